What follows belongs to an exercise in optimizing a design on an open flow for small area, a short achievable clock period and few clock cycles; a production flow would make more cautious choices. At most, simulation tests tie the RTL to the original design; equivalence was not proved. The runs stand in the order in which they began. Some may have run side by side, so a run need not build on the results above it, and the first need not be the original design. The series may have gaps, and a smaller design here may also do less where the tests do not look. No functional check of the RTL was part of runs 3 to 6, 8 to 10, 12, 14 and 15.

==> design.v <==
module hexcrc (
    input  wire        clk,
    input  wire        rst,           
    input  wire        start,         
    input  wire [31:0] start_addr,
    input  wire [31:0] end_addr,
    output reg         busy,
    input  wire        in_valid,
    input  wire [7:0]  in_data,
    input  wire        in_end,        
    output wire        in_ready,
    output reg         done,          
    output reg  [1:0]  status,        
    output reg  [3:0]  err_code,      
    output reg  [15:0] crc            
);
    localparam [1:0] ST_OK = 2'd0, ST_ERR = 2'd1, ST_REFUSED = 2'd2;
    localparam [3:0] E_TOO_SHORT  = 4'd1,
                     E_BAD_START  = 4'd2,
                     E_BAD_DIGIT  = 4'd3,
                     E_LENGTH     = 4'd4,
                     E_CHECKSUM   = 4'd5,
                     E_UNKNOWN    = 4'd6,
                     E_BAD_ELA    = 4'd7,
                     E_AFTER_EOF  = 4'd8;
    localparam [2:0] P_IDLE   = 3'd0,
                     P_RUN    = 3'd1,    
                     P_GAP    = 3'd2,    
                     P_DRAIN  = 3'd3,    
                     P_TAIL   = 3'd4,    
                     P_FINISH = 3'd5;
    localparam [1:0] L_LEAD    = 2'd0,   
                     L_RECORD  = 2'd1,   
                     L_COMMENT = 2'd2,   
                     L_OTHER   = 2'd3;   
    function [15:0] crc_step;
        input [7:0]  b;
        input [15:0] s;
        integer i;
        reg [15:0] t;
        begin
            t = s ^ {b, 8'h00};
            for (i = 0; i < 8; i = i + 1)
                t = t[15] ? ({t[14:0], 1'b0} ^ 16'h1021) : {t[14:0], 1'b0};
            crc_step = t;
        end
    endfunction
    function is_ws;
        input [7:0] c;
        is_ws = (c == 8'h20) || (c == 8'h09) || (c == 8'h0A) ||
                (c == 8'h0B) || (c == 8'h0C) || (c == 8'h0D);
    endfunction
    function is_hex;
        input [7:0] c;
        is_hex = (c >= "0" && c <= "9") || (c >= "A" && c <= "F") ||
                 (c >= "a" && c <= "f");
    endfunction
    function [3:0] hex_val;
        input [7:0] c;
        hex_val = (c <= "9") ? c[3:0] : (c[3:0] + 4'd9);
    endfunction
    reg [2:0]  phase;
    reg [31:0] win_start, win_end;
    reg [15:0] acc;             
    reg [32:0] cursor;          
    reg        cursor_set;
    reg [31:0] xaddr;
    reg        eof_seen;
    reg        stopped;         
    reg        refused;         
    reg        failed;
    reg [3:0]  fail_code;
    reg [1:0]  lkind;
    reg [9:0]  pos;             
    reg [9:0]  len;             
    reg        ws_seen;         
    reg        bad_digit;
    reg [3:0]  hi_nib;
    reg [7:0]  sum;
    reg [7:0]  nbytes;          
    reg [7:0]  addr_hi;
    reg [7:0]  rtype;
    reg [7:0]  ela0, ela1;
    reg [32:0] addr;            
    reg        stop_pend;       
    reg        refuse_pend;     
    reg [7:0]  gap_byte;        
    wire       beat    = in_valid && in_ready;
    wire       c_ws    = is_ws(in_data);
    wire       c_hex   = is_hex(in_data);
    wire [3:0] c_val   = hex_val(in_data);
    wire       c_lf    = (in_data == 8'h0A);
    wire       line_end = in_end || c_lf;
    wire [8:0] bidx     = pos[9:1] - 9'd1;         
    wire [7:0] cur_byte = {hi_nib, c_val};
    wire       byte_done = (lkind == L_RECORD) && !c_ws && !line_end &&
                           (pos != 10'd0) && !pos[0] && (pos != 10'h3FF);
    wire       is_data_byte = byte_done && (rtype == 8'h00) && !eof_seen &&
                              (bidx >= 9'd4) && (bidx < ({1'b0, nbytes} + 9'd4)) &&
                              !stop_pend && !refuse_pend;
    wire       a_below  = addr < {1'b0, win_start};
    wire       a_past   = addr >= {1'b0, win_end};
    wire       a_back   = cursor_set && (addr < cursor);
    wire       a_gap    = cursor_set && (addr > cursor);
    wire [10:0] want_len = 11'd11 + {2'b00, nbytes, 1'b0};
    reg        line_err;
    reg [3:0]  line_code;
    always @* begin
        line_err  = 1'b0;
        line_code = 4'd0;
        case (lkind)
            L_OTHER: begin
                line_err  = 1'b1;
                line_code = (len < 10'd11) ? E_TOO_SHORT : E_BAD_START;
            end
            L_RECORD: begin
                line_err = 1'b1;
                if (len < 10'd11)                   line_code = E_TOO_SHORT;
                else if (bad_digit)                 line_code = E_BAD_DIGIT;
                else if ({1'b0, len} != want_len)   line_code = E_LENGTH;
                else if (sum != 8'h00)              line_code = E_CHECKSUM;
                else if (rtype == 8'h00 && eof_seen) line_code = E_AFTER_EOF;
                else if (rtype == 8'h04 && nbytes != 8'd2) line_code = E_BAD_ELA;
                else if (rtype > 8'h05)             line_code = E_UNKNOWN;
                else                                line_err = 1'b0;
            end
            default: ;
        endcase
    end
    assign in_ready = (phase == P_RUN) || (phase == P_DRAIN);
    wire [32:0] tail_from = cursor_set ? cursor : {1'b0, win_start};
    always @(posedge clk) begin
        if (rst) begin
            phase    <= P_IDLE;
            busy     <= 1'b0;
            done     <= 1'b0;
            status   <= ST_OK;
            err_code <= 4'd0;
            crc      <= 16'h0000;
        end else begin
            done <= 1'b0;
            case (phase)
                P_IDLE: begin
                    if (start) begin
                        phase      <= P_RUN;
                        busy       <= 1'b1;
                        win_start  <= start_addr;
                        win_end    <= end_addr;
                        acc        <= 16'hFFFF;
                        cursor     <= 33'd0;
                        cursor_set <= 1'b0;
                        xaddr      <= 32'd0;
                        eof_seen   <= 1'b0;
                        stopped    <= 1'b0;
                        refused    <= 1'b0;
                        failed     <= 1'b0;
                        fail_code  <= 4'd0;
                        lkind      <= L_LEAD;
                        pos        <= 10'd0;
                        len        <= 10'd0;
                        ws_seen    <= 1'b0;
                        bad_digit  <= 1'b0;
                        sum        <= 8'h00;
                        stop_pend  <= 1'b0;
                        refuse_pend <= 1'b0;
                    end
                end
                P_RUN: if (beat) begin
                    if (line_end) begin
                        if (line_err) begin
                            failed    <= 1'b1;
                            fail_code <= line_code;
                        end else if (lkind == L_RECORD) begin
                            if (rtype == 8'h01) eof_seen <= 1'b1;
                            if (rtype == 8'h04) xaddr <= {ela0, ela1, 16'h0000};
                            if (rtype == 8'h00) begin
                                stopped <= stop_pend;
                                refused <= refuse_pend;
                            end
                        end
                        lkind       <= L_LEAD;
                        pos         <= 10'd0;
                        len         <= 10'd0;
                        ws_seen     <= 1'b0;
                        bad_digit   <= 1'b0;
                        sum         <= 8'h00;
                        stop_pend   <= 1'b0;
                        refuse_pend <= 1'b0;
                        if (in_end)
                            phase <= P_FINISH;
                        else if (line_err || (lkind == L_RECORD && rtype == 8'h00 &&
                                              (stop_pend || refuse_pend)))
                            phase <= P_DRAIN;
                    end else if (c_ws) begin
                        if (lkind != L_LEAD) begin
                            ws_seen <= 1'b1;
                            if (pos != 10'h3FF) pos <= pos + 10'd1;
                        end
                    end else begin
                        if (lkind == L_LEAD) begin
                            lkind <= (in_data == ":") ? L_RECORD :
                                     (in_data == "#") ? L_COMMENT : L_OTHER;
                        end else if (ws_seen || !c_hex) begin
                            bad_digit <= 1'b1;
                        end
                        if (pos != 10'h3FF) begin
                            pos <= pos + 10'd1;
                            len <= pos + 10'd1;
                        end
                        if (pos[0]) hi_nib <= c_val;
                        if (byte_done) begin
                            sum <= sum + cur_byte;
                            case (bidx)
                                9'd0: nbytes  <= cur_byte;
                                9'd1: addr_hi <= cur_byte;
                                9'd2: addr    <= {1'b0, xaddr} + {17'd0, addr_hi, cur_byte};
                                9'd3: rtype   <= cur_byte;
                                9'd4: ela0    <= cur_byte;
                                9'd5: ela1    <= cur_byte;
                                default: ;
                            endcase
                        end
                        if (is_data_byte) begin
                            if (a_below) begin
                                addr <= addr + 33'd1;
                            end else if (a_past) begin
                                stop_pend <= 1'b1;
                            end else if (a_back) begin
                                refuse_pend <= 1'b1;
                            end else if (a_gap) begin
                                gap_byte <= cur_byte;
                                phase    <= P_GAP;
                            end else begin
                                acc        <= crc_step(cur_byte, acc);
                                cursor     <= addr + 33'd1;
                                cursor_set <= 1'b1;
                                addr       <= addr + 33'd1;
                            end
                        end
                    end
                end
                P_GAP: begin
                    if (cursor == addr) begin
                        acc    <= crc_step(gap_byte, acc);
                        cursor <= addr + 33'd1;
                        addr   <= addr + 33'd1;
                        phase  <= P_RUN;
                    end else begin
                        acc    <= crc_step(8'hFF, acc);
                        cursor <= cursor + 33'd1;
                    end
                end
                P_DRAIN: begin
                    if (beat && in_end) phase <= P_FINISH;
                end
                P_FINISH: begin
                    cursor <= tail_from;
                    phase  <= P_TAIL;
                end
                P_TAIL: begin
                    if (!failed && !refused && (cursor < {1'b0, win_end})) begin
                        acc    <= crc_step(8'hFF, acc);
                        cursor <= cursor + 33'd1;
                    end else begin
                        phase    <= P_IDLE;
                        busy     <= 1'b0;
                        done     <= 1'b1;
                        status   <= failed ? ST_ERR : (refused ? ST_REFUSED : ST_OK);
                        err_code <= failed ? fail_code : 4'd0;
                        crc      <= (failed || refused) ? 16'h0000 : acc;
                    end
                end
                default: phase <= P_IDLE;
            endcase
        end
    end
endmodule
==> run.sh <==
#!/bin/bash
# synth_recipe.tcl (not shown) runs the flow's synth.tcl, then flattens the netlist and writes it again
# the make line also repeats each setting of config.mk as NAME=value (left out here)
make -C /OpenROAD-flow-scripts/flow DESIGN_CONFIG=/design/flow/config.mk WORK_HOME=/design/flow/orfs CLKGATE_MAP_FILE= SYNTH_SCRIPT=/design/flow/synth_recipe.tcl finish
==> config.mk <==
export PLATFORM = sky130hd
export DESIGN_NAME = hexcrc
export DESIGN_NICKNAME = hexcrc
export VERILOG_FILES = /design/flow/design.v
export SDC_FILE = /design/flow/constraint.sdc
export NUM_CORES = 4
export LEC_CHECK = 0
export CAP_MARGIN = 20
export CORE_MARGIN = 2
export CORE_UTILIZATION = 40
export PLACE_DENSITY = 0.6
export SLEW_MARGIN = 20
==> constraint.sdc <==
create_clock -name core_clock -period 7.0 [get_ports {clk}]
set_input_delay 1.4000 -clock core_clock [delete_from_list [all_inputs] [get_ports {clk}]]
set_output_delay 1.4000 -clock core_clock [all_outputs]
set_load 0.01 [all_outputs]
==> results of run 1 <==
worst paths after layout:
kind	start	to	slack [ps]	depth (start not counted)
max reg2reg	pos[2]	cursor[29]	2350	15
max	in_data[0]	sum[7]	2170	17
min	crc[7]	crc[7]	450	2
min reg2reg	crc[7]	crc[7]	450	2
synth_stat cells (21+ instances only):
cell / n / area, um2
a21o_1: 25 / 188
a21oi_1: 118 / 591
a22oi_1: 21 / 158
and2_1: 36 / 225
and3_1: 22 / 138
clkbuf_1: 55 / 206
dfxtp_1: 27 / 541
edfxtp_1: 256 / 7690
ha_1: 160 / 2000
inv_1: 140 / 526
mux2i_1: 23 / 230
nand2_1: 146 / 548
nand3_1: 90 / 450
nand4_1: 44 / 275
nor2_1: 111 / 417
nor2b_1: 21 / 131
nor3_1: 25 / 125
o21ai_0: 66 / 330
o221a_1: 21 / 236
xnor2_1: 100 / 876
xor2_1: 47 / 412
per-layer routing:
metal / GRT usage (%) / up-vias / routed length, um
met2: 33.9 / 357 / 22400
met5: 0 / - / 0
met1: 28.3 / 6628 / 22100
li1: - / 6550 / -
met3: 3.09 / 64 / 2530
met4: 6.51 / 0 / 1270
area by class of cell:
type / instances / area, um2
Multi-Input combinational cell: 1247 / 8770
Fill cell: 4130 / 23500
Timing Repair Buffer: 121 / 1170
Clock buffer: 49 / 970
Inverter: 141 / 529
Tap cell: 592 / 741
Sequential cell: 283 / 8230
Clock inverter: 11 / 121
flip-flops by register name (all words and copies together) (netlist names), 10 cells and up:
name	flops
addr	33
cursor	33
win_end	32
win_start	32
acc	16
crc	16
xaddr	16
len	10
pos	10
cell families after synthesis:
family,Yosys count,share of synthesized area [%]
AOI/OAI and AO/OA,357,13.4
buffers and inverters,211,4.79
DFF,283,46.2
xor gates and xnor gates,147,7.23
and+or+nand+nor,557,15.6
adders and majority gates,161,11.4
muxes,25,1.42
through the flow:
| step | util [%] | hold WS [ps] | area [um2] | std cells |
|---|---|---|---|---|
| global placement | 44.1 | 441 | 19400 | 2383 |
| CTS | 46.5 | 454 | 20500 | 2443 |
| detailed placement | 44.1 | 446 | 19400 | 2383 |
| finish | 46.6 | 451 | 20500 | 2444 |
| floorplan | - | 476 | 17800 | 1741 |
| global route | 46.6 | 469 | 20500 | 2444 |
worst min-delay path, delay by kind of cell (launching register included):
kind            cells  cell delay (ps)
flops               1              310
simple gates        1               50
compound gates      1               50
==> flow_summary_export.csv, run 1 <==
group,metric,value,unit
outcome,status,"finished clean",
die,dieArea,0.0462,mm2
global_routing,grt_pass1_vias,13300,
clocking,cts_setup_buffers,0,
cells_and_area,syn2layout_area_growth,15.3,%
logic_synthesis,synth_edf_count,256,
routing,wl_per_cell,19.7,um
worst_setup_path,arrival,5120,ps
worst_setup_path,critPathMostFrequentCell,"a21oi_1",
cells_and_area,num_antenna_cells,0,
worst_setup_path,end_kind,"flop",
sta,setup_viol,0,
global_routing,grt_max_degree,70,
cells_and_area,fin_nets,2067,
clocking,cts_root_buf,"clkbuf_16",
die,initial_core_util,40.4,%
worst_setup_path,worstPathMaxFanout,9,
worst_setup_path,crit_chain,"clkdlybuf4s50_1, inv_1, ha_1, nor2_1, o2111ai_1, nand2_1, mux2i_1, inv_1, ha_1, a21o_1, a21oi_1, o21bai_1, a21oi_1, o21bai_1, a21oi_1, xnor2_1, nor2_1",
placed_design,place_ws,1650,ps
flow_run,drv_cap,0,
placed_design,hpwl,34700,um
sta,worst_slew_pin_slew,1060,ps
global_routing,grt_overflow_total,0,
die,die_h,215,um
logic_synthesis,ys.warnings.count,1,
sta,final.setup.tns,0,ps
worst_setup_path,cp_slowest_stage_delay,570,ps
clocking,cts-buffers-inserted,35,
clocking,cts.clk_slew.worst_paths,60,ps
worst_setup_path,required,7290,ps
clocking,clockBufferDepth,3,
clocking,h-tree-depth,2,
logic_synthesis,synthArstFlopShare,0,%
sta,finalCritPeriodShare,69.0,%
clocking,cts-hold-fix-buffers,0,
sta,report.final.hold_viol_count,0,
sta,max_freq,207,MHz
logic_synthesis,seq_area_frac_synth,46.2,%
cells_and_area,final_common_cell,"edfxtp_1",
logic_synthesis,ys.flop_type,"edfxtp_1",
die,fp-row-count,77,
routing,drc_errors,0,
cells_and_area,most-common-layout-cells,"edfxtp_1 (256), ha_1 (160), nand2_1 (146), inv_1 (140), a21oi_1 (116)",
worst_setup_path,crit_family,"compound AO/OA/AOI/OAI gates",
worst_setup_path,start_kind,"input port",
clocking,cts_tree,"built",
cells_and_area,drive_above_1_share,4.97,%
clocking,clock_latency,550,ps
logic_synthesis,synth.avg_cell_area,10.2,um2
worst_setup_path,crit_type,"in -> reg",
sta,fin_crit,4830,ps
clocking,clock-sinks,283,
worst_setup_path,cp_slowest_cell,"mux2i_1",
sta,slew-limit-headroom,28.6,%
clocking,ctsResizeCount,0,
routing,dr_total_vias,13600,
logic_synthesis,syn_nets,1979,
global_routing,antenna_found_initial,0,
die,fp.coreArea,0.0440,mm2
die,dieWidth,215,um
sta,finClkSkew,20.4,ps
sta,drv_slew,0,
die,io_pins,102,
worst_hold_path,hold_class,"reg -> reg",
logic_synthesis,ys_ff_latch,283,
logic_synthesis,synth_cells,1741,
placed_design,io_buffers,101,
placed_design,gp_congestion,0.869,
routing,vias_per_cell,5.56,
sta,worst_slack,2170,ps
routing,drt_iter0_markers,1110,
routing,first_pass_iters,5,
routing,wirelength,48300,um
routing,final_antenna_net_count,0,
global_routing,grt_pass1_wl,75400,um
logic_synthesis,ys_types,74,
worst_setup_path,crit_buf_inv,3,
global_routing,track_usage,20.7,%
sta,rsz0062_at_grt,"no",
logic_synthesis,syn_area,0.0178,mm2
Testbench counts, summed over its fixed seeds: cycles 284,062.
Power of run 1 is not shown: the default activity estimate is doubtful for this run.
==> run 2: changes to the inputs <==
==> design.v (replaced) <==
module hexcrc (
    input  wire        clk,
    input  wire        rst,           
    input  wire        start,         
    input  wire [31:0] start_addr,
    input  wire [31:0] end_addr,
    output reg         busy,
    input  wire        in_valid,
    input  wire [7:0]  in_data,
    input  wire        in_end,        
    output wire        in_ready,
    output reg         done,          
    output wire [1:0]  status,        
    output wire [3:0]  err_code,      
    output wire [15:0] crc            
);
    localparam LK = 5;             
    localparam [3:0] E_TOO_SHORT  = 4'd1,
                     E_BAD_START  = 4'd2,
                     E_BAD_DIGIT  = 4'd3,
                     E_LENGTH     = 4'd4,
                     E_CHECKSUM   = 4'd5,
                     E_UNKNOWN    = 4'd6,
                     E_BAD_ELA    = 4'd7,
                     E_AFTER_EOF  = 4'd8;
    localparam [2:0] P_IDLE = 3'd0,
                     P_RUN  = 3'd1,      
                     P_GAP  = 3'd2,      
                     P_TAIL = 3'd4;      
    localparam [1:0] L_LEAD    = 2'd0,   
                     L_RECORD  = 2'd1,   
                     L_COMMENT = 2'd2,   
                     L_OTHER   = 2'd3;   
    localparam [2:0] F_CNT  = 3'd0, F_AH = 3'd1, F_AL = 3'd2, F_TYPE = 3'd3,
                     F_DATA = 3'd4, F_CK = 3'd5, F_DONE = 3'd6, F_OVER = 3'd7;
    function [15:0] crc_step;
        input [7:0]  b;
        input [15:0] s;
        integer i;
        reg [15:0] t;
        begin
            t = s ^ {b, 8'h00};
            for (i = 0; i < 8; i = i + 1)
                t = t[15] ? ({t[14:0], 1'b0} ^ 16'h1021) : {t[14:0], 1'b0};
            crc_step = t;
        end
    endfunction
    reg [2:0]  phase;
    reg        rdy;
    reg [31:0] win_start, win_end;
    reg [15:0] acc;             
    reg [32:0] cursor;          
    reg        cursor_set;
    reg [15:0] xaddr;           
    reg [32:0] addr;            
    reg        eof_seen;
    reg        stopped;         
    reg        refused;         
    reg        failed;
    reg [3:0]  fail_code;
    reg        lt_start_q, ge_end_q, lt_cur_q, gt_cur_q;
    reg        dv, d_end, d_ws, d_lf, d_hex, d_colon, d_hash;
    reg [3:0]  d_val;
    reg [1:0]  lkind;
    reg [3:0]  cnt11;           
    reg        ge11;            
    reg        ws_seen;         
    reg        bad_digit;
    reg        par;             
    reg [3:0]  hi_nib;
    reg [7:0]  sum;
    reg [2:0]  field;
    reg [7:0]  nb;              
    reg        n_is2;
    reg        t_data, t_eof, t_ela, t_bad;
    reg        first_db;        
    reg        stop_pend;       
    reg        refuse_pend;     
    assign in_ready = rdy;
    assign status   = {refused, failed};
    assign err_code = fail_code;
    assign crc      = acc;
    wire       consume  = dv && (phase == P_RUN);
    wire       line_end = d_end || d_lf;
    wire [7:0] cur_byte = {hi_nib, d_val};
    wire       drain    = failed || stopped || refused;
    wire       nib      = (lkind == L_RECORD) && !line_end && !d_ws;
    wire       db       = nib && (field == F_DATA) && t_data && !drain;
    wire       gap_go   = db && !par && first_db && cursor_set &&
                          !lt_start_q && !ge_end_q && gt_cur_q;
    wire       emit     = db && par;
    wire [32:0] addr_inc = addr + 33'd1;
    wire [33:0] d_cur1   = {1'b0, addr} + {1'b1, ~cursor};         
    wire        cur_eq   = &d_cur1;
    wire           f_big   = |d_cur1[32:LK];
    wire           f_last  = ~|d_cur1[LK-1:0];
    wire [LK-1:0]  c_lo    = cursor[LK-1:0];
    wire [LK:0]    c_lo_inc = {1'b0, c_lo} + {{LK{1'b0}}, !f_big};
    wire [32:0]    cursor_fill = {cursor[32:LK] + (f_big | c_lo_inc[LK]), c_lo_inc[LK-1:0]};
    wire           filling = (phase == P_GAP) || (phase == P_TAIL);
    wire [15:0] step1 = crc_step(filling ? 8'hFF : cur_byte, acc);
    wire [15:0] ffk;
    assign ffk[0] = acc[0] ^ acc[1] ^ acc[6] ^ acc[7] ^ acc[10] ^ acc[12] ^ acc[13] ^ acc[14];
    assign ffk[1] = acc[1] ^ acc[2] ^ acc[7] ^ acc[8] ^ acc[11] ^ acc[13] ^ acc[14] ^ acc[15];
    assign ffk[2] = ~(acc[2] ^ acc[3] ^ acc[8] ^ acc[9] ^ acc[12] ^ acc[14] ^ acc[15]);
    assign ffk[3] = acc[0] ^ acc[3] ^ acc[4] ^ acc[9] ^ acc[10] ^ acc[13] ^ acc[15];
    assign ffk[4] = ~(acc[1] ^ acc[4] ^ acc[5] ^ acc[10] ^ acc[11] ^ acc[14]);
    assign ffk[5] = ~(acc[0] ^ acc[1] ^ acc[2] ^ acc[5] ^ acc[7] ^ acc[10] ^ acc[11] ^ acc[13] ^ acc[14] ^ acc[15]);
    assign ffk[6] = acc[1] ^ acc[2] ^ acc[3] ^ acc[6] ^ acc[8] ^ acc[11] ^ acc[12] ^ acc[14] ^ acc[15];
    assign ffk[7] = ~(acc[2] ^ acc[3] ^ acc[4] ^ acc[7] ^ acc[9] ^ acc[12] ^ acc[13] ^ acc[15]);
    assign ffk[8] = acc[3] ^ acc[4] ^ acc[5] ^ acc[8] ^ acc[10] ^ acc[13] ^ acc[14];
    assign ffk[9] = acc[0] ^ acc[4] ^ acc[5] ^ acc[6] ^ acc[9] ^ acc[11] ^ acc[14] ^ acc[15];
    assign ffk[10] = ~(acc[0] ^ acc[1] ^ acc[5] ^ acc[6] ^ acc[7] ^ acc[10] ^ acc[12] ^ acc[15]);
    assign ffk[11] = acc[0] ^ acc[1] ^ acc[2] ^ acc[6] ^ acc[7] ^ acc[8] ^ acc[11] ^ acc[13];
    assign ffk[12] = acc[2] ^ acc[3] ^ acc[6] ^ acc[8] ^ acc[9] ^ acc[10] ^ acc[13];
    assign ffk[13] = acc[3] ^ acc[4] ^ acc[7] ^ acc[9] ^ acc[10] ^ acc[11] ^ acc[14];
    assign ffk[14] = acc[4] ^ acc[5] ^ acc[8] ^ acc[10] ^ acc[11] ^ acc[12] ^ acc[15];
    assign ffk[15] = ~(acc[0] ^ acc[5] ^ acc[6] ^ acc[9] ^ acc[11] ^ acc[12] ^ acc[13]);
    reg        line_err;
    reg [3:0]  line_code;
    always @* begin
        line_err  = 1'b0;
        line_code = 4'd0;
        case (lkind)
            L_OTHER: begin
                line_err  = 1'b1;
                line_code = ge11 ? E_BAD_START : E_TOO_SHORT;
            end
            L_RECORD: begin
                line_err = 1'b1;
                if (!ge11)                     line_code = E_TOO_SHORT;
                else if (bad_digit)            line_code = E_BAD_DIGIT;
                else if (field != F_DONE)      line_code = E_LENGTH;
                else if (sum != 8'h00)         line_code = E_CHECKSUM;
                else if (t_data && eof_seen)   line_code = E_AFTER_EOF;
                else if (t_ela && !n_is2)      line_code = E_BAD_ELA;
                else if (t_bad)                line_code = E_UNKNOWN;
                else                           line_err = 1'b0;
            end
            default: ;
        endcase
    end
    always @(posedge clk) begin
        if (rst)
            dv <= 1'b0;
        else if (rdy)
            dv <= in_valid;
        else if (consume)
            dv <= 1'b0;
        if (rdy) begin
            d_end   <= in_end;
            d_lf    <= (in_data == 8'h0A);
            d_ws    <= (in_data == 8'h20) || (in_data == 8'h09) ||
                       (in_data >= 8'h0A && in_data <= 8'h0D);
            d_hex   <= (in_data >= "0" && in_data <= "9") ||
                       (in_data >= "A" && in_data <= "F") ||
                       (in_data >= "a" && in_data <= "f");
            d_val   <= in_data[6] ? (in_data[3:0] + 4'd9) : in_data[3:0];
            d_colon <= (in_data == ":");
            d_hash  <= (in_data == "#");
        end
    end
    always @(posedge clk) begin
        lt_start_q <= addr < {1'b0, win_start};
        ge_end_q   <= !(addr < {1'b0, win_end});
        lt_cur_q   <= d_cur1[33] && !cur_eq;
        gt_cur_q   <= !d_cur1[33];
    end
    always @(posedge clk) begin
        if (rst) begin
            phase <= P_IDLE;
            busy  <= 1'b0;
            done  <= 1'b0;
            rdy   <= 1'b0;
        end else begin
            done <= 1'b0;
            if (rdy && in_valid && in_end)
                rdy <= 1'b0;
            case (phase)
                P_IDLE: begin
                    if (start) begin
                        phase       <= P_RUN;
                        busy        <= 1'b1;
                        rdy         <= 1'b1;
                        win_start   <= start_addr;
                        win_end     <= end_addr;
                        acc         <= 16'hFFFF;
                        cursor      <= {1'b0, start_addr};
                        cursor_set  <= 1'b0;
                        xaddr       <= 16'd0;
                        eof_seen    <= 1'b0;
                        stopped     <= 1'b0;
                        refused     <= 1'b0;
                        failed      <= 1'b0;
                        fail_code   <= 4'd0;
                        lkind       <= L_LEAD;
                        cnt11       <= 4'd0;
                        ge11        <= 1'b0;
                        ws_seen     <= 1'b0;
                        bad_digit   <= 1'b0;
                        par         <= 1'b0;
                        sum         <= 8'h00;
                        field       <= F_CNT;
                        stop_pend   <= 1'b0;
                        refuse_pend <= 1'b0;
                    end
                end
                P_RUN: if (consume) begin
                    if (line_end) begin
                        if (!drain) begin
                            if (line_err) begin
                                failed    <= 1'b1;
                                fail_code <= line_code;
                            end else if (lkind == L_RECORD) begin
                                if (t_eof) eof_seen <= 1'b1;
                                if (t_data) begin
                                    stopped <= stop_pend;
                                    refused <= refuse_pend;
                                end
                            end
                        end
                        lkind       <= L_LEAD;
                        cnt11       <= 4'd0;
                        ge11        <= 1'b0;
                        ws_seen     <= 1'b0;
                        bad_digit   <= 1'b0;
                        par         <= 1'b0;
                        sum         <= 8'h00;
                        field       <= F_CNT;
                        stop_pend   <= 1'b0;
                        refuse_pend <= 1'b0;
                        if (d_end) begin
                            phase <= P_TAIL;
                            addr  <= {1'b0, win_end};
                        end
                    end else if (d_ws) begin
                        if (lkind != L_LEAD) begin
                            ws_seen <= 1'b1;
                            if (cnt11 != 4'd15) cnt11 <= cnt11 + 4'd1;
                        end
                    end else begin
                        if (lkind == L_LEAD) begin
                            lkind <= d_colon ? L_RECORD : d_hash ? L_COMMENT : L_OTHER;
                            cnt11 <= 4'd1;
                        end else begin
                            if (cnt11 != 4'd15) cnt11 <= cnt11 + 4'd1;
                            if (cnt11 >= 4'd10) ge11 <= 1'b1;
                        end
                        if (nib) begin
                            if (ws_seen || !d_hex) bad_digit <= 1'b1;
                            par <= !par;
                            if (field == F_DONE || field == F_OVER) begin
                                field <= F_OVER;
                            end else if (!par) begin
                                hi_nib <= d_val;
                            end else begin
                                sum <= sum + cur_byte;
                                case (field)
                                    F_CNT: begin
                                        nb    <= cur_byte;
                                        n_is2 <= (cur_byte == 8'd2);
                                        field <= F_AH;
                                    end
                                    F_AH: begin
                                        addr[15:8] <= cur_byte;
                                        field      <= F_AL;
                                    end
                                    F_AL: begin
                                        addr  <= {1'b0, xaddr, addr[15:8], cur_byte};
                                        field <= F_TYPE;
                                    end
                                    F_TYPE: begin
                                        t_data   <= (cur_byte == 8'h00);
                                        t_eof    <= (cur_byte == 8'h01);
                                        t_ela    <= (cur_byte == 8'h04);
                                        t_bad    <= (cur_byte > 8'h05);
                                        first_db <= 1'b1;
                                        field    <= (nb == 8'd0) ? F_CK : F_DATA;
                                    end
                                    F_DATA: begin
                                        nb       <= nb - 8'd1;
                                        first_db <= 1'b0;
                                        if (nb == 8'd1) field <= F_CK;
                                        if (t_ela && !drain) begin
                                            if (nb[0]) xaddr[7:0]  <= cur_byte;
                                            else       xaddr[15:8] <= cur_byte;
                                        end
                                    end
                                    default: field <= F_DONE;    
                                endcase
                            end
                        end
                        if (gap_go) begin
                            phase  <= P_GAP;
                            rdy    <= 1'b0;
                        end
                        if (emit) begin
                            if (lt_start_q) begin
                                addr <= addr_inc;
                            end else if (ge_end_q) begin
                                stop_pend <= 1'b1;
                            end else if (cursor_set && lt_cur_q) begin
                                refuse_pend <= 1'b1;
                            end else begin
                                acc        <= step1;
                                cursor     <= addr_inc;
                                cursor_set <= 1'b1;
                                addr       <= addr_inc;
                            end
                        end
                    end
                end
                default: begin       
                    if (phase == P_TAIL && (failed || refused || d_cur1[33])) begin
                        phase <= P_IDLE;
                        busy  <= 1'b0;
                        done  <= 1'b1;
                    end else if (f_big) begin
                        acc    <= ffk;
                        cursor <= cursor_fill;
                    end else begin
                        acc    <= step1;
                        cursor <= cursor_fill;
                        if (!f_last) begin
                        end else if (phase == P_GAP) begin
                            phase <= P_RUN;
                            rdy   <= !(dv && d_end);
                        end else begin
                            phase <= P_IDLE;
                            busy  <= 1'b0;
                            done  <= 1'b1;
                        end
                    end
                end
            endcase
        end
    end
endmodule
==> run 2 against run 1 <==
Routed wire length increased by 1.5%. Core utilization rose by 0.32 points. Still clean on timing, DRC and antenna. Global-route usage up 1.7 points. Via count increased by 1.4%.
==> flow_summary_export.csv, run 2 <==
group,metric,value,unit
worst_setup_path,crit_type,"reg -> reg",
routing,wirelength,49000,um
worst_setup_path,r2r_start,"addr[0]",
routing,first_pass_iters,7,
worst_setup_path,rrSetupSlack,550,ps
sta,slew-limit-headroom,22.1,%
logic_synthesis,seq_area_frac_synth,41.6,%
logic_synthesis,syn_nets,1929,
worst_setup_path,end_kind,"flop",
sta,final.setup.tns,0,ps
placed_design,hpwl,37400,um
clocking,clockBufferDepth,3,
sta,fin_crit,6450,ps
cells_and_area,syn2layout_area_growth,15.8,%
worst_setup_path,rr_worst_depth,25,
global_routing,antenna_found_initial,0,
routing,drt_iter0_markers,1181,
placed_design,gp_congestion,0.919,
die,io_pins,102,
outcome,status,"finished clean",
global_routing,grt_pass1_vias,13300,
placed_design,io_buffers,101,
logic_synthesis,synth_cells,1735,
sta,drv_slew,0,
clocking,clock-sinks,233,
logic_synthesis,ys_types,81,
flow_run,drv_cap,0,
worst_setup_path,startpoint,"addr[0]",
worst_setup_path,cp.depth,25,
die,initial_core_util,40.5,%
cells_and_area,final_common_cell,"edfxtp_1",
worst_setup_path,worstPathMaxFanout,8,
clocking,clock_latency,570,ps
logic_synthesis,ys.warnings.count,1,
die,dieWidth,207,um
sta,setup_viol,0,
routing,drc_errors,0,
cells_and_area,reg_top3,"addr: 33 flops, cursor: 33 flops",
routing,dr_total_vias,13800,
routing,wl_per_cell,20.6,um
cells_and_area,utilization,46.9,%
logic_synthesis,syn_area,0.0165,mm2
sta,max_freq,155,MHz
logic_synthesis,yosys.area.top_type,"edfxtp_1",
global_routing,grt_pass1_wl,76500,um
sta,finClkSkew,24.7,ps
clocking,h-tree-depth,1,
sta,finalCritPeriodShare,92.1,%
clocking,cts_root_buf,"clkbuf_16",
worst_setup_path,start_kind,"flop",
routing,final_antenna_net_count,0,
global_routing,track_usage,22.4,%
die,fp-row-count,74,
logic_synthesis,synth_edf_count,222,
global_routing,grt_max_degree,46,
sta,worst_slew_pin_slew,1170,ps
cells_and_area,fillers,3855,
clocking,cts_tree,"built",
worst_setup_path,crit_end,"cursor[27]",
cells_and_area,most-common-layout-cells,"edfxtp_1 (222), nand2_1 (159), xnor2_1 (141), inv_1 (123), nor2_1 (118)",
sta,report.final.hold_viol_count,0,
die,die_h,207,um
sta,rsz0062_at_grt,"no",
logic_synthesis,synth.most_common_cell,"edfxtp_1",
logic_synthesis,synth_top_area_share,40.3,%
worst_setup_path,crit_family,"simple AND/OR/NAND/NOR gates",
die,fp.coreArea,0.0408,mm2
worst_setup_path,critPathMostFrequentCell,"ha_1",
worst_setup_path,cp_slowest_cell,"a2111o_1",
worst_hold_path,hold_class,"reg -> reg",
global_routing,grt_overflow_total,0,
logic_synthesis,ys_ff_latch,233,
clocking,cts-buffers-inserted,27,
clocking,cts.clk_slew.worst_paths,70,ps
logic_synthesis,ys_top_cells_by_count,"edfxtp_1 (222), nand2_1 (159), xnor2_1 (141), inv_1 (123), nor2_1 (122)",
logic_synthesis,ys.flop_type,"edfxtp_1",
cells_and_area,num_antenna_cells,0,
worst_setup_path,arrival,6750,ps
logic_synthesis,synthArstFlopShare,0,%
logic_synthesis,synth.avg_cell_area,9.53,um2
worst_setup_path,cp_slowest_stage_delay,470,ps
clocking,cts_setup_buffers,0,
routing,vias_per_cell,5.79,
worst_setup_path,reg2reg_to,"cursor[27]",
die,dieArea,0.0430,mm2
cells_and_area,drive_above_1_share,7.02,%
worst_setup_path,crit_buf_inv,2,
logic_synthesis,synthTopCellsByArea,"edfxtp_1 (40%), ha_1 (8.7%), xnor2_1 (7.5%)",
cells_and_area,fin_nets,2024,
worst_setup_path,required,7300,ps
[run 2: changes by cell type after synthesis, moves of 16 or more]
cell | before | now
a21oi_1 | 118 | 83
xnor2_1 | 100 | 141
o21ai_0 | 66 | 95
dfxtp_1 | 27 | 11
o221a_1 | 21 | 0
edfxtp_1 | 256 | 222
a21o_1 | 25 | 47
nand3_1 | 90 | 55
o211ai_1 | 10 | 39
inv_1 | 140 | 123
and2_1 | 36 | 8
ha_1 | 160 | 115
[run 2: how the worst min path moves through the flow]
stage / from / end / slack (ps) / cells after the start
6_report: busy / busy / 500 / 2
5_1_grt: busy / busy / 530 / 2
4_1_cts: busy / busy / 500 / 2
3_5_place_dp: busy / busy / 490 / 2
3_3_place_gp: busy / busy / 480 / 2
2_1_floorplan: d_val[2] / hi_nib[2] / 450 / 0
[run 2: final cells by class]
cell class / count / area [um2] / area share [%]
tap: 532 / 666 / 3.47
clock inverter: 18 / 199 / 1.04
sequential: 233 / 6890 / 35.9
clock buffer: 32 / 694 / 3.62
inverter: 125 / 470 / 2.46
multi-input combinational: 1292 / 8860 / 46.2
timing repair buffer: 151 / 1390 / 7.23
[run 2: per-layer routing]
layer	track usage (%)	part of all wire, %	vias to the layer above
met5	0	0	-
met4	7.07	2.9	0
met3	3.71	8.4	73
met2	34.0	43	532
met1	32.6	46	6604
li1	-	-	6577
[run 2: worst register-to-register path, delay by kind of cell, from the launching register on]
kind                       cells  cell delay, ps
DFF                            1             400
adders and majority gates      4            1120
and+or+nand+nor               11            2600
AOI/OAI and AO/OA              7            1640
xor gates and xnor gates       1             150
buffers and inverters          2             250
[run 2: what timing repair did]
| action | 4_1_cts | 5_1_grt |
|---|---|---|
| setup endpoints to repair | 0 | 4 |
| gates resized for setup | 0 | 2 |
| hold buffers | 0 | 0 |
[run 2: logic make-up after synthesis]
kind of cell	synth area share [%]
multiplexers	1.24
adder cells (fa/ha/maj)	8.94
buffers and inverters	5.05
AND/OR/NAND/NOR	17.1
XOR/XNOR	9.69
flip-flops	41.6
AO/OA/AOI/OAI	16.3
[run 2: through the flow]
stage                     instance area (um2)  hold slack (ps)  setup slack [ps]  instances
after global placement                  18300              481               458       2333
final                                   19200              499               551       2383
after global routing                    19200              527              78.4       2383
after floorplan                         16500              452               797       1735
after detailed placement                18300              494               369       2333
after CTS                               19100              502               324       2383
Testbench counts for the RTL of run 2, summed over its fixed seeds: cycles 136,777.
Power of run 2 is not shown: the default activity estimate is doubtful for this run.
==> run 3: changes to the inputs <==
--- a/design.v
+++ b/design.v
@@ -26,7 +26,9 @@
     localparam [2:0] P_IDLE = 3'd0,
                      P_RUN  = 3'd1,      
                      P_GAP  = 3'd2,      
-                     P_TAIL = 3'd4;      
+                     P_T1   = 3'd3,      
+                     P_TAIL = 3'd4,      
+                     P_INIT = 3'd5;      
     localparam [1:0] L_LEAD    = 2'd0,   
                      L_RECORD  = 2'd1,   
                      L_COMMENT = 2'd2,   
@@ -49,7 +51,7 @@
     reg        rdy;
     reg [31:0] win_start, win_end;
     reg [15:0] acc;             
-    reg [32:0] cursor;          
+    reg [31:0] cursor;          
     reg        cursor_set;
     reg [15:0] xaddr;           
     reg [32:0] addr;            
@@ -90,13 +92,12 @@
                           !lt_start_q && !ge_end_q && gt_cur_q;
     wire       emit     = db && par;
     wire [32:0] addr_inc = addr + 33'd1;
-    wire [33:0] d_cur1   = {1'b0, addr} + {1'b1, ~cursor};         
-    wire        cur_eq   = &d_cur1;
-    wire           f_big   = |d_cur1[32:LK];
-    wire           f_last  = ~|d_cur1[LK-1:0];
-    wire [LK-1:0]  c_lo    = cursor[LK-1:0];
-    wire [LK:0]    c_lo_inc = {1'b0, c_lo} + {{LK{1'b0}}, !f_big};
-    wire [32:0]    cursor_fill = {cursor[32:LK] + (f_big | c_lo_inc[LK]), c_lo_inc[LK-1:0]};
+    wire [33:0] d_cur1   = {1'b0, addr} + {2'b11, ~cursor};        
+    wire [31-LK:0] f_hi = cursor[31:LK];
+    wire [LK-1:0]  f_lo = cursor[LK-1:0];
+    wire           f_hi_nz = |f_hi;
+    wire           f_lo_nz = |f_lo;
+    wire           f_last  = !f_hi_nz && !f_lo_nz;
     wire           filling = (phase == P_GAP) || (phase == P_TAIL);
     wire [15:0] step1 = crc_step(filling ? 8'hFF : cur_byte, acc);
     wire [15:0] ffk;
@@ -163,7 +164,7 @@
     always @(posedge clk) begin
         lt_start_q <= addr < {1'b0, win_start};
         ge_end_q   <= !(addr < {1'b0, win_end});
-        lt_cur_q   <= d_cur1[33] && !cur_eq;
+        lt_cur_q   <= addr < {1'b0, cursor};
         gt_cur_q   <= !d_cur1[33];
     end
     always @(posedge clk) begin
@@ -178,14 +179,18 @@
                 rdy <= 1'b0;
             case (phase)
                 P_IDLE: begin
+                    win_start <= start_addr;
+                    win_end   <= end_addr;
+                    cursor    <= start_addr;
                     if (start) begin
+                        phase <= P_INIT;
+                        busy  <= 1'b1;
+                        rdy   <= 1'b1;
+                    end
+                end
+                P_INIT: begin
                         phase       <= P_RUN;
-                        busy        <= 1'b1;
-                        rdy         <= 1'b1;
-                        win_start   <= start_addr;
-                        win_end     <= end_addr;
                         acc         <= 16'hFFFF;
-                        cursor      <= {1'b0, start_addr};
                         cursor_set  <= 1'b0;
                         xaddr       <= 16'd0;
                         eof_seen    <= 1'b0;
@@ -203,7 +208,6 @@
                         field       <= F_CNT;
                         stop_pend   <= 1'b0;
                         refuse_pend <= 1'b0;
-                    end
                 end
                 P_RUN: if (consume) begin
                     if (line_end) begin
@@ -230,7 +234,7 @@
                         stop_pend   <= 1'b0;
                         refuse_pend <= 1'b0;
                         if (d_end) begin
-                            phase <= P_TAIL;
+                            phase <= P_T1;
                             addr  <= {1'b0, win_end};
                         end
                     end else if (d_ws) begin
@@ -293,6 +297,7 @@
                         if (gap_go) begin
                             phase  <= P_GAP;
                             rdy    <= 1'b0;
+                            cursor <= d_cur1[31:0];
                         end
                         if (emit) begin
                             if (lt_start_q) begin
@@ -303,26 +308,32 @@
                                 refuse_pend <= 1'b1;
                             end else begin
                                 acc        <= step1;
-                                cursor     <= addr_inc;
+                                cursor     <= addr_inc[31:0];
                                 cursor_set <= 1'b1;
                                 addr       <= addr_inc;
                             end
                         end
                     end
                 end
-                default: begin       
-                    if (phase == P_TAIL && (failed || refused || d_cur1[33])) begin
+                P_T1: begin
+                    if (failed || refused || d_cur1[33]) begin
                         phase <= P_IDLE;
                         busy  <= 1'b0;
                         done  <= 1'b1;
-                    end else if (f_big) begin
-                        acc    <= ffk;
-                        cursor <= cursor_fill;
                     end else begin
-                        acc    <= step1;
-                        cursor <= cursor_fill;
-                        if (!f_last) begin
-                        end else if (phase == P_GAP) begin
+                        cursor <= d_cur1[31:0];
+                        phase  <= P_TAIL;
+                    end
+                end
+                default: begin       
+                    if (f_hi_nz) begin
+                        acc          <= ffk;
+                        cursor[31:LK] <= f_hi - 1'b1;
+                    end else begin
+                        acc <= step1;
+                        if (f_lo_nz)
+                            cursor[LK-1:0] <= f_lo - 1'b1;
+                        else if (phase == P_GAP) begin
                             phase <= P_RUN;
                             rdy   <= !(dv && d_end);
                         end else begin
--- a/config.mk
+++ b/config.mk
@@ -5,8 +5,10 @@
 export SDC_FILE = /design/flow/constraint.sdc
 export NUM_CORES = 4
 export LEC_CHECK = 0
+export ABC_CLOCK_PERIOD_IN_PS = 3000
 export CAP_MARGIN = 20
 export CORE_MARGIN = 2
-export CORE_UTILIZATION = 40
-export PLACE_DENSITY = 0.6
+export CORE_UTILIZATION = 50
+export PLACE_DENSITY = 0.65
+export SETUP_SLACK_MARGIN = 3.5
 export SLEW_MARGIN = 20
==> run 3 against run 2 <==
Largest cell class unchanged. Critical endpoint is now cursor[29]. Via count is 8.0% higher. Non-clock buffer count is 1 lower. Critical path depth is 17 lower. Synthesized cell count is 4.9% higher. Clock skew is 10 ps lower. Still clean on timing, DRC and antenna. Die area is 18% lower. Core utilization is 12 points higher. Fmax is 86% higher.
==> flow_summary_export.csv, run 3 <==
group,metric,value,unit
routing,wl_per_cell,22.8,um
cells_and_area,final_common_cell,"edfxtp_1",
die,dieWidth,187,um
worst_hold_path,hold_class,"reg -> reg",
worst_setup_path,worstPathMaxFanout,7,
sta,worst_slew_pin_slew,1070,ps
placed_design,hpwl,39500,um
die,die_h,187,um
logic_synthesis,synth_edf_count,221,
placed_design,gp_congestion,0.979,
logic_synthesis,synth_cells,1820,
logic_synthesis,ys_top_cells_by_count,"edfxtp_1 (221), nor2_1 (164), nand2_1 (149), xnor2_1 (136), inv_1 (130)",
cells_and_area,syn2layout_area_growth,16.3,%
worst_setup_path,end_kind,"flop",
global_routing,grt_pass1_wl,83500,um
die,initial_core_util,50.5,%
logic_synthesis,seq_area_frac_synth,40.8,%
routing,final_antenna_net_count,0,
flow_run,drv_cap,0,
routing,wirelength,54300,um
logic_synthesis,ys_ff_latch,232,
clocking,clockBufferDepth,3,
die,fp.coreArea,0.0333,mm2
routing,drc_errors,0,
clocking,h-tree-depth,1,
cells_and_area,register_area,0.00686,mm2
global_routing,grt_overflow_total,0,
die,fp-row-count,67,
logic_synthesis,ys.flop_type,"edfxtp_1",
routing,first_pass_iters,5,
sta,holdWs,545,ps
sta,finalCritPeriodShare,49.4,%
sta,finClkSkew,14.6,ps
die,io_pins,102,
logic_synthesis,syn_area,0.0168,mm2
routing,dr_total_vias,14900,
sta,setup_viol,0,
logic_synthesis,syn_nets,2012,
logic_synthesis,ys_types,77,
sta,report.final.hold_viol_count,0,
logic_synthesis,synth_top_area_share,39.5,%
sta,drv_slew,0,
clocking,cts.clk_slew.worst_paths,60,ps
die,dieArea,0.0351,mm2
cells_and_area,largest_reg_flops,33,
worst_setup_path,start_kind,"flop",
logic_synthesis,ys.warnings.count,1,
clocking,cts-buffers-inserted,27,
cells_and_area,top_register,"addr",
logic_synthesis,yosys.area.top_type,"edfxtp_1",
worst_setup_path,cp_slowest_cell,"edfxtp_1",
cells_and_area,fillers,2938,
clocking,clock-sinks,232,
logic_synthesis,synth.most_common_cell,"edfxtp_1",
worst_setup_path,crit_type,"reg -> reg",
cells_and_area,most-common-layout-cells,"edfxtp_1 (221), nor2_1 (163), nand2_1 (146), xnor2_1 (136), inv_1 (130)",
global_routing,track_usage,30.6,%
cells_and_area,fin_nets,2104,
logic_synthesis,synthArstFlopShare,0,%
worst_setup_path,required,7240,ps
sta,slew-limit-headroom,28.2,%
sta,final.setup.tns,0,ps
routing,drt_iter0_markers,1743,
worst_setup_path,arrival,3700,ps
global_routing,grt_pass1_vias,14200,
routing,vias_per_cell,6.26,
logic_synthesis,synthTopCellsByArea,"edfxtp_1 (40%), ha_1 (8.4%), xnor2_1 (7.1%)",
sta,fin_crit,3460,ps
sta,rsz0062_at_grt,"yes",
clocking,cts_tree,"built",
outcome,status,"finished clean",
worst_setup_path,crit_chain,"ha_1, nand2_1, or4_1, or4_4, o211ai_1, o31ai_1, nand2_2, o211a_4",
clocking,cts_root_buf,"clkbuf_16",
sta,max_freq,289,MHz
placed_design,io_buffers,101,
cells_and_area,drive_above_1_share,7.25,%
logic_synthesis,synth.avg_cell_area,9.23,um2
cells_and_area,multiInputGateArea,0.00930,mm2
worst_setup_path,cp_slowest_stage_delay,570,ps
global_routing,grt_max_degree,52,
global_routing,antenna_found_initial,0,
clocking,clock_latency,550,ps
## run 3: layout make-up
cell class / instances / share of cell area [%]
flip-flops and latches: 232 / 35.1
inverters: 131 / 2.52
well taps: 448 / 2.87
clock inverters: 19 / 1.38
clock buffers: 29 / 3.50
repair buffers: 150 / 7.04
diodes: 1 / 0.0128
multi-input cells: 1370 / 47.6
## run 3: kinds of logic after synthesis
kind of cell	after synthesis	synth area share, %
and+or+nand+nor	571	16.6
adders and majority gates	115	8.66
xor gates and xnor gates	179	9.33
buffers and inverters	221	5.07
AOI/OAI and AO/OA	489	18.7
DFF	232	40.8
muxes	13	0.797
## run 3: final timing paths
kind                               start          to  slack [ps]  depth (start not counted)
worst max-delay path            addr[30]  cursor[29]        3540                          8
worst min-delay path              d_hash    lkind[0]         540                          1
worst max register to register  addr[30]  cursor[29]        3540                          8
worst min register to register    d_hash    lkind[0]         540                          1
## run 3: critical path, delay by kind of cell, from the launching register on
family	cells	cell delay [ps]
simple gates	4	1410
flops	1	570
fa+ha+maj	1	440
compound gates	3	740
## run 3: routing by layer
layer	global-route usage (%)	vias to the layer above	share of wire, %
li1	-	6901	-
met2	47.2	767	44
met3	5.44	100	10
met5	0	-	0
met4	8.58	0	2.7
met1	44.0	7121	43
## run 3: through the flow
stage | cells | setup slack [ps] | area, um2 | utilization (%)
after floorplan | 1820 | 3600 | 16800 | -
after global placement | 2309 | 2870 | 18300 | 54.9
after detailed placement | 2310 | 2750 | 18300 | 54.9
after CTS | 2363 | 3520 | 19300 | 58.1
after global routing | 2379 | 3490 | 19500 | 58.7
final | 2380 | 3540 | 19500 | 58.7
## run 3: what timing repair did
item,in CTS,in global routing
resized for setup,18,17
pin swaps,0,5
setup buffers,2,16
endpoints found under the setup margin,78,73
cloned,3,0
hold buffers,0,0
Power of run 3 is not shown: the default activity estimate is doubtful for this run.
==> run 4: changes to the inputs <==
--- a/config.mk
+++ b/config.mk
@@ -5,10 +5,10 @@
 export SDC_FILE = /design/flow/constraint.sdc
 export NUM_CORES = 4
 export LEC_CHECK = 0
-export ABC_CLOCK_PERIOD_IN_PS = 3000
+export ABC_CLOCK_PERIOD_IN_PS = 2500
 export CAP_MARGIN = 20
 export CORE_MARGIN = 2
 export CORE_UTILIZATION = 50
 export PLACE_DENSITY = 0.65
-export SETUP_SLACK_MARGIN = 3.5
+export SETUP_SLACK_MARGIN = 4.5
 export SLEW_MARGIN = 20
==> run 4 against run 3 <==
First-iteration DRC count increased by 28%. Critical path depth up 1. Worst setup slack improved by 190 ps. Core utilization up 13 points. Die area stayed put. Critical endpoint is now cursor[13]. Highest routed layer is now met5.
==> flow_summary_export.csv, run 4 <==
group,metric,value,unit
worst_hold_path,hold_path_end,"lkind[0]",
die,io_pins,102,
worst_setup_path,rrSetupSlack,3730,ps
worst_hold_path,hold_class,"reg -> reg",
placed_design,io_buffers,101,
placed_design,hpwl,39600,um
worst_setup_path,worstPathMaxFanout,7,
placed_design,gp_congestion,0.944,
cells_and_area,utilization,71.4,%
routing,wl_per_cell,24.3,um
logic_synthesis,synth.most_common_cell,"edfxtp_1",
sta,fin_crit,3270,ps
die,fp.coreArea,0.0333,mm2
clocking,cts-buffers-inserted,27,
global_routing,grt_max_degree,53,
placed_design,dpl_cell_area,0.0185,mm2
logic_synthesis,synth_top_area_share,39.5,%
worst_setup_path,crit_buf_inv,0,
logic_synthesis,syn_nets,2012,
sta,worst_slew_pin_slew,1040,ps
worst_setup_path,end_kind,"flop",
routing,dr_total_vias,17000,
global_routing,grt_util_met1,47.5,%
routing,first_pass_iters,6,
global_routing,grt_use_met2,50.6,%
logic_synthesis,yosys.area.top_type,"edfxtp_1",
cells_and_area,fin_nets,2396,
clocking,clockBufferDepth,3,
routing,wirelength,64800,um
clocking,cts.clk_slew.worst_paths,60,ps
clocking,cts-hold-fix-buffers,0,
worst_setup_path,required,7250,ps
global_routing,grt_pass1_vias,15600,
logic_synthesis,synth_cells,1820,
worst_setup_path,cp_slowest_stage_delay,520,ps
worst_setup_path,crit_type,"reg -> reg",
cells_and_area,stdcell_area,0.0238,mm2
clocking,h-tree-depth,1,
cells_and_area,final_common_cell,"buf_4",
sta,setup_viol,0,
die,dieArea,0.0351,mm2
flow_run,drv_cap,0,
cells_and_area,syn2layout_area_growth,41.6,%
clocking,clock_latency,560,ps
worst_setup_path,crit_family,"simple AND/OR/NAND/NOR gates",
sta,finClkSkew,11.8,ps
worst_setup_path,arrival,3530,ps
worst_hold_path,hold_start,"d_hash",
sta,drv_slew,0,
worst_setup_path,r2r_start,"addr[23]",
logic_synthesis,synthArstFlopShare,0,%
die,initial_core_util,50.5,%
routing,vias_per_cell,6.36,
routing,drc_errors,0,
logic_synthesis,synth.avg_cell_area,9.23,um2
cells_and_area,drive_above_1_share,33.0,%
logic_synthesis,ys.flop_type,"edfxtp_1",
sta,finalCritPeriodShare,46.8,%
global_routing,track_usage,34.3,%
worst_setup_path,crit_chain,"ha_4, and2_4, nand3_4, or4_1, or4_4, o211ai_1, o31ai_4, nand2_4, o211a_4",
sta,report.final.hold_viol_count,0,
outcome,status,"finished clean",
die,dieWidth,187,um
global_routing,antenna_found_initial,1,
logic_synthesis,seq_area_frac_synth,40.8,%
global_routing,grt_overflow_total,0,
logic_synthesis,ys_types,77,
clocking,cts_root_buf,"clkbuf_16",
global_routing,grt_pass1_wl,92600,um
cells_and_area,top_register,"addr",
clocking,cts_tree,"built",
logic_synthesis,ys.warnings.count,1,
clocking,clock-sinks,232,
logic_synthesis,ys_top_cells_by_count,"edfxtp_1 (221), nor2_1 (164), nand2_1 (149), xnor2_1 (136), inv_1 (130)",
cells_and_area,largest_reg_flops,33,
sta,rsz0062_at_grt,"yes",
logic_synthesis,synthTopCellsByArea,"edfxtp_1 (40%), ha_1 (8.4%), xnor2_1 (7.1%)",
worst_hold_path,min_path_cells,1,
die,die_h,187,um
routing,drt_iter0_markers,2229,
die,fp-row-count,67,
worst_setup_path,cp_slowest_cell,"edfxtp_1",
worst_setup_path,reg2reg_to,"cursor[13]",
worst_setup_path,rr_worst_depth,9,
global_routing,grt_busiest_layer,"met2",
global_routing,met3_usage,10.2,%
logic_synthesis,synth_edf_count,221,
logic_synthesis,syn_area,0.0168,mm2
sta,final.setup.tns,0,ps
logic_synthesis,ys_ff_latch,232,
routing,final_antenna_net_count,0,
worst_setup_path,start_kind,"flop",
sta,slew-limit-headroom,30.7,%
cells_and_area,most-common-layout-cells,"buf_4 (270), edfxtp_1 (221), nor2_1 (140), nand2_1 (130), xnor2_1 (126)",
sta,max_freq,305,MHz
run 4: cell counts after synthesis:
No cell type changed its count.
run 4: cell families (layout without fill, tap and decap cells):
logic type,after synthesis,in the layout,synth area share [%]
simple gates,571,573,16.6
xor+xnor,179,179,9.33
other cells,0,1,0
buf+inv,221,617,5.07
compound gates,489,492,18.7
flops,232,232,40.8
mux,13,13,0.797
fa+ha+maj,115,115,8.66
run 4: what timing repair did:
action,in CTS,in global routing
pin swaps,82,127
resized for setup,330,251
setup buffers,200,111
cloned,9,4
setup endpoints to repair,359,186
run 4: through the flow:
step	hold WS [ps]	worst slack [ps]	instances
after global placement	532	2910	2299
after floorplan	452	3640	1820
after CTS	558	3840	2554
after global routing	571	3710	2669
final	562	3730	2670
after detailed placement	543	2790	2299
run 4: per-layer routing:
layer / wire (um) / vias up / share of wire [%]
met1: 25500 / 8166 / 39
met3: 8450 / 206 / 13
met2: 27900 / 1143 / 43
met5: 13 / - / 0.020
met4: 2980 / 2 / 4.6
li1: - / 7476 / -
run 4: worst max path at each step:
| stage | slack (ps) | cells past startpoint | from | endpoint |
|---|---|---|---|---|
| 2_1_floorplan | 3640 | 1 | rst | win_end[0] |
| 3_3_place_gp | 2910 | 8 | phase[1] | sum[6] |
| 3_5_place_dp | 2790 | 8 | phase[1] | sum[2] |
| 4_1_cts | 3840 | 9 | addr[23] | cursor[15] |
| 5_1_grt | 3710 | 9 | addr[23] | cursor[13] |
| 6_report | 3730 | 9 | addr[23] | cursor[13] |
run 4: cell type report:
type	count	area [um2]
sequential	232	6860
antenna	1	2.50
timing repair buffer	439	3800
inverter	131	515
clock buffer	32	694
clock inverter	14	123
multi-input combinational	1372	11200
tap	448	561
timing repair inverter	1	5.00
fill	2436	9500
run 4: worst register-to-register path, cell delays in order (launching register included):
cell and delay (ps):
edfxtp_1 520, ha_4 340, and2_4 160, nand3_4 60, or4_1 500, or4_4 460
o211ai_1 350, o31ai_4 120, nand2_4 170, o211a_4 300
Power of run 4 is not shown: the default activity estimate is doubtful for this run.
==> run 5: changes to the inputs <==
==> design.v (replaced) <==
module hexcrc (
    input  wire        clk,
    input  wire        rst,           
    input  wire        start,         
    input  wire [31:0] start_addr,
    input  wire [31:0] end_addr,
    output reg         busy,
    input  wire        in_valid,
    input  wire [7:0]  in_data,
    input  wire        in_end,        
    output wire        in_ready,
    output reg         done,          
    output wire [1:0]  status,        
    output wire [3:0]  err_code,      
    output wire [15:0] crc            
);
    localparam LK = 5;             
    localparam [3:0] E_TOO_SHORT  = 4'd1,
                     E_BAD_START  = 4'd2,
                     E_BAD_DIGIT  = 4'd3,
                     E_LENGTH     = 4'd4,
                     E_CHECKSUM   = 4'd5,
                     E_UNKNOWN    = 4'd6,
                     E_BAD_ELA    = 4'd7,
                     E_AFTER_EOF  = 4'd8;
    localparam [2:0] P_IDLE = 3'd0,
                     P_INIT = 3'd1,      
                     P_RUN  = 3'd2,      
                     P_GAP  = 3'd3,      
                     P_T1   = 3'd4,      
                     P_TAIL = 3'd5;      
    localparam [1:0] L_LEAD    = 2'd0,   
                     L_RECORD  = 2'd1,   
                     L_COMMENT = 2'd2,   
                     L_OTHER   = 2'd3;   
    localparam [2:0] F_CNT  = 3'd0, F_AH = 3'd1, F_AL = 3'd2, F_TYPE = 3'd3,
                     F_DATA = 3'd4, F_CK = 3'd5, F_DONE = 3'd6, F_OVER = 3'd7;
    function [15:0] crc_step;
        input [7:0]  b;
        input [15:0] s;
        integer i;
        reg [15:0] t;
        begin
            t = s ^ {b, 8'h00};
            for (i = 0; i < 8; i = i + 1)
                t = t[15] ? ({t[14:0], 1'b0} ^ 16'h1021) : {t[14:0], 1'b0};
            crc_step = t;
        end
    endfunction
    reg [2:0]  phase;
    reg        rdy;
    reg        dv;              
    reg [31:0] win_start, win_end;
    reg [15:0] acc;             
    reg [31:0] cursor;          
    reg        cursor_set;
    reg [15:0] xaddr;           
    reg [32:0] addr;            
    reg        eof_seen;
    reg        stopped;         
    reg        refused;         
    reg        failed;
    reg [3:0]  fail_code;
    reg        tail_skip;       
    reg        lt_start_q, ge_end_q, lt_cur_q, gt_cur_q;
    reg        d_end, d_ws, d_lf, d_hex, d_colon, d_hash;
    reg [3:0]  d_val;
    reg [1:0]  lkind;
    reg [3:0]  cnt11;           
    reg        ge11;            
    reg        ws_seen;         
    reg        bad_digit;
    reg        par;             
    reg [3:0]  hi_nib;
    reg [7:0]  sum;
    reg [2:0]  field;
    reg [7:0]  nb;              
    reg        n_is2;
    reg        t_data, t_eof, t_ela, t_bad;
    reg        first_db;        
    reg        stop_pend;       
    reg        refuse_pend;     
    assign in_ready = rdy;
    assign status   = {refused, failed};
    assign err_code = fail_code;
    assign crc      = acc;
    wire       consume  = dv && (phase == P_RUN);
    wire       line_end = d_end || d_lf;
    wire [7:0] cur_byte = {hi_nib, d_val};
    wire       drain    = failed || stopped || refused;
    wire       nib      = (lkind == L_RECORD) && !line_end && !d_ws;
    wire       db       = nib && (field == F_DATA) && t_data && !drain;
    wire       gap_go   = consume && db && !par && first_db && cursor_set &&
                          !lt_start_q && !ge_end_q && gt_cur_q;
    wire       emit     = db && par;
    wire [32:0] addr_inc = addr + 33'd1;
    wire [33:0] d_cur1   = {1'b0, addr} + {2'b11, ~cursor};        
    wire [31-LK:0] f_hi = cursor[31:LK];
    wire [LK-1:0]  f_lo = cursor[LK-1:0];
    wire           f_hi_nz = |f_hi;
    wire           f_lo_nz = |f_lo;
    wire           filling = (phase == P_GAP) || (phase == P_TAIL);
    wire           f_end   = !f_hi_nz && !f_lo_nz;
    wire           finish  = (phase == P_TAIL) && (tail_skip || f_end);
    wire [15:0] step1 = crc_step(filling ? 8'hFF : cur_byte, acc);
    wire [15:0] ffk;
    assign ffk[0] = acc[0] ^ acc[1] ^ acc[6] ^ acc[7] ^ acc[10] ^ acc[12] ^ acc[13] ^ acc[14];
    assign ffk[1] = acc[1] ^ acc[2] ^ acc[7] ^ acc[8] ^ acc[11] ^ acc[13] ^ acc[14] ^ acc[15];
    assign ffk[2] = ~(acc[2] ^ acc[3] ^ acc[8] ^ acc[9] ^ acc[12] ^ acc[14] ^ acc[15]);
    assign ffk[3] = acc[0] ^ acc[3] ^ acc[4] ^ acc[9] ^ acc[10] ^ acc[13] ^ acc[15];
    assign ffk[4] = ~(acc[1] ^ acc[4] ^ acc[5] ^ acc[10] ^ acc[11] ^ acc[14]);
    assign ffk[5] = ~(acc[0] ^ acc[1] ^ acc[2] ^ acc[5] ^ acc[7] ^ acc[10] ^ acc[11] ^ acc[13] ^ acc[14] ^ acc[15]);
    assign ffk[6] = acc[1] ^ acc[2] ^ acc[3] ^ acc[6] ^ acc[8] ^ acc[11] ^ acc[12] ^ acc[14] ^ acc[15];
    assign ffk[7] = ~(acc[2] ^ acc[3] ^ acc[4] ^ acc[7] ^ acc[9] ^ acc[12] ^ acc[13] ^ acc[15]);
    assign ffk[8] = acc[3] ^ acc[4] ^ acc[5] ^ acc[8] ^ acc[10] ^ acc[13] ^ acc[14];
    assign ffk[9] = acc[0] ^ acc[4] ^ acc[5] ^ acc[6] ^ acc[9] ^ acc[11] ^ acc[14] ^ acc[15];
    assign ffk[10] = ~(acc[0] ^ acc[1] ^ acc[5] ^ acc[6] ^ acc[7] ^ acc[10] ^ acc[12] ^ acc[15]);
    assign ffk[11] = acc[0] ^ acc[1] ^ acc[2] ^ acc[6] ^ acc[7] ^ acc[8] ^ acc[11] ^ acc[13];
    assign ffk[12] = acc[2] ^ acc[3] ^ acc[6] ^ acc[8] ^ acc[9] ^ acc[10] ^ acc[13];
    assign ffk[13] = acc[3] ^ acc[4] ^ acc[7] ^ acc[9] ^ acc[10] ^ acc[11] ^ acc[14];
    assign ffk[14] = acc[4] ^ acc[5] ^ acc[8] ^ acc[10] ^ acc[11] ^ acc[12] ^ acc[15];
    assign ffk[15] = ~(acc[0] ^ acc[5] ^ acc[6] ^ acc[9] ^ acc[11] ^ acc[12] ^ acc[13]);
    reg        line_err;
    reg [3:0]  line_code;
    always @* begin
        line_err  = 1'b0;
        line_code = 4'd0;
        case (lkind)
            L_OTHER: begin
                line_err  = 1'b1;
                line_code = ge11 ? E_BAD_START : E_TOO_SHORT;
            end
            L_RECORD: begin
                line_err = 1'b1;
                if (!ge11)                     line_code = E_TOO_SHORT;
                else if (bad_digit)            line_code = E_BAD_DIGIT;
                else if (field != F_DONE)      line_code = E_LENGTH;
                else if (sum != 8'h00)         line_code = E_CHECKSUM;
                else if (t_data && eof_seen)   line_code = E_AFTER_EOF;
                else if (t_ela && !n_is2)      line_code = E_BAD_ELA;
                else if (t_bad)                line_code = E_UNKNOWN;
                else                           line_err = 1'b0;
            end
            default: ;
        endcase
    end
    always @(posedge clk) begin
        if (rst) begin
            phase <= P_IDLE;
            busy  <= 1'b0;
            done  <= 1'b0;
            rdy   <= 1'b0;
            dv    <= 1'b0;
        end else begin
            done <= 1'b0;
            if (rdy)
                dv <= in_valid;
            else if (consume)
                dv <= 1'b0;
            if (rdy && in_valid && in_end)
                rdy <= 1'b0;
            case (phase)
                P_IDLE:
                    if (start) begin
                        phase <= P_INIT;
                        busy  <= 1'b1;
                        rdy   <= 1'b1;
                    end
                P_INIT:
                    phase <= P_RUN;
                P_RUN:
                    if (consume && d_end) begin
                        phase <= P_T1;
                    end else if (gap_go) begin
                        phase <= P_GAP;
                        rdy   <= 1'b0;
                    end
                P_GAP:
                    if (f_end) begin
                        phase <= P_RUN;
                        rdy   <= !(dv && d_end);
                    end
                P_T1:
                    phase <= P_TAIL;
                default:     
                    if (finish) begin
                        phase <= P_IDLE;
                        busy  <= 1'b0;
                        done  <= 1'b1;
                    end
            endcase
        end
    end
    always @(posedge clk) begin
        if (rdy) begin
            d_end   <= in_end;
            d_lf    <= (in_data == 8'h0A);
            d_ws    <= (in_data == 8'h20) || (in_data == 8'h09) ||
                       (in_data >= 8'h0A && in_data <= 8'h0D);
            d_hex   <= (in_data >= "0" && in_data <= "9") ||
                       (in_data >= "A" && in_data <= "F") ||
                       (in_data >= "a" && in_data <= "f");
            d_val   <= in_data[6] ? (in_data[3:0] + 4'd9) : in_data[3:0];
            d_colon <= (in_data == ":");
            d_hash  <= (in_data == "#");
        end
        lt_start_q <= addr < {1'b0, win_start};
        ge_end_q   <= !(addr < {1'b0, win_end});
        lt_cur_q   <= d_cur1[33] && !(&d_cur1);
        gt_cur_q   <= !d_cur1[33];
    end
    always @(posedge clk) begin
        case (phase)
            P_IDLE: begin
                win_start <= start_addr;
                win_end   <= end_addr;
                cursor    <= start_addr;
            end
            P_INIT: begin
                acc         <= 16'hFFFF;
                cursor_set  <= 1'b0;
                xaddr       <= 16'd0;
                eof_seen    <= 1'b0;
                stopped     <= 1'b0;
                refused     <= 1'b0;
                failed      <= 1'b0;
                fail_code   <= 4'd0;
                lkind       <= L_LEAD;
                cnt11       <= 4'd0;
                ge11        <= 1'b0;
                ws_seen     <= 1'b0;
                bad_digit   <= 1'b0;
                par         <= 1'b0;
                sum         <= 8'h00;
                field       <= F_CNT;
                stop_pend   <= 1'b0;
                refuse_pend <= 1'b0;
            end
            P_RUN: if (consume) begin
                if (line_end) begin
                    if (!drain) begin
                        if (line_err) begin
                            failed    <= 1'b1;
                            fail_code <= line_code;
                        end else if (lkind == L_RECORD) begin
                            if (t_eof) eof_seen <= 1'b1;
                            if (t_data) begin
                                stopped <= stop_pend;
                                refused <= refuse_pend;
                            end
                        end
                    end
                    lkind       <= L_LEAD;
                    cnt11       <= 4'd0;
                    ge11        <= 1'b0;
                    ws_seen     <= 1'b0;
                    bad_digit   <= 1'b0;
                    par         <= 1'b0;
                    sum         <= 8'h00;
                    field       <= F_CNT;
                    stop_pend   <= 1'b0;
                    refuse_pend <= 1'b0;
                    if (d_end)
                        addr <= {1'b0, win_end};     
                end else if (d_ws) begin
                    if (lkind != L_LEAD) begin
                        ws_seen <= 1'b1;
                        if (cnt11 != 4'd15) cnt11 <= cnt11 + 4'd1;
                    end
                end else begin
                    if (lkind == L_LEAD) begin
                        lkind <= d_colon ? L_RECORD : d_hash ? L_COMMENT : L_OTHER;
                        cnt11 <= 4'd1;
                    end else begin
                        if (cnt11 != 4'd15) cnt11 <= cnt11 + 4'd1;
                        if (cnt11 >= 4'd10) ge11 <= 1'b1;
                    end
                    if (nib) begin
                        if (ws_seen || !d_hex) bad_digit <= 1'b1;
                        par <= !par;
                        if (field == F_DONE || field == F_OVER) begin
                            field <= F_OVER;
                        end else if (!par) begin
                            hi_nib <= d_val;
                        end else begin
                            sum <= sum + cur_byte;
                            case (field)
                                F_CNT: begin
                                    nb    <= cur_byte;
                                    n_is2 <= (cur_byte == 8'd2);
                                    field <= F_AH;
                                end
                                F_AH: begin
                                    addr[15:8] <= cur_byte;
                                    field      <= F_AL;
                                end
                                F_AL: begin
                                    addr  <= {1'b0, xaddr, addr[15:8], cur_byte};
                                    field <= F_TYPE;
                                end
                                F_TYPE: begin
                                    t_data   <= (cur_byte == 8'h00);
                                    t_eof    <= (cur_byte == 8'h01);
                                    t_ela    <= (cur_byte == 8'h04);
                                    t_bad    <= (cur_byte > 8'h05);
                                    first_db <= 1'b1;
                                    field    <= (nb == 8'd0) ? F_CK : F_DATA;
                                end
                                F_DATA: begin
                                    nb       <= nb - 8'd1;
                                    first_db <= 1'b0;
                                    if (nb == 8'd1) field <= F_CK;
                                    if (t_ela && !drain) begin
                                        if (nb[0]) xaddr[7:0]  <= cur_byte;
                                        else       xaddr[15:8] <= cur_byte;
                                    end
                                end
                                default: field <= F_DONE;    
                            endcase
                        end
                    end
                    if (gap_go) begin
                        cursor <= d_cur1[31:0];
                    end
                    if (emit) begin
                        if (lt_start_q) begin
                            addr <= addr_inc;
                        end else if (ge_end_q) begin
                            stop_pend <= 1'b1;
                        end else if (cursor_set && lt_cur_q) begin
                            refuse_pend <= 1'b1;
                        end else begin
                            acc        <= step1;
                            cursor     <= addr_inc[31:0];
                            cursor_set <= 1'b1;
                            addr       <= addr_inc;
                        end
                    end
                end
            end
            P_T1: begin
                tail_skip <= failed || refused || d_cur1[33];
                cursor    <= d_cur1[31:0];
            end
            default: begin       
                if (!(phase == P_TAIL && tail_skip)) begin
                    if (f_hi_nz) begin
                        acc           <= ffk;
                        cursor[31:LK] <= f_hi - 1'b1;
                    end else begin
                        acc <= step1;
                        if (f_lo_nz) cursor[LK-1:0] <= f_lo - 1'b1;
                    end
                end
            end
        endcase
    end
endmodule
--- a/config.mk
+++ b/config.mk
@@ -5,10 +5,9 @@
 export SDC_FILE = /design/flow/constraint.sdc
 export NUM_CORES = 4
 export LEC_CHECK = 0
-export ABC_CLOCK_PERIOD_IN_PS = 2500
 export CAP_MARGIN = 20
 export CORE_MARGIN = 2
 export CORE_UTILIZATION = 50
 export PLACE_DENSITY = 0.65
-export SETUP_SLACK_MARGIN = 4.5
+export SETUP_SLACK_MARGIN = 4.0
 export SLEW_MARGIN = 20
==> run 5 against run 4 <==
Still clean on timing, DRC and antenna. Cell area down 9.0%. Fmax fell by 9.9%. Synthesized cell count increased by 6.5%. Synthesized area is 4.1% higher. Routed wire length is 9.0% lower. Core utilization shrank 8.7 points. Die area grew 4.0%. Critical path depth grew 2.
==> flow_summary_export.csv, run 5 <==
group,metric,value,unit
routing,wl_per_cell,22.9,um
logic_synthesis,ys_top_cells_by_count,"edfxtp_1 (222), nand2_1 (185), nor2_1 (171), xnor2_1 (139), a21oi_1 (138)",
clocking,cts_root_buf,"clkbuf_16",
clocking,clockBufferDepth,3,
global_routing,grt_pass1_vias,14800,
clocking,cts-hold-fix-buffers,0,
logic_synthesis,synth.avg_cell_area,9.02,um2
sta,max_freq,275,MHz
routing,drt_iter0_markers,1836,
worst_setup_path,crit_buf_inv,1,
routing,vias_per_cell,6.25,
sta,finalCritPeriodShare,51.9,%
cells_and_area,most-common-layout-cells,"edfxtp_1 (222), nand2_1 (180), nor2_1 (164), xnor2_1 (131), inv_1 (126)",
logic_synthesis,ys.flop_type,"edfxtp_1",
routing,dr_total_vias,16100,
die,io_pins,102,
placed_design,io_buffers,101,
clocking,clock_latency,570,ps
logic_synthesis,synth_cells,1939,
worst_setup_path,crit_type,"reg -> reg",
worst_hold_path,hold_class,"reg -> reg",
worst_setup_path,start_kind,"flop",
placed_design,hpwl,39900,um
cells_and_area,drive_above_1_share,16.2,%
cells_and_area,fillers,2889,
die,die_h,191,um
cells_and_area,top_register,"addr",
clocking,cts_tree,"built",
sta,setup_viol,0,
sta,final.setup.tns,0,ps
routing,final_antenna_net_count,0,
global_routing,track_usage,31.6,%
global_routing,grt_max_degree,62,
sta,fin_crit,3630,ps
routing,first_pass_iters,6,
cells_and_area,syn2layout_area_growth,23.7,%
die,dieWidth,191,um
routing,wirelength,59000,um
worst_setup_path,cp_slowest_stage_delay,570,ps
worst_setup_path,critPathMostFrequentCell,"a211oi_4",
logic_synthesis,ys_types,90,
logic_synthesis,ys.warnings.count,1,
die,initial_core_util,50.7,%
logic_synthesis,ys_ff_latch,233,
logic_synthesis,synth.most_common_cell,"edfxtp_1",
cells_and_area,register_area,0.00689,mm2
logic_synthesis,syn_nets,2131,
cells_and_area,fin_nets,2293,
clocking,cts-buffers-inserted,27,
sta,drv_slew,0,
die,dieArea,0.0365,mm2
logic_synthesis,syn_area,0.0175,mm2
die,fp.coreArea,0.0345,mm2
die,fp-row-count,68,
cells_and_area,largest_reg_flops,33,
clocking,cts.clk_slew.worst_paths,60,ps
sta,finClkSkew,9.02,ps
global_routing,grt_pass1_wl,88200,um
logic_synthesis,synth_edf_count,222,
sta,rsz0062_at_grt,"yes",
sta,slew-limit-headroom,26.8,%
logic_synthesis,synthArstFlopShare,0,%
logic_synthesis,synthTopCellsByArea,"edfxtp_1 (38%), ha_1 (8.1%), xnor2_1 (7.0%)",
worst_setup_path,end_kind,"flop",
worst_setup_path,crit_chain,"ha_4, a211oi_4, o211ai_1, a2111oi_4, buf_4, a211oi_4, xnor2_2, or3_1, or4_4, nor4_4, a21oi_1",
logic_synthesis,seq_area_frac_synth,39.4,%
outcome,status,"finished clean",
clocking,h-tree-depth,1,
worst_setup_path,required,7450,ps
logic_synthesis,synth_top_area_share,38.1,%
worst_setup_path,arrival,4080,ps
global_routing,antenna_found_initial,2,
worst_setup_path,cp_slowest_cell,"or4_4",
routing,drc_errors,0,
flow_run,drv_cap,0,
placed_design,gp_congestion,0.927,
global_routing,grt_overflow_total,0,
worst_setup_path,worstPathMaxFanout,4,
sta,worst_slew_pin_slew,1100,ps
sta,report.final.hold_viol_count,0,
worst_setup_path,crit_family,"simple AND/OR/NAND/NOR gates",
cells_and_area,multiInputGateArea,0.0106,mm2
logic_synthesis,yosys.area.top_type,"edfxtp_1",
cells_and_area,final_common_cell,"edfxtp_1",
clocking,clock-sinks,233,
-- run 5: area by class of cell --
type,instances,share of cell area [%]
clock inverters,20,1.25
repair inverters,1,0.0405
clock buffers,29,3.16
repair buffers,237,9.89
flip-flops and latches,233,31.8
multi-input cells,1468,48.8
well taps,455,2.63
inverters,133,2.37
diodes,1,0.0116
-- run 5: through the flow --
| step | setup WS [ps] | hold WS [ps] | util [%] | cells | instance area (um2) |
|---|---|---|---|---|---|
| 4_1_cts | 3470 | 525 | 60.0 | 2525 | 20700 |
| 2_1_floorplan | 3830 | 452 | - | 1939 | 17500 |
| 3_3_place_gp | 2830 | 509 | 54.6 | 2408 | 18800 |
| 5_1_grt | 3320 | 541 | 62.8 | 2576 | 21600 |
| 3_5_place_dp | 2690 | 512 | 54.6 | 2408 | 18800 |
| 6_report | 3370 | 527 | 62.8 | 2577 | 21600 |
-- run 5: repair_timing --
action                                  4_1_cts  5_1_grt
hold endpoints to repair                      0        0
endpoints found under the setup margin      273      201
cloned                                        1        2
pin swaps                                    18       54
resized for setup                            96      114
setup buffers                                67       49
-- run 5: worst reg2reg max path: stages (launching register included) --
cell and delay (ps):
edfxtp_1 550, ha_4 310, a211oi_4 230, o211ai_1 280, a2111oi_4 400, buf_4 180
a211oi_4 40, xnor2_2 180, or3_1 370, or4_4 570, nor4_4 300, a21oi_1 100
-- run 5: cells by family (layout without fill, tap and decap cells) --
group | Yosys count | after routing | share of synthesized area, %
compound gates | 513 | 513 | 19.0
xor+xnor | 186 | 186 | 9.32
fa+ha+maj | 115 | 115 | 8.31
buf+inv | 239 | 420 | 5.36
flops | 233 | 233 | 39.4
mux | 18 | 18 | 1.04
other cells | 0 | 1 | 0
simple gates | 635 | 636 | 17.6
-- run 5: final timing paths --
path | start | to | slack (ps) | cells past startpoint
worst min register to register | busy | busy | 530 | 2
worst min-delay path | busy | busy | 530 | 2
worst max-delay path | addr[10] | lt_cur_q | 3370 | 11
worst max register to register | addr[10] | lt_cur_q | 3370 | 11
-- run 5: routing by layer --
layer | wire length [um] | GRT usage (%)
met1 | 24700 | 45.7
met2 | 25900 | 47.8
met3 | 6630 | 5.91
met4 | 1790 | 9.57
met5 | 13 | 0
Power of run 5 is not shown: the default activity estimate is doubtful for this run.
==> run 6: changes to the inputs <==
--- a/design.v
+++ b/design.v
@@ -192,7 +192,7 @@
         end
     end
     always @(posedge clk) begin
-        if (rdy) begin
+        if (!dv || phase == P_RUN) begin
             d_end   <= in_end;
             d_lf    <= (in_data == 8'h0A);
             d_ws    <= (in_data == 8'h20) || (in_data == 8'h09) ||
==> flow/run.sh (new file) <==
#!/bin/bash
# Standard layout (standard.sh: standard synthesis, floorplan, place,
# CTS, route, finish), except that the port buffers are buf_1 cells instead of
# the delay cells buffer_ports picks by default.  Every port still gets its
# own buffer.  make's full output goes to standard.log in the work folder;
# ORFS keeps each step's log under orfs/logs/.
set -euo pipefail
export BUFFER_PORTS_ARGS="-buffer_cell sky130_fd_sc_hd__buf_1"
bash standard.sh > standard.log 2>&1
==> standard.sh (new file) <==
#!/bin/bash
# synth_recipe.tcl (not shown) runs the flow's synth.tcl, then flattens the netlist and writes it again
# the make line also repeats each setting of config.mk as NAME=value (left out here)
make -C /OpenROAD-flow-scripts/flow DESIGN_CONFIG=/design/flow/config.mk WORK_HOME=/design/flow/orfs CLKGATE_MAP_FILE= SYNTH_SCRIPT=/design/flow/synth_recipe.tcl "${@:-finish}"
--- a/config.mk
+++ b/config.mk
@@ -9,5 +9,5 @@
 export CORE_MARGIN = 2
 export CORE_UTILIZATION = 50
 export PLACE_DENSITY = 0.65
-export SETUP_SLACK_MARGIN = 4.0
+export SETUP_SLACK_MARGIN = 3.5
 export SLEW_MARGIN = 20
removed: run.sh
==> run 6 against run 5 <==
Cell area shrank 11%. Core utilization fell by 5.3 points. Synthesized cell count decreased by 5.0%. Via count decreased by 7.1%. Worst hold slack better by 24 ps. Global-route usage is 2.2 points lower.
==> flow_summary_export.csv, run 6 <==
group,metric,value,unit
routing,dr_total_vias,15000,
cells_and_area,final_common_cell,"edfxtp_1",
sta,fin_crit,3500,ps
placed_design,io_buffers,101,
sta,final.setup.tns,0,ps
logic_synthesis,synth_comb_area_leader,"compound AO/OA/AOI/OAI gates",
logic_synthesis,syn_area,0.0170,mm2
logic_synthesis,synth_edf_count,222,
logic_synthesis,synthArstFlopShare,0,%
logic_synthesis,ys_types,88,
sta,worst_slew_pin_slew,1030,ps
clocking,clock_latency,580,ps
logic_synthesis,synthMuxAreaShare,1.72,%
sta,finalCritPeriodShare,50.0,%
routing,drc_errors,0,
global_routing,grt_pass1_vias,13900,
logic_synthesis,yosys.area.top_type,"edfxtp_1",
logic_synthesis,yosys.area_share.simple,16.4,%
placed_design,dpl_cell_area,0.0178,mm2
sta,slew-limit-headroom,31.4,%
logic_synthesis,ys.flop_type,"edfxtp_1",
cells_and_area,utilization,57.5,%
cells_and_area,drive_above_1_share,9.68,%
logic_synthesis,ys_ff_latch,233,
global_routing,track_usage,29.3,%
die,fp.coreArea,0.0335,mm2
flow_run,drv_cap,0,
clocking,cts_tree,"built",
worst_setup_path,cp_slowest_stage_delay,890,ps
routing,final_antenna_net_count,0,
worst_setup_path,crit_type,"reg -> reg",
global_routing,grt_max_degree,71,
clocking,clock-sinks,233,
global_routing,grt_pass1_wl,81100,um
cells_and_area,multiInputGateArea,0.00952,mm2
cells_and_area,fillers,3059,
sta,finClkSkew,16.6,ps
routing,wl_met1,22800,um
placed_design,hpwl,38400,um
cells_and_area,stdcell_area,0.0193,mm2
worst_setup_path,worstPathMaxFanout,15,
sta,max_freq,286,MHz
routing,top_layer_used,"met4",
sta,setup_viol,0,
global_routing,antenna_found_initial,2,
logic_synthesis,synth_fa_ha_area_share,8.54,%
routing,wl_per_cell,22.3,um
logic_synthesis,synth_cells,1843,
placed_design,gp_congestion,0.938,
outcome,status,"finished clean",
placed_design,dp.cells,2316,
clocking,clockBufferDepth,3,
routing,wirelength,54000,um
clocking,cts.clk_slew.worst_paths,60,ps
cells_and_area,fin_cells,2424,
logic_synthesis,ys_top_cells_by_count,"edfxtp_1 (222), nand2_1 (169), nor2_1 (154), xnor2_1 (136)",
logic_synthesis,seq_area_frac_synth,40.4,%
worst_setup_path,arrival,3900,ps
clocking,cts-buffers-inserted,28,
logic_synthesis,synth.avg_cell_area,9.24,um2
worst_setup_path,crit_chain,"or2_4, nor2_2, nand2_1, or4_4, or4_2, o211ai_2, o21ai_1, a22o_1, a32oi_1",
die,dieArea,0.0356,mm2
worst_setup_path,end_kind,"flop",
cells_and_area,most-common-layout-cells,"edfxtp_1 (222), nand2_1 (168), nor2_1 (150), xnor2_1 (135), inv_1 (128)",
die,fp-row-count,67,
global_routing,grt_overflow_total,0,
logic_synthesis,synth_xor_area_share,9.36,%
worst_setup_path,required,7400,ps
logic_synthesis,syn_nets,2035,
worst_setup_path,crit_buf_inv,0,
die,die_h,189,um
logic_synthesis,ys.warnings.count,1,
sta,report.final.hold_viol_count,0,
logic_synthesis,synth.most_common_cell,"edfxtp_1",
logic_synthesis,synthTopCellsByArea,"edfxtp_1 (39%), ha_1 (8.3%), xnor2_1 (7.0%)",
cells_and_area,largest_reg_flops,33,
routing,first_pass_iters,6,
logic_synthesis,synth_compound_area_share,18.4,%
cells_and_area,syn2layout_area_growth,13.2,%
clocking,cts_root_buf,"clkbuf_16",
worst_hold_path,hold_class,"reg -> reg",
worst_setup_path,cp_slowest_cell,"or4_2",
worst_setup_path,crit_family,"simple AND/OR/NAND/NOR gates",
cells_and_area,fin_nets,2145,
die,dieWidth,189,um
cells_and_area,register_area,0.00689,mm2
routing,vias_per_cell,6.17,
clocking,h-tree-depth,1,
routing,dr_wl_met2,23400,um
sta,drv_slew,0,
routing,met3_wirelength,5660,um
sta,rsz0062_at_grt,"yes",
die,initial_core_util,50.8,%
logic_synthesis,synth_top_area_share,39.1,%
cells_and_area,top_register,"addr",
routing,drt_iter0_markers,1676,
die,io_pins,102,
worst_setup_path,start_kind,"flop",
run 6: changes by cell type after synthesis, moves of 6 or more:
cell      before  now
buf_2         20    7
mux2_2         2   10
a211oi_1      28   22
a21oi_1      138  128
o21ai_0      118  108
o22ai_1       17    6
or3_1         12    5
nand4_1       21   33
nor2_1       171  154
a31oi_1       15   22
nand3_1       66   44
nand2_1      185  169
buf_1          3    9
run 6: cells by family after synthesis:
group	count (synthesis)
flip-flops	233
multiplexers	28
buffers and inverters	225
AND/OR/NAND/NOR	574
AO/OA/AOI/OAI	486
adder cells (fa/ha/maj)	115
XOR/XNOR	182
run 6: per-layer routing:
metal / vias to the layer above / track usage [%]
met2: 817 / 44.3
met1: 7052 / 42.3
met4: 0 / 9.34
met3: 131 / 5.77
li1: 6968 / -
met5: - / 0
run 6: path summary, 6_finish.rpt:
kind | startpoint | to | slack [ps] | cells after the start
worst min-delay path | d_hash | lkind[0] | 550 | 1
worst min register to register | d_hash | lkind[0] | 550 | 1
worst max-delay path | d_lf | cursor[4] | 3500 | 9
worst max register to register | d_lf | cursor[4] | 3500 | 9
run 6: repair_timing:
item	CTS	global route
endpoints found under the hold margin	0	0
pin swaps	3	17
endpoints found under the setup margin	89	121
cloned	0	4
setup buffers	9	42
gates resized for setup	19	32
hold buffers	0	0
run 6: final cells by class:
| type | count | share of cell area, % |
|---|---|---|
| multi-input cells | 1389 | 49.4 |
| well taps | 448 | 2.91 |
| clock buffers | 38 | 4.04 |
| clock inverters | 13 | 0.630 |
| inverters | 130 | 2.53 |
| flip-flops and latches | 233 | 35.7 |
| repair buffers | 171 | 4.75 |
| diodes | 2 | 0.0260 |
run 6: per-stage QoR:
step	hold slack (ps)	setup slack [ps]
after CTS	552	3430
after global placement	535	2920
after floorplan	452	3690
final	551	3500
after global routing	574	3400
after detailed placement	543	2840
Power of run 6 is not shown: the default activity estimate is doubtful for this run.
==> run 7: changes to the inputs <==
--- a/design.v
+++ b/design.v
@@ -23,12 +23,6 @@
                      E_UNKNOWN    = 4'd6,
                      E_BAD_ELA    = 4'd7,
                      E_AFTER_EOF  = 4'd8;
-    localparam [2:0] P_IDLE = 3'd0,
-                     P_INIT = 3'd1,      
-                     P_RUN  = 3'd2,      
-                     P_GAP  = 3'd3,      
-                     P_T1   = 3'd4,      
-                     P_TAIL = 3'd5;      
     localparam [1:0] L_LEAD    = 2'd0,   
                      L_RECORD  = 2'd1,   
                      L_COMMENT = 2'd2,   
@@ -47,7 +41,12 @@
             crc_step = t;
         end
     endfunction
-    reg [2:0]  phase;
+    reg        p_idle;
+    reg        p_init;          
+    reg        p_run;           
+    reg        p_gap;           
+    reg        p_t1;            
+    reg        p_tail;          
     reg        rdy;
     reg        dv;              
     reg [31:0] win_start, win_end;
@@ -84,7 +83,7 @@
     assign status   = {refused, failed};
     assign err_code = fail_code;
     assign crc      = acc;
-    wire       consume  = dv && (phase == P_RUN);
+    wire       consume  = dv && p_run;
     wire       line_end = d_end || d_lf;
     wire [7:0] cur_byte = {hi_nib, d_val};
     wire       drain    = failed || stopped || refused;
@@ -99,9 +98,9 @@
     wire [LK-1:0]  f_lo = cursor[LK-1:0];
     wire           f_hi_nz = |f_hi;
     wire           f_lo_nz = |f_lo;
-    wire           filling = (phase == P_GAP) || (phase == P_TAIL);
+    wire           filling = p_gap || p_tail;
     wire           f_end   = !f_hi_nz && !f_lo_nz;
-    wire           finish  = (phase == P_TAIL) && (tail_skip || f_end);
+    wire           finish  = p_tail && (tail_skip || f_end);
     wire [15:0] step1 = crc_step(filling ? 8'hFF : cur_byte, acc);
     wire [15:0] ffk;
     assign ffk[0] = acc[0] ^ acc[1] ^ acc[6] ^ acc[7] ^ acc[10] ^ acc[12] ^ acc[13] ^ acc[14];
@@ -146,7 +145,12 @@
     end
     always @(posedge clk) begin
         if (rst) begin
-            phase <= P_IDLE;
+            p_idle <= 1'b1;
+            p_init <= 1'b0;
+            p_run  <= 1'b0;
+            p_gap  <= 1'b0;
+            p_t1   <= 1'b0;
+            p_tail <= 1'b0;
             busy  <= 1'b0;
             done  <= 1'b0;
             rdy   <= 1'b0;
@@ -159,40 +163,43 @@
                 dv <= 1'b0;
             if (rdy && in_valid && in_end)
                 rdy <= 1'b0;
-            case (phase)
-                P_IDLE:
-                    if (start) begin
-                        phase <= P_INIT;
-                        busy  <= 1'b1;
-                        rdy   <= 1'b1;
-                    end
-                P_INIT:
-                    phase <= P_RUN;
-                P_RUN:
-                    if (consume && d_end) begin
-                        phase <= P_T1;
-                    end else if (gap_go) begin
-                        phase <= P_GAP;
-                        rdy   <= 1'b0;
-                    end
-                P_GAP:
-                    if (f_end) begin
-                        phase <= P_RUN;
-                        rdy   <= !(dv && d_end);
-                    end
-                P_T1:
-                    phase <= P_TAIL;
-                default:     
-                    if (finish) begin
-                        phase <= P_IDLE;
-                        busy  <= 1'b0;
-                        done  <= 1'b1;
-                    end
-            endcase
+            if (p_idle && start) begin
+                p_idle <= 1'b0;
+                p_init <= 1'b1;
+                busy   <= 1'b1;
+                rdy    <= 1'b1;
+            end
+            if (p_init) begin
+                p_init <= 1'b0;
+                p_run  <= 1'b1;
+            end
+            if (consume && d_end) begin
+                p_run <= 1'b0;
+                p_t1  <= 1'b1;
+            end else if (gap_go) begin
+                p_run <= 1'b0;
+                p_gap <= 1'b1;
+                rdy   <= 1'b0;
+            end
+            if (p_gap && f_end) begin
+                p_gap <= 1'b0;
+                p_run <= 1'b1;
+                rdy   <= !(dv && d_end);
+            end
+            if (p_t1) begin
+                p_t1   <= 1'b0;
+                p_tail <= 1'b1;
+            end
+            if (finish) begin
+                p_tail <= 1'b0;
+                p_idle <= 1'b1;
+                busy   <= 1'b0;
+                done   <= 1'b1;
+            end
         end
     end
     always @(posedge clk) begin
-        if (!dv || phase == P_RUN) begin
+        if (!dv || p_run) begin
             d_end   <= in_end;
             d_lf    <= (in_data == 8'h0A);
             d_ws    <= (in_data == 8'h20) || (in_data == 8'h09) ||
@@ -210,13 +217,12 @@
         gt_cur_q   <= !d_cur1[33];
     end
     always @(posedge clk) begin
-        case (phase)
-            P_IDLE: begin
-                win_start <= start_addr;
-                win_end   <= end_addr;
-                cursor    <= start_addr;
-            end
-            P_INIT: begin
+        if (p_idle) begin
+            win_start <= start_addr;
+            win_end   <= end_addr;
+            cursor    <= start_addr;
+        end
+        if (p_init) begin
                 acc         <= 16'hFFFF;
                 cursor_set  <= 1'b0;
                 xaddr       <= 16'd0;
@@ -235,8 +241,8 @@
                 field       <= F_CNT;
                 stop_pend   <= 1'b0;
                 refuse_pend <= 1'b0;
-            end
-            P_RUN: if (consume) begin
+        end
+        if (consume) begin
                 if (line_end) begin
                     if (!drain) begin
                         if (line_err) begin
@@ -338,12 +344,12 @@
                     end
                 end
             end
-            P_T1: begin
+        if (p_t1) begin
                 tail_skip <= failed || refused || d_cur1[33];
                 cursor    <= d_cur1[31:0];
-            end
-            default: begin       
-                if (!(phase == P_TAIL && tail_skip)) begin
+        end
+        if (p_gap || (p_tail && !tail_skip)) begin
+                begin
                     if (f_hi_nz) begin
                         acc           <= ffk;
                         cursor[31:LK] <= f_hi - 1'b1;
@@ -352,7 +358,6 @@
                         if (f_lo_nz) cursor[LK-1:0] <= f_lo - 1'b1;
                     end
                 end
-            end
-        endcase
+        end
     end
 endmodule
==> run 7 against run 6 <==
Still clean. Synthesized area fell by 2.5%. Critical path depth rose by 3. Count of clock-buffer cells in the layout fell by 2. Clock skew rose by 3.9 ps. Synthesized cell count rose by 2.9%. Via count fell by 1.7%. Critical path type unchanged. Critical endpoint is now lt_cur_q. Largest cell class unchanged.
==> flow_summary_export.csv, run 7 <==
group,metric,value,unit
sta,report.final.hold_viol_count,0,
logic_synthesis,synth_edf_count,126,
worst_setup_path,crit_type,"reg -> reg",
sta,drv_slew,0,
cells_and_area,largest_reg_flops,33,
global_routing,antenna_found_initial,1,
outcome,status,"finished clean",
clocking,h-tree-depth,1,
routing,drt_iter0_markers,1297,
logic_synthesis,synth.avg_cell_area,8.76,um2
worst_setup_path,worstPathMaxFanout,4,
cells_and_area,num_antenna_cells,0,
sta,finClkSkew,20.5,ps
placed_design,hpwl,36900,um
worst_setup_path,start_kind,"flop",
routing,dr_total_vias,14700,
global_routing,grt_pass1_vias,13900,
clocking,cts-buffers-inserted,28,
die,die_h,186,um
worst_setup_path,required,7440,ps
cells_and_area,final_common_cell,"nand2_1",
global_routing,grt_max_degree,72,
global_routing,track_usage,29.1,%
clocking,cts.clk_slew.worst_paths,60,ps
die,io_pins,102,
sta,max_freq,295,MHz
routing,first_pass_iters,5,
global_routing,grt_overflow_total,0,
sta,final.setup.tns,0,ps
cells_and_area,most-common-layout-cells,"nand2_1 (188), o21ai_0 (137), a21oi_1 (127), edfxtp_1 (126), xnor2_1 (119)",
logic_synthesis,synthTopCellsByArea,"edfxtp_1 (23%), dfxtp_1 (13%), ha_1 (8.4%)",
worst_hold_path,hold_class,"reg -> reg",
sta,fin_crit,3390,ps
logic_synthesis,syn_nets,2087,
logic_synthesis,synth.most_common_cell,"nand2_1",
routing,wirelength,50500,um
worst_setup_path,end_kind,"flop",
logic_synthesis,ys.flop_type,"edfxtp_1",
placed_design,io_buffers,101,
die,dieWidth,186,um
logic_synthesis,synthArstFlopShare,0,%
logic_synthesis,ys_types,96,
worst_setup_path,arrival,3820,ps
clocking,clock_latency,560,ps
global_routing,grt_pass1_wl,78600,um
die,dieArea,0.0347,mm2
cells_and_area,fin_nets,2127,
die,fp.coreArea,0.0326,mm2
routing,vias_per_cell,6.13,
cells_and_area,drive_above_1_share,6.13,%
die,initial_core_util,50.9,%
die,fp-row-count,66,
sta,worst_slew_pin_slew,946,ps
logic_synthesis,ys_top_cells_by_count,"nand2_1 (188), o21ai_0 (137), a21oi_1 (127), edfxtp_1 (126), xnor2_1 (120)",
clocking,cts_root_buf,"clkbuf_16",
logic_synthesis,seq_area_frac_synth,36.0,%
routing,final_antenna_net_count,0,
sta,setup_viol,0,
logic_synthesis,yosys.area.top_type,"edfxtp_1",
logic_synthesis,syn_area,0.0166,mm2
sta,finalCritPeriodShare,48.4,%
routing,wl_per_cell,21.0,um
logic_synthesis,synth_cells,1896,
placed_design,gp_congestion,0.926,
clocking,cts_tree,"built",
clocking,clock-sinks,236,
logic_synthesis,ys.warnings.count,1,
clocking,clockBufferDepth,3,
cells_and_area,top_register,"addr",
cells_and_area,syn2layout_area_growth,9.87,%
flow_run,drv_cap,0,
routing,drc_errors,0,
sta,slew-limit-headroom,36.7,%
logic_synthesis,synth_top_area_share,22.8,%
logic_synthesis,ys_ff_latch,236,
sta,rsz0062_at_grt,"yes",
-- run 7: cell count changes after synthesis, moves of 19 or more --
cell and change:
nand2_1 +19, edfxtp_1 -96, dfxtp_1 +99, o21ai_0 +29
nand3_1 +20, nor2_1 -38
-- run 7: metal layers --
metal / track usage, % / part of all wire [%] / vias up
met5: 0 / 0 / -
met4: 8.31 / 2.4 / 0
met3: 5.82 / 8.6 / 78
met2: 44.5 / 44 / 567
met1: 41.6 / 45 / 7084
li1: - / - / 6981
-- run 7: worst max-delay path: stages (launching register included) --
cell and delay [ps]:
edfxtp_1 440, ha_1 240, fa_1 400, a21o_1 230, a221oi_4 300, nand3_1 200
and3_1 250, a21oi_1 220, xor2_1 140, nor4b_2 320, nand4b_1 170, nor4_2 300
nor2_1 60
-- run 7: kinds of logic (layout without fill, tap and decap cells) --
kind of cell               count (synthesis)  in the layout  share of synthesized area, %
adders and majority gates                114            114                          8.68
and+or+nand+nor                          579            579                          17.9
AOI/OAI and AO/OA                        527            527                          20.3
xor gates and xnor gates                 180            180                          9.49
buffers and inverters                    226            288                          5.54
DFF                                      236            236                          36.0
muxes                                     34             34                          2.06
-- run 7: path summary, 6_finish.rpt --
path	from	to	slack [ps]	cells after the start
max reg2reg	addr[0]	lt_cur_q	3610	12
max	addr[0]	lt_cur_q	3610	12
min reg2reg	t_eof	eof_seen	460	1
min	t_eof	eof_seen	460	1
-- run 7: what timing repair did --
| item | CTS | global route |
|---|---|---|
| setup buffers | 1 | 0 |
| gates resized for setup | 2 | 8 |
| endpoints found under the setup margin | 2 | 16 |
| hold buffers | 0 | 0 |
-- run 7: cell type report --
cell class              instances  area [um2]
flip-flops and latches        236        5990
multi-input cells            1434        9770
inverters                     117         439
clock buffers                  36         803
clock inverters                16         183
repair buffers                119         514
well taps                     442         553
fillers                      2960       14400
-- run 7: per-stage QoR --
| step | instances | hold slack, ps | util (%) | setup slack, ps | instance area [um2] |
|---|---|---|---|---|---|
| detailed placement | 2347 | 459 | 52.8 | 3370 | 17200 |
| CTS | 2400 | 467 | 55.8 | 3530 | 18200 |
| global route | 2400 | 492 | 56.0 | 3390 | 18300 |
| floorplan | 1896 | 432 | - | 3770 | 16600 |
| finish | 2400 | 461 | 56.0 | 3610 | 18300 |
| global placement | 2347 | 438 | 52.8 | 3420 | 17200 |
Testbench counts for the RTL of run 7, summed over its fixed seeds: cycles 136,969.
Power of run 7 is not shown: the default activity estimate is doubtful for this run.
==> run 8: changes to the inputs <==
--- a/design.v
+++ b/design.v
@@ -62,7 +62,7 @@
     reg [3:0]  fail_code;
     reg        tail_skip;       
     reg        lt_start_q, ge_end_q, lt_cur_q, gt_cur_q;
-    reg        d_end, d_ws, d_lf, d_hex, d_colon, d_hash;
+    reg        d_end, d_le, d_ws, d_nc, d_hex, d_colon, d_hash;    
     reg [3:0]  d_val;
     reg [1:0]  lkind;
     reg [3:0]  cnt11;           
@@ -84,10 +84,10 @@
     assign err_code = fail_code;
     assign crc      = acc;
     wire       consume  = dv && p_run;
-    wire       line_end = d_end || d_lf;
+    wire       line_end = d_le;
     wire [7:0] cur_byte = {hi_nib, d_val};
     wire       drain    = failed || stopped || refused;
-    wire       nib      = (lkind == L_RECORD) && !line_end && !d_ws;
+    wire       nib      = (lkind == L_RECORD) && d_nc;
     wire       db       = nib && (field == F_DATA) && t_data && !drain;
     wire       gap_go   = consume && db && !par && first_db && cursor_set &&
                           !lt_start_q && !ge_end_q && gt_cur_q;
@@ -201,9 +201,11 @@
     always @(posedge clk) begin
         if (!dv || p_run) begin
             d_end   <= in_end;
-            d_lf    <= (in_data == 8'h0A);
+            d_le    <= in_end || (in_data == 8'h0A);
             d_ws    <= (in_data == 8'h20) || (in_data == 8'h09) ||
                        (in_data >= 8'h0A && in_data <= 8'h0D);
+            d_nc    <= !in_end && !((in_data == 8'h20) || (in_data == 8'h09) ||
+                                    (in_data >= 8'h0A && in_data <= 8'h0D));
             d_hex   <= (in_data >= "0" && in_data <= "9") ||
                        (in_data >= "A" && in_data <= "F") ||
                        (in_data >= "a" && in_data <= "f");
@@ -213,7 +215,7 @@
         end
         lt_start_q <= addr < {1'b0, win_start};
         ge_end_q   <= !(addr < {1'b0, win_end});
-        lt_cur_q   <= d_cur1[33] && !(&d_cur1);
+        lt_cur_q   <= d_cur1[33] && (addr != {1'b0, cursor});
         gt_cur_q   <= !d_cur1[33];
     end
     always @(posedge clk) begin
==> run 8 against run 7 <==
Synthesized area grew 0.30%. Non-clock buffer count grew 6. Final cell count grew 3.2%. Cell area grew 1.0%. Fmax grew 0.51%. Highest routed layer unchanged. Sequential share of layout area shrank 0.17 points. First-iteration DRC count grew 12%. Routed wire length grew 5.6%. Still clean. Core utilization grew 0.43 points. Worst setup slack gained 17 ps. Die area grew 0.30%.
==> flow_summary_export.csv, run 8 <==
group,metric,value,unit
logic_synthesis,synth_edf_count,127,
sta,drv_slew,0,
logic_synthesis,synth.avg_cell_area,8.51,um2
clocking,clockBufferDepth,3,
sta,slew-limit-headroom,30.1,%
sta,fin_crit,3370,ps
sta,setup_viol,0,
cells_and_area,multiInputGateArea,0.00982,mm2
global_routing,grt_pass1_wl,82400,um
routing,drt_iter0_markers,1454,
outcome,status,"finished clean",
global_routing,track_usage,30.0,%
cells_and_area,fin_nets,2202,
worst_setup_path,crit_family,"simple AND/OR/NAND/NOR gates",
routing,dr_total_vias,15100,
routing,wirelength,53300,um
routing,wl_per_cell,21.5,um
global_routing,antenna_found_initial,0,
die,dieArea,0.0348,mm2
clocking,cts.clk_slew.worst_paths,70,ps
routing,final_antenna_net_count,0,
worst_setup_path,worstPathMaxFanout,32,
worst_setup_path,end_kind,"flop",
routing,vias_per_cell,6.11,
worst_setup_path,startpoint,"cursor[18]",
worst_setup_path,crit_chain,"or4_1, nor4b_2, nand4b_4, nand2_1, buf_4, nand2_1, a221oi_1, a21oi_1, o21ai_0",
die,dieWidth,187,um
placed_design,dpl_cell_area,0.0174,mm2
cells_and_area,final_common_cell,"nand2_1",
worst_setup_path,r2r_start,"cursor[18]",
placed_design,dp.cells,2422,
clocking,cts-buffers-inserted,29,
logic_synthesis,yosys.area.top_type,"edfxtp_1",
sta,holdWs,461,ps
cells_and_area,fin_cells,2476,
logic_synthesis,ys_ff_latch,237,
placed_design,gp_congestion,0.958,
logic_synthesis,seq_area_frac_synth,36.1,%
global_routing,grt_pass1_vias,14500,
sta,final.setup.tns,0,ps
sta,rsz0062_at_grt,"no",
logic_synthesis,synthArstFlopShare,0,%
clocking,ctsResizeCount,0,
cells_and_area,register_area,0.00602,mm2
cells_and_area,fillers,3064,
cells_and_area,stdcell_area,0.0184,mm2
logic_synthesis,syn_nets,2149,
logic_synthesis,ys_top_cells_by_count,"nand2_1 (227), o21ai_0 (157), a21oi_1 (139), nor2_1 (138), xnor2_1 (132)",
worst_setup_path,required,7510,ps
logic_synthesis,syn_area,0.0167,mm2
die,initial_core_util,51.0,%
logic_synthesis,synth_cells,1958,
cells_and_area,num_antenna_cells,0,
clocking,clock-sinks,237,
clocking,cts_setup_buffers,0,
die,fp.coreArea,0.0327,mm2
cells_and_area,drive_above_1_share,5.56,%
die,io_pins,102,
placed_design,hpwl,39400,um
logic_synthesis,synth_top_area_share,22.9,%
global_routing,grt_overflow_total,0,
worst_setup_path,crit_buf_inv,1,
clocking,h-tree-depth,1,
worst_hold_path,min_path_cells,1,
logic_synthesis,ys_types,82,
logic_synthesis,ys.warnings.count,1,
logic_synthesis,synth.most_common_cell,"nand2_1",
placed_design,io_buffers,101,
routing,drc_errors,0,
cells_and_area,syn2layout_area_growth,10.7,%
clocking,cts-hold-fix-buffers,0,
clocking,clock_latency,580,ps
cells_and_area,top_register,"addr",
logic_synthesis,ys.flop_type,"edfxtp_1",
worst_setup_path,cp.depth,9,
clocking,cts_tree,"built",
cells_and_area,largest_reg_flops,33,
clocking,cts_root_buf,"clkbuf_16",
routing,first_pass_iters,6,
worst_setup_path,cp_slowest_stage_delay,630,ps
worst_setup_path,crit_type,"reg -> reg",
worst_setup_path,critPathMostFrequentCell,"nand2_1",
global_routing,grt_max_degree,60,
worst_setup_path,arrival,3870,ps
flow_run,drv_cap,0,
die,fp-row-count,66,
worst_hold_path,hold_start,"t_eof",
sta,max_freq,297,MHz
sta,worst_slew_pin_slew,1040,ps
sta,report.final.hold_viol_count,0,
worst_setup_path,start_kind,"flop",
cells_and_area,most-common-layout-cells,"nand2_1 (227), o21ai_0 (157), a21oi_1 (137), nor2_1 (133), xnor2_1 (132)",
worst_setup_path,rr_worst_depth,9,
worst_hold_path,hold_class,"reg -> reg",
worst_setup_path,cp_slowest_cell,"or4_1",
sta,finalCritPeriodShare,48.1,%
logic_synthesis,synthTopCellsByArea,"edfxtp_1 (23%), dfxtp_1 (13%), ha_1 (8.4%)",
sta,finClkSkew,14.0,ps
die,die_h,187,um
-- run 8: cell types whose count changed after synthesis, sizes merged, moves of 8 or more --
cell    delta
nor2      +19
xor2       -9
a21oi     +12
xnor2     +12
o211ai    -11
o31ai      +9
nand2     +36
clkbuf    +13
nand2b    -10
buf       -19
nor2b     -10
nand3     -15
a22o       +9
o21ai      +8
-- run 8: through the flow --
stage / util [%] / worst slack (ps)
5_1_grt: 56.4 / 3540
3_3_place_gp: 53.2 / 3660
2_1_floorplan: - / 3530
3_5_place_dp: 53.2 / 3580
4_1_cts: 56.3 / 3560
6_report: 56.4 / 3630
-- run 8: path summary, 6_finish.rpt --
path / endpoint / slack [ps]
worst max-delay path: cursor[31] / 3630
worst min-delay path: eof_seen / 460
worst max register to register: cursor[31] / 3630
worst min register to register: eof_seen / 460
-- run 8: cell families after synthesis --
| family | synth area share, % |
|---|---|
| AND/OR/NAND/NOR | 17.5 |
| AO/OA/AOI/OAI | 20.8 |
| flip-flops | 36.1 |
| buffers and inverters | 5.23 |
| XOR/XNOR | 9.62 |
| adder cells (fa/ha/maj) | 8.65 |
| multiplexers | 2.08 |
-- run 8: area by class of cell --
class / count / share of cell area (%)
Multi-Input combinational cell: 1493 / 53.2
Clock buffer: 36 / 4.43
Tap cell: 442 / 3.00
Timing Repair Buffer: 125 / 3.03
Inverter: 125 / 2.56
Sequential cell: 237 / 32.6
Clock inverter: 18 / 1.09
-- run 8: layer usage --
layer / track usage (%) / up-vias / part of all wire, %
li1: - / 7202 / -
met2: 48.9 / 658 / 46
met1: 39.1 / 7119 / 42
met3: 4.33 / 144 / 6.7
met5: 0 / - / 0
met4: 15.3 / 0 / 5.4
-- run 8: worst reg2reg max path, stage by stage, from the launching register on --
cell	delay, ps
dfxtp_1	380
or4_1	630
nor4b_2	480
nand4b_4	380
nand2_1	170
buf_4	350
nand2_1	310
a221oi_1	380
a21oi_1	70
o21ai_0	150
Power of run 8 is not shown: the default activity estimate is doubtful for this run.
==> run 9: changes to the inputs <==
--- a/design.v
+++ b/design.v
@@ -45,6 +45,7 @@
     reg        p_init;          
     reg        p_run;           
     reg        p_gap;           
+    reg        p_t0;            
     reg        p_t1;            
     reg        p_tail;          
     reg        rdy;
@@ -77,6 +78,11 @@
     reg        n_is2;
     reg        t_data, t_eof, t_ela, t_bad;
     reg        first_db;        
+    reg        blw;             
+    reg        gapped;          
+    reg        c_lo_q;          
+    reg        big_q;           
+    reg        lonz_q;          
     reg        stop_pend;       
     reg        refuse_pend;     
     assign in_ready = rdy;
@@ -93,11 +99,13 @@
                           !lt_start_q && !ge_end_q && gt_cur_q;
     wire       emit     = db && par;
     wire [32:0] addr_inc = addr + 33'd1;
-    wire [33:0] d_cur1   = {1'b0, addr} + {2'b11, ~cursor};        
+    wire [17:0] d_lo     = {1'b0, addr[16:0]} + {1'b0, ~cursor[16:0]};
+    wire [16:0] d_hi     = {1'b0, addr[32:17]} + {2'b11, ~cursor[31:17]} + {16'd0, c_lo_q};
+    wire [33:0] d_cur1   = {d_hi, d_lo[16:0]};
     wire [31-LK:0] f_hi = cursor[31:LK];
     wire [LK-1:0]  f_lo = cursor[LK-1:0];
-    wire           f_hi_nz = |f_hi;
-    wire           f_lo_nz = |f_lo;
+    wire           f_hi_nz = big_q;
+    wire           f_lo_nz = lonz_q;
     wire           filling = p_gap || p_tail;
     wire           f_end   = !f_hi_nz && !f_lo_nz;
     wire           finish  = p_tail && (tail_skip || f_end);
@@ -149,6 +157,7 @@
             p_init <= 1'b0;
             p_run  <= 1'b0;
             p_gap  <= 1'b0;
+            p_t0   <= 1'b0;
             p_t1   <= 1'b0;
             p_tail <= 1'b0;
             busy  <= 1'b0;
@@ -175,7 +184,7 @@
             end
             if (consume && d_end) begin
                 p_run <= 1'b0;
-                p_t1  <= 1'b1;
+                p_t0  <= 1'b1;
             end else if (gap_go) begin
                 p_run <= 1'b0;
                 p_gap <= 1'b1;
@@ -186,6 +195,10 @@
                 p_run <= 1'b1;
                 rdy   <= !(dv && d_end);
             end
+            if (p_t0) begin
+                p_t0   <= 1'b0;
+                p_t1   <= 1'b1;
+            end
             if (p_t1) begin
                 p_t1   <= 1'b0;
                 p_tail <= 1'b1;
@@ -216,6 +229,7 @@
         lt_start_q <= addr < {1'b0, win_start};
         ge_end_q   <= !(addr < {1'b0, win_end});
         lt_cur_q   <= d_cur1[33] && (addr != {1'b0, cursor});
+        c_lo_q     <= d_lo[17];
         gt_cur_q   <= !d_cur1[33];
     end
     always @(posedge clk) begin
@@ -312,6 +326,7 @@
                                     t_ela    <= (cur_byte == 8'h04);
                                     t_bad    <= (cur_byte > 8'h05);
                                     first_db <= 1'b1;
+                                    blw      <= 1'b0;
                                     field    <= (nb == 8'd0) ? F_CK : F_DATA;
                                 end
                                 F_DATA: begin
@@ -329,13 +344,18 @@
                     end
                     if (gap_go) begin
                         cursor <= d_cur1[31:0];
+                        big_q  <= |d_cur1[31:LK];
+                        lonz_q <= |d_cur1[LK-1:0];
+                        gapped <= 1'b1;
                     end
                     if (emit) begin
+                        gapped <= 1'b0;
+                        blw    <= lt_start_q;
                         if (lt_start_q) begin
                             addr <= addr_inc;
                         end else if (ge_end_q) begin
                             stop_pend <= 1'b1;
-                        end else if (cursor_set && lt_cur_q) begin
+                        end else if (cursor_set && !gapped && (first_db ? lt_cur_q : blw)) begin
                             refuse_pend <= 1'b1;
                         end else begin
                             acc        <= step1;
@@ -349,15 +369,21 @@
         if (p_t1) begin
                 tail_skip <= failed || refused || d_cur1[33];
                 cursor    <= d_cur1[31:0];
+                big_q     <= |d_cur1[31:LK];
+                lonz_q    <= |d_cur1[LK-1:0];
         end
         if (p_gap || (p_tail && !tail_skip)) begin
                 begin
                     if (f_hi_nz) begin
                         acc           <= ffk;
                         cursor[31:LK] <= f_hi - 1'b1;
+                        big_q         <= |f_hi[31-LK:1];
                     end else begin
                         acc <= step1;
-                        if (f_lo_nz) cursor[LK-1:0] <= f_lo - 1'b1;
+                        if (f_lo_nz) begin
+                            cursor[LK-1:0] <= f_lo - 1'b1;
+                            lonz_q         <= |f_lo[LK-1:1];
+                        end
                     end
                 end
         end
--- a/config.mk
+++ b/config.mk
@@ -9,5 +9,5 @@
 export CORE_MARGIN = 2
 export CORE_UTILIZATION = 50
 export PLACE_DENSITY = 0.65
-export SETUP_SLACK_MARGIN = 3.5
+export SETUP_SLACK_MARGIN = 3.9
 export SLEW_MARGIN = 20
==> run 9 against run 8 <==
Clock skew about the same. Flip-flop and latch count up 6. Sequential share of layout area up 0.11 points. Final cell count down 0.36%. Largest cell class unchanged. Register-to-register slack better by 160 ps. Fmax up 4.9%. Synthesized cell count down 1.8%. Die area down 0.32%. Cell area up 2.2%.
==> flow_summary_export.csv, run 9 <==
group,metric,value,unit
worst_hold_path,min_path_cells,1,
sta,finalCritPeriodShare,45.9,%
placed_design,hpwl,37400,um
worst_setup_path,cp.depth,12,
die,fp.coreArea,0.0326,mm2
logic_synthesis,syn_area,0.0166,mm2
logic_synthesis,synthArstFlopShare,0,%
worst_setup_path,rr_worst_depth,12,
logic_synthesis,ys_ff_latch,243,
logic_synthesis,ys.warnings.count,1,
worst_setup_path,crit_buf_inv,1,
logic_synthesis,synth_cells,1923,
worst_setup_path,end_kind,"flop",
logic_synthesis,synth.avg_cell_area,8.64,um2
worst_setup_path,cp_slowest_stage_delay,480,ps
die,fp-row-count,66,
worst_setup_path,crit_chain,"fa_2, inv_1, fa_1, nor2b_2, o31a_1, o21a_1, or3_1, a211oi_2, nand4_1, nor4_4, a41o_1, o31ai_1",
routing,wirelength,52400,um
logic_synthesis,ys_types,81,
placed_design,io_buffers,101,
cells_and_area,utilization,57.8,%
clocking,clock_latency,560,ps
sta,drv_slew,0,
sta,holdWs,441,ps
clocking,clock-sinks,243,
die,dieArea,0.0347,mm2
sta,setup_viol,0,
clocking,cts.clk_slew.worst_paths,70,ps
logic_synthesis,synth_edf_count,129,
sta,fin_crit,3210,ps
cells_and_area,fin_cells,2467,
worst_setup_path,crit_type,"reg -> reg",
clocking,cts-buffers-inserted,28,
placed_design,gp_congestion,0.966,
global_routing,grt_max_degree,79,
worst_setup_path,arrival,3640,ps
cells_and_area,most-common-layout-cells,"nand2_1 (217), o21ai_0 (155), a21oi_1 (131), xnor2_1 (130), edfxtp_1 (129)",
die,die_h,186,um
worst_setup_path,crit_family,"compound AO/OA/AOI/OAI gates",
worst_setup_path,worstPathMaxFanout,3,
clocking,cts-hold-fix-buffers,0,
routing,drt_iter0_markers,1647,
global_routing,antenna_found_initial,0,
logic_synthesis,seq_area_frac_synth,37.1,%
clocking,cts_tree,"built",
worst_setup_path,start_kind,"flop",
clocking,h-tree-depth,1,
worst_hold_path,hold_class,"reg -> reg",
logic_synthesis,ys.flop_type,"edfxtp_1",
routing,dr_total_vias,15000,
logic_synthesis,synthTopCellsByArea,"edfxtp_1 (23%), dfxtp_1 (14%), ha_1 (8.4%)",
die,io_pins,102,
logic_synthesis,synth_top_area_share,23.3,%
routing,wl_per_cell,21.3,um
logic_synthesis,ys_top_cells_by_count,"nand2_1 (218), o21ai_0 (158), a21oi_1 (136), xnor2_1 (133)",
sta,final.setup.tns,0,ps
placed_design,dp.cells,2381,
cells_and_area,top_register,"addr",
sta,finClkSkew,14.2,ps
cells_and_area,final_common_cell,"nand2_1",
routing,vias_per_cell,6.07,
cells_and_area,largest_reg_flops,33,
global_routing,track_usage,29.5,%
global_routing,grt_pass1_vias,13500,
routing,first_pass_iters,6,
logic_synthesis,yosys.area.top_type,"edfxtp_1",
sta,report.final.hold_viol_count,0,
sta,worst_slew_pin_slew,972,ps
die,dieWidth,186,um
cells_and_area,fillers,2922,
cells_and_area,num_antenna_cells,0,
logic_synthesis,syn_nets,2116,
routing,final_antenna_net_count,0,
flow_run,drv_cap,0,
cells_and_area,drive_above_1_share,9.09,%
worst_setup_path,cp_slowest_cell,"edfxtp_1",
outcome,status,"finished clean",
sta,max_freq,311,MHz
cells_and_area,syn2layout_area_growth,13.4,%
sta,slew-limit-headroom,35.2,%
clocking,clockBufferDepth,3,
clocking,cts_root_buf,"clkbuf_16",
global_routing,grt_overflow_total,0,
sta,rsz0062_at_grt,"yes",
logic_synthesis,synth.most_common_cell,"nand2_1",
worst_setup_path,required,7430,ps
cells_and_area,fin_nets,2196,
die,initial_core_util,50.9,%
global_routing,grt_pass1_wl,78500,um
routing,drc_errors,0,
[run 9: cell types whose count changed after synthesis, moves of 12 or more]
cell,change
nor3_1,-12
nor2_1,-26
o221ai_1,+17
a21o_1,-12
o22ai_1,-14
nand4_1,+12
[run 9: final timing paths]
check                              start  endpoint  slack [ps]
worst max register to register  addr[17]     big_q        3790
worst max-delay path            addr[17]     big_q        3790
worst min register to register      p_t0      p_t0         440
worst min-delay path                p_t0      p_t0         440
[run 9: area by class of cell]
type / count / area (um2) / share of cell area, %
clock buffer: 34 / 754 / 4.00
timing repair buffer: 153 / 782 / 4.15
tap: 442 / 553 / 2.94
sequential: 243 / 6170 / 32.8
inverter: 130 / 488 / 2.59
multi-input combinational: 1447 / 9890 / 52.5
clock inverter: 18 / 199 / 1.06
[run 9: cell families (layout without fill, tap and decap cells)]
| family | after synthesis | after routing | synth area share [%] |
|---|---|---|---|
| AOI/OAI and AO/OA | 522 | 523 | 19.8 |
| adders and majority gates | 116 | 116 | 8.92 |
| DFF | 243 | 243 | 37.1 |
| muxes | 24 | 24 | 1.46 |
| xor gates and xnor gates | 183 | 183 | 9.65 |
| and+or+nand+nor | 601 | 601 | 17.7 |
| buffers and inverters | 234 | 335 | 5.46 |
[run 9: timing repair]
item	CTS	global route
endpoints found under the hold margin	0	0
setup endpoints to repair	81	63
cloned	0	1
gates resized for setup	26	49
setup buffers	11	22
pin swaps	8	6
[run 9: per-layer routing]
| layer | track usage (%) | part of all wire (%) |
|---|---|---|
| met5 | 0 | 0 |
| met4 | 8.57 | 2.8 |
| met3 | 5.33 | 9.9 |
| met2 | 42.9 | 42 |
| met1 | 44.6 | 46 |
[run 9: metrics by stage]
stage / area, um2 / setup slack (ps)
floorplan: 16600 / 3960
global placement: 17300 / 3160
detailed placement: 17300 / 3430
CTS: 18500 / 3680
global route: 18800 / 3690
finish: 18800 / 3790
[run 9: worst reg2reg max path, cell delays in order, from the launching register on]
cell	delay, ps
edfxtp_1	480
fa_2	400
inv_1	70
fa_1	220
nor2b_2	60
o31a_1	290
o21a_1	230
or3_1	390
a211oi_2	270
nand4_1	210
nor4_4	190
a41o_1	210
o31ai_1	60
Power of run 9 is not shown: the default activity estimate is doubtful for this run.
==> run 10: changes to the inputs <==
--- a/config.mk
+++ b/config.mk
@@ -9,5 +9,5 @@
 export CORE_MARGIN = 2
 export CORE_UTILIZATION = 50
 export PLACE_DENSITY = 0.65
-export SETUP_SLACK_MARGIN = 3.9
+export SETUP_SLACK_MARGIN = 3.5
 export SLEW_MARGIN = 20
==> run 10 against run 9 <==
Routed wire length fell by 2.4%. Critical path depth fell by 2. Non-clock buffer count fell by 33.
==> flow_summary_export.csv, run 10 <==
group,metric,value,unit
outcome,status,"finished clean",
clocking,h-tree-depth,1,
die,die_h,186,um
worst_setup_path,arrival,3930,ps
cells_and_area,final_common_cell,"nand2_1",
clocking,clockBufferDepth,3,
worst_setup_path,critPathMostFrequentCell,"o211ai_1",
clocking,cts-buffers-inserted,29,
logic_synthesis,seq_area_frac_synth,37.1,%
worst_setup_path,rrSetupSlack,3510,ps
logic_synthesis,synth.most_common_cell,"nand2_1",
logic_synthesis,syn_nets,2116,
worst_hold_path,hold_start,"p_t0",
routing,vias_per_cell,6.10,
worst_hold_path,hold_class,"reg -> reg",
logic_synthesis,synth.avg_cell_area,8.64,um2
sta,final.setup.tns,0,ps
worst_setup_path,r2r_start,"addr[3]",
logic_synthesis,ys.warnings.count,1,
logic_synthesis,yosys.area.top_type,"edfxtp_1",
clocking,cts.clk_slew.worst_paths,60,ps
cells_and_area,top_register,"addr",
worst_setup_path,worstPathMaxFanout,10,
global_routing,track_usage,29.2,%
worst_setup_path,required,7430,ps
placed_design,hpwl,37400,um
global_routing,grt_overflow_total,0,
logic_synthesis,synth_cells,1923,
global_routing,grt_pass1_wl,78500,um
worst_hold_path,min_path_cells,1,
routing,final_antenna_net_count,0,
worst_setup_path,end_kind,"flop",
worst_setup_path,startpoint,"addr[3]",
logic_synthesis,synthTopCellsByArea,"edfxtp_1 (23%), dfxtp_1 (14%), ha_1 (8.4%)",
die,fp-row-count,66,
cells_and_area,most-common-layout-cells,"nand2_1 (218), o21ai_0 (157), a21oi_1 (134), xnor2_1 (133)",
cells_and_area,fin_nets,2163,
cells_and_area,syn2layout_area_growth,10.5,%
logic_synthesis,ys_types,81,
sta,max_freq,286,MHz
worst_setup_path,crit_type,"reg -> reg",
routing,drt_iter0_markers,1365,
die,dieArea,0.0347,mm2
cells_and_area,drive_above_1_share,5.27,%
global_routing,grt_pass1_vias,13600,
sta,setup_viol,0,
sta,finalCritPeriodShare,49.9,%
sta,rsz0062_at_grt,"yes",
sta,report.final.hold_viol_count,0,
logic_synthesis,syn_area,0.0166,mm2
routing,dr_total_vias,14900,
placed_design,gp_congestion,0.951,
clocking,cts_root_buf,"clkbuf_16",
logic_synthesis,synth_edf_count,129,
die,fp.coreArea,0.0326,mm2
worst_setup_path,rr_worst_depth,10,
flow_run,drv_cap,0,
logic_synthesis,ys.flop_type,"edfxtp_1",
die,io_pins,102,
worst_setup_path,crit_chain,"ha_1, a21oi_1, o211ai_1, a2111oi_0, nor3_1, xnor2_1, o211ai_1, nor4_1, a41o_1, o31ai_1",
sta,finClkSkew,13.3,ps
cells_and_area,fillers,3005,
worst_setup_path,cp_slowest_cell,"a2111oi_0",
logic_synthesis,synthArstFlopShare,0,%
routing,wl_per_cell,21.0,um
placed_design,io_buffers,101,
die,initial_core_util,50.9,%
routing,wirelength,51200,um
clocking,cts-hold-fix-buffers,0,
global_routing,antenna_found_initial,0,
logic_synthesis,ys_top_cells_by_count,"nand2_1 (218), o21ai_0 (158), a21oi_1 (136), xnor2_1 (133)",
clocking,clock-sinks,243,
clocking,cts_tree,"built",
logic_synthesis,synth_top_area_share,23.3,%
logic_synthesis,ys_ff_latch,243,
global_routing,grt_max_degree,80,
cells_and_area,num_antenna_cells,0,
worst_setup_path,start_kind,"flop",
routing,first_pass_iters,7,
sta,fin_crit,3490,ps
clocking,clock_latency,570,ps
routing,drc_errors,0,
cells_and_area,largest_reg_flops,33,
sta,slew-limit-headroom,35.3,%
sta,drv_slew,0,
worst_setup_path,cp_slowest_stage_delay,570,ps
die,dieWidth,186,um
sta,worst_slew_pin_slew,970,ps
## run 10: stage by stage
step,util (%),setup WS (ps),hold WS (ps),instances,instance area (um2)
2_1_floorplan,-,3790,392,1923,16600
3_3_place_gp,53.0,3380,402,2378,17300
3_5_place_dp,53.0,3400,408,2379,17300
4_1_cts,56.1,3530,416,2434,18300
5_1_grt,56.2,3320,437,2435,18300
6_report,56.2,3510,420,2435,18300
## run 10: path summary, 6_finish.rpt
kind         endpoint
max             big_q
max reg2reg     big_q
min reg2reg      p_t0
min              p_t0
## run 10: critical path: cells and delay by family, from the launching register on
family	cells	cell delay, ps
flops	1	560
fa+ha+maj	1	410
xor+xnor	1	260
simple gates	2	500
compound gates	6	1630
## run 10: what timing repair did
| item | 4_1_cts | 5_1_grt |
|---|---|---|
| endpoints found under the hold margin | 0 | 0 |
| pin swaps | 0 | 1 |
| gates resized for setup | 3 | 10 |
| setup buffers | 1 | 1 |
| endpoints found under the setup margin | 17 | 55 |
## run 10: kinds of logic (layout without fill, tap and decap cells)
| logic type | count (synthesis) | after routing | synth area share, % |
|---|---|---|---|
| AND/OR/NAND/NOR | 601 | 601 | 17.7 |
| AO/OA/AOI/OAI | 522 | 522 | 19.8 |
| flip-flops | 243 | 243 | 37.1 |
| buffers and inverters | 234 | 304 | 5.46 |
| XOR/XNOR | 183 | 183 | 9.65 |
| adder cells (fa/ha/maj) | 116 | 116 | 8.92 |
| multiplexers | 24 | 24 | 1.46 |
## run 10: final cells by class
cell class,instances,area [um2],share of cell area [%]
clock buffer,41,801,4.37
clock inverter,13,171,0.934
inverter,130,488,2.66
timing repair buffer,120,538,2.93
tap,442,553,3.01
multi-input combinational,1446,9630,52.5
sequential,243,6160,33.6
## run 10: routing by layer
layer,vias to the layer above,part of all wire [%],routed length (um),global-route usage [%]
li1,7040,-,-,-
met1,7027,45,23100,42.4
met2,684,42,21700,44.4
met3,114,8.8,4520,4.65
met4,0,3.6,1840,9.54
met5,-,0,0,0
Power of run 10 is not shown: the default activity estimate is doubtful for this run.
==> run 11: changes to the inputs <==
--- a/design.v
+++ b/design.v
@@ -47,6 +47,7 @@
     reg        p_gap;           
     reg        p_t0;            
     reg        p_t1;            
+    reg        p_ts;            
     reg        p_tail;          
     reg        rdy;
     reg        dv;              
@@ -63,7 +64,7 @@
     reg [3:0]  fail_code;
     reg        tail_skip;       
     reg        lt_start_q, ge_end_q, lt_cur_q, gt_cur_q;
-    reg        d_end, d_le, d_ws, d_nc, d_hex, d_colon, d_hash;    
+    reg        d_end, d_le, d_nc, d_hex, d_colon, d_hash;    
     reg [3:0]  d_val;
     reg [1:0]  lkind;
     reg [3:0]  cnt11;           
@@ -83,6 +84,8 @@
     reg        c_lo_q;          
     reg        big_q;           
     reg        lonz_q;          
+    reg        big_pre_q;       
+    reg        lonz_pre_q;      
     reg        stop_pend;       
     reg        refuse_pend;     
     assign in_ready = rdy;
@@ -159,6 +162,7 @@
             p_gap  <= 1'b0;
             p_t0   <= 1'b0;
             p_t1   <= 1'b0;
+            p_ts   <= 1'b0;
             p_tail <= 1'b0;
             busy  <= 1'b0;
             done  <= 1'b0;
@@ -201,6 +205,10 @@
             end
             if (p_t1) begin
                 p_t1   <= 1'b0;
+                p_ts   <= 1'b1;
+            end
+            if (p_ts) begin
+                p_ts   <= 1'b0;
                 p_tail <= 1'b1;
             end
             if (finish) begin
@@ -215,8 +223,6 @@
         if (!dv || p_run) begin
             d_end   <= in_end;
             d_le    <= in_end || (in_data == 8'h0A);
-            d_ws    <= (in_data == 8'h20) || (in_data == 8'h09) ||
-                       (in_data >= 8'h0A && in_data <= 8'h0D);
             d_nc    <= !in_end && !((in_data == 8'h20) || (in_data == 8'h09) ||
                                     (in_data >= 8'h0A && in_data <= 8'h0D));
             d_hex   <= (in_data >= "0" && in_data <= "9") ||
@@ -230,6 +236,8 @@
         ge_end_q   <= !(addr < {1'b0, win_end});
         lt_cur_q   <= d_cur1[33] && (addr != {1'b0, cursor});
         c_lo_q     <= d_lo[17];
+        big_pre_q  <= |d_cur1[31:LK];
+        lonz_pre_q <= |d_cur1[LK-1:0];
         gt_cur_q   <= !d_cur1[33];
     end
     always @(posedge clk) begin
@@ -284,7 +292,7 @@
                     refuse_pend <= 1'b0;
                     if (d_end)
                         addr <= {1'b0, win_end};     
-                end else if (d_ws) begin
+                end else if (!d_nc) begin
                     if (lkind != L_LEAD) begin
                         ws_seen <= 1'b1;
                         if (cnt11 != 4'd15) cnt11 <= cnt11 + 4'd1;
@@ -344,8 +352,8 @@
                     end
                     if (gap_go) begin
                         cursor <= d_cur1[31:0];
-                        big_q  <= |d_cur1[31:LK];
-                        lonz_q <= |d_cur1[LK-1:0];
+                        big_q  <= big_pre_q;
+                        lonz_q <= lonz_pre_q;
                         gapped <= 1'b1;
                     end
                     if (emit) begin
@@ -366,11 +374,12 @@
                     end
                 end
             end
-        if (p_t1) begin
-                tail_skip <= failed || refused || d_cur1[33];
-                cursor    <= d_cur1[31:0];
-                big_q     <= |d_cur1[31:LK];
-                lonz_q    <= |d_cur1[LK-1:0];
+        if (p_t1)
+            cursor <= d_cur1[31:0];
+        if (p_ts) begin
+            tail_skip <= failed || refused || !gt_cur_q;
+            big_q     <= big_pre_q;
+            lonz_q    <= lonz_pre_q;
         end
         if (p_gap || (p_tail && !tail_skip)) begin
                 begin
--- a/config.mk
+++ b/config.mk
@@ -7,7 +7,7 @@
 export LEC_CHECK = 0
 export CAP_MARGIN = 20
 export CORE_MARGIN = 2
-export CORE_UTILIZATION = 50
-export PLACE_DENSITY = 0.65
-export SETUP_SLACK_MARGIN = 3.5
+export CORE_UTILIZATION = 65
+export PLACE_DENSITY = 0.75
+export SETUP_SLACK_MARGIN = 3.9
 export SLEW_MARGIN = 20
==> run 11 against run 10 <==
Still clean on timing, DRC and antenna. Synthesized cell count shrank 0.16%. Register-to-register slack gained 420 ps. Critical path depth shrank 2. Worst setup slack gained 420 ps. Clock skew grew 6.5 ps. Global-route usage grew 9.0 points. Highest routed layer unchanged. First-iteration DRC count grew 56%. Count of clock-buffer cells in the layout shrank 4. Routed wire length grew 2.4%.
==> flow_summary_export.csv, run 11 <==
group,metric,value,unit
outcome,status,"finished clean",
worst_hold_path,min_path_cells,1,
cells_and_area,drive_above_1_share,7.62,%
logic_synthesis,yosys.area_share.simple,17.7,%
clocking,clockBufferDepth,3,
sta,rsz0062_at_grt,"yes",
sta,setup_viol,0,
clocking,cts-hold-fix-buffers,0,
worst_setup_path,rr_worst_depth,8,
clocking,cts_tree,"built",
logic_synthesis,synth_top_area_share,23.0,%
worst_setup_path,crit_family,"simple AND/OR/NAND/NOR gates",
logic_synthesis,synth.avg_cell_area,8.70,um2
routing,drc_errors,0,
worst_setup_path,cp_slowest_cell,"edfxtp_1",
clocking,cts.clk_slew.worst_paths,70,ps
global_routing,grt_util_met1,52.5,%
die,io_pins,102,
sta,finalCritPeriodShare,43.9,%
logic_synthesis,synthTopCellsByArea,"edfxtp_1 (23%), dfxtp_1 (14%), ha_1 (8.4%)",
logic_synthesis,seq_area_frac_synth,37.0,%
die,fp.coreArea,0.0252,mm2
cells_and_area,fillers,1916,
cells_and_area,top_register,"addr",
routing,drt_iter0_markers,2134,
logic_synthesis,ys_ff_latch,245,
placed_design,hpwl,37700,um
cells_and_area,register_area,0.00619,mm2
die,dieWidth,164,um
sta,worst_slew_pin_slew,1040,ps
worst_setup_path,reg2reg_to,"cursor[21]",
logic_synthesis,synth_comb_area_leader,"compound AO/OA/AOI/OAI gates",
logic_synthesis,ys_top_cells_by_count,"nand2_1 (182), nor2_1 (162), xnor2_1 (144), o21ai_0 (131), edfxtp_1 (128)",
cells_and_area,largest_reg_flops,33,
sta,finClkSkew,19.9,ps
logic_synthesis,syn_area,0.0167,mm2
logic_synthesis,ys.flop_type,"edfxtp_1",
logic_synthesis,synth_fa_ha_area_share,8.87,%
global_routing,grt_max_degree,57,
worst_setup_path,start_kind,"flop",
global_routing,antenna_found_initial,1,
clocking,cts-buffers-inserted,27,
die,dieArea,0.0270,mm2
die,initial_core_util,66.3,%
cells_and_area,multiInputGateArea,0.00978,mm2
clocking,cts_root_buf,"clkbuf_16",
die,fp-row-count,58,
routing,wl_per_cell,22.3,um
worst_setup_path,cp.depth,8,
worst_hold_path,hold_path_end,"p_t0",
logic_synthesis,syn_nets,2113,
clocking,clock-sinks,245,
cells_and_area,fin_nets,2194,
worst_hold_path,hold_class,"reg -> reg",
placed_design,gp_congestion,0.996,
die,die_h,164,um
global_routing,grt_pass1_vias,14100,
global_routing,grt_overflow_total,0,
cells_and_area,final_common_cell,"nand2_1",
logic_synthesis,synth_edf_count,128,
worst_setup_path,worstPathMaxFanout,7,
cells_and_area,syn2layout_area_growth,11.3,%
logic_synthesis,synth.most_common_cell,"nand2_1",
worst_setup_path,crit_type,"reg -> reg",
logic_synthesis,ys.warnings.count,1,
global_routing,grt_pass1_wl,78800,um
logic_synthesis,synth_compound_area_share,18.6,%
global_routing,grt_busiest_layer,"met2",
sta,slew-limit-headroom,30.7,%
sta,max_freq,326,MHz
logic_synthesis,yosys.area.top_type,"edfxtp_1",
global_routing,track_usage,38.3,%
worst_setup_path,cp_slowest_stage_delay,670,ps
sta,final.setup.tns,0,ps
flow_run,drv_cap,0,
cells_and_area,most-common-layout-cells,"nand2_1 (182), nor2_1 (161), xnor2_1 (143), o21ai_0 (129), edfxtp_1 (128)",
logic_synthesis,synthArstFlopShare,0,%
routing,dr_total_vias,15400,
sta,fin_crit,3070,ps
worst_setup_path,rrSetupSlack,3930,ps
logic_synthesis,synth_xor_area_share,9.54,%
worst_setup_path,crit_chain,"nand4_1, or4_1, nor2_1, nand3_1, xor2_1, a22oi_1, o221ai_1, o21ai_1",
worst_setup_path,crit_buf_inv,0,
clocking,h-tree-depth,1,
logic_synthesis,synth_cells,1920,
global_routing,met3_usage,10.7,%
routing,vias_per_cell,6.54,
logic_synthesis,ys_types,86,
worst_setup_path,end_kind,"flop",
sta,holdWs,412,ps
routing,final_antenna_net_count,0,
clocking,clock_latency,550,ps
worst_setup_path,r2r_start,"addr[12]",
sta,report.final.hold_viol_count,0,
routing,wirelength,52400,um
worst_setup_path,arrival,3490,ps
routing,first_pass_iters,6,
worst_hold_path,hold_start,"p_t0",
placed_design,io_buffers,101,
global_routing,grt_use_met2,57.9,%
sta,drv_slew,0,
worst_setup_path,required,7420,ps
logic_synthesis,synthMuxAreaShare,2.77,%
==> run 11: final cells by class <==
class | count | share of cell area (%)
Antenna cell | 2 | 0.0269
Clock buffer | 37 | 4.11
Clock inverter | 13 | 0.666
Inverter | 125 | 2.54
Multi-Input combinational cell | 1445 | 52.6
Sequential cell | 245 | 33.3
Tap cell | 330 | 2.22
Timing Repair Buffer | 157 | 4.46
==> run 11: how the worst max path moves through the flow <==
| stage | startpoint | end |
|---|---|---|
| final | addr[12] | cursor[21] |
| after CTS | addr[2] | big_pre_q |
| after global placement | addr[17] | cursor[31] |
| after detailed placement | addr[17] | cursor[31] |
| after global routing | cursor[17] | cursor[31] |
| after floorplan | addr[17] | cursor[31] |
==> run 11: cell families after synthesis <==
| group | count (synthesis) |
|---|---|
| AOI/OAI and AO/OA | 494 |
| buffers and inverters | 231 |
| xor gates and xnor gates | 182 |
| muxes | 46 |
| and+or+nand+nor | 606 |
| DFF | 245 |
| adders and majority gates | 116 |
==> run 11: repair_timing <==
item                                   4_1_cts  5_1_grt
resized for setup                           11       28
cloned                                       1        0
setup buffers                                3       34
endpoints found under the hold margin        0        0
setup endpoints to repair                   32       46
pin swaps                                    1       16
==> run 11: worst register-to-register path, delay by kind of cell (launching register included) <==
kind / cells / cell delay (ps)
AOI/OAI and AO/OA: 3 / 480
xor gates and xnor gates: 1 / 360
DFF: 1 / 670
and+or+nand+nor: 4 / 1420
==> run 11: per-layer routing <==
layer	wire, um	vias to the layer above	share of wire [%]
met2	22800	917	43
met5	0	-	0
met4	1850	0	3.5
li1	-	7096	-
met1	21600	7251	41
met3	6290	127	12
==> run 11: metrics by stage <==
step | cells | setup WS [ps] | util (%) | cell area (um2)
finish | 2354 | 3930 | 73.8 | 18600
detailed placement | 2264 | 3600 | 68.3 | 17200
floorplan | 1920 | 4120 | - | 16700
global route | 2352 | 3820 | 73.8 | 18600
CTS | 2318 | 3900 | 72.2 | 18200
global placement | 2264 | 3690 | 68.3 | 17200
Testbench counts for the RTL of run 11, summed over its fixed seeds: cycles 137,353.
Power of run 11 is not shown: the default activity estimate is doubtful for this run.
==> run 12: changes to the inputs <==
--- a/design.v
+++ b/design.v
@@ -234,7 +234,7 @@
         end
         lt_start_q <= addr < {1'b0, win_start};
         ge_end_q   <= !(addr < {1'b0, win_end});
-        lt_cur_q   <= d_cur1[33] && (addr != {1'b0, cursor});
+        lt_cur_q   <= d_cur1[33] && !(&d_cur1);
         c_lo_q     <= d_lo[17];
         big_pre_q  <= |d_cur1[31:LK];
         lonz_pre_q <= |d_cur1[LK-1:0];
--- a/config.mk
+++ b/config.mk
@@ -7,7 +7,7 @@
 export LEC_CHECK = 0
 export CAP_MARGIN = 20
 export CORE_MARGIN = 2
-export CORE_UTILIZATION = 65
-export PLACE_DENSITY = 0.75
-export SETUP_SLACK_MARGIN = 3.9
+export CORE_UTILIZATION = 50
+export PLACE_DENSITY = 0.65
+export SETUP_SLACK_MARGIN = 4.5
 export SLEW_MARGIN = 20
==> run 12 against run 11 <==
Worst hold slack improved by 8.5 ps. Die area is 28% higher. First-iteration DRC count down 18%. Global-route usage shrank 6.5 points. Clock skew rose by 0.80 ps. Highest routed layer unchanged.
==> flow_summary_export.csv, run 12 <==
group,metric,value,unit
outcome,status,"finished clean",
logic_synthesis,synth.avg_cell_area,8.80,um2
die,dieArea,0.0344,mm2
worst_setup_path,r2r_start,"addr[17]",
routing,wirelength,56000,um
worst_setup_path,cp_slowest_cell,"or4b_1",
worst_hold_path,hold_start,"p_t0",
worst_setup_path,start_kind,"flop",
worst_hold_path,hold_class,"reg -> reg",
global_routing,grt_pass1_vias,14400,
die,die_h,186,um
global_routing,antenna_found_initial,1,
clocking,cts-buffers-inserted,29,
routing,first_pass_iters,7,
worst_hold_path,min_path_cells,1,
logic_synthesis,ys_ff_latch,245,
worst_hold_path,hold_path_end,"p_t0",
clocking,clock_latency,590,ps
logic_synthesis,synth_top_area_share,23.3,%
sta,fin_crit,3340,ps
worst_setup_path,reg2reg_to,"lt_cur_q",
cells_and_area,syn2layout_area_growth,25.0,%
routing,dr_total_vias,15400,
cells_and_area,drive_above_1_share,21.6,%
cells_and_area,register_area,0.00629,mm2
clocking,cts.clk_slew.worst_paths,70,ps
placed_design,hpwl,37500,um
die,initial_core_util,50.7,%
die,io_pins,102,
cells_and_area,most-common-layout-cells,"nand2_1 (172), buf_4 (133), edfxtp_1 (128), nor2_1 (126), inv_1 (122)",
global_routing,track_usage,31.8,%
clocking,clock-sinks,245,
logic_synthesis,syn_nets,2066,
sta,rsz0062_at_grt,"yes",
die,fp-row-count,66,
routing,final_antenna_net_count,0,
worst_setup_path,crit_type,"reg -> reg",
logic_synthesis,synthTopCellsByArea,"edfxtp_1 (23%), dfxtp_1 (14%), ha_1 (8.4%)",
worst_setup_path,cp_slowest_stage_delay,570,ps
cells_and_area,stdcell_area,0.0206,mm2
cells_and_area,fillers,2728,
cells_and_area,multiInputGateArea,0.0106,mm2
sta,finClkSkew,20.7,ps
cells_and_area,largest_reg_flops,33,
sta,final.setup.tns,0,ps
logic_synthesis,ys.flop_type,"edfxtp_1",
worst_setup_path,rr_worst_depth,13,
clocking,cts_tree,"built",
worst_setup_path,arrival,3810,ps
worst_setup_path,worstPathMaxFanout,3,
cells_and_area,final_common_cell,"nand2_1",
sta,drv_slew,0,
clocking,cts_root_buf,"clkbuf_16",
worst_setup_path,required,7480,ps
worst_setup_path,crit_chain,"inv_2, fa_2, inv_2, fa_2, a211oi_4, o21ai_2, nand2_1, xnor2_1, and4_2, nand4_1, or4b_1, nor4_2, nor2_1",
logic_synthesis,synth_edf_count,128,
logic_synthesis,ys.warnings.count,1,
die,fp.coreArea,0.0325,mm2
worst_setup_path,end_kind,"flop",
logic_synthesis,syn_area,0.0165,mm2
global_routing,grt_overflow_total,0,
sta,max_freq,300,MHz
logic_synthesis,yosys.area.top_type,"edfxtp_1",
placed_design,dpl_cell_area,0.0173,mm2
logic_synthesis,ys_types,84,
cells_and_area,utilization,63.3,%
flow_run,drv_cap,0,
placed_design,io_buffers,101,
logic_synthesis,ys_top_cells_by_count,"nand2_1 (185), o21ai_0 (145), nor2_1 (144), xnor2_1 (130), edfxtp_1 (128)",
clocking,clockBufferDepth,3,
routing,vias_per_cell,6.10,
clocking,h-tree-depth,1,
routing,drt_iter0_markers,1746,
cells_and_area,top_register,"addr",
sta,report.final.hold_viol_count,0,
logic_synthesis,synth.most_common_cell,"nand2_1",
logic_synthesis,synthArstFlopShare,0,%
global_routing,grt_max_degree,84,
routing,drc_errors,0,
placed_design,gp_congestion,0.985,
logic_synthesis,seq_area_frac_synth,37.5,%
die,dieWidth,186,um
worst_setup_path,rrSetupSlack,3660,ps
sta,finalCritPeriodShare,47.7,%
sta,worst_slew_pin_slew,845,ps
sta,slew-limit-headroom,43.6,%
cells_and_area,fin_nets,2256,
routing,wl_per_cell,22.1,um
sta,setup_viol,0,
cells_and_area,num_antenna_cells,0,
global_routing,grt_pass1_wl,83400,um
logic_synthesis,synth_cells,1874,
-- run 12: changes by cell type after synthesis, moves of 7 or more --
cell	delta
a211oi_1	+7
o22ai_1	-14
o221ai_1	+25
and4_1	-7
o21ai_0	+14
a22oi_1	+17
xnor2_1	-14
or3_1	-7
nor2_1	-18
o211ai_1	-10
xor2_1	+15
a31oi_1	-13
a21oi_1	-14
-- run 12: area by class of cell --
class	instances	share of cell area (%)
tap	442	2.68
inverter	125	2.28
timing repair buffer	255	8.24
sequential	245	30.5
clock inverter	12	0.662
clock buffer	42	4.20
multi-input combinational	1408	51.4
-- run 12: what timing repair did --
item                                    CTS  global route
cloned                                    4             0
setup buffers                            86            46
pin swaps                                61            57
hold buffers                              0             0
gates resized for setup                 196           119
endpoints found under the setup margin  118            88
-- run 12: critical path: cells and delay by family, from the launching register on --
kind / cells / cell delay [ps]
compound gates: 2 / 420
buf+inv: 2 / 140
xor+xnor: 1 / 240
flops: 1 / 420
fa+ha+maj: 2 / 570
simple gates: 6 / 1460
-- run 12: cell families (layout without fill, tap and decap cells) --
logic type | count (synthesis) | after routing | share of synthesized area (%)
AND/OR/NAND/NOR | 568 | 569 | 16.5
buffers and inverters | 225 | 434 | 5.23
adder cells (fa/ha/maj) | 115 | 115 | 8.91
flip-flops | 245 | 245 | 37.5
XOR/XNOR | 183 | 183 | 9.72
AO/OA/AOI/OAI | 486 | 489 | 18.9
multiplexers | 52 | 52 | 3.22
-- run 12: how the worst max path moves through the flow --
stage,start,end,slack (ps),cells after the start
2_1_floorplan,addr[17],lt_cur_q,3980,13
3_3_place_gp,d_le,cursor[12],3620,8
3_5_place_dp,d_le,cursor[9],3530,8
4_1_cts,addr[17],lt_cur_q,3810,13
5_1_grt,addr[17],lt_cur_q,3570,13
6_report,addr[17],lt_cur_q,3660,13
-- run 12: layer usage --
metal	vias up	global-route usage (%)	share of wire [%]
met1	7335	43.2	42
met2	768	49.2	44
met3	156	7.10	9.8
li1	7167	-	-
met5	-	0	0
met4	0	12.4	4.3
-- run 12: through the flow --
step | worst slack (ps) | cells | hold slack [ps]
after floorplan | 3980 | 1874 | 389
after global placement | 3620 | 2337 | 401
after detailed placement | 3530 | 2339 | 406
after CTS | 3810 | 2483 | 417
after global routing | 3570 | 2529 | 445
final | 3660 | 2529 | 420
Power of run 12 is not shown: the default activity estimate is doubtful for this run.
==> run 13: changes to the inputs <==
--- a/design.v
+++ b/design.v
@@ -234,7 +234,7 @@
         end
         lt_start_q <= addr < {1'b0, win_start};
         ge_end_q   <= !(addr < {1'b0, win_end});
-        lt_cur_q   <= d_cur1[33] && !(&d_cur1);
+        lt_cur_q   <= d_cur1[33] && (addr != {1'b0, cursor});
         c_lo_q     <= d_lo[17];
         big_pre_q  <= |d_cur1[31:LK];
         lonz_pre_q <= |d_cur1[LK-1:0];
--- a/config.mk
+++ b/config.mk
@@ -9,5 +9,5 @@
 export CORE_MARGIN = 2
 export CORE_UTILIZATION = 50
 export PLACE_DENSITY = 0.65
-export SETUP_SLACK_MARGIN = 4.5
+export SETUP_SLACK_MARGIN = 4.2
 export SLEW_MARGIN = 20
==> run 13 against run 12 <==
Still clean. Clock skew decreased by 1.1 ps. Synthesized area is 1.3% higher. Global-route usage decreased by 1.8 points. Flip-flop and latch count stayed put. Via count fell by 1.9%. Routed wire length is 3.6% lower. Critical path depth down 6. Largest cell class unchanged. Critical path type unchanged. Count of clock-buffer cells in the layout is 2 lower. Final cell count fell by 1.6%. First-iteration DRC count is 4.4% higher.
==> flow_summary_export.csv, run 13 <==
group,metric,value,unit
outcome,status,"finished clean",
cells_and_area,largest_reg_flops,33,
cells_and_area,top_register,"addr",
clocking,clock-sinks,245,
logic_synthesis,synth_edf_count,128,
global_routing,antenna_found_initial,1,
logic_synthesis,synth.most_common_cell,"nand2_1",
clocking,cts-buffers-inserted,28,
worst_setup_path,required,7440,ps
routing,dr_total_vias,15100,
sta,finClkSkew,19.5,ps
clocking,clock_latency,570,ps
cells_and_area,num_antenna_cells,0,
sta,final.setup.tns,0,ps
logic_synthesis,synth.avg_cell_area,8.70,um2
logic_synthesis,seq_area_frac_synth,37.0,%
sta,drv_slew,0,
cells_and_area,multiInputGateArea,0.0100,mm2
placed_design,io_buffers,101,
logic_synthesis,yosys.area.top_type,"edfxtp_1",
clocking,cts_tree,"built",
logic_synthesis,synth_cells,1920,
worst_setup_path,r2r_start,"addr[22]",
sta,finalCritPeriodShare,42.6,%
clocking,cts.clk_slew.worst_paths,60,ps
sta,max_freq,335,MHz
global_routing,grt_pass1_vias,14100,
flow_run,drv_cap,0,
placed_design,gp_congestion,0.977,
logic_synthesis,synthArstFlopShare,0,%
sta,fin_crit,2980,ps
logic_synthesis,ys_types,86,
worst_setup_path,rrSetupSlack,4020,ps
logic_synthesis,syn_area,0.0167,mm2
routing,wl_per_cell,21.7,um
clocking,cts-hold-fix-buffers,0,
routing,drc_errors,0,
worst_hold_path,hold_class,"reg -> reg",
cells_and_area,fillers,3009,
global_routing,grt_max_degree,73,
die,fp-row-count,66,
logic_synthesis,syn_nets,2113,
sta,setup_viol,0,
logic_synthesis,ys_top_cells_by_count,"nand2_1 (182), nor2_1 (162), xnor2_1 (144), o21ai_0 (131), edfxtp_1 (128)",
die,die_h,187,um
cells_and_area,register_area,0.00620,mm2
routing,first_pass_iters,6,
routing,final_antenna_net_count,0,
worst_setup_path,arrival,3420,ps
logic_synthesis,synthTopCellsByArea,"edfxtp_1 (23%), dfxtp_1 (14%), ha_1 (8.4%)",
sta,rsz0062_at_grt,"yes",
routing,wirelength,54000,um
sta,slew-limit-headroom,37.3,%
worst_setup_path,rr_worst_depth,7,
logic_synthesis,synth_top_area_share,23.0,%
worst_setup_path,crit_type,"reg -> reg",
cells_and_area,fin_nets,2218,
clocking,h-tree-depth,1,
logic_synthesis,ys_ff_latch,245,
sta,worst_slew_pin_slew,937,ps
worst_setup_path,reg2reg_to,"big_pre_q",
routing,drt_iter0_markers,1822,
global_routing,track_usage,30.0,%
die,dieArea,0.0349,mm2
worst_hold_path,hold_path_end,"p_t0",
worst_setup_path,worstPathMaxFanout,7,
cells_and_area,drive_above_1_share,10.3,%
die,dieWidth,187,um
cells_and_area,syn2layout_area_growth,14.3,%
cells_and_area,final_common_cell,"nand2_1",
logic_synthesis,ys.warnings.count,1,
cells_and_area,most-common-layout-cells,"nand2_1 (182), nor2_1 (158), xnor2_1 (139), edfxtp_1 (128), o21ai_0 (124)",
worst_hold_path,min_path_cells,1,
global_routing,grt_pass1_wl,82200,um
worst_hold_path,hold_start,"p_t0",
die,fp.coreArea,0.0327,mm2
sta,report.final.hold_viol_count,0,
clocking,clockBufferDepth,3,
die,io_pins,102,
placed_design,hpwl,38500,um
die,initial_core_util,51.1,%
worst_setup_path,start_kind,"flop",
routing,vias_per_cell,6.08,
clocking,cts_root_buf,"clkbuf_16",
global_routing,grt_overflow_total,0,
logic_synthesis,ys.flop_type,"edfxtp_1",
worst_setup_path,end_kind,"flop",
run 13: area by class of cell:
| type | instances | share of cell area [%] |
|---|---|---|
| Clock buffer | 40 | 4.17 |
| Clock inverter | 12 | 0.347 |
| Inverter | 125 | 2.49 |
| Multi-Input combinational cell | 1445 | 52.4 |
| Sequential cell | 245 | 32.5 |
| Tap cell | 442 | 2.90 |
| Timing Repair Buffer | 179 | 5.22 |
| Timing Repair inverter | 1 | 0.0262 |
run 13: kinds of logic after synthesis:
family	Yosys count	synth area share, %
xor+xnor	182	9.54
fa+ha+maj	116	8.87
compound gates	494	18.6
flops	245	37.0
buf+inv	231	5.49
mux	46	2.77
simple gates	606	17.7
run 13: routing by layer:
layer / GRT usage [%] / share of wire, % / wire, um
met1: 43.1 / 44 / 23500
met2: 45.0 / 43 / 23400
met3: 6.32 / 10 / 5410
met4: 9.37 / 3.1 / 1680
met5: 0 / 0.022 / 12
run 13: metrics by stage:
stage	cells	utilization [%]	setup slack, ps	hold slack (ps)	cell area (um2)
final	2489	58.4	4020	418	19100
after detailed placement	2382	53.2	3630	401	17400
after floorplan	1920	-	4200	389	16700
after CTS	2461	57.0	3980	417	18600
after global routing	2489	58.4	3950	466	19100
after global placement	2382	53.2	3670	402	17400
run 13: worst max-delay path by stage:
stage,startpoint,slack (ps),to
6_report,addr[22],4020,big_pre_q
5_1_grt,addr[18],3950,big_pre_q
4_1_cts,addr[25],3980,big_pre_q
3_5_place_dp,addr[0],3630,big_pre_q
3_3_place_gp,p_idle,3670,cursor[16]
2_1_floorplan,addr[0],4200,big_pre_q
run 13: critical path: stages, from the launching register on:
cell       delay (ps)
edfxtp_1          660
ha_1              420
nor3_1            470
a31oi_4           200
o211ai_1          510
nand4_1           230
nor4_2            250
nand4bb_1         120
run 13: repair_timing:
| action | in CTS | in global routing |
|---|---|---|
| setup buffers | 25 | 28 |
| endpoints found under the hold margin | 0 | 0 |
| endpoints found under the setup margin | 67 | 64 |
| gates cloned | 2 | 0 |
| resized for setup | 36 | 58 |
| pin swaps | 15 | 21 |
Testbench counts for the RTL of run 13, summed over its fixed seeds: cycles 137,353.
Power of run 13 is not shown: the default activity estimate is doubtful for this run.
==> run 14: changes to the inputs <==
--- a/design.v
+++ b/design.v
@@ -234,7 +234,7 @@
         end
         lt_start_q <= addr < {1'b0, win_start};
         ge_end_q   <= !(addr < {1'b0, win_end});
-        lt_cur_q   <= d_cur1[33] && (addr != {1'b0, cursor});
+        lt_cur_q   <= d_cur1[33] && !(&d_cur1);
         c_lo_q     <= d_lo[17];
         big_pre_q  <= |d_cur1[31:LK];
         lonz_pre_q <= |d_cur1[LK-1:0];
--- a/config.mk
+++ b/config.mk
@@ -7,7 +7,7 @@
 export LEC_CHECK = 0
 export CAP_MARGIN = 20
 export CORE_MARGIN = 2
-export CORE_UTILIZATION = 50
-export PLACE_DENSITY = 0.65
+export CORE_UTILIZATION = 65
+export PLACE_DENSITY = 0.75
 export SETUP_SLACK_MARGIN = 4.2
 export SLEW_MARGIN = 20
==> run 14 against run 13 <==
Still clean. Die area shrank 24%. Count of clock-buffer cells in the layout shrank 6. Core utilization grew 20 points. Flip-flop and latch count is the same. Sequential share of layout area shrank 0.71 points. Synthesized cell count shrank 2.4%. Synthesized area shrank 1.3%. Worst setup slack lost 260 ps. Non-clock buffer count grew 26. Via count grew 2.5%. Routed wire length shrank 0.11%. Register-to-register slack lost 260 ps. Critical path type unchanged. Critical endpoint is now lt_cur_q.
==> flow_summary_export.csv, run 14 <==
group,metric,value,unit
die,dieArea,0.0267,mm2
logic_synthesis,synthArstFlopShare,0,%
cells_and_area,fin_cells,2362,
placed_design,io_buffers,101,
clocking,clock-sinks,245,
clocking,cts.clk_slew.worst_paths,60,ps
cells_and_area,fin_nets,2202,
logic_synthesis,synth.avg_cell_area,8.80,um2
global_routing,grt_pass1_vias,14200,
cells_and_area,num_antenna_cells,0,
global_routing,grt_pass1_wl,79600,um
clocking,cts-hold-fix-buffers,0,
sta,rsz0062_at_grt,"yes",
cells_and_area,syn2layout_area_growth,18.4,%
logic_synthesis,syn_area,0.0165,mm2
routing,drc_errors,0,
routing,wl_per_cell,22.8,um
logic_synthesis,synth_edf_count,128,
worst_setup_path,cp.depth,14,
sta,report.final.hold_viol_count,0,
logic_synthesis,ys.warnings.count,1,
sta,worst_slew_pin_slew,1140,ps
die,fp.coreArea,0.0250,mm2
logic_synthesis,ys_top_cells_by_count,"nand2_1 (185), o21ai_0 (145), nor2_1 (144), xnor2_1 (130), edfxtp_1 (128)",
routing,drt_iter0_markers,2185,
sta,max_freq,309,MHz
die,die_h,163,um
clocking,cts_root_buf,"clkbuf_16",
placed_design,hpwl,35700,um
sta,finalCritPeriodShare,46.3,%
worst_setup_path,cp_slowest_stage_delay,540,ps
die,fp-row-count,58,
sta,finClkSkew,40.9,ps
worst_setup_path,end_kind,"flop",
logic_synthesis,ys.flop_type,"edfxtp_1",
die,initial_core_util,65.9,%
worst_setup_path,arrival,3690,ps
cells_and_area,top_register,"addr",
global_routing,grt_max_degree,84,
routing,vias_per_cell,6.57,
clocking,clockBufferDepth,3,
worst_setup_path,cp_slowest_cell,"or4b_4",
worst_hold_path,min_path_cells,1,
logic_synthesis,yosys.area.top_type,"edfxtp_1",
logic_synthesis,seq_area_frac_synth,37.5,%
placed_design,gp_congestion,1.01,
sta,drv_slew,0,
sta,holdWs,424,ps
worst_setup_path,crit_type,"reg -> reg",
logic_synthesis,synthTopCellsByArea,"edfxtp_1 (23%), dfxtp_1 (14%), ha_1 (8.4%)",
clocking,h-tree-depth,1,
routing,wirelength,53900,um
logic_synthesis,ys_types,84,
die,dieWidth,163,um
cells_and_area,drive_above_1_share,14.4,%
sta,slew-limit-headroom,23.7,%
logic_synthesis,synth.most_common_cell,"nand2_1",
worst_setup_path,crit_chain,"inv_2, fa_2, inv_2, fa_2, a211oi_4, buf_4, o21ai_2, a41oi_2, xnor2_2, and4_1, nand3_1, or4b_4, nor4_4, nor2_1",
clocking,cts_tree,"built",
outcome,status,"finished clean",
worst_setup_path,worstPathMaxFanout,2,
worst_setup_path,rr_worst_depth,14,
logic_synthesis,synth_top_area_share,23.3,%
worst_setup_path,crit_family,"simple AND/OR/NAND/NOR gates",
flow_run,drv_cap,0,
routing,final_antenna_net_count,0,
sta,setup_viol,0,
cells_and_area,largest_reg_flops,33,
logic_synthesis,ys_ff_latch,245,
cells_and_area,final_common_cell,"nand2_1",
worst_hold_path,hold_class,"reg -> reg",
die,io_pins,102,
worst_setup_path,required,7450,ps
clocking,cts-buffers-inserted,28,
clocking,clock_latency,590,ps
logic_synthesis,synth_cells,1874,
cells_and_area,most-common-layout-cells,"nand2_1 (181), o21ai_0 (133), nor2_1 (132), edfxtp_1 (128), xnor2_1 (125)",
global_routing,antenna_found_initial,2,
routing,first_pass_iters,8,
logic_synthesis,syn_nets,2066,
global_routing,track_usage,38.9,%
worst_setup_path,crit_buf_inv,3,
routing,dr_total_vias,15500,
placed_design,dp.cells,2224,
sta,fin_crit,3240,ps
worst_setup_path,start_kind,"flop",
global_routing,grt_overflow_total,0,
sta,final.setup.tns,0,ps
-- run 14: cell count changes after synthesis, moves of 7 or more --
cell / change
o221ai_1: +25
nor2_1: -18
a22oi_1: +17
xor2_1: +15
a21oi_1: -14
o21ai_0: +14
o22ai_1: -14
xnor2_1: -14
a31oi_1: -13
o211ai_1: -10
a211oi_1: +7
and4_1: -7
or3_1: -7
-- run 14: repair_timing --
| item | 4_1_cts | 5_1_grt |
|---|---|---|
| gates cloned | 0 | 1 |
| setup endpoints to repair | 88 | 64 |
| resized for setup | 72 | 84 |
| setup buffers | 52 | 33 |
| pin swaps | 31 | 56 |
-- run 14: through the flow --
| step | setup slack, ps | util [%] | instance area (um2) |
|---|---|---|---|
| floorplan | 3980 | - | 16500 |
| global placement | 3650 | 68.3 | 17100 |
| detailed placement | 3630 | 68.3 | 17100 |
| CTS | 3790 | 75.5 | 18900 |
| global route | 3640 | 78.0 | 19500 |
| finish | 3760 | 78.0 | 19500 |
-- run 14: worst paths after layout --
| path | end | slack, ps | from |
|---|---|---|---|
| setup / recovery | lt_cur_q | 3760 | addr[17] |
| hold / removal | p_t0 | 420 | p_t0 |
| setup reg to reg | lt_cur_q | 3760 | addr[17] |
| hold reg to reg | p_t0 | 420 | p_t0 |
-- run 14: layout make-up --
| cell class | count | area [um2] |
|---|---|---|
| clock buffers | 34 | 723 |
| clock inverters | 18 | 287 |
| fillers | 1747 | 5510 |
| inverters | 125 | 469 |
| multi-input cells | 1405 | 10200 |
| flip-flops and latches | 245 | 6200 |
| well taps | 330 | 413 |
| repair buffers | 205 | 1210 |
-- run 14: cell families after synthesis --
family,count (synthesis),synth area share (%)
and+or+nand+nor,568,16.5
xor gates and xnor gates,183,9.72
muxes,52,3.22
buffers and inverters,225,5.23
adders and majority gates,115,8.91
AOI/OAI and AO/OA,486,18.9
DFF,245,37.5
-- run 14: metal layers --
| layer | global-route usage, % | routed length (um) |
|---|---|---|
| met1 | 54.6 | 21300 |
| met2 | 59.0 | 23400 |
| met3 | 9.12 | 7170 |
| met4 | 13.2 | 2010 |
| met5 | 0 | 16 |
Power of run 14 is not shown: the default activity estimate is doubtful for this run.
==> run 15: changes to the inputs <==
--- a/config.mk
+++ b/config.mk
@@ -8,6 +8,7 @@
 export CAP_MARGIN = 20
 export CORE_MARGIN = 2
 export CORE_UTILIZATION = 65
+export CTS_BUF_LIST = sky130_fd_sc_hd__clkbuf_4 sky130_fd_sc_hd__clkbuf_8
 export PLACE_DENSITY = 0.75
 export SETUP_SLACK_MARGIN = 4.2
 export SLEW_MARGIN = 20
==> run 15 against run 14 <==
Still clean. Routed wire length is 0.55% higher. Worst hold slack got worse by 5.5 ps. Core utilization decreased by 0.10 points. Critical endpoint unchanged. Highest routed layer is now met4.
==> flow_summary_export.csv, run 15 <==
group,metric,value,unit
outcome,status,"finished clean",
logic_synthesis,ys_ff_latch,245,
clocking,cts_root_buf,"clkbuf_8",
worst_setup_path,r2r_start,"addr[0]",
global_routing,grt_pass1_vias,14400,
logic_synthesis,syn_area,0.0165,mm2
logic_synthesis,ys_types,84,
routing,first_pass_iters,6,
die,die_h,163,um
routing,drt_iter0_markers,2242,
sta,drv_slew,0,
worst_setup_path,rr_worst_depth,12,
sta,setup_viol,0,
worst_hold_path,hold_class,"reg -> reg",
worst_setup_path,reg2reg_to,"lt_cur_q",
global_routing,antenna_found_initial,1,
die,initial_core_util,65.9,%
cells_and_area,fin_nets,2221,
die,dieArea,0.0267,mm2
clocking,cts-hold-fix-buffers,0,
clocking,cts_tree,"built",
routing,vias_per_cell,6.53,
logic_synthesis,ys.flop_type,"edfxtp_1",
clocking,h-tree-depth,2,
routing,dr_total_vias,15600,
logic_synthesis,syn_nets,2066,
logic_synthesis,synth_cells,1874,
logic_synthesis,yosys.area.top_type,"edfxtp_1",
clocking,clock_latency,570,ps
logic_synthesis,ys.warnings.count,1,
cells_and_area,fillers,1762,
logic_synthesis,synth_top_area_share,23.3,%
routing,drc_errors,0,
worst_setup_path,worstPathMaxFanout,3,
logic_synthesis,seq_area_frac_synth,37.5,%
worst_setup_path,end_kind,"flop",
clocking,clockBufferDepth,3,
sta,finalCritPeriodShare,46.7,%
routing,final_antenna_net_count,0,
sta,final.setup.tns,0,ps
placed_design,gp_congestion,1.01,
global_routing,grt_max_degree,84,
die,fp-row-count,58,
worst_setup_path,startpoint,"addr[0]",
logic_synthesis,synth.avg_cell_area,8.80,um2
worst_setup_path,crit_end,"lt_cur_q",
logic_synthesis,synth_edf_count,128,
placed_design,hpwl,35700,um
flow_run,drv_cap,0,
clocking,cts.clk_slew.worst_paths,60,ps
global_routing,grt_overflow_total,0,
worst_setup_path,start_kind,"flop",
cells_and_area,register_area,0.00621,mm2
die,dieWidth,163,um
sta,worst_slew_pin_slew,1180,ps
sta,fin_crit,3270,ps
sta,holdWs,419,ps
sta,max_freq,306,MHz
routing,wirelength,54200,um
cells_and_area,largest_reg_flops,33,
global_routing,track_usage,38.9,%
worst_hold_path,hold_start,"p_t0",
sta,finClkSkew,34.0,ps
routing,wl_per_cell,22.6,um
logic_synthesis,synth.most_common_cell,"nand2_1",
clocking,clock-sinks,245,
sta,report.final.hold_viol_count,0,
die,fp.coreArea,0.0250,mm2
logic_synthesis,ys_top_cells_by_count,"nand2_1 (185), o21ai_0 (145), nor2_1 (144), xnor2_1 (130), edfxtp_1 (128)",
cells_and_area,syn2layout_area_growth,18.3,%
logic_synthesis,synthTopCellsByArea,"edfxtp_1 (23%), dfxtp_1 (14%), ha_1 (8.4%)",
placed_design,io_buffers,101,
sta,slew-limit-headroom,21.1,%
worst_setup_path,rrSetupSlack,3730,ps
cells_and_area,final_common_cell,"nand2_1",
cells_and_area,multiInputGateArea,0.0102,mm2
sta,rsz0062_at_grt,"yes",
worst_setup_path,crit_type,"reg -> reg",
cells_and_area,drive_above_1_share,16.2,%
cells_and_area,top_register,"addr",
logic_synthesis,synthArstFlopShare,0,%
clocking,cts-buffers-inserted,43,
cells_and_area,most-common-layout-cells,"nand2_1 (182), nor2_1 (134), o21ai_0 (133), edfxtp_1 (128), xnor2_1 (125)",
worst_setup_path,arrival,3720,ps
worst_setup_path,required,7450,ps
global_routing,grt_pass1_wl,79800,um
die,io_pins,102,
-- run 15: timing repair --
item | CTS | global route
endpoints found under the setup margin | 89 | 60
pin swaps | 36 | 60
gates resized for setup | 88 | 77
setup buffers | 57 | 32
cloned | 0 | 1
-- run 15: through the flow --
step | cells | util (%) | area (um2) | worst slack [ps]
CTS | 2360 | 75.5 | 18900 | 3840
finish | 2394 | 77.9 | 19500 | 3730
floorplan | 1874 | - | 16500 | 3980
global route | 2393 | 77.9 | 19500 | 3650
global placement | 2224 | 68.3 | 17100 | 3650
detailed placement | 2224 | 68.3 | 17100 | 3630
-- run 15: critical path, cell delays in order (launching register included) --
cell      delay [ps]
edfxtp_1         460
ha_4             210
fa_2             390
a211oi_4         310
buf_6            150
o21ai_4           70
a31oi_4          260
buf_4            140
o21bai_1          60
xor2_1           350
or4b_4           530
nor4_4           150
nor2_1            60
-- run 15: how the worst min path moves through the flow --
| stage | cells past startpoint | to |
|---|---|---|
| after global placement | 1 | p_t0 |
| after CTS | 1 | p_t0 |
| after detailed placement | 1 | p_t0 |
| after global routing | 1 | p_t0 |
| after floorplan | 1 | p_t0 |
| final | 1 | p_t0 |
-- run 15: cell families after synthesis --
| group | count (synthesis) | synth area share, % |
|---|---|---|
| compound gates | 486 | 18.9 |
| xor+xnor | 183 | 9.72 |
| fa+ha+maj | 115 | 8.91 |
| buf+inv | 225 | 5.23 |
| flops | 245 | 37.5 |
| mux | 52 | 3.22 |
| simple gates | 568 | 16.5 |
-- run 15: area by class of cell --
| class | count | share of cell area [%] |
|---|---|---|
| antenna | 1 | 0.0128 |
| clock buffer | 68 | 4.29 |
| clock inverter | 11 | 0.443 |
| inverter | 125 | 2.41 |
| multi-input combinational | 1405 | 52.5 |
| sequential | 245 | 31.8 |
| tap | 330 | 2.12 |
| timing repair buffer | 209 | 6.37 |
-- run 15: layer usage --
layer	vias to the layer above	part of all wire, %	track usage (%)
met5	-	0	0
met4	0	3.5	13.9
met3	159	14	10.9
met2	976	43	57.9
met1	7388	39	54.2
li1	7105	-	-
Power of run 15 is not shown: the default activity estimate is doubtful for this run.
==> run 16: changes to the inputs <==
--- a/design.v
+++ b/design.v
@@ -234,7 +234,7 @@
         end
         lt_start_q <= addr < {1'b0, win_start};
         ge_end_q   <= !(addr < {1'b0, win_end});
-        lt_cur_q   <= d_cur1[33] && !(&d_cur1);
+        lt_cur_q   <= d_cur1[33] && (addr != {1'b0, cursor});
         c_lo_q     <= d_lo[17];
         big_pre_q  <= |d_cur1[31:LK];
         lonz_pre_q <= |d_cur1[LK-1:0];
--- a/config.mk
+++ b/config.mk
@@ -7,8 +7,8 @@
 export LEC_CHECK = 0
 export CAP_MARGIN = 20
 export CORE_MARGIN = 2
-export CORE_UTILIZATION = 65
+export CORE_UTILIZATION = 50
 export CTS_BUF_LIST = sky130_fd_sc_hd__clkbuf_4 sky130_fd_sc_hd__clkbuf_8
-export PLACE_DENSITY = 0.75
+export PLACE_DENSITY = 0.65
 export SETUP_SLACK_MARGIN = 4.2
 export SLEW_MARGIN = 20
==> run 16 against run 15 <==
Critical path depth decreased by 4. Routed wire length increased by 0.16%. Global-route usage decreased by 8.7 points. Register-to-register slack improved by 300 ps. Worst setup slack improved by 300 ps. Cell area decreased by 1.4%. Still clean. Clock skew decreased by 13 ps. Largest cell class unchanged. First-iteration DRC count decreased by 17%. Via count decreased by 1.9%. Worst hold slack got worse by 3.1 ps. Count of clock-buffer cells in the layout increased by 4. Flip-flop and latch count unchanged.
==> flow_summary_export.csv, run 16 <==
group,metric,value,unit
routing,final_antenna_net_count,0,
sta,drv_slew,0,
global_routing,track_usage,30.2,%
routing,dr_total_vias,15300,
logic_synthesis,synth_top_area_share,23.0,%
routing,drt_iter0_markers,1863,
routing,wirelength,54300,um
logic_synthesis,syn_nets,2113,
global_routing,grt_overflow_total,0,
sta,setup_viol,0,
routing,drc_errors,0,
clocking,h-tree-depth,2,
cells_and_area,fillers,2995,
global_routing,grt_pass1_wl,82400,um
global_routing,grt_max_degree,73,
logic_synthesis,yosys.area.top_type,"edfxtp_1",
sta,fin_crit,2970,ps
worst_setup_path,required,7500,ps
routing,vias_per_cell,6.07,
worst_setup_path,end_kind,"flop",
outcome,status,"finished clean",
logic_synthesis,synth.avg_cell_area,8.70,um2
global_routing,grt_pass1_vias,14200,
global_routing,antenna_found_initial,0,
placed_design,hpwl,38500,um
worst_setup_path,crit_type,"reg -> reg",
logic_synthesis,synth_cells,1920,
logic_synthesis,synthTopCellsByArea,"edfxtp_1 (23%), dfxtp_1 (14%), ha_1 (8.4%)",
cells_and_area,most-common-layout-cells,"nand2_1 (181), nor2_1 (158), xnor2_1 (139), edfxtp_1 (128), o21ai_0 (125)",
worst_setup_path,start_kind,"flop",
sta,max_freq,337,MHz
cells_and_area,largest_reg_flops,33,
sta,finClkSkew,21.1,ps
routing,wl_per_cell,21.5,um
logic_synthesis,syn_area,0.0167,mm2
sta,finalCritPeriodShare,42.4,%
cells_and_area,num_antenna_cells,0,
clocking,cts.clk_slew.worst_paths,60,ps
placed_design,gp_congestion,0.977,
cells_and_area,drive_above_1_share,12.3,%
sta,rsz0062_at_grt,"yes",
cells_and_area,final_common_cell,"nand2_1",
sta,slew-limit-headroom,40.1,%
worst_setup_path,arrival,3470,ps
die,io_pins,102,
clocking,cts-buffers-inserted,45,
logic_synthesis,ys.flop_type,"edfxtp_1",
worst_hold_path,hold_class,"reg -> reg",
routing,first_pass_iters,5,
logic_synthesis,ys_top_cells_by_count,"nand2_1 (182), nor2_1 (162), xnor2_1 (144), o21ai_0 (131), edfxtp_1 (128)",
die,fp.coreArea,0.0327,mm2
logic_synthesis,ys_types,86,
sta,worst_slew_pin_slew,895,ps
sta,report.final.hold_viol_count,0,
die,die_h,187,um
sta,final.setup.tns,0,ps
flow_run,drv_cap,0,
cells_and_area,top_register,"addr",
cells_and_area,syn2layout_area_growth,15.1,%
clocking,clock-sinks,245,
logic_synthesis,synth_edf_count,128,
clocking,cts_tree,"built",
clocking,cts_root_buf,"clkbuf_8",
cells_and_area,fin_nets,2241,
logic_synthesis,seq_area_frac_synth,37.0,%
worst_setup_path,worstPathMaxFanout,7,
placed_design,io_buffers,101,
clocking,clock_latency,590,ps
die,initial_core_util,51.1,%
logic_synthesis,synth.most_common_cell,"nand2_1",
clocking,clockBufferDepth,3,
die,fp-row-count,66,
logic_synthesis,synthArstFlopShare,0,%
logic_synthesis,ys_ff_latch,245,
die,dieArea,0.0349,mm2
logic_synthesis,ys.warnings.count,1,
die,dieWidth,187,um
## run 16: final timing paths
check                           startpoint  endpoint  slack [ps]  cells past startpoint
worst min-delay path                  p_t0      p_t0         420                      1
worst max-delay path              addr[22]  lt_cur_q        4030                      8
worst min register to register        p_t0      p_t0         420                      1
worst max register to register    addr[22]  lt_cur_q        4030                      8
## run 16: metrics by stage
stage	util (%)	worst slack [ps]	std cells	area [um2]	hold WS, ps
2_1_floorplan	-	4200	1920	16700	389
3_3_place_gp	53.2	3670	2382	17400	402
3_5_place_dp	53.2	3630	2382	17400	401
4_1_cts	57.2	3990	2491	18700	417
5_1_grt	58.8	3940	2525	19200	466
6_report	58.8	4030	2525	19200	416
## run 16: cell families (layout without fill, tap and decap cells)
family | after synthesis | count (layout) | synth area share (%)
and+or+nand+nor | 606 | 607 | 17.7
AOI/OAI and AO/OA | 494 | 494 | 18.6
buffers and inverters | 231 | 393 | 5.49
adders and majority gates | 116 | 116 | 8.87
xor gates and xnor gates | 182 | 182 | 9.54
muxes | 46 | 46 | 2.77
DFF | 245 | 245 | 37.0
## run 16: layer usage
layer / global-route usage [%] / vias up / wire length, um
met1: 42.4 / 7309 / 23800
li1: - / 7191 / -
met2: 45.3 / 712 / 23500
met3: 7.30 / 117 / 5290
met5: 0 / - / 0
met4: 10.6 / 0 / 1700
## run 16: final cells by class
cell class | count | area, um2 | share of cell area (%)
multi-input cells | 1445 | 10000 | 52.0
clock buffers | 72 | 878 | 4.57
clock inverters | 10 | 52.6 | 0.273
inverters | 125 | 475 | 2.47
well taps | 442 | 553 | 2.88
repair inverters | 1 | 5.00 | 0.0260
flip-flops and latches | 245 | 6210 | 32.3
repair buffers | 185 | 1050 | 5.46
## run 16: worst max-delay path, cell delays in order (launching register included)
cell and delay, ps:
edfxtp_1 660, ha_1 420, nor3_1 450, a31oi_4 210, a221oi_4 350, a21oi_2 100
buf_4 150, or3_4 360, a31oi_4 180
## run 16: timing repair
action	CTS	global route
pin swaps	14	26
endpoints found under the setup margin	69	61
hold buffers	0	0
gates resized for setup	36	61
gates cloned	2	0
setup buffers	25	34
Testbench counts for the RTL of run 16, summed over its fixed seeds: cycles 137,353.
Power of run 16 is not shown: the default activity estimate is doubtful for this run.
==> run 17: changes to the inputs <==
--- a/config.mk
+++ b/config.mk
@@ -8,7 +8,6 @@
 export CAP_MARGIN = 20
 export CORE_MARGIN = 2
 export CORE_UTILIZATION = 50
-export CTS_BUF_LIST = sky130_fd_sc_hd__clkbuf_4 sky130_fd_sc_hd__clkbuf_8
 export PLACE_DENSITY = 0.65
-export SETUP_SLACK_MARGIN = 4.2
+export SETUP_SLACK_MARGIN = 4.35
 export SLEW_MARGIN = 20
==> run 17 against run 16 <==
Clock skew down 0.95 ps. Flip-flop and latch count unchanged. Critical path depth unchanged. Critical endpoint is now cursor[31].
==> flow_summary_export.csv, run 17 <==
group,metric,value,unit
placed_design,gp_congestion,0.981,
clocking,cts_tree,"built",
logic_synthesis,seq_area_frac_synth,37.0,%
worst_setup_path,r2r_start,"addr[22]",
clocking,cts.clk_slew.worst_paths,60,ps
worst_setup_path,crit_type,"reg -> reg",
worst_setup_path,end_kind,"flop",
sta,worst_slack,4130,ps
worst_setup_path,cp_slowest_cell,"edfxtp_1",
logic_synthesis,synth.avg_cell_area,8.70,um2
global_routing,track_usage,30.6,%
worst_hold_path,hold_path_end,"p_t0",
logic_synthesis,syn_nets,2113,
cells_and_area,multiInputGateArea,0.0102,mm2
worst_hold_path,hold_class,"reg -> reg",
sta,final.setup.tns,0,ps
global_routing,grt_max_degree,57,
worst_setup_path,start_kind,"flop",
clocking,cts_root_buf,"clkbuf_16",
routing,drc_errors,0,
cells_and_area,fin_nets,2249,
cells_and_area,most-common-layout-cells,"nand2_1 (179), nor2_1 (155), xnor2_1 (135), edfxtp_1 (128), o21ai_0 (126)",
die,die_h,187,um
sta,finalCritPeriodShare,41.0,%
logic_synthesis,synth_top_area_share,23.0,%
routing,vias_per_cell,6.09,
sta,slew-limit-headroom,49.1,%
routing,dr_total_vias,15400,
logic_synthesis,synthTopCellsByArea,"edfxtp_1 (23%), dfxtp_1 (14%), ha_1 (8.4%)",
logic_synthesis,ys_types,86,
clocking,cts-buffers-inserted,29,
cells_and_area,syn2layout_area_growth,18.3,%
sta,fin_crit,2870,ps
die,initial_core_util,51.1,%
die,fp.coreArea,0.0327,mm2
routing,drt_iter0_markers,1604,
worst_setup_path,reg2reg_to,"cursor[31]",
worst_setup_path,required,7500,ps
sta,drv_slew,0,
clocking,h-tree-depth,1,
die,dieArea,0.0349,mm2
sta,max_freq,348,MHz
die,dieWidth,187,um
logic_synthesis,synthArstFlopShare,0,%
cells_and_area,largest_reg_flops,33,
sta,rsz0062_at_grt,"yes",
worst_setup_path,arrival,3380,ps
die,io_pins,102,
clocking,clock_latency,580,ps
cells_and_area,utilization,60.4,%
logic_synthesis,yosys.area.top_type,"edfxtp_1",
sta,worst_slew_pin_slew,762,ps
cells_and_area,final_common_cell,"nand2_1",
routing,final_antenna_net_count,0,
global_routing,grt_overflow_total,0,
logic_synthesis,ys_ff_latch,245,
logic_synthesis,syn_area,0.0167,mm2
sta,finClkSkew,20.1,ps
die,fp-row-count,66,
routing,wl_per_cell,21.8,um
routing,first_pass_iters,8,
cells_and_area,top_register,"addr",
logic_synthesis,ys.flop_type,"edfxtp_1",
worst_setup_path,worstPathMaxFanout,7,
worst_setup_path,rr_worst_depth,8,
placed_design,io_buffers,101,
flow_run,drv_cap,0,
logic_synthesis,ys.warnings.count,1,
global_routing,grt_pass1_vias,14500,
cells_and_area,register_area,0.00623,mm2
worst_setup_path,rrSetupSlack,4130,ps
worst_hold_path,hold_start,"p_t0",
sta,report.final.hold_viol_count,0,
worst_hold_path,min_path_cells,1,
sta,setup_viol,0,
cells_and_area,fillers,2879,
logic_synthesis,synth_edf_count,128,
logic_synthesis,synth_cells,1920,
logic_synthesis,synth.most_common_cell,"nand2_1",
worst_setup_path,cp_slowest_stage_delay,630,ps
placed_design,hpwl,38200,um
clocking,clockBufferDepth,3,
routing,wirelength,55100,um
global_routing,grt_pass1_wl,83800,um
worst_setup_path,crit_chain,"ha_1, nor3_1, a31oi_4, a221oi_4, a21oi_2, a211o_1, a221o_1, o21ai_1",
clocking,clock-sinks,245,
sta,holdWs,420,ps
logic_synthesis,ys_top_cells_by_count,"nand2_1 (182), nor2_1 (162), xnor2_1 (144), o21ai_0 (131), edfxtp_1 (128)",
outcome,status,"finished clean",
clocking,cts-hold-fix-buffers,0,
global_routing,antenna_found_initial,1,
cells_and_area,drive_above_1_share,14.0,%
placed_design,place_ws,3850,ps
run 17: timing repair:
action                                  CTS  global route
endpoints found under the setup margin   91            79
gates cloned                              1             0
setup buffers                            49            33
pin swaps                                19            29
endpoints found under the hold margin     0             0
gates resized for setup                  66            82
run 17: final cells by class:
class / instances / area share [%]
Timing Repair Buffer: 210 / 6.37
Sequential cell: 245 / 31.5
Multi-Input combinational cell: 1445 / 51.7
Tap cell: 442 / 2.80
Clock buffer: 33 / 3.85
Inverter: 125 / 2.40
Antenna cell: 1 / 0.0127
Clock inverter: 21 / 1.41
run 17: how the worst max path moves through the flow:
| stage | startpoint | endpoint | depth (start not counted) |
|---|---|---|---|
| 2_1_floorplan | addr[17] | cursor[31] | 11 |
| 3_3_place_gp | addr[0] | big_pre_q | 10 |
| 3_5_place_dp | addr[17] | big_pre_q | 11 |
| 4_1_cts | addr[2] | big_pre_q | 9 |
| 5_1_grt | addr[17] | big_pre_q | 12 |
| 6_report | addr[22] | cursor[31] | 8 |
run 17: through the flow:
stage                     area, um2  cells
final                         19800   2522
after global routing          19800   2522
after CTS                     19100   2488
after detailed placement      17400   2384
after global placement        17400   2384
after floorplan               16700   1920
run 17: layer usage:
metal,global-route usage (%),vias to the layer above,part of all wire (%)
li1,-,7207,-
met1,42.7,7285,43
met2,45.8,746,43
met3,8.05,131,11
met5,0,-,0
met4,10.4,0,3.4
run 17: kinds of logic after synthesis:
logic type	Yosys count	share of synthesized area, %
multiplexers	46	2.77
XOR/XNOR	182	9.54
flip-flops	245	37.0
AO/OA/AOI/OAI	494	18.6
buffers and inverters	231	5.49
AND/OR/NAND/NOR	606	17.7
adder cells (fa/ha/maj)	116	8.87
run 17: worst max-delay path, delay by kind of cell (launching register included):
kind / cells / cell delay, ps
AO/OA/AOI/OAI: 6 / 1310
flip-flops: 1 / 630
AND/OR/NAND/NOR: 1 / 440
adder cells (fa/ha/maj): 1 / 410
Power of run 17 is not shown: the default activity estimate is doubtful for this run.
==> run 18: changes to the inputs <==
--- a/config.mk
+++ b/config.mk
@@ -7,7 +7,7 @@
 export LEC_CHECK = 0
 export CAP_MARGIN = 20
 export CORE_MARGIN = 2
-export CORE_UTILIZATION = 50
-export PLACE_DENSITY = 0.65
-export SETUP_SLACK_MARGIN = 4.35
+export CORE_UTILIZATION = 57
+export PLACE_DENSITY = 0.7
+export SETUP_SLACK_MARGIN = 4.2
 export SLEW_MARGIN = 20
==> run 18 against run 17 <==
Sequential share of layout area is 1.1 points higher. Still clean. Fmax down 3.4%. Highest routed layer is now met5. Global-route usage is 3.5 points higher. Flip-flop and latch count unchanged.
==> flow_summary_export.csv, run 18 <==
group,metric,value,unit
cells_and_area,largest_reg_flops,33,
logic_synthesis,synthArstFlopShare,0,%
placed_design,place_ws,3670,ps
cells_and_area,num_antenna_cells,0,
logic_synthesis,synth.most_common_cell,"nand2_1",
routing,wirelength,53400,um
cells_and_area,final_common_cell,"nand2_1",
sta,worst_slew_pin_slew,840,ps
die,dieWidth,175,um
sta,slew-limit-headroom,44.0,%
logic_synthesis,ys_ff_latch,245,
logic_synthesis,synthTopCellsByArea,"edfxtp_1 (23%), dfxtp_1 (14%), ha_1 (8.4%)",
worst_setup_path,end_kind,"flop",
sta,report.final.hold_viol_count,0,
sta,max_freq,337,MHz
die,die_h,175,um
logic_synthesis,seq_area_frac_synth,37.0,%
clocking,clock_latency,570,ps
global_routing,antenna_found_initial,2,
die,fp-row-count,62,
cells_and_area,syn2layout_area_growth,13.9,%
cells_and_area,fin_nets,2222,
sta,fin_crit,2970,ps
global_routing,grt_pass1_wl,81000,um
clocking,h-tree-depth,1,
logic_synthesis,synth.avg_cell_area,8.70,um2
cells_and_area,most-common-layout-cells,"nand2_1 (181), nor2_1 (158), xnor2_1 (140), o21ai_0 (128), edfxtp_1 (128)",
routing,drc_errors,0,
sta,worst_slack,4030,ps
flow_run,drv_cap,0,
routing,final_antenna_net_count,0,
outcome,status,"finished clean",
placed_design,hpwl,37700,um
routing,wl_per_cell,21.9,um
global_routing,grt_pass1_vias,14300,
logic_synthesis,synth_edf_count,128,
logic_synthesis,synth_top_area_share,23.0,%
cells_and_area,top_register,"addr",
sta,finalCritPeriodShare,42.4,%
sta,final.setup.tns,0,ps
worst_setup_path,arrival,3390,ps
clocking,cts_tree,"built",
worst_hold_path,hold_class,"reg -> reg",
routing,dr_total_vias,15300,
logic_synthesis,syn_nets,2113,
routing,drt_iter0_markers,1792,
cells_and_area,drive_above_1_share,10.0,%
sta,finClkSkew,19.4,ps
clocking,cts.clk_slew.worst_paths,60,ps
logic_synthesis,syn_area,0.0167,mm2
worst_setup_path,worstPathMaxFanout,2,
worst_setup_path,start_kind,"flop",
global_routing,grt_overflow_total,0,
global_routing,grt_max_degree,57,
logic_synthesis,ys_top_cells_by_count,"nand2_1 (182), nor2_1 (162), xnor2_1 (144), o21ai_0 (131), edfxtp_1 (128)",
global_routing,track_usage,34.1,%
die,fp.coreArea,0.0288,mm2
placed_design,gp_congestion,1.02,
logic_synthesis,synth_cells,1920,
worst_setup_path,required,7420,ps
logic_synthesis,ys.flop_type,"edfxtp_1",
placed_design,io_buffers,101,
die,dieArea,0.0307,mm2
clocking,cts-hold-fix-buffers,0,
die,initial_core_util,58.0,%
cells_and_area,utilization,66.1,%
clocking,cts-buffers-inserted,28,
clocking,clock-sinks,245,
clocking,clockBufferDepth,3,
die,io_pins,102,
worst_setup_path,crit_type,"reg -> reg",
sta,setup_viol,0,
clocking,cts_root_buf,"clkbuf_16",
logic_synthesis,ys_types,86,
logic_synthesis,yosys.area.top_type,"edfxtp_1",
routing,vias_per_cell,6.29,
routing,first_pass_iters,6,
sta,rsz0062_at_grt,"yes",
logic_synthesis,ys.warnings.count,1,
sta,drv_slew,0,
run 18: cell types whose count changed in the layout (fill, tap and decap cells not counted), moves of 7 or more:
| cell | previous run | this run |
|---|---|---|
| buf_4 | 98 | 75 |
| dfxtp_1 | 95 | 111 |
| dfxtp_2 | 17 | 4 |
| ha_1 | 101 | 108 |
run 18: final cells by class:
| type | count | area (um2) |
|---|---|---|
| inverters | 125 | 475 |
| repair buffers | 183 | 1060 |
| multi-input cells | 1445 | 9880 |
| fillers | 2449 | 9750 |
| repair inverters | 1 | 5.00 |
| clock inverters | 7 | 43.8 |
| flip-flops and latches | 245 | 6200 |
| well taps | 384 | 480 |
| clock buffers | 45 | 877 |
run 18: path summary, 6_finish.rpt:
check / cells after the start / to / slack [ps] / from
worst max-delay path: 11 / big_pre_q / 4030 / addr[17]
worst min-delay path: 1 / p_t0 / 430 / p_t0
worst max register to register: 11 / big_pre_q / 4030 / addr[17]
worst min register to register: 1 / p_t0 / 430 / p_t0
run 18: timing repair:
item                                   CTS  global route
gates cloned                             1             1
setup buffers                           33            25
gates resized for setup                 33            34
endpoints found under the hold margin    0             0
setup endpoints to repair               66            68
pin swaps                               17            25
run 18: kinds of logic after synthesis:
group | Yosys count | synth area share, %
AND/OR/NAND/NOR | 606 | 17.7
AO/OA/AOI/OAI | 494 | 18.6
flip-flops | 245 | 37.0
buffers and inverters | 231 | 5.49
XOR/XNOR | 182 | 9.54
adder cells (fa/ha/maj) | 116 | 8.87
multiplexers | 46 | 2.77
run 18: worst max-delay path, cell delays in order, from the launching register on:
cell       delay, ps
edfxtp_1         500
fa_2             290
inv_2             40
fa_2             370
nor2b_4          150
o22ai_1          100
xnor2_1          160
nor4b_2          280
nand4b_1         120
or4_1            420
nor4_2           270
nand4bb_1        130
run 18: per-layer routing:
layer	routed length [um]	up-vias	GRT usage, %	share of wire (%)
li1	-	7144	-	-
met1	23100	7319	48.8	43
met2	22800	707	51.3	43
met3	5210	154	6.27	9.8
met4	2240	2	12.6	4.2
met5	13	-	0	0.024
run 18: per-stage QoR:
stage / std cells / instance area [um2] / hold WS (ps)
final: 2435 / 19000 / 428
after global routing: 2435 / 19000 / 441
after CTS: 2408 / 18700 / 418
after detailed placement: 2322 / 17300 / 409
after global placement: 2322 / 17300 / 403
after floorplan: 1920 / 16700 / 389
Power of run 18 is not shown: the default activity estimate is doubtful for this run.
==> run 19: changes to the inputs <==
--- a/config.mk
+++ b/config.mk
@@ -8,6 +8,8 @@
 export CAP_MARGIN = 20
 export CORE_MARGIN = 2
 export CORE_UTILIZATION = 57
+export CTS_CLUSTER_DIAMETER = 60
+export CTS_CLUSTER_SIZE = 28
 export PLACE_DENSITY = 0.7
 export SETUP_SLACK_MARGIN = 4.2
 export SLEW_MARGIN = 20
==> run 19 against run 18 <==
Worst hold slack got worse by 3.4 ps. First-iteration DRC count increased by 0.95%. Non-clock buffer count decreased by 3. Fmax decreased by 0.25%. Sequential share of layout area increased by 0.082 points. Flip-flop and latch count unchanged. Synthesized cell count unchanged. Worst setup slack got worse by 7.4 ps. Critical path depth decreased by 2.
==> flow_summary_export.csv, run 19 <==
group,metric,value,unit
routing,wl_per_cell,22.0,um
global_routing,grt_overflow_total,0,
logic_synthesis,synthTopCellsByArea,"edfxtp_1 (23%), dfxtp_1 (14%), ha_1 (8.4%)",
worst_setup_path,worstPathMaxFanout,8,
sta,finalCritPeriodShare,42.5,%
die,die_h,175,um
cells_and_area,top_register,"addr",
worst_setup_path,end_kind,"flop",
logic_synthesis,seq_area_frac_synth,37.0,%
routing,wirelength,53400,um
worst_setup_path,rr_worst_depth,9,
worst_setup_path,arrival,3390,ps
clocking,h-tree-depth,1,
clocking,cts.clk_slew.worst_paths,80,ps
worst_setup_path,reg2reg_to,"big_pre_q",
worst_hold_path,min_path_cells,1,
worst_setup_path,crit_type,"reg -> reg",
die,fp-row-count,62,
clocking,clockBufferDepth,3,
worst_setup_path,start_kind,"flop",
logic_synthesis,synth_edf_count,128,
flow_run,drv_cap,0,
cells_and_area,largest_reg_flops,33,
logic_synthesis,ys.warnings.count,1,
sta,setup_viol,0,
clocking,clock_latency,560,ps
sta,finClkSkew,39.4,ps
cells_and_area,final_common_cell,"nand2_1",
logic_synthesis,synth_cells,1920,
routing,dr_total_vias,15400,
worst_setup_path,required,7410,ps
sta,final.setup.tns,0,ps
global_routing,grt_max_degree,57,
cells_and_area,fin_nets,2216,
routing,vias_per_cell,6.32,
global_routing,grt_pass1_vias,14200,
worst_setup_path,rrSetupSlack,4020,ps
routing,drt_iter0_markers,1809,
logic_synthesis,synth.most_common_cell,"nand2_1",
cells_and_area,drive_above_1_share,9.95,%
clocking,cts_tree,"built",
routing,first_pass_iters,6,
die,fp.coreArea,0.0288,mm2
logic_synthesis,ys_top_cells_by_count,"nand2_1 (182), nor2_1 (162), xnor2_1 (144), o21ai_0 (131), edfxtp_1 (128)",
sta,slew-limit-headroom,42.3,%
worst_setup_path,r2r_start,"addr[18]",
clocking,clock-sinks,245,
logic_synthesis,ys_types,86,
sta,report.final.hold_viol_count,0,
die,initial_core_util,58.0,%
worst_hold_path,hold_class,"reg -> reg",
logic_synthesis,syn_area,0.0167,mm2
outcome,status,"finished clean",
routing,drc_errors,0,
logic_synthesis,ys.flop_type,"edfxtp_1",
logic_synthesis,yosys.area.top_type,"edfxtp_1",
logic_synthesis,syn_nets,2113,
sta,drv_slew,0,
logic_synthesis,synth_top_area_share,23.0,%
worst_hold_path,hold_path_end,"p_t0",
clocking,cts_root_buf,"clkbuf_16",
global_routing,antenna_found_initial,2,
logic_synthesis,ys_ff_latch,245,
global_routing,grt_pass1_wl,80500,um
sta,rsz0062_at_grt,"yes",
routing,final_antenna_net_count,0,
die,dieWidth,175,um
cells_and_area,fillers,2445,
sta,worst_slew_pin_slew,866,ps
sta,max_freq,336,MHz
die,dieArea,0.0307,mm2
placed_design,io_buffers,101,
cells_and_area,most-common-layout-cells,"nand2_1 (181), nor2_1 (158), xnor2_1 (140), o21ai_0 (129), edfxtp_1 (128)",
sta,fin_crit,2980,ps
clocking,cts-buffers-inserted,25,
placed_design,gp_congestion,1.02,
placed_design,hpwl,37700,um
global_routing,track_usage,33.8,%
die,io_pins,102,
cells_and_area,syn2layout_area_growth,13.6,%
logic_synthesis,synthArstFlopShare,0,%
worst_hold_path,hold_start,"p_t0",
logic_synthesis,synth.avg_cell_area,8.70,um2
## run 19: cell counts after synthesis
No cell type changed its count.
## run 19: worst max-delay path by stage
stage	startpoint	to	slack (ps)	cells after the start
floorplan	addr[0]	big_pre_q	4200	10
global placement	addr[0]	big_pre_q	3690	10
detailed placement	addr[0]	big_pre_q	3670	10
CTS	addr[17]	big_pre_q	4060	11
global route	addr[2]	big_pre_q	3920	9
finish	addr[18]	big_pre_q	4020	9
## run 19: kinds of logic (layout without fill, tap and decap cells)
group / count (synthesis) / count (layout) / share of synthesized area (%)
adder cells (fa/ha/maj): 116 / 116 / 8.87
other: 0 / 3 / 0
AO/OA/AOI/OAI: 494 / 494 / 18.6
flip-flops: 245 / 245 / 37.0
AND/OR/NAND/NOR: 606 / 607 / 17.7
multiplexers: 46 / 46 / 2.77
XOR/XNOR: 182 / 182 / 9.54
buffers and inverters: 231 / 351 / 5.49
## run 19: through the flow
step | hold WS, ps | worst slack, ps | instances | utilization (%) | cell area [um2]
floorplan | 389 | 4200 | 1920 | - | 16700
global placement | 403 | 3690 | 2322 | 60.2 | 17300
detailed placement | 409 | 3670 | 2322 | 60.2 | 17300
CTS | 419 | 4060 | 2402 | 64.8 | 18700
global route | 440 | 3920 | 2425 | 65.9 | 19000
finish | 425 | 4020 | 2428 | 66.0 | 19000
## run 19: cell type report
class | instances | area, um2 | share of cell area [%]
tap | 384 | 480 | 2.53
clock inverter | 19 | 249 | 1.31
multi-input combinational | 1445 | 9870 | 52.0
antenna | 3 | 7.51 | 0.0395
clock buffer | 26 | 651 | 3.43
inverter | 125 | 475 | 2.50
timing repair buffer | 180 | 1040 | 5.50
sequential | 245 | 6200 | 32.7
timing repair inverter | 1 | 5.00 | 0.0264
## run 19: what timing repair did
action | 4_1_cts | 5_1_grt
pin swaps | 15 | 15
setup buffers | 34 | 21
endpoints found under the setup margin | 66 | 88
hold buffers | 0 | 0
resized for setup | 30 | 34
gates cloned | 1 | 1
## run 19: worst max-delay path: stages, from the launching register on
cell,delay (ps)
edfxtp_1,670
ha_1,340
a21oi_1,180
o21bai_1,120
a2111oi_0,530
o21ai_0,200
xnor2_1,240
nand4b_1,170
nor4_2,260
nand4bb_1,130
## run 19: per-layer routing
layer | GRT usage (%) | wire length [um]
met5 | 0 | 13
met4 | 11.6 | 2010
met3 | 6.79 | 5540
met2 | 51.1 | 23200
met1 | 48.2 | 22600
Power of run 19 is not shown: the default activity estimate is doubtful for this run.
==> run 20: changes to the inputs <==
--- a/design.v
+++ b/design.v
@@ -84,6 +84,8 @@
     reg        c_lo_q;          
     reg        big_q;           
     reg        lonz_q;          
+    reg        eq_lo_q;         
+    reg        big_lo_q;        
     reg        big_pre_q;       
     reg        lonz_pre_q;      
     reg        stop_pend;       
@@ -234,9 +236,11 @@
         end
         lt_start_q <= addr < {1'b0, win_start};
         ge_end_q   <= !(addr < {1'b0, win_end});
-        lt_cur_q   <= d_cur1[33] && (addr != {1'b0, cursor});
+        eq_lo_q    <= &d_lo[16:0];
+        big_lo_q   <= |d_lo[16:LK];
+        lt_cur_q   <= d_cur1[33] && !(eq_lo_q && (&d_hi));
         c_lo_q     <= d_lo[17];
-        big_pre_q  <= |d_cur1[31:LK];
+        big_pre_q  <= big_lo_q || (|d_hi[14:0]);
         lonz_pre_q <= |d_cur1[LK-1:0];
         gt_cur_q   <= !d_cur1[33];
     end
==> run 20 against run 19 <==
Core utilization is 0.070 points higher. Synthesized area up 0.14%. Routed wire length down 3.5%. Via count down 2.1%. Die area is 0.14% higher. Sequential share of layout area grew 0.24 points. Critical path type unchanged. Critical endpoint is now lt_cur_q.
==> flow_summary_export.csv, run 20 <==
group,metric,value,unit
sta,finalCritPeriodShare,41.8,%
clocking,cts-buffers-inserted,24,
sta,worst_slew_pin_slew,919,ps
logic_synthesis,synth.avg_cell_area,8.79,um2
logic_synthesis,synthTopCellsByArea,"edfxtp_1 (23%), dfxtp_1 (14%), ha_1 (8.3%)",
routing,final_antenna_net_count,0,
logic_synthesis,ys.warnings.count,1,
placed_design,io_buffers,101,
die,fp-row-count,62,
clocking,clockBufferDepth,3,
sta,max_freq,342,MHz
logic_synthesis,synth_top_area_share,23.0,%
clocking,clock-sinks,247,
logic_synthesis,yosys.area.top_type,"edfxtp_1",
sta,setup_viol,0,
cells_and_area,fin_cells,2409,
worst_setup_path,end_kind,"flop",
global_routing,grt_overflow_total,0,
logic_synthesis,synth.most_common_cell,"nand2_1",
cells_and_area,syn2layout_area_growth,13.6,%
worst_setup_path,rrSetupSlack,4070,ps
routing,vias_per_cell,6.24,
global_routing,grt_max_degree,79,
cells_and_area,fillers,2488,
sta,final.setup.tns,0,ps
clocking,h-tree-depth,1,
worst_hold_path,min_path_cells,1,
logic_synthesis,synthArstFlopShare,0,%
worst_setup_path,crit_chain,"inv_2, fa_2, inv_2, fa_2, a211oi_4, o21ai_2, a41o_1, nor4_2, a21oi_2, a31o_4, a211o_1, inv_1, o31a_1",
routing,dr_total_vias,15000,
placed_design,dp.cells,2306,
cells_and_area,top_register,"addr",
worst_hold_path,hold_class,"reg -> reg",
worst_setup_path,cp_slowest_stage_delay,420,ps
clocking,clock_latency,560,ps
cells_and_area,largest_reg_flops,33,
logic_synthesis,seq_area_frac_synth,37.2,%
placed_design,hpwl,36400,um
sta,drv_slew,0,
logic_synthesis,ys_types,88,
logic_synthesis,synth_fa_ha_area_share,8.78,%
worst_setup_path,crit_buf_inv,3,
worst_hold_path,hold_path_end,"p_t0",
clocking,cts_tree,"built",
logic_synthesis,syn_area,0.0167,mm2
cells_and_area,stdcell_area,0.0190,mm2
sta,rsz0062_at_grt,"yes",
placed_design,dpl_cell_area,0.0173,mm2
logic_synthesis,synth_edf_count,128,
routing,wirelength,51600,um
cells_and_area,final_common_cell,"nand2_1",
worst_setup_path,rr_worst_depth,13,
logic_synthesis,synth_cells,1904,
routing,first_pass_iters,6,
sta,fin_crit,2930,ps
logic_synthesis,synth_compound_area_share,19.0,%
logic_synthesis,ys_top_cells_by_count,"nand2_1 (224), inv_1 (131), o21ai_0 (130), edfxtp_1 (128), xnor2_1 (126)",
clocking,cts_root_buf,"clkbuf_16",
outcome,status,"finished clean",
logic_synthesis,syn_nets,2096,
worst_setup_path,arrival,3430,ps
worst_hold_path,hold_start,"p_t0",
logic_synthesis,ys.flop_type,"edfxtp_1",
logic_synthesis,yosys.area_share.simple,17.4,%
global_routing,track_usage,32.6,%
worst_setup_path,crit_type,"reg -> reg",
worst_setup_path,cp_slowest_cell,"edfxtp_1",
clocking,cts.clk_slew.worst_paths,80,ps
worst_setup_path,required,7500,ps
flow_run,drv_cap,0,
routing,drt_iter0_markers,1374,
sta,holdWs,426,ps
logic_synthesis,ys_ff_latch,247,
worst_setup_path,worstPathMaxFanout,3,
cells_and_area,most-common-layout-cells,"nand2_1 (222), edfxtp_1 (128), inv_1 (126), o21ai_0 (125), xnor2_1 (120)",
die,dieWidth,175,um
global_routing,antenna_found_initial,1,
placed_design,gp_congestion,0.946,
logic_synthesis,synth_comb_area_leader,"compound AO/OA/AOI/OAI gates",
routing,wl_per_cell,21.4,um
die,io_pins,102,
logic_synthesis,synth_xor_area_share,9.45,%
cells_and_area,fin_nets,2199,
sta,report.final.hold_viol_count,0,
global_routing,grt_pass1_wl,77800,um
global_routing,grt_pass1_vias,14100,
die,die_h,175,um
logic_synthesis,synthMuxAreaShare,2.52,%
die,initial_core_util,58.1,%
worst_setup_path,r2r_start,"addr[17]",
worst_setup_path,reg2reg_to,"lt_cur_q",
die,fp.coreArea,0.0288,mm2
sta,finClkSkew,20.3,ps
die,dieArea,0.0307,mm2
sta,slew-limit-headroom,38.2,%
routing,drc_errors,0,
cells_and_area,drive_above_1_share,11.8,%
cells_and_area,num_antenna_cells,0,
worst_setup_path,start_kind,"flop",
worst_setup_path,crit_family,"compound AO/OA/AOI/OAI gates",
==> run 20: changes by cell type after synthesis, moves of 10 or more <==
cell,change
o221ai_1,+10
xor2_1,+14
o21ai_1,-10
mux2i_1,-12
nor2_1,-42
buf_2,+10
clkbuf_1,-23
nand2_1,+42
xnor2_1,-18
==> run 20: how the worst max path moves through the flow <==
stage	depth (start not counted)	from	end	slack, ps
2_1_floorplan	13	addr[17]	lt_cur_q	4220
3_3_place_gp	8	d_le	cursor[18]	3710
3_5_place_dp	8	d_le	cursor[18]	3540
4_1_cts	12	addr[17]	lt_cur_q	4080
5_1_grt	13	addr[17]	lt_cur_q	3910
6_report	13	addr[17]	lt_cur_q	4070
==> run 20: final cells by class <==
type	count	area, um2	share of cell area, %
Sequential cell	247	6250	32.9
Clock buffer	29	651	3.42
Inverter	132	495	2.61
Timing Repair Buffer	172	945	4.97
Multi-Input combinational cell	1430	10000	52.8
Clock inverter	15	151	0.797
Tap cell	384	480	2.53
==> run 20: cell families (layout without fill, tap and decap cells) <==
| family | Yosys count | in the layout |
|---|---|---|
| XOR/XNOR | 179 | 179 |
| AO/OA/AOI/OAI | 497 | 497 |
| adder cells (fa/ha/maj) | 115 | 115 |
| AND/OR/NAND/NOR | 596 | 598 |
| multiplexers | 41 | 41 |
| flip-flops | 247 | 247 |
| buffers and inverters | 229 | 348 |
==> run 20: timing repair <==
item	CTS	global route
setup buffers	18	39
gates resized for setup	43	66
hold buffers	0	0
setup endpoints to repair	83	56
pin swaps	18	22
gates cloned	2	0
==> run 20: per-layer routing <==
| metal | wire, um | track usage [%] | vias up |
|---|---|---|---|
| li1 | - | - | 7091 |
| met1 | 21400 | 43.6 | 7144 |
| met2 | 23000 | 51.5 | 661 |
| met3 | 4410 | 5.56 | 129 |
| met4 | 2690 | 15.6 | 0 |
| met5 | 0 | 0 | - |
==> run 20: metrics by stage <==
stage | utilization (%) | setup WS, ps
global placement | 60.0 | 3710
floorplan | - | 4220
detailed placement | 60.0 | 3540
CTS | 63.8 | 4080
finish | 66.0 | 4070
global route | 66.0 | 3910
Testbench counts for the RTL of run 20, summed over its fixed seeds: cycles 137,353.
Power of run 20 is not shown: the default activity estimate is doubtful for this run.

-- afterwards: timing with drivers on the ports --
In the flow no input, the clock included, has a driving cell. The finished layouts below were timed again as built, in two steps.
Step 1 assumes that a clkbuf_16 drives the clock port and a buf_2 every other input.
Step 2 moves the port delays by t, midway between the first and last clock arrival at a register: inputs arrive t later, outputs are due t later. That takes back most of the time a late clock gives input paths.
Three values: no drivers, after step 1, after step 2; two values: the first two.
run	shift t [ns]	slack for setup (ns)	clock arrival spread, ns	worst slew at a driven data input, ns	pins driven straight from the clock port
run 1	0.599	2.171 / 2.185 / 1.587	0.020 / 0.021	0.05	1
run 2	0.611	0.551 / 0.551 / 0.551	0.025 / 0.025	0.04	1
run 3	0.595	3.539 / 3.539 / 3.115	0.015 / 0.015	0.04	1
run 4	0.611	3.726 / 3.726 / 3.726	0.016 / 0.016	0.05	1
run 5	0.620	3.368 / 3.368 / 3.368	0.010 / 0.010	0.05	1
run 6	0.623	3.502 / 3.502 / 3.502	0.017 / 0.016	0.04	1
run 7	0.601	3.615 / 3.615 / 3.615	0.021 / 0.021	0.07	1
run 8	0.620	3.632 / 3.632 / 3.632	0.016 / 0.016	0.04	1
run 9	0.611	3.788 / 3.788 / 3.788	0.014 / 0.015	0.05	1
run 10	0.612	3.506 / 3.506 / 3.506	0.014 / 0.014	0.04	1
run 11	0.593	3.928 / 3.928 / 3.928	0.020 / 0.020	0.04	1
run 12	0.633	3.664 / 3.664 / 3.664	0.021 / 0.020	0.04	1
run 13	0.612	4.016 / 4.016 / 4.016	0.019 / 0.020	0.04	1
run 14	0.623	3.759 / 3.759 / 3.759	0.041 / 0.041	0.04	1
run 15	0.600	3.733 / 3.733 / 3.733	0.034 / 0.034	0.04	1
run 16	0.627	4.029 / 4.029 / 4.029	0.022 / 0.021	0.05	1
run 17	0.628	4.130 / 4.130 / 4.076	0.020 / 0.020	0.05	1
run 18	0.611	4.029 / 4.029 / 4.029	0.020 / 0.019	0.04	1
run 19	0.595	4.022 / 4.022 / 4.022	0.040 / 0.039	0.04	1
run 20	0.599	4.074 / 4.074 / 4.064	0.020 / 0.021	0.04	1
After both steps every run listed still meets setup and hold. The setup slack of run 1, which loses most, moves by +0.014 ns with the drivers and by -0.584 ns with both steps.
